This is an optimization exercise on Yosys and OpenROAD, whose aim is small area, not a production implementation. In this exercise RTL edits were held to simulation tests only and were not proved equivalent to the original. The runs stand in the order in which they began. Some may have run side by side, so a run need not build on the results above it, and the first need not be the original design. Some runs may be left out. An edit can pass the tests and still lose a function that they never use.

==> flow/design.v <==
module pcf2127_rrc (
    input  wire        clk,
    input  wire        rst,           
    input  wire        cmd_valid,
    input  wire [55:0] cmd_word,
    output wire        busy,
    output reg         done,
    output reg  [2:0]  status,
    output reg         bus_init,
    output reg  [7:0]  bus_selid,
    output reg         sel,
    output wire        xfer_req,
    output wire        xfer_rd,
    output reg  [7:0]  xfer_txd,
    input  wire        xfer_ack,
    input  wire        xfer_err,
    input  wire [7:0]  xfer_rxd,
    output wire        diag_valid,
    output wire [4:0]  diag_idx,
    output wire [7:0]  diag_val,
    output reg  [7:0]  t_second,
    output reg  [7:0]  t_minute,
    output reg  [7:0]  t_hour,
    output reg  [7:0]  t_day,
    output reg  [7:0]  t_weekday,
    output reg  [7:0]  t_month,
    output reg  [7:0]  t_year
);
    localparam [4:0] ALM_CTL_IDX  = 5'h01;
    localparam [4:0] PWR_CTL_IDX  = 5'h02;
    localparam [7:0] PWR_MASK     = 8'hE0;
    localparam [7:0] TSOFF_MASK   = 8'h40;
    localparam [7:0] CLKOUT_LP    = 8'h07;
    localparam [7:0] OTPR_MASK    = 8'h20;
    localparam [7:0] WDT_CLR_MASK = 8'hC3;
    localparam [7:0] WDT_SET_1HZ  = 8'h42;
    localparam [7:0] WDT_SET_60TH = 8'h43;
    localparam [7:0] WDT_CTL_OFF  = 8'h03;
    localparam [7:0] ALARM_OFF    = 8'h80;
    localparam [6:0] OTP_WAIT     = 7'd100;
    localparam [2:0] ST_OK        = 3'd0;
    localparam [2:0] ST_ILLEGAL   = 3'd1;
    localparam [2:0] ST_NOT_INIT  = 3'd2;
    localparam [2:0] ST_RANGE     = 3'd3;
    localparam [2:0] ST_TRANSPORT = 3'd4;
    localparam [7:0] OP_INIT     = 8'h00;
    localparam [7:0] OP_RESET    = 8'h01;
    localparam [7:0] OP_OTP      = 8'h02;
    localparam [7:0] OP_LOWPWR   = 8'h03;
    localparam [7:0] OP_DUMP     = 8'h04;
    localparam [7:0] OP_SETTIME  = 8'h05;
    localparam [7:0] OP_READTIME = 8'h06;
    localparam [7:0] OP_ENALM    = 8'h07;
    localparam [7:0] OP_SETALM   = 8'h08;
    localparam [7:0] OP_CLRAF    = 8'h09;
    localparam [7:0] OP_DISALM   = 8'h0A;
    localparam [7:0] OP_ENCDT    = 8'h0B;
    localparam [7:0] OP_SETCDT   = 8'h0C;
    localparam [7:0] OP_CLRCDTF  = 8'h0D;
    localparam [7:0] OP_DISCDT   = 8'h0E;
    localparam [2:0] K_END  = 3'd0;
    localparam [2:0] K_RD   = 3'd1;
    localparam [2:0] K_WR   = 3'd2;
    localparam [2:0] K_WAIT = 3'd3;
    localparam [2:0] K_DIAG = 3'd4;
    localparam [2:0] PH_IDLE  = 3'd0;
    localparam [2:0] PH_CHECK = 3'd1;
    localparam [2:0] PH_START = 3'd2;
    localparam [2:0] PH_ADDR  = 3'd3;
    localparam [2:0] PH_DATA  = 3'd4;
    localparam [2:0] PH_WAIT  = 3'd5;
    localparam [2:0] PH_DIAG  = 3'd6;
    function [7:0] to_bcd;
        input [7:0] n;
        reg [15:0] t;
        begin
            t = ({8'd0, n} / 16'd10) * 16'd16 + ({8'd0, n} % 16'd10);
            to_bcd = t[7:0];
        end
    endfunction
    function [7:0] from_bcd;
        input [7:0] b;
        begin
            from_bcd = b[7:4] * 8'd10 + {4'd0, b[3:0]};
        end
    endfunction
    function [7:0] default_image;
        input [4:0] i;
        begin
            case (i)
                5'h00: default_image = 8'h00;    
                5'h01: default_image = 8'h00;    
                5'h02: default_image = 8'h00;    
                5'h03: default_image = 8'h00;    
                5'h04: default_image = 8'h00;    
                5'h05: default_image = 8'h00;    
                5'h06: default_image = 8'h01;    
                5'h07: default_image = 8'h06;    
                5'h08: default_image = 8'h01;    
                5'h09: default_image = 8'h00;    
                5'h0A: default_image = 8'h80;    
                5'h0B: default_image = 8'h80;    
                5'h0C: default_image = 8'h80;    
                5'h0D: default_image = 8'h80;    
                5'h0E: default_image = 8'h80;    
                5'h0F: default_image = 8'h07;    
                5'h10: default_image = 8'h03;    
                5'h11: default_image = 8'h00;    
                5'h12: default_image = 8'h40;    
                5'h13: default_image = 8'h00;
                5'h14: default_image = 8'h00;
                5'h15: default_image = 8'h00;
                5'h16: default_image = 8'h01;
                5'h17: default_image = 8'h01;
                5'h18: default_image = 8'h00;
                5'h19: default_image = 8'h08;    
                default: default_image = 8'h00;
            endcase
        end
    endfunction
    reg  [2:0]  phase;
    reg  [2:0]  step;
    reg  [4:0]  k;
    reg  [6:0]  dly;
    reg         inited;
    reg  [55:0] ir;
    reg  [7:0]  tmp0;
    reg  [7:0]  tmp1;
    reg  [7:0]  rxb [0:25];
    wire [7:0]  opc = ir[55:48];
    wire [47:0] A   = ir[47:0];
    wire [7:0]  t6_year   = A[47:40];
    wire [7:0]  t6_month  = A[39:32];
    wire [7:0]  t6_day    = A[31:24];
    wire [7:0]  t6_hour   = A[23:16];
    wire [7:0]  t6_minute = A[15:8];
    wire [7:0]  t6_second = A[7:0];
    wire [7:0]  a4_second = A[31:24];
    wire [7:0]  a4_minute = A[23:16];
    wire [7:0]  a4_hour   = A[15:8];
    wire [7:0]  a4_day    = A[7:0];
    wire [15:0] period    = A[15:0];
    wire [7:0]  s8_selid  = A[7:0];
    wire legal = (opc <= OP_DISCDT);
    reg  in_range;
    always @(*) begin
        case (opc)
            OP_SETTIME: in_range = (t6_year <= 8'd99) && (t6_month <= 8'd12) &&
                                   (t6_day <= 8'd31) && (t6_hour <= 8'd23) &&
                                   (t6_minute <= 8'd59) && (t6_second <= 8'd59);
            OP_SETALM:  in_range = (a4_second <= 8'd59) && (a4_minute <= 8'd59) &&
                                   (a4_hour <= 8'd23) && (a4_day <= 8'd31);
            OP_SETCDT:  in_range = (period <= 16'd15359);
            default:    in_range = 1'b1;
        endcase
    end
    reg [2:0] u_kind;
    reg [4:0] u_idx;
    reg [4:0] u_len;
    always @(*) begin
        u_kind = K_END;
        u_idx  = 5'h00;
        u_len  = 5'd1;
        case (opc)
            OP_RESET:
                if (step == 3'd0) begin u_kind = K_WR; u_idx = 5'h00; u_len = 5'd26; end
            OP_OTP:
                case (step)
                    3'd0: begin u_kind = K_RD;   u_idx = 5'h0F; end
                    3'd1: begin u_kind = K_WR;   u_idx = 5'h0F; end
                    3'd2: begin u_kind = K_WAIT;                end
                    3'd3: begin u_kind = K_RD;   u_idx = 5'h0F; end
                    3'd4: begin u_kind = K_WR;   u_idx = 5'h0F; end
                    default: ;
                endcase
            OP_LOWPWR:
                case (step)
                    3'd0: begin u_kind = K_RD; u_idx = PWR_CTL_IDX; end
                    3'd1: begin u_kind = K_RD; u_idx = 5'h12;       end
                    3'd2: begin u_kind = K_WR; u_idx = 5'h0F;       end
                    3'd3: begin u_kind = K_WR; u_idx = PWR_CTL_IDX; end
                    3'd4: begin u_kind = K_WR; u_idx = 5'h12;       end
                    default: ;
                endcase
            OP_DUMP:
                case (step)
                    3'd0: begin u_kind = K_RD;   u_idx = 5'h00; u_len = 5'd26; end
                    3'd1: begin u_kind = K_DIAG;                               end
                    default: ;
                endcase
            OP_SETTIME:
                if (step == 3'd0) begin u_kind = K_WR; u_idx = 5'h03; u_len = 5'd7; end
            OP_READTIME:
                if (step == 3'd0) begin u_kind = K_RD; u_idx = 5'h03; u_len = 5'd7; end
            OP_ENALM, OP_CLRAF, OP_ENCDT, OP_CLRCDTF:
                case (step)
                    3'd0: begin u_kind = K_RD; u_idx = ALM_CTL_IDX; end
                    3'd1: begin u_kind = K_WR; u_idx = ALM_CTL_IDX; end
                    default: ;
                endcase
            OP_SETALM, OP_DISALM:
                case (step)
                    3'd0: begin u_kind = K_RD; u_idx = ALM_CTL_IDX;               end
                    3'd1: begin u_kind = K_WR; u_idx = ALM_CTL_IDX;               end
                    3'd2: begin u_kind = K_WR; u_idx = 5'h0A;       u_len = 5'd5; end
                    default: ;
                endcase
            OP_SETCDT:
                case (step)
                    3'd0: begin u_kind = K_RD; u_idx = ALM_CTL_IDX;               end
                    3'd1: begin u_kind = K_WR; u_idx = ALM_CTL_IDX;               end
                    3'd2: begin u_kind = K_RD; u_idx = 5'h10;                     end
                    3'd3: begin u_kind = K_WR; u_idx = 5'h10;       u_len = 5'd2; end
                    default: ;
                endcase
            OP_DISCDT:
                case (step)
                    3'd0: begin u_kind = K_RD; u_idx = ALM_CTL_IDX;               end
                    3'd1: begin u_kind = K_WR; u_idx = ALM_CTL_IDX;               end
                    3'd2: begin u_kind = K_WR; u_idx = 5'h10;       u_len = 5'd2; end
                    default: ;
                endcase
            default: ;
        endcase
    end
    wire [15:0] ticks_full = (period <= 16'd60) ? period : (period / 16'd60);
    wire [7:0]  ticks      = ticks_full[7:0];
    wire [7:0]  srcb       = (period <= 16'd60) ? WDT_SET_1HZ : WDT_SET_60TH;
    reg [7:0] wdata;
    always @(*) begin
        wdata = 8'h00;
        case (opc)
            OP_RESET:
                wdata = default_image(k);
            OP_OTP:
                if (step == 3'd1) wdata = tmp0 | OTPR_MASK;
                else              wdata = tmp0 & ~OTPR_MASK;
            OP_LOWPWR:
                case (step)
                    3'd2:    wdata = CLKOUT_LP;
                    3'd3:    wdata = tmp0 | PWR_MASK;
                    default: wdata = tmp1 | TSOFF_MASK;
                endcase
            OP_SETTIME:
                case (k)
                    5'd0:    wdata = to_bcd(t6_second);
                    5'd1:    wdata = to_bcd(t6_minute);
                    5'd2:    wdata = to_bcd(t6_hour);
                    5'd3:    wdata = to_bcd(t6_day);
                    5'd4:    wdata = 8'h00;
                    5'd5:    wdata = to_bcd(t6_month);
                    default: wdata = to_bcd(t6_year);
                endcase
            OP_ENALM:
                wdata = tmp0 | 8'h02;
            OP_SETALM:
                if (step == 3'd1) wdata = tmp0 | 8'h02;
                else
                    case (k)
                        5'd0:    wdata = to_bcd(a4_second) & 8'h7F;
                        5'd1:    wdata = to_bcd(a4_minute) & 8'h7F;
                        5'd2:    wdata = to_bcd(a4_hour)   & 8'h7F;
                        5'd3:    wdata = to_bcd(a4_day)    & 8'h7F;
                        default: wdata = ALARM_OFF;
                    endcase
            OP_CLRAF:
                wdata = tmp0 & ~8'h10;
            OP_DISALM:
                if (step == 3'd1) wdata = tmp0 & ~8'h02;
                else              wdata = ALARM_OFF;
            OP_ENCDT:
                wdata = tmp0 | 8'h01;
            OP_SETCDT:
                if (step == 3'd1)    wdata = tmp0 | 8'h01;
                else if (k == 5'd0)  wdata = (tmp0 & ~WDT_CLR_MASK) | srcb;
                else                 wdata = ticks;
            OP_CLRCDTF:
                wdata = tmp0 & ~8'h08;
            OP_DISCDT:
                if (step == 3'd1)    wdata = tmp0 & ~8'h01;
                else if (k == 5'd0)  wdata = WDT_CTL_OFF;
                else                 wdata = 8'h00;
            default: ;
        endcase
    end
    assign busy       = (phase != PH_IDLE);
    assign xfer_req   = (phase == PH_ADDR) || (phase == PH_DATA);
    assign xfer_rd    = (phase == PH_DATA) && (u_kind == K_RD);
    assign diag_valid = (phase == PH_DIAG);
    assign diag_idx   = k;
    assign diag_val   = rxb[k];
    always @(*) begin
        if (phase == PH_ADDR)
            xfer_txd = {(u_kind == K_RD), 2'b01, u_idx};
        else if (u_kind == K_WR)
            xfer_txd = wdata;
        else
            xfer_txd = 8'h00;
    end
    wire xfer_done = xfer_req && (xfer_ack || xfer_err);
    always @(posedge clk) begin
        if (rst) begin
            phase    <= PH_IDLE;
            step     <= 3'd0;
            k        <= 5'd0;
            dly      <= 7'd0;
            inited   <= 1'b0;
            status   <= ST_OK;
            done     <= 1'b0;
            sel      <= 1'b0;
            bus_init <= 1'b0;
        end else begin
            done     <= 1'b0;
            bus_init <= 1'b0;
            case (phase)
                PH_IDLE: begin
                    if (cmd_valid) begin
                        ir    <= cmd_word;
                        phase <= PH_CHECK;
                    end
                end
                PH_CHECK: begin
                    step <= 3'd0;
                    k    <= 5'd0;
                    if (!legal) begin
                        status <= ST_ILLEGAL;
                        done   <= 1'b1;
                        phase  <= PH_IDLE;
                    end else if (opc == OP_INIT) begin
                        bus_selid <= s8_selid;
                        bus_init  <= 1'b1;
                        inited    <= 1'b1;
                        status    <= ST_OK;
                        done      <= 1'b1;
                        phase     <= PH_IDLE;
                    end else if (!inited) begin
                        status <= ST_NOT_INIT;
                        done   <= 1'b1;
                        phase  <= PH_IDLE;
                    end else if (!in_range) begin
                        status <= ST_RANGE;
                        done   <= 1'b1;
                        phase  <= PH_IDLE;
                    end else begin
                        phase <= PH_START;
                    end
                end
                PH_START: begin
                    k <= 5'd0;
                    case (u_kind)
                        K_RD, K_WR: begin
                            sel   <= 1'b1;
                            phase <= PH_ADDR;
                        end
                        K_WAIT: begin
                            dly   <= OTP_WAIT;
                            phase <= PH_WAIT;
                        end
                        K_DIAG: begin
                            phase <= PH_DIAG;
                        end
                        default: begin
                            if (opc == OP_READTIME) begin
                                t_second  <= from_bcd(rxb[0]);
                                t_minute  <= from_bcd(rxb[1]);
                                t_hour    <= from_bcd(rxb[2]);
                                t_day     <= from_bcd(rxb[3]);
                                t_weekday <= from_bcd(rxb[4]);
                                t_month   <= from_bcd(rxb[5]);
                                t_year    <= from_bcd(rxb[6]);
                            end
                            status <= ST_OK;
                            done   <= 1'b1;
                            phase  <= PH_IDLE;
                        end
                    endcase
                end
                PH_ADDR: begin
                    if (xfer_done) begin
                        if (xfer_err) begin
                            sel    <= 1'b0;
                            status <= ST_TRANSPORT;
                            done   <= 1'b1;
                            phase  <= PH_IDLE;
                        end else begin
                            phase <= PH_DATA;
                        end
                    end
                end
                PH_DATA: begin
                    if (xfer_done) begin
                        if (xfer_err) begin
                            sel    <= 1'b0;
                            status <= ST_TRANSPORT;
                            done   <= 1'b1;
                            phase  <= PH_IDLE;
                        end else begin
                            if (u_kind == K_RD) begin
                                rxb[k] <= xfer_rxd;
                                if (opc == OP_LOWPWR && step == 3'd1)
                                    tmp1 <= xfer_rxd;
                                else
                                    tmp0 <= xfer_rxd;
                            end
                            if (k == u_len - 5'd1) begin
                                sel   <= 1'b0;
                                step  <= step + 3'd1;
                                phase <= PH_START;
                            end else begin
                                k <= k + 5'd1;
                            end
                        end
                    end
                end
                PH_WAIT: begin
                    if (dly == 7'd0) begin
                        step  <= step + 3'd1;
                        phase <= PH_START;
                    end else begin
                        dly <= dly - 7'd1;
                    end
                end
                PH_DIAG: begin
                    if (k == 5'd25) begin
                        step  <= step + 3'd1;
                        phase <= PH_START;
                    end else begin
                        k <= k + 5'd1;
                    end
                end
                default: phase <= PH_IDLE;
            endcase
        end
    end
endmodule
==> flow/run.sh <==
#!/bin/bash
# synth_recipe.tcl (not shown) runs the flow's synth.tcl, then flattens the netlist and writes it again
# the make line also repeats each setting of config.mk as NAME=value (left out here)
make -C /OpenROAD-flow-scripts/flow DESIGN_CONFIG=/design/flow/config.mk WORK_HOME=/design/flow/orfs CLKGATE_MAP_FILE= SYNTH_SCRIPT=/design/flow/synth_recipe.tcl finish
==> flow/config.mk <==
export PLATFORM = sky130hd
export DESIGN_NAME = pcf2127_rrc
export DESIGN_NICKNAME = pcf2127_rrc
export VERILOG_FILES = /design/flow/design.v
export SDC_FILE = /design/flow/constraint.sdc
export NUM_CORES = 4
export LEC_CHECK = 0
export CAP_MARGIN = 20
export CORE_MARGIN = 2
export CORE_UTILIZATION = 40
export PLACE_DENSITY = 0.6
export SLEW_MARGIN = 20
==> flow/constraint.sdc <==
create_clock -name core_clock -period 14.0 [get_ports {clk}]
set_input_delay 2.8000 -clock core_clock [delete_from_list [all_inputs] [get_ports {clk}]]
set_output_delay 2.8000 -clock core_clock [all_outputs]
set_load 0.01 [all_outputs]
==> impl_results.md, run 1 <==
* CP Max Fanout at 16
* Pre-antenna DRT Iters at 9
* # rows at 96
* # IOs at 164
* Final HPWL DP at 54900 um
* Fmax at 87.1 MHz
* Setup bufs post-CTS at 0
* CTS Buf Count at 47
* Total track usage at 0.211
* Worst-case clock buffer depth at 3
* CP endpoint: xfer_txd[6]
* Clock Latency Late Sink at 0.60 ns
* ANT cells at 0
* DR WL/cell at 21.4 um
* WL final at 76400 um
* CTS H-tree lvls at 2
* Critical path endpoint category: primary output
* Synth Flop Type: edfxtp_1
* Fraction of layout cells with a size suffix above 1 at 0.0945
* Clk_skew at 0.0181 ns
* Critical Path Slowest Stage Cell: or4_1
* Post-Route Setup TNS at 0 ns
* Die area at 0.0707 mm2
* Total gr overflow at 0
* CTS clk-pin slew, worst paths at 0.06 ns
* Initial antenna violation count at 0
* Hold crit path type: flop to flop
* Post-synthesis adder-cell area fraction at 0.0620
* Sequential fraction of the synthesis area at 0.454
* Largest family of logic cells by synthesized area: compound AO/OA/AOI/OAI gates
* Fin crit share at 0.820
* Critical Path AT at 8.68 ns
* Hold Fails Final Rpt at 0
* Die W at 266 um
* Simple-gate share of the synthesized area at 0.141
* Critical path startpoint category: flop
* Root buffer cell: clkbuf_16
* # clock sinks at 427
* Avg Synthesized Cell Area at 10.7 um2
* Reg2reg setup slack at 8.78 ns
* Fraction of synthesized area in multiplexers at 0.0845
* # Max-Cap Violations at 0
* Nets at 2838
* WS Path Type: flop to primary output
* Final Core Density at 0.459
* PortBufs at 163
* Vias per inst at 6.01
* Max stage delay on crit path at 0.65 ns
* Fillers at 6216
* Synthesis-to-finish area growth at 14.1%
* Syn_nets at 2742
* CTS tree: done
* Least-Margin Pin Slew at 1.03 ns
* Worst-case reg-to-reg path depth at 17
* Vias in the first global route at 20521
* Post-Syn Instances at 2558
* Compound-Gate Fraction of Synth Area at 0.184
* Routability Congestion at 0.907
* Yosys cell types at 115
* Synthesized cell area at 0.0274 mm2
* Final ANT Viol Nets at 0
* Initial DRC count at 2113
* Post-synthesis register bit count at 427
* XOR/XNOR Fraction of Synth Area at 0.0373
* Number of warnings issued by yosys at 1
* Post-CTS resize count at 0
* Final Max Tran Viols at 0
* Post-synth EDFFs at 391
* Core ar. at 0.0682 mm2
* Relative slew slack at 0.312
* Status: timing/DRC/antenna clean
* Initial core utilization at 0.402
* Worst path required time at 11.20 ns
* Residual DRC count at 0
* Final setup vio count at 0
* Via count at 21456
* Reg2reg start: ir[52]
* Die height at 266 um
* Largest net degree at the start of global routing at 65
* CP startpoint: ir[22]
* Tmin final at 11.48 ns
* Hold_buf cts at 0
* RSZ-0062 raised after global routing: no
* Worst hold slack at 0.450 ns
* First-pass GRT wire length at 118000 um
* Ys async rst share at 0
## layer usage
metal | GRT usage | part of all wire | routed length, um
met1 | 0.281 | 0.43 | 33000
met2 | 0.362 | 0.49 | 37400
met3 | 0.0264 | 0.052 | 3990
met4 | 0.0589 | 0.026 | 2020
met5 | 0 | 0 | 0
## cells in the final DEF (no fill, tap or decap), types with 38 or more instances in the layout
master	count
nand2_1	181
edfxtp_1	391
nor2_1	236
nand3_1	62
mux4_2	80
xnor2_1	99
inv_1	110
clkdlybuf4s50_1	163
o21ai_0	135
ha_1	95
nand2b_1	38
nor3_1	59
clkbuf_16	47
a21oi_1	162
a211oi_1	38
## Yosys cell counts, drive strengths merged (16+ instances only)
| cell type | number | area (um2) |
|---|---|---|
| buf | 48 | 254 |
| fa | 20 | 400 |
| nor3 | 61 | 317 |
| nand4 | 19 | 119 |
| a21oi | 164 | 828 |
| edfxtp | 391 | 11700 |
| a31oi | 32 | 200 |
| mux4 | 80 | 1800 |
| mux2i | 36 | 360 |
| nand3b | 21 | 170 |
| nand2b | 38 | 238 |
| clkbuf | 91 | 345 |
| a21o | 32 | 240 |
| nor4 | 26 | 178 |
| a221oi | 24 | 223 |
| a211oi | 42 | 343 |
| nor2b | 36 | 225 |
| and2 | 27 | 169 |
| xnor2 | 99 | 867 |
| nand3 | 62 | 310 |
| ha | 95 | 1190 |
| o211ai | 27 | 223 |
| o22ai | 22 | 138 |
| o31ai | 16 | 120 |
| xor2 | 18 | 158 |
| o21ai | 149 | 749 |
| inv | 114 | 430 |
| nor2 | 240 | 908 |
| dfxtp | 36 | 721 |
| nand2 | 181 | 679 |
## state kept, by name (all words and copies together) (netlist names), named ones only
| register | count |
|---|---|
| rxb | 256 |
| inited | 1 |
| t_year | 8 |
| step | 3 |
| t_weekday | 8 |
| dly | 7 |
| tmp0 | 8 |
| done | 1 |
| ir | 56 |
| t_day | 8 |
| tmp1 | 7 |
| k | 5 |
| bus_selid | 8 |
| bus_init | 1 |
| phase | 3 |
| t_hour | 8 |
| t_second | 8 |
| t_minute | 8 |
| sel | 1 |
| t_month | 8 |
| status | 3 |
## layout make-up
class / instances / area (um2) / share of cell area
Timing Repair Buffer: 186 / 1800 / 0.0576
Multi-Input combinational cell: 1876 / 14000 / 0.446
Clock inverter: 24 / 293 / 0.00935
Clock buffer: 58 / 1250 / 0.0398
Inverter: 116 / 438 / 0.0140
Sequential cell: 427 / 12500 / 0.398
Tap cell: 882 / 1100 / 0.0352
## how the worst min path moves through the flow
stage                         start            to  slack [ns]  cells past startpoint
after floorplan               ir[6]  bus_selid[6]        0.42                      0
after global placement    rxb[2][0]     t_hour[0]        0.43                      0
after detailed placement  rxb[3][0]      t_day[0]        0.43                      0
after CTS                 rxb[3][0]      t_day[0]        0.45                      0
after global routing         inited        inited        0.48                      1
final                     rxb[3][0]      t_day[0]        0.45                      0
## critical path, delay by kind of cell, from the launching register on
kind | cells | cell delay, ns
multiplexers | 1 | 0.27
adder cells (fa/ha/maj) | 4 | 1.22
AND/OR/NAND/NOR | 8 | 2.05
AO/OA/AOI/OAI | 12 | 2.45
flip-flops | 1 | 0.61
buffers and inverters | 3 | 0.96
XOR/XNOR | 2 | 0.52
## stage by stage
step | setup slack (ns) | cell area (um2) | instances
after floorplan | 5.07 | 27400 | 2558
after global placement | 3.54 | 29800 | 3487
after detailed placement | 3.33 | 29800 | 3487
after CTS | 2.66 | 31300 | 3569
after global routing | 1.93 | 31300 | 3569
final | 2.52 | 31300 | 3569
## logic make-up (layout without fill, tap and decap cells)
group	count (synthesis)	count (layout)
AND/OR/NAND/NOR	785	785
XOR/XNOR	117	117
buffers and inverters	255	384
flip-flops	427	427
multiplexers	130	130
adder cells (fa/ha/maj)	126	126
AO/OA/AOI/OAI	718	718
Power of run 1 is not shown: the default activity estimate is doubtful for this run.
==> run 2, diff against run 1 <==
==> flow/design.v (replaced) <==
module pcf2127_rrc (
    input  wire        clk,
    input  wire        rst,
    input  wire        cmd_valid,
    input  wire [55:0] cmd_word,
    output wire        busy,
    output reg         done,
    output reg  [2:0]  status,
    output reg         bus_init,
    output reg  [7:0]  bus_selid,
    output reg         sel,
    output wire        xfer_req,
    output wire        xfer_rd,
    output wire [7:0]  xfer_txd,
    input  wire        xfer_ack,
    input  wire        xfer_err,
    input  wire [7:0]  xfer_rxd,
    output wire        diag_valid,
    output wire [4:0]  diag_idx,
    output wire [7:0]  diag_val,
    output reg  [7:0]  t_second,
    output reg  [7:0]  t_minute,
    output reg  [7:0]  t_hour,
    output reg  [7:0]  t_day,
    output reg  [7:0]  t_weekday,
    output reg  [7:0]  t_month,
    output reg  [7:0]  t_year
);
    localparam [2:0] S_IDLE  = 3'd0;
    localparam [2:0] S_START = 3'd1;    
    localparam [2:0] S_ADDR  = 3'd2;    
    localparam [2:0] S_DATA  = 3'd3;    
    localparam [2:0] S_SLOT  = 3'd4;    
    localparam [2:0] S_WAIT  = 3'd5;    
    localparam [2:0] S_WALK  = 3'd6;    
    localparam [2:0] S_DIV   = 3'd7;    
    localparam [2:0] K_END  = 3'd0;
    localparam [2:0] K_RD   = 3'd1;
    localparam [2:0] K_WR   = 3'd2;
    localparam [2:0] K_WAIT = 3'd3;
    localparam [2:0] K_WALK = 3'd4;
    localparam [2:0] K_DIV  = 3'd5;
    reg  [207:0] ring;
    reg  [2:0]   state;
    reg  [2:0]   step;
    reg  [3:0]   opc;
    reg  [4:0]   k;
    reg  [4:0]   pos;
    reg  [7:0]   tx;
    reg          inited;
    wire [7:0] r0  = ring[7:0];
    wire [7:0] r1  = ring[15:8];
    wire [7:0] r20 = ring[167:160];
    wire [7:0] r25 = ring[207:200];
    wire [7:0] c_opc = cmd_word[55:48];
    reg        c_inrange;
    always @(*) begin
        case (c_opc)
            8'h05: c_inrange = (cmd_word[47:40] <= 8'd99) && (cmd_word[39:32] <= 8'd12) &&
                               (cmd_word[31:24] <= 8'd31) && (cmd_word[23:16] <= 8'd23) &&
                               (cmd_word[15:8]  <= 8'd59) && (cmd_word[7:0]   <= 8'd59);
            8'h08: c_inrange = (cmd_word[31:24] <= 8'd59) && (cmd_word[23:16] <= 8'd59) &&
                               (cmd_word[15:8]  <= 8'd23) && (cmd_word[7:0]   <= 8'd31);
            8'h0C: c_inrange = (cmd_word[15:0] <= 16'd15359);
            default: c_inrange = 1'b1;
        endcase
    end
    wire c_illegal = (c_opc > 8'h0E);
    wire c_init    = (c_opc == 8'h00);
    wire c_go      = !c_illegal && !c_init && inited && c_inrange;
    wire [2:0] c_code = c_illegal ? 3'd1 : c_init ? 3'd0 : !inited ? 3'd2 : 3'd3;
    reg [2:0] u_kind;
    reg [4:0] u_idx;
    reg [4:0] u_last;
    always @(*) begin
        u_kind = K_END;
        u_idx  = 5'h01;
        u_last = 5'd0;
        case (opc)
            4'h1: if (step == 3'd0) begin u_kind = K_WR; u_idx = 5'h00; u_last = 5'd25; end
            4'h2: case (step)
                    3'd0: begin u_kind = K_RD;   u_idx = 5'h0F; end
                    3'd1: begin u_kind = K_WR;   u_idx = 5'h0F; end
                    3'd2: begin u_kind = K_WAIT;                end
                    3'd3: begin u_kind = K_RD;   u_idx = 5'h0F; end
                    3'd4: begin u_kind = K_WR;   u_idx = 5'h0F; end
                    default: ;
                  endcase
            4'h3: case (step)
                    3'd0: begin u_kind = K_RD; u_idx = 5'h02; end
                    3'd1: begin u_kind = K_RD; u_idx = 5'h12; end
                    3'd2: begin u_kind = K_WR; u_idx = 5'h0F; end
                    3'd3: begin u_kind = K_WR; u_idx = 5'h02; end
                    3'd4: begin u_kind = K_WR; u_idx = 5'h12; end
                    default: ;
                  endcase
            4'h4: case (step)
                    3'd0: begin u_kind = K_RD;   u_idx = 5'h00; u_last = 5'd25; end
                    3'd1: begin u_kind = K_WALK;                u_last = 5'd25; end
                    default: ;
                  endcase
            4'h5: if (step == 3'd0) begin u_kind = K_WR; u_idx = 5'h03; u_last = 5'd6; end
            4'h6: case (step)
                    3'd0: begin u_kind = K_RD;   u_idx = 5'h03; u_last = 5'd6; end
                    3'd1: begin u_kind = K_WALK;                u_last = 5'd6; end
                    default: ;
                  endcase
            4'h7, 4'h9, 4'hB, 4'hD:
                  case (step)
                    3'd0: u_kind = K_RD;
                    3'd1: u_kind = K_WR;
                    default: ;
                  endcase
            4'h8, 4'hA:
                  case (step)
                    3'd0: u_kind = K_RD;
                    3'd1: u_kind = K_WR;
                    3'd2: begin u_kind = K_WR; u_idx = 5'h0A; u_last = 5'd4; end
                    default: ;
                  endcase
            4'hC: case (step)
                    3'd0: u_kind = K_DIV;
                    3'd1: u_kind = K_RD;
                    3'd2: u_kind = K_WR;
                    3'd3: begin u_kind = K_RD; u_idx = 5'h10; end
                    3'd4: begin u_kind = K_WR; u_idx = 5'h10; u_last = 5'd1; end
                    default: ;
                  endcase
            4'hE: case (step)
                    3'd0: u_kind = K_RD;
                    3'd1: u_kind = K_WR;
                    3'd2: begin u_kind = K_WR; u_idx = 5'h10; u_last = 5'd1; end
                    default: ;
                  endcase
            default: ;
        endcase
    end
    wire u_rd   = (u_kind == K_RD);
    wire u_lastk = (k == u_last);
    reg [4:0] u_slot;
    always @(*) begin
        u_slot = k;
        case (opc)
            4'h2: u_slot = (step >= 3'd3) ? 5'd7 : 5'd6;
            4'h3: u_slot = (step == 3'd1 || step == 3'd4) ? 5'd7 : 5'd6;
            4'h5: u_slot = (k[2] && k[1:0] != 2'd0) ? k - 5'd1 : k;
            4'h8: u_slot = (step == 3'd2) ? {3'd0, ~k[1:0]} : 5'd6;
            4'hC: u_slot = step[2] ? (k[0] ? 5'd0 : 5'd7) :
                           (step == 3'd3) ? 5'd7 : 5'd6;
            4'h1, 4'h4, 4'h6: u_slot = k;
            default: u_slot = 5'd6;
        endcase
    end
    wire [6:0] bn    = r0[6:0];                  
    wire [13:0] bprod = bn * 7'd103;
    wire [3:0] btens = bprod[13:10];              
    wire [7:0] bcd   = {btens, bn[3:0] - {btens[2:0], 1'b0} - {btens[0], 3'b000}};
    wire [7:0] frombcd = {r0[7:4], 3'b000} + {2'b00, r0[7:4], 1'b0} + {4'd0, r0[3:0]};
    reg [7:0] wdata;
    always @(*) begin
        wdata = r0;
        case (opc)
            4'h1: case (k)
                    5'd6, 5'd8, 5'd22, 5'd23: wdata = 8'h01;
                    5'd7:  wdata = 8'h06;
                    5'd10, 5'd11, 5'd12, 5'd13, 5'd14: wdata = 8'h80;
                    5'd15: wdata = 8'h07;
                    5'd16: wdata = 8'h03;
                    5'd18: wdata = 8'h40;
                    5'd25: wdata = 8'h08;
                    default: wdata = 8'h00;
                  endcase
            4'h2: wdata = step[2] ? (r0 & ~8'h20) : (r0 | 8'h20);
            4'h3: case (step)
                    3'd2: wdata = 8'h07;
                    3'd3: wdata = r0 | 8'hE0;
                    default: wdata = r0 | 8'h40;
                  endcase
            4'h5: wdata = (k == 5'd4) ? 8'h00 : bcd;
            4'h7: wdata = r0 | 8'h02;
            4'h8: wdata = (step == 3'd1) ? (r0 | 8'h02) : (k == 5'd4) ? 8'h80 : bcd;
            4'h9: wdata = r0 & ~8'h10;
            4'hA: wdata = (step == 3'd1) ? (r0 & ~8'h02) : 8'h80;
            4'hB: wdata = r0 | 8'h01;
            4'hC: wdata = (step == 3'd2) ? (r0 | 8'h01) :
                          k[0] ? r0 : ((r0 & ~8'hC3) | {7'b0100001, r20[6]});
            4'hD: wdata = r0 & ~8'h08;
            4'hE: wdata = (step == 3'd1) ? (r0 & ~8'h01) : k[0] ? 8'h00 : 8'h03;
            default: ;
        endcase
    end
    wire [6:0] dv_r2 = {r0[5:0], r25[7]};
    wire       dv_ge = (dv_r2 >= 7'd60);
    wire [6:0] dv_rn = dv_ge ? dv_r2 - 7'd60 : dv_r2;
    wire hit = (pos == u_slot);
    assign busy       = (state != S_IDLE);
    assign xfer_req   = (state == S_ADDR) || (state == S_DATA);
    assign xfer_rd    = (state == S_DATA) && u_rd;
    assign xfer_txd   = tx;
    assign diag_valid = (state == S_WALK) && !opc[1] && hit;
    assign diag_idx   = k;
    assign diag_val   = r0;
    wire accept = (state == S_IDLE) && cmd_valid;
    reg [7:0] tail;
    always @(*) begin
        tail = r0;
        if (state == S_SLOT && u_rd && hit)
            tail = tx;
        else if (state == S_DIV && pos == 5'd0 && k != 5'd0)
            tail = {r0[6:0], r1[7]};
        else if (state == S_DIV && pos == 5'd1 && k != 5'd8)
            tail = {dv_ge, 1'b1, dv_rn[5:0]};
    end
    always @(posedge clk) begin
        ring <= {tail, ring[207:8]};
        if (accept)
            ring[47:0] <= cmd_word[47:0];
        pos <= (pos == 5'd25) ? 5'd0 : pos + 5'd1;
        if (accept)
            pos <= 5'd0;
    end
    always @(posedge clk) begin
        if (rst) begin
            state    <= S_IDLE;
            inited   <= 1'b0;
            status   <= 3'd0;
            done     <= 1'b0;
            sel      <= 1'b0;
            bus_init <= 1'b0;
        end else begin
            done     <= 1'b0;
            bus_init <= 1'b0;
            case (state)
                S_IDLE: begin
                    if (cmd_valid) begin
                        opc  <= c_opc[3:0];
                        step <= 3'd0;
                        if (c_go) begin
                            state <= S_START;
                        end else begin
                            status <= c_code;
                            done   <= 1'b1;
                            if (c_init) begin
                                bus_selid <= cmd_word[7:0];
                                bus_init  <= 1'b1;
                                inited    <= 1'b1;
                            end
                        end
                    end
                end
                S_START: begin
                    k <= 5'd0;
                    case (u_kind)
                        K_RD, K_WR: begin
                            sel   <= 1'b1;
                            tx    <= {u_rd, 2'b01, u_idx};
                            state <= S_ADDR;
                        end
                        K_WAIT: state <= S_WAIT;
                        K_WALK: state <= S_WALK;
                        K_DIV: begin
                            if (r1[5:0] == 6'd0 && r0 <= 8'd60)
                                step <= step + 3'd1;
                            else
                                state <= S_DIV;
                        end
                        default: begin
                            status <= 3'd0;
                            done   <= 1'b1;
                            state  <= S_IDLE;
                        end
                    endcase
                end
                S_ADDR: begin
                    if (xfer_err) begin
                        sel    <= 1'b0;
                        status <= 3'd4;
                        done   <= 1'b1;
                        state  <= S_IDLE;
                    end else if (xfer_ack) begin
                        state <= u_rd ? S_DATA : S_SLOT;
                    end
                end
                S_SLOT: begin
                    if (hit) begin
                        if (u_rd) begin
                            if (!sel) begin
                                step  <= step + 3'd1;
                                state <= S_START;
                            end else begin
                                k     <= k + 5'd1;
                                state <= S_DATA;
                            end
                        end else begin
                            tx    <= wdata;
                            state <= S_DATA;
                        end
                    end
                end
                S_DATA: begin
                    if (xfer_err) begin
                        sel    <= 1'b0;
                        status <= 3'd4;
                        done   <= 1'b1;
                        state  <= S_IDLE;
                    end else if (xfer_ack) begin
                        if (u_lastk) sel <= 1'b0;
                        if (u_rd) begin
                            tx    <= xfer_rxd;
                            state <= S_SLOT;
                        end else if (u_lastk) begin
                            step  <= step + 3'd1;
                            state <= S_START;
                        end else begin
                            k     <= k + 5'd1;
                            state <= S_SLOT;
                        end
                    end
                end
                S_WAIT: begin
                    if (pos == 5'd0) begin
                        k <= k + 5'd1;
                        if (k == 5'd4) begin
                            step  <= step + 3'd1;
                            state <= S_START;
                        end
                    end
                end
                S_WALK: begin
                    if (hit) begin
                        k <= k + 5'd1;
                        if (u_lastk) begin
                            step  <= step + 3'd1;
                            state <= S_START;
                        end
                    end
                end
                S_DIV: begin
                    if (pos == 5'd1 && k != 5'd8)
                        k <= k + 5'd1;
                    if (pos == 5'd0 && k == 5'd8) begin
                        step  <= step + 3'd1;
                        state <= S_START;
                    end
                end
                default: state <= S_IDLE;
            endcase
        end
    end
    always @(posedge clk) begin
        if (state == S_WALK && opc[1] && hit) begin
            t_year    <= frombcd;
            t_month   <= t_year;
            t_weekday <= t_month;
            t_day     <= t_weekday;
            t_hour    <= t_day;
            t_minute  <= t_hour;
            t_second  <= t_minute;
        end
    end
endmodule
==> impl_results.md, run 2 <==
* Critical path startpoint category: flop
* # rows at 64
* Fillers at 2820
* Avg Synthesized Cell Area at 10.4 um2
* Hold crit path type: flop to flop
* WL final at 33300 um
* Vias in the first global route at 9026
* DR WL/cell at 18.9 um
* Global Route met3 Usage at 0.0372
* Final setup vio count at 0
* Total gr overflow at 0
* Nets at 1477
* Core ar. at 0.0306 mm2
* Post-Syn Instances at 1191
* Post-synthesis register bit count at 313
* Relative slew slack at 0.309
* Syn_nets at 1330
* Clock Latency Late Sink at 0.57 ns
* Worst setup margin at 6.49 ns
* Largest cells by area after synthesis: dfxtp_1 37%, edfxtp_1 20%, nand2_1 6.1%, ha_1 6.0%, nor2_1 2.8%
* Synth top cells by count: 229 x dfxtp_1, 203 x nand2_1, 94 x nor2_1
* Post-Route Setup TNS at 0 ns
* Critical Path Slowest Stage Cell: edfxtp_1
* WS Path Type: flop to primary output
* Final instance area at 0.0154 mm2
* Post-CTS resize count at 0
* Share of Yosys cell area claimed by the top area cell type at 0.369
* CTS clk-pin slew, worst paths at 0.06 ns
* Commonest cells after routing, fill and taps aside: 229 x dfxtp_1, 202 x nand2_1, 163 x clkdlybuf4s50_1, 93 x nor2_1, 84 x edfxtp_1
* Pre-antenna DRT Iters at 5
* Number of warnings issued by yosys at 1
* Critical path cell sequence: inv_1 -> ha_1 -> inv_1 -> ha_1 -> nand4bb_1 -> a211o_1 -> a2111oi_0 -> o311ai_1 -> a311oi_2 -> nand3_1 -> nor2_1 -> clkdlybuf4s50_1
* Initial core utilization at 0.406
* Initial DRC count at 817
* Synthesized cell area at 0.0124 mm2
* Die W at 180 um
* Dpl ws at 7.11 ns
* Count leader, synth: dfxtp_1
* Synthesis-to-finish area growth at 24.1%
* Hold Fails Final Rpt at 0
* Largest net degree at the start of global routing at 57
* PortBufs at 163
* Fmax at 133 MHz
* Commonest non-fill, non-tap cell in the layout: dfxtp_1
* Most flop-heavy register: ring
* Critical Path AT at 4.71 ns
* Final ANT Viol Nets at 0
* # clock sinks at 313
* Top Family by Delay on Critical Path: compound AO/OA/AOI/OAI gates
* First-pass GRT wire length at 52200 um
* Routability Congestion at 0.902
* CTS H-tree lvls at 1
* M1 GR Usage at 0.285
* Final Max Tran Viols at 0
* Largest area contributor in the netlist: dfxtp_1
* Worst path required time at 11.20 ns
* Critical path buffers and inverters at 3
* Clk_skew at 0.00922 ns
* Residual DRC count at 0
* CP Max Fanout at 18
* Vias per inst at 5.29
* Placed cell area at 0.0143 mm2
* Yosys cell types at 81
* Setup bufs post-CTS at 0
* # Max-Cap Violations at 0
* # IOs at 164
* Max reg flops at 208
* Fraction of layout cells with a size suffix above 1 at 0.0625
* Fin crit share at 0.537
* Final HPWL DP at 24000 um
* Status: timing/DRC/antenna clean
* Layer with the highest usage: met2
* Via count at 9295
* Hold_buf cts at 0
* Sequential fraction of the synthesis area at 0.572
* Ys async rst share at 0
* Total track usage at 0.201
* Initial antenna violation count at 0
* Post-synth EDFFs at 84
* Tmin final at 7.51 ns
* CTS tree: done
* ANT cells at 0
* Max stage delay on crit path at 0.70 ns
* Worst-case clock buffer depth at 3
* Synth Flop Type: dfxtp_1
* Met2 GRT Util at 0.322
* Critical path endpoint category: primary output
* CTS Buf Count at 31
* Root buffer cell: clkbuf_16
* Die area at 0.0325 mm2
* Least-Margin Pin Slew at 1.03 ns
* RSZ-0062 raised after global routing: no
* Die height at 180 um
-- run 2: cell count changes in the layout (fill, tap and decap cells not counted), moves of 34 or more --
cell | previous run | this run
a21oi_1 | 162 | 57
inv_1 | 110 | 58
nor2_1 | 236 | 93
nor3_1 | 59 | 19
edfxtp_1 | 391 | 84
xnor2_1 | 99 | 16
mux4_2 | 80 | 0
ha_1 | 95 | 60
nand3_1 | 62 | 28
dfxtp_1 | 33 | 229
o21ai_0 | 135 | 34
-- run 2: stage by stage --
stage / hold WS [ns] / cells / utilization
after floorplan: 0.310 / 1191 / -
after global placement: 0.310 / 1701 / 0.469
after CTS: 0.326 / 1757 / 0.504
after detailed placement: 0.312 / 1701 / 0.469
after global routing: 0.327 / 1757 / 0.504
final: 0.323 / 1757 / 0.504
-- run 2: layout make-up --
type                    instances  area, um2  share of cell area
flip-flops and latches        313       7110               0.461
multi-input cells             761       4830               0.313
repair buffers                171       1690               0.110
clock buffers                  47        980              0.0635
well taps                     396        495              0.0321
inverters                      60        225              0.0146
clock inverters                 9       96.3             0.00625
-- run 2: worst reg2reg max path, delay by kind of cell, from the launching register on --
kind | cells | cell delay, ns
compound gates | 7 | 1.98
simple gates | 2 | 1.17
mux | 1 | 0.40
flops | 1 | 0.70
fa+ha+maj | 2 | 0.49
buf+inv | 2 | 0.32
-- run 2: worst paths after layout --
check	start	to	slack [ns]	depth (start not counted)
worst max-delay path	k[0]	diag_valid	6.49	12
worst min-delay path	ring[119]	ring[111]	0.32	0
worst max register to register	k[0]	flop	8.82	14
worst min register to register	ring[119]	ring[111]	0.32	0
-- run 2: logic make-up after synthesis --
| group | after synthesis | share of synthesized area |
|---|---|---|
| adders and majority gates | 71 | 0.0773 |
| AOI/OAI and AO/OA | 218 | 0.121 |
| and+or+nand+nor | 437 | 0.163 |
| xor gates and xnor gates | 22 | 0.0155 |
| muxes | 13 | 0.0108 |
| buffers and inverters | 117 | 0.0412 |
| DFF | 313 | 0.572 |
-- run 2: metal layers --
layer	part of all wire	vias up
met5	0	-
met2	0.45	366
met1	0.45	4415
met3	0.077	40
met4	0.016	0
li1	-	4474
Power of run 2 is not shown: the default activity estimate is doubtful for this run.
==> run 3, diff against run 2 <==
--- a/flow/design.v
+++ b/flow/design.v
@@ -152,42 +152,53 @@
         endcase
     end
-    wire [6:0] bn    = r0[6:0];                  
-    wire [13:0] bprod = bn * 7'd103;
-    wire [3:0] btens = bprod[13:10];              
-    wire [7:0] bcd   = {btens, bn[3:0] - {btens[2:0], 1'b0} - {btens[0], 3'b000}};
+    function [3:0] add3;
+        input [3:0] x;
+        add3 = (x >= 4'd5) ? x + 4'd3 : x;
+    endfunction
+    wire [3:0] bc1 = add3({1'b0, r0[6:4]});
+    wire [3:0] bc2 = add3({bc1[2:0], r0[3]});
+    wire [3:0] bc3 = add3({bc2[2:0], r0[2]});
+    wire [3:0] bc4 = add3({bc3[2:0], r0[1]});
+    wire [7:0] bcd = {bc1[3], bc2[3], bc3[3], bc4[3], bc4[2:0], r0[0]};
     wire [7:0] frombcd = {r0[7:4], 3'b000} + {2'b00, r0[7:4], 1'b0} + {4'd0, r0[3:0]};
-    reg [7:0] wdata;
+    reg [7:0] am, om;
+    reg       use_bcd;
     always @(*) begin
-        wdata = r0;
+        am = 8'hFF;
+        om = 8'h00;
+        use_bcd = 1'b0;
         case (opc)
-            4'h1: case (k)
-                    5'd6, 5'd8, 5'd22, 5'd23: wdata = 8'h01;
-                    5'd7:  wdata = 8'h06;
-                    5'd10, 5'd11, 5'd12, 5'd13, 5'd14: wdata = 8'h80;
-                    5'd15: wdata = 8'h07;
-                    5'd16: wdata = 8'h03;
-                    5'd18: wdata = 8'h40;
-                    5'd25: wdata = 8'h08;
-                    default: wdata = 8'h00;
-                  endcase
-            4'h2: wdata = step[2] ? (r0 & ~8'h20) : (r0 | 8'h20);
+            4'h1: begin
+                am = 8'h00;
+                om[0] = (k == 5'd6) || (k == 5'd8) || (k == 5'd15) || (k == 5'd16) ||
+                        (k == 5'd22) || (k == 5'd23);
+                om[1] = (k == 5'd7) || (k == 5'd15) || (k == 5'd16);
+                om[2] = (k == 5'd7) || (k == 5'd15);
+                om[3] = (k == 5'd25);
+                om[6] = (k == 5'd18);
+                om[7] = (k >= 5'd10) && (k <= 5'd14);
+            end
+            4'h2: if (step[2]) am = ~8'h20; else om = 8'h20;
             4'h3: case (step)
-                    3'd2: wdata = 8'h07;
-                    3'd3: wdata = r0 | 8'hE0;
-                    default: wdata = r0 | 8'h40;
+                    3'd2: begin am = 8'h00; om = 8'h07; end
+                    3'd3: om = 8'hE0;
+                    default: om = 8'h40;
                   endcase
-            4'h5: wdata = (k == 5'd4) ? 8'h00 : bcd;
-            4'h7: wdata = r0 | 8'h02;
-            4'h8: wdata = (step == 3'd1) ? (r0 | 8'h02) : (k == 5'd4) ? 8'h80 : bcd;
-            4'h9: wdata = r0 & ~8'h10;
-            4'hA: wdata = (step == 3'd1) ? (r0 & ~8'h02) : 8'h80;
-            4'hB: wdata = r0 | 8'h01;
-            4'hC: wdata = (step == 3'd2) ? (r0 | 8'h01) :
-                          k[0] ? r0 : ((r0 & ~8'hC3) | {7'b0100001, r20[6]});
-            4'hD: wdata = r0 & ~8'h08;
-            4'hE: wdata = (step == 3'd1) ? (r0 & ~8'h01) : k[0] ? 8'h00 : 8'h03;
+            4'h5: begin use_bcd = 1'b1; if (k == 5'd4) am = 8'h00; end
+            4'h7: om = 8'h02;
+            4'h8: if (step == 3'd1) om = 8'h02;
+                  else begin use_bcd = 1'b1; if (k == 5'd4) begin am = 8'h00; om = 8'h80; end end
+            4'h9: am = ~8'h10;
+            4'hA: if (step == 3'd1) am = ~8'h02; else begin am = 8'h00; om = 8'h80; end
+            4'hB: om = 8'h01;
+            4'hC: if (step == 3'd2) om = 8'h01;
+                  else if (!k[0]) begin am = ~8'hC3; om = {7'b0100001, r20[6]}; end
+            4'hD: am = ~8'h08;
+            4'hE: if (step == 3'd1) am = ~8'h01;
+                  else begin am = 8'h00; om = k[0] ? 8'h00 : 8'h03; end
             default: ;
         endcase
     end
+    wire [7:0] wdata = ((use_bcd ? bcd : r0) & am) | om;
     wire [6:0] dv_r2 = {r0[5:0], r25[7]};
     wire       dv_ge = (dv_r2 >= 7'd60);
--- a/flow/config.mk
+++ b/flow/config.mk
@@ -6,7 +6,9 @@
 export NUM_CORES = 4
 export LEC_CHECK = 0
+export ABC_AREA = 1
 export CAP_MARGIN = 20
 export CORE_MARGIN = 2
 export CORE_UTILIZATION = 40
+export CTS_BUF_LIST = sky130_fd_sc_hd__clkbuf_4
 export PLACE_DENSITY = 0.6
 export SLEW_MARGIN = 20
==> impl_results.md, run 3 <==
* Top Family by Delay on Critical Path: buffers and inverters
* Setup bufs post-CTS at 0
* Worst-case reg-to-reg path depth at 16
* Hold_buf cts at 0
* Post-CTS resize count at 0
* Avg Synthesized Cell Area at 9.91 um2
* # clock sinks at 307
* Initial core utilization at 0.409
* Synthesis-to-finish area growth at 26.1%
* Critical Path AT at 4.00 ns
* WS Path Type: flop to primary output
* Worst path required time at 11.20 ns
* Initial antenna violation count at 2
* Critical path buffers and inverters at 5
* Post-synth EDFFs at 84
* Commonest cells after routing, fill and taps aside: 223 x dfxtp_1, 214 x nand2_1, 163 x clkdlybuf4s50_1, 128 x nor2_1, 117 x inv_1
* Fraction of layout cells with a size suffix above 1 at 0.134
* Post-synthesis register bit count at 307
* CTS tree: done
* Hold Fails Final Rpt at 0
* Status: timing/DRC/antenna clean
* Worst setup margin at 7.20 ns
* Ys async rst share at 0
* DR WL/cell at 16.9 um
* CP startpoint: k[0]
* Clk_skew at 0.0505 ns
* Worst-case clock buffer depth at 3
* Critical path endpoint category: primary output
* Core ar. at 0.0279 mm2
* CTS clk-pin slew, worst paths at 0.06 ns
* Reg2reg start: k[0]
* Die area at 0.0300 mm2
* Number of warnings issued by yosys at 1
* Most used cell, CP: inv_1
* Final HPWL DP at 22900 um
* Syn_nets at 1258
* Reg2reg setup slack at 9.96 ns
* # Max-Cap Violations at 0
* Vias per inst at 4.84
* Routability Congestion at 0.943
* Max stage delay on crit path at 0.65 ns
* Critical Path Slowest Stage Cell: edfxtp_1
* Sequential fraction of the synthesis area at 0.611
* Count leader, synth: dfxtp_1
* Synthesized cell area at 0.0114 mm2
* Post-Route Setup TNS at 0 ns
* Synth top cells by count: 223 x dfxtp_1, 215 x nand2_1, 128 x nor2_1
* Largest area contributor in the netlist: dfxtp_1
* Final Max Tran Viols at 0
* Die W at 173 um
* # IOs at 164
* Most flop-heavy register: ring
* Pre-antenna DRT Iters at 6
* Die height at 173 um
* Final instance area at 0.0144 mm2
* Residual DRC count at 0
* Commonest non-fill, non-tap cell in the layout: dfxtp_1
* Clock Latency Late Sink at 0.67 ns
* Root buffer cell: clkbuf_4
* Initial DRC count at 514
* CP Max Fanout at 13
* Share of Yosys cell area claimed by the top area cell type at 0.390
* Max reg flops at 208
* Instance count on the critical path at 16
* Total gr overflow at 0
* Yosys cell types at 50
* Relative slew slack at 0.369
* Fmax at 147 MHz
* Hold crit path type: flop to flop
* Largest net degree at the start of global routing at 61
* Final setup vio count at 0
* Via count at 8781
* Dpl ws at 7.90 ns
* Tmin final at 6.80 ns
* Synth Flop Type: dfxtp_1
* Critical path cell sequence: inv_1 -> ha_1 -> inv_1 -> ha_1 -> inv_1 -> nor2_1 -> nand2_1 -> xor2_1 -> nand2_1 -> nand2_1 -> xor2_1 -> nor2_1 -> inv_1 -> nor2_4 -> and3_1 -> clkdlybuf4s50_1
* Total track usage at 0.203
* Largest cells by area after synthesis: dfxtp_1 39%, edfxtp_1 22%, nand2_1 7.1%, nor2_1 4.2%, inv_1 3.8%
* Post-Syn Instances at 1154
* Worst R2R End: k[3]
* Vias in the first global route at 8756
* Nets at 1477
* Placed cell area at 0.0134 mm2
* CTS H-tree lvls at 3
* PortBufs at 163
* Least-Margin Pin Slew at 0.941 ns
* CTS Buf Count at 76
* Fin crit share at 0.486
* Critical path startpoint category: flop
* CP endpoint: diag_valid
* Final ANT Viol Nets at 0
* WL final at 30600 um
* # rows at 61
* RSZ-0062 raised after global routing: no
* First-pass GRT wire length at 47900 um
-- run 3: cell type report --
type | instances | area, um2
diodes | 2 | 5.00
clock buffers | 107 | 803
clock inverters | 33 | 181
fillers | 2650 | 13500
inverters | 124 | 465
multi-input cells | 698 | 3850
flip-flops and latches | 307 | 6990
well taps | 378 | 473
repair buffers | 166 | 1650
-- run 3: cells by family (layout without fill, tap and decap cells) --
family	after synthesis	after routing	share of synthesized area
fa+ha+maj	35	35	0.0396
xor+xnor	11	11	0.00843
compound gates	139	139	0.0708
simple gates	477	477	0.182
buf+inv	149	430	0.0530
mux	36	36	0.0355
other cells	0	2	0
flops	307	307	0.611
-- run 3: worst min-delay path by stage --
| stage | depth (start not counted) | slack, ns | end | from |
|---|---|---|---|---|
| final | 0 | 0.29 | ring[49] | ring[57] |
| after global routing | 0 | 0.29 | ring[96] | ring[104] |
| after CTS | 0 | 0.27 | ring[138] | ring[146] |
| after detailed placement | 0 | 0.31 | ring[100] | ring[108] |
| after global placement | 0 | 0.31 | ring[84] | ring[92] |
| after floorplan | 0 | 0.31 | ring[100] | ring[108] |
-- run 3: worst reg2reg max path: stages (launching register included) --
cell and delay [ns]:
edfxtp_1 0.65, inv_1 0.23, ha_1 0.25, inv_1 0.10
ha_1 0.22, inv_1 0.10, nor2_1 0.13, nand2_1 0.09
xor2_1 0.14, nand2_1 0.07, nand2_1 0.06, xor2_1 0.14
nor2_1 0.11, inv_1 0.09, o21ai_2 0.43, nand2_1 0.14
nor3_1 0.73
-- run 3: stage by stage --
| step | utilization | cells | hold WS [ns] |
|---|---|---|---|
| floorplan | - | 1154 | 0.310 |
| global placement | 0.481 | 1673 | 0.310 |
| detailed placement | 0.481 | 1673 | 0.312 |
| CTS | 0.516 | 1813 | 0.272 |
| global route | 0.516 | 1815 | 0.291 |
| finish | 0.516 | 1815 | 0.289 |
-- run 3: layer usage --
| metal | share of wire | global-route usage | wire length, um | vias up |
|---|---|---|---|---|
| met1 | 0.45 | 0.263 | 13900 | 4067 |
| met3 | 0.064 | 0.0519 | 1970 | 57 |
| met5 | 0 | 0 | 0 | - |
| li1 | - | - | - | 4329 |
| met4 | 0.026 | 0.0794 | 788 | 0 |
| met2 | 0.46 | 0.327 | 14000 | 328 |
Power of run 3 is not shown: the default activity estimate is doubtful for this run.
==> run 4, diff against run 3 <==
--- a/flow/design.v
+++ b/flow/design.v
@@ -34,5 +34,4 @@
     localparam [2:0] S_WAIT  = 3'd5;    
     localparam [2:0] S_WALK  = 3'd6;    
-    localparam [2:0] S_DIV   = 3'd7;    
     localparam [2:0] K_END  = 3'd0;
     localparam [2:0] K_RD   = 3'd1;
@@ -40,5 +39,4 @@
     localparam [2:0] K_WAIT = 3'd3;
     localparam [2:0] K_WALK = 3'd4;
-    localparam [2:0] K_DIV  = 3'd5;
     reg  [207:0] ring;
     reg  [2:0]   state;
@@ -51,20 +49,73 @@
     wire [7:0] r0  = ring[7:0];
     wire [7:0] r1  = ring[15:8];
+    wire [7:0] r19 = ring[159:152];
     wire [7:0] r20 = ring[167:160];
-    wire [7:0] r25 = ring[207:200];
+    function [4:0] add4;
+        input [3:0] a, b;
+        input       ci;
+        integer i;
+        reg c;
+        begin
+            c = ci;
+            for (i = 0; i < 4; i = i + 1) begin
+                add4[i] = a[i] ^ b[i] ^ c;
+                c = (a[i] & b[i]) | (c & (a[i] ^ b[i]));
+            end
+            add4[4] = c;
+        end
+    endfunction
+    function le8;                        
+        input [7:0] a, b;
+        integer i;
+        reg lt, eq;
+        begin
+            lt = 1'b0;
+            eq = 1'b1;
+            for (i = 7; i >= 0; i = i - 1) begin
+                lt = lt | (eq & ~a[i] & b[i]);
+                eq = eq & ~(a[i] ^ b[i]);
+            end
+            le8 = lt | eq;
+        end
+    endfunction
+    function [4:0] inc5;
+        input [4:0] a;
+        integer i;
+        reg c;
+        begin
+            c = 1'b1;
+            for (i = 0; i < 5; i = i + 1) begin
+                inc5[i] = a[i] ^ c;
+                c = a[i] & c;
+            end
+        end
+    endfunction
+    function [3:0] inc4;
+        input [3:0] a;
+        input       ci;
+        integer i;
+        reg c;
+        begin
+            c = ci;
+            for (i = 0; i < 4; i = i + 1) begin
+                inc4[i] = a[i] ^ c;
+                c = a[i] & c;
+            end
+        end
+    endfunction
     wire [7:0] c_opc = cmd_word[55:48];
     reg        c_inrange;
     always @(*) begin
         case (c_opc)
-            8'h05: c_inrange = (cmd_word[47:40] <= 8'd99) && (cmd_word[39:32] <= 8'd12) &&
-                               (cmd_word[31:24] <= 8'd31) && (cmd_word[23:16] <= 8'd23) &&
-                               (cmd_word[15:8]  <= 8'd59) && (cmd_word[7:0]   <= 8'd59);
-            8'h08: c_inrange = (cmd_word[31:24] <= 8'd59) && (cmd_word[23:16] <= 8'd59) &&
-                               (cmd_word[15:8]  <= 8'd23) && (cmd_word[7:0]   <= 8'd31);
-            8'h0C: c_inrange = (cmd_word[15:0] <= 16'd15359);
+            8'h05: c_inrange = le8(cmd_word[47:40], 8'd99) && le8(cmd_word[39:32], 8'd12) &&
+                               le8(cmd_word[31:24], 8'd31) && le8(cmd_word[23:16], 8'd23) &&
+                               le8(cmd_word[15:8], 8'd59)  && le8(cmd_word[7:0], 8'd59);
+            8'h08: c_inrange = le8(cmd_word[31:24], 8'd59) && le8(cmd_word[23:16], 8'd59) &&
+                               le8(cmd_word[15:8], 8'd23)  && le8(cmd_word[7:0], 8'd31);
+            8'h0C: c_inrange = le8(cmd_word[15:8], 8'd59);    
             default: c_inrange = 1'b1;
         endcase
     end
-    wire c_illegal = (c_opc > 8'h0E);
+    wire c_illegal = (|c_opc[7:4]) | (&c_opc[3:0]);
     wire c_init    = (c_opc == 8'h00);
     wire c_go      = !c_illegal && !c_init && inited && c_inrange;
@@ -120,9 +171,8 @@
                   endcase
             4'hC: case (step)
-                    3'd0: u_kind = K_DIV;
-                    3'd1: u_kind = K_RD;
-                    3'd2: u_kind = K_WR;
-                    3'd3: begin u_kind = K_RD; u_idx = 5'h10; end
-                    3'd4: begin u_kind = K_WR; u_idx = 5'h10; u_last = 5'd1; end
+                    3'd0: u_kind = K_RD;
+                    3'd1: u_kind = K_WR;
+                    3'd2: begin u_kind = K_RD; u_idx = 5'h10; end
+                    3'd3: begin u_kind = K_WR; u_idx = 5'h10; u_last = 5'd1; end
                     default: ;
                   endcase
@@ -142,10 +192,9 @@
         u_slot = k;
         case (opc)
-            4'h2: u_slot = (step >= 3'd3) ? 5'd7 : 5'd6;
+            4'h2: u_slot = (step[2] | (step[1] & step[0])) ? 5'd7 : 5'd6;
             4'h3: u_slot = (step == 3'd1 || step == 3'd4) ? 5'd7 : 5'd6;
-            4'h5: u_slot = (k[2] && k[1:0] != 2'd0) ? k - 5'd1 : k;
+            4'h5: u_slot = (k[2] && k[1:0] != 2'd0) ? {3'b001, 1'b0, k[1]} : k;
             4'h8: u_slot = (step == 3'd2) ? {3'd0, ~k[1:0]} : 5'd6;
-            4'hC: u_slot = step[2] ? (k[0] ? 5'd0 : 5'd7) :
-                           (step == 3'd3) ? 5'd7 : 5'd6;
+            4'hC: u_slot = step[1] ? 5'd7 : 5'd6;
             4'h1, 4'h4, 4'h6: u_slot = k;
             default: u_slot = 5'd6;
@@ -154,5 +203,8 @@
     function [3:0] add3;
         input [3:0] x;
-        add3 = (x >= 4'd5) ? x + 4'd3 : x;
+        add3 = {x[3] | (x[2] & (x[1] | x[0])),
+                (x[2] & ~x[1] & ~x[0]) | (x[3] & x[0]),
+                (~x[3] & ~x[2] & x[1]) | (x[2] & x[1] & x[0]) | (x[3] & ~x[0]),
+                (~x[3] & ~x[2] & x[0]) | (x[2] & x[1] & ~x[0]) | (x[3] & ~x[0])};
     endfunction
     wire [3:0] bc1 = add3({1'b0, r0[6:4]});
@@ -161,5 +213,7 @@
     wire [3:0] bc4 = add3({bc3[2:0], r0[1]});
     wire [7:0] bcd = {bc1[3], bc2[3], bc3[3], bc4[3], bc4[2:0], r0[0]};
-    wire [7:0] frombcd = {r0[7:4], 3'b000} + {2'b00, r0[7:4], 1'b0} + {4'd0, r0[3:0]};
+    wire [4:0] fb_s  = add4(r0[7:4], {1'b0, r0[3:1]}, 1'b0);      
+    wire [4:0] fb_t  = add4(r0[7:4], {1'b0, fb_s[4:2]}, 1'b0);
+    wire [7:0] frombcd = {fb_t[4:0], fb_s[1:0], r0[0]};
     reg [7:0] am, om;
     reg       use_bcd;
@@ -177,5 +231,5 @@
                 om[3] = (k == 5'd25);
                 om[6] = (k == 5'd18);
-                om[7] = (k >= 5'd10) && (k <= 5'd14);
+                om[7] = (k == 5'd10) || (k == 5'd11) || (k == 5'd12) || (k == 5'd13) || (k == 5'd14);
             end
             4'h2: if (step[2]) am = ~8'h20; else om = 8'h20;
@@ -192,6 +246,7 @@
             4'hA: if (step == 3'd1) am = ~8'h02; else begin am = 8'h00; om = 8'h80; end
             4'hB: om = 8'h01;
-            4'hC: if (step == 3'd2) om = 8'h01;
-                  else if (!k[0]) begin am = ~8'hC3; om = {7'b0100001, r20[6]}; end
+            4'hC: if (step == 3'd1) om = 8'h01;
+                  else if (!k[0]) begin am = ~8'hC3; om = {7'b0100001, ~cdt_le60}; end
+                  else begin am = 8'h00; om = cdt_ticks; end
             4'hD: am = ~8'h08;
             4'hE: if (step == 3'd1) am = ~8'h01;
@@ -201,8 +256,21 @@
     end
     wire [7:0] wdata = ((use_bcd ? bcd : r0) & am) | om;
-    wire [6:0] dv_r2 = {r0[5:0], r25[7]};
-    wire       dv_ge = (dv_r2 >= 7'd60);
-    wire [6:0] dv_rn = dv_ge ? dv_r2 - 7'd60 : dv_r2;
+    wire [7:0] p_lo = r19;
+    wire [7:0] p_hi = r20;
+    wire       cdt_le60 = (p_hi[5:0] == 6'd0) && le8(p_lo, 8'd60);
+    wire [3:0] dd2 = p_hi[5:2];
+    wire [3:0] dd1 = {p_hi[1:0], p_lo[7:6]};
+    wire [3:0] dd0 = p_lo[5:2];
+    wire [4:0] ds1 = add4(dd2, dd1, 1'b0);
+    wire       dc1 = ds1[4] | (&ds1[3:0]);
+    wire [3:0] dq1 = inc4(dd2, dc1);
+    wire [3:0] dr2 = inc4(ds1[3:0], dc1);
+    wire [4:0] ds2 = add4(dr2, dd0, 1'b0);
+    wire       dc2 = ds2[4] | (&ds2[3:0]);
+    wire [3:0] dq0 = inc4(dr2, dc2);
+    wire [7:0] cdt_ticks = cdt_le60 ? p_lo : {dq1, dq0};
     wire hit = (pos == u_slot);
+    wire [4:0] k_inc    = inc5(k);
+    wire [2:0] step_inc = {step[2] ^ (step[1] & step[0]), step[1] ^ step[0], ~step[0]};
     assign busy       = (state != S_IDLE);
     assign xfer_req   = (state == S_ADDR) || (state == S_DATA);
@@ -218,14 +286,16 @@
         if (state == S_SLOT && u_rd && hit)
             tail = tx;
-        else if (state == S_DIV && pos == 5'd0 && k != 5'd0)
-            tail = {r0[6:0], r1[7]};
-        else if (state == S_DIV && pos == 5'd1 && k != 5'd8)
-            tail = {dv_ge, 1'b1, dv_rn[5:0]};
     end
     always @(posedge clk) begin
         ring <= {tail, ring[207:8]};
-        if (accept)
-            ring[47:0] <= cmd_word[47:0];
-        pos <= (pos == 5'd25) ? 5'd0 : pos + 5'd1;
+        if (accept) begin
+            ring[7:0]   <= cmd_word[7:0];
+            ring[14:8]  <= {1'b0, cmd_word[13:8]};
+            ring[22:16] <= {1'b0, cmd_word[21:16]};
+            ring[30:24] <= {1'b0, cmd_word[29:24]};
+            ring[38:32] <= {3'b000, cmd_word[35:32]};
+            ring[46:40] <= cmd_word[46:40];
+        end
+        pos <= (pos == 5'd25) ? 5'd0 : inc5(pos);
         if (accept)
             pos <= 5'd0;
@@ -270,10 +340,4 @@
                         K_WAIT: state <= S_WAIT;
                         K_WALK: state <= S_WALK;
-                        K_DIV: begin
-                            if (r1[5:0] == 6'd0 && r0 <= 8'd60)
-                                step <= step + 3'd1;
-                            else
-                                state <= S_DIV;
-                        end
                         default: begin
                             status <= 3'd0;
@@ -297,8 +361,8 @@
                         if (u_rd) begin
                             if (!sel) begin
-                                step  <= step + 3'd1;
+                                step  <= step_inc;
                                 state <= S_START;
                             end else begin
-                                k     <= k + 5'd1;
+                                k     <= k_inc;
                                 state <= S_DATA;
                             end
@@ -321,8 +385,8 @@
                             state <= S_SLOT;
                         end else if (u_lastk) begin
-                            step  <= step + 3'd1;
+                            step  <= step_inc;
                             state <= S_START;
                         end else begin
-                            k     <= k + 5'd1;
+                            k     <= k_inc;
                             state <= S_SLOT;
                         end
@@ -331,7 +395,7 @@
                 S_WAIT: begin
                     if (pos == 5'd0) begin
-                        k <= k + 5'd1;
+                        k <= k_inc;
                         if (k == 5'd4) begin
-                            step  <= step + 3'd1;
+                            step  <= step_inc;
                             state <= S_START;
                         end
@@ -340,19 +404,11 @@
                 S_WALK: begin
                     if (hit) begin
-                        k <= k + 5'd1;
+                        k <= k_inc;
                         if (u_lastk) begin
-                            step  <= step + 3'd1;
+                            step  <= step_inc;
                             state <= S_START;
                         end
                     end
                 end
-                S_DIV: begin
-                    if (pos == 5'd1 && k != 5'd8)
-                        k <= k + 5'd1;
-                    if (pos == 5'd0 && k == 5'd8) begin
-                        step  <= step + 3'd1;
-                        state <= S_START;
-                    end
-                end
                 default: state <= S_IDLE;
             endcase
==> flow/flow/run.sh (new file) <==
#!/bin/bash
set -euo pipefail
export BUFFER_PORTS_ARGS="-buffer_cell sky130_fd_sc_hd__buf_1"
export CTS_ARGS="-sink_clustering_enable -repair_clock_nets -dont_use_dummy_load -buf_list sky130_fd_sc_hd__clkbuf_8 -sink_clustering_size 16 -sink_clustering_max_diameter 50"
bash standard.sh > standard_make.log 2>&1
==> flow/standard.sh (new file) <==
#!/bin/bash
# synth_recipe.tcl (not shown) runs the flow's synth.tcl, then flattens the netlist and writes it again
# the make line also repeats each setting of config.mk as NAME=value (left out here)
make -C /OpenROAD-flow-scripts/flow DESIGN_CONFIG=/design/flow/config.mk WORK_HOME=/design/flow/orfs CLKGATE_MAP_FILE= SYNTH_SCRIPT=/design/flow/synth_recipe.tcl "${@:-finish}"
--- a/flow/config.mk
+++ b/flow/config.mk
@@ -10,5 +10,4 @@
 export CORE_MARGIN = 2
 export CORE_UTILIZATION = 40
-export CTS_BUF_LIST = sky130_fd_sc_hd__clkbuf_4
 export PLACE_DENSITY = 0.6
 export SLEW_MARGIN = 20
removed: flow/run.sh
==> impl_results.md, run 4 <==
* Relative slew slack at 0.534
* Initial DRC count at 687
* Syn_nets at 1208
* Reg2reg start: ring[162]
* Largest net degree at the start of global routing at 57
* Least-Margin Pin Slew at 0.699 ns
* Fraction of synthesized area in multiplexers at 0.0333
* Cell count after placement at 1620
* Total track usage at 0.179
* Post-synth EDFFs at 84
* Critical path startpoint category: flop
* Post-CTS resize count at 0
* Fmax at 172 MHz
* Compound-Gate Fraction of Synth Area at 0.0572
* XOR/XNOR Fraction of Synth Area at 0.00393
* Avg Synthesized Cell Area at 10.2 um2
* Hold Crit Endpoint: ring[175]
* Critical Path Slowest Stage Cell: edfxtp_1
* Synthesized cell area at 0.0112 mm2
* CTS Buf Count at 30
* Post-Layout Cell Count at 1650
* Hold crit path type: flop to flop
* Critical path endpoint category: primary output
* Total gr overflow at 0
* Vias per inst at 4.84
* Ys async rst share at 0
* Die area at 0.0292 mm2
* # rows at 61
* Max stage delay on crit path at 0.63 ns
* Simple-gate share of the synthesized area at 0.175
* Status: timing/DRC/antenna clean
* Post-Syn Instances at 1097
* CTS clk-pin slew, worst paths at 0.09 ns
* DR WL/cell at 16.3 um
* # Max-Cap Violations at 0
* Count leader, synth: dfxtp_1
* Most used cell, CP: nand2_1
* # IOs at 164
* Via count at 7980
* Root buffer cell: clkbuf_8
* Sequential fraction of the synthesis area at 0.627
* Largest cells by area after synthesis: dfxtp_1 40%, edfxtp_1 23%, nand2_1 7.0%, nor2_1 4.5%, inv_1 3.6%
* Die W at 171 um
* Vias in the first global route at 7482
* Largest area contributor in the netlist: dfxtp_1
* Core ar. at 0.0276 mm2
* Share of Yosys cell area claimed by the top area cell type at 0.400
* Critical path cell sequence: inv_1 -> ha_1 -> nor2_1 -> inv_1 -> nand3_1 -> nand2_1 -> nand2_1 -> nand2_1 -> inv_1 -> nand2_1 -> nor2_1 -> nand3_1 -> nor3_1 -> buf_1
* Residual DRC count at 0
* CTS tree: done
* Yosys cell types at 46
* Initial antenna violation count at 0
* Worst hold stages at 0
* Worst R2R End: tx[2]
* Tmin final at 5.81 ns
* Final HPWL DP at 20600 um
* Fraction of layout cells with a size suffix above 1 at 0.0731
* Hold Fails Final Rpt at 0
* First-pass GRT wire length at 40200 um
* Critical Path AT at 3.01 ns
* Most flop-heavy register: ring
* Synthesis-to-finish area growth at 12.8%
* Commonest cells after routing, fill and taps aside: 223 x dfxtp_1, 207 x nand2_1, 163 x buf_1, 134 x nor2_1, 107 x inv_1
* Nets at 1385
* PortBufs at 163
* Routability Congestion at 0.899
* Reg2reg setup slack at 8.64 ns
* RSZ-0062 raised after global routing: no
* Hold path start: ring[183]
* ANT cells at 0
* Number of warnings issued by yosys at 1
* Commonest non-fill, non-tap cell in the layout: dfxtp_1
* Setup bufs post-CTS at 0
* Worst-case clock buffer depth at 3
* Synth top cells by count: 223 x dfxtp_1, 208 x nand2_1, 134 x nor2_1
* CTS H-tree lvls at 1
* Initial core utilization at 0.404
* WS Path Type: flop to primary output
* Largest family of logic cells by synthesized area: simple AND/OR/NAND/NOR gates
* Worst-case reg-to-reg path depth at 23
* WL final at 27000 um
* Final Max Tran Viols at 0
* Final ANT Viol Nets at 0
* Hold_buf cts at 0
* Die height at 171 um
* # clock sinks at 307
* Clock Latency Late Sink at 0.59 ns
* Synth Flop Type: dfxtp_1
* Clk_skew at 0.0833 ns
* Post-synthesis adder-cell area fraction at 0.0539
* Post-Route Setup TNS at 0 ns
* Max reg flops at 208
* CP Max Fanout at 11
* Post-synthesis register bit count at 307
* Final setup vio count at 0
* Pre-antenna DRT Iters at 7
* Fin crit share at 0.415
* Worst path required time at 11.20 ns
run 4: cell types whose count changed in the layout (fill, tap and decap cells not counted), sizes merged, moves of 10 or more:
cell and delta:
buf +166, clkdlybuf4s50 -163, inv -14, o21ai -19, clkbuf -77, xor2 -10, nor3 -10, clkinv -29
run 4: kinds of logic (layout without fill, tap and decap cells):
kind of cell	Yosys count	after routing
xor gates and xnor gates	5	5
adders and majority gates	42	42
muxes	33	33
buffers and inverters	136	311
and+or+nand+nor	461	461
AOI/OAI and AO/OA	113	113
DFF	307	307
run 4: layout make-up:
cell class | instances | area, um2
fillers | 2691 | 15100
well taps | 378 | 473
clock buffers | 30 | 413
multi-input cells | 654 | 3620
flip-flops and latches | 307 | 6990
repair buffers | 169 | 657
inverters | 112 | 423
run 4: through the flow:
step | hold WS (ns) | instance area [um2] | utilization | worst slack, ns
after global placement | 0.310 | 12200 | 0.440 | 8.82
after CTS | 0.263 | 12600 | 0.455 | 8.16
after floorplan | 0.310 | 11200 | - | 7.95
after detailed placement | 0.312 | 12200 | 0.440 | 8.70
final | 0.270 | 12600 | 0.455 | 8.19
after global routing | 0.269 | 12600 | 0.455 | 7.89
run 4: worst max path at each step:
stage	startpoint	end	slack [ns]
2_1_floorplan	k[0]	t_day[0]	7.95
3_3_place_gp	k[0]	diag_valid	8.82
3_5_place_dp	ring[162]	tx[3]	8.70
4_1_cts	k[0]	diag_valid	8.16
5_1_grt	k[0]	diag_valid	7.89
6_report	k[0]	diag_valid	8.19
run 4: critical path: cells and delay by family (launching register included):
kind | cells | cell delay, ns
fa+ha+maj | 1 | 0.32
flops | 1 | 0.63
simple gates | 9 | 0.93
buf+inv | 4 | 0.59
run 4: routing by layer:
layer  vias up  GRT usage  share of wire
met5         -          0              0
met4         0     0.0608          0.028
met3        48     0.0296          0.068
met2       269      0.292           0.44
met1      3727      0.244           0.46
li1       3936          -              -
Power of run 4 is not shown: the default activity estimate is doubtful for this run.
==> run 5, diff against run 4 <==
--- a/flow/design.v
+++ b/flow/design.v
@@ -48,7 +48,7 @@
     reg          inited;
     wire [7:0] r0  = ring[7:0];
-    wire [7:0] r1  = ring[15:8];
+    wire [7:0] r17 = ring[143:136];
+    wire [7:0] r18 = ring[151:144];
     wire [7:0] r19 = ring[159:152];
-    wire [7:0] r20 = ring[167:160];
     function [4:0] add4;
         input [3:0] a, b;
@@ -65,16 +65,15 @@
         end
     endfunction
-    function le8;                        
-        input [7:0] a, b;
+    function [3:0] inc4;
+        input [3:0] a;
+        input       ci;
         integer i;
-        reg lt, eq;
+        reg c;
         begin
-            lt = 1'b0;
-            eq = 1'b1;
-            for (i = 7; i >= 0; i = i - 1) begin
-                lt = lt | (eq & ~a[i] & b[i]);
-                eq = eq & ~(a[i] ^ b[i]);
+            c = ci;
+            for (i = 0; i < 4; i = i + 1) begin
+                inc4[i] = a[i] ^ c;
+                c = a[i] & c;
             end
-            le8 = lt | eq;
         end
     endfunction
@@ -91,15 +90,30 @@
         end
     endfunction
-    function [3:0] inc4;
-        input [3:0] a;
-        input       ci;
+    function le8;                        
+        input [7:0] a, b;
         integer i;
-        reg c;
+        reg lt, eq;
         begin
-            c = ci;
-            for (i = 0; i < 4; i = i + 1) begin
-                inc4[i] = a[i] ^ c;
-                c = a[i] & c;
+            lt = 1'b0;
+            eq = 1'b1;
+            for (i = 7; i >= 0; i = i - 1) begin
+                lt = lt | (eq & ~a[i] & b[i]);
+                eq = eq & ~(a[i] ^ b[i]);
+            end
+            le8 = lt | eq;
+        end
+    endfunction
+    function ge4;                        
+        input [3:0] a, b;
+        integer i;
+        reg gt, eq;
+        begin
+            gt = 1'b0;
+            eq = 1'b1;
+            for (i = 3; i >= 0; i = i - 1) begin
+                gt = gt | (eq & a[i] & ~b[i]);
+                eq = eq & ~(a[i] ^ b[i]);
             end
+            ge4 = gt | eq;
         end
     endfunction
@@ -123,15 +137,19 @@
     reg [2:0] u_kind;
     reg [4:0] u_idx;
+    reg [4:0] u_k0;
     reg [4:0] u_last;
     always @(*) begin
         u_kind = K_END;
         u_idx  = 5'h01;
-        u_last = 5'd0;
+        u_k0   = 5'd7;
+        u_last = 5'd7;
         case (opc)
-            4'h1: if (step == 3'd0) begin u_kind = K_WR; u_idx = 5'h00; u_last = 5'd25; end
+            4'h1: if (step == 3'd0) begin
+                      u_kind = K_WR; u_idx = 5'h00; u_k0 = 5'd0; u_last = 5'd25;
+                  end
             4'h2: case (step)
                     3'd0: begin u_kind = K_RD;   u_idx = 5'h0F; end
                     3'd1: begin u_kind = K_WR;   u_idx = 5'h0F; end
-                    3'd2: begin u_kind = K_WAIT;                end
+                    3'd2: begin u_kind = K_WAIT; u_k0 = 5'd0;   end
                     3'd3: begin u_kind = K_RD;   u_idx = 5'h0F; end
                     3'd4: begin u_kind = K_WR;   u_idx = 5'h0F; end
@@ -140,19 +158,21 @@
             4'h3: case (step)
                     3'd0: begin u_kind = K_RD; u_idx = 5'h02; end
-                    3'd1: begin u_kind = K_RD; u_idx = 5'h12; end
+                    3'd1: begin u_kind = K_RD; u_idx = 5'h12; u_k0 = 5'd8; u_last = 5'd8; end
                     3'd2: begin u_kind = K_WR; u_idx = 5'h0F; end
                     3'd3: begin u_kind = K_WR; u_idx = 5'h02; end
-                    3'd4: begin u_kind = K_WR; u_idx = 5'h12; end
+                    3'd4: begin u_kind = K_WR; u_idx = 5'h12; u_k0 = 5'd8; u_last = 5'd8; end
                     default: ;
                   endcase
             4'h4: case (step)
-                    3'd0: begin u_kind = K_RD;   u_idx = 5'h00; u_last = 5'd25; end
-                    3'd1: begin u_kind = K_WALK;                u_last = 5'd25; end
+                    3'd0: begin u_kind = K_RD;   u_idx = 5'h00; u_k0 = 5'd0; u_last = 5'd25; end
+                    3'd1: begin u_kind = K_WALK;                u_k0 = 5'd0; u_last = 5'd25; end
                     default: ;
                   endcase
-            4'h5: if (step == 3'd0) begin u_kind = K_WR; u_idx = 5'h03; u_last = 5'd6; end
+            4'h5: if (step == 3'd0) begin
+                      u_kind = K_WR; u_idx = 5'h03; u_k0 = 5'd0; u_last = 5'd6;
+                  end
             4'h6: case (step)
-                    3'd0: begin u_kind = K_RD;   u_idx = 5'h03; u_last = 5'd6; end
-                    3'd1: begin u_kind = K_WALK;                u_last = 5'd6; end
+                    3'd0: begin u_kind = K_RD;   u_idx = 5'h03; u_k0 = 5'd0; u_last = 5'd6; end
+                    3'd1: begin u_kind = K_WALK;                u_k0 = 5'd0; u_last = 5'd6; end
                     default: ;
                   endcase
@@ -167,5 +187,5 @@
                     3'd0: u_kind = K_RD;
                     3'd1: u_kind = K_WR;
-                    3'd2: begin u_kind = K_WR; u_idx = 5'h0A; u_last = 5'd4; end
+                    3'd2: begin u_kind = K_WR; u_idx = 5'h0A; u_k0 = 5'd0; u_last = 5'd4; end
                     default: ;
                   endcase
@@ -173,6 +193,6 @@
                     3'd0: u_kind = K_RD;
                     3'd1: u_kind = K_WR;
-                    3'd2: begin u_kind = K_RD; u_idx = 5'h10; end
-                    3'd3: begin u_kind = K_WR; u_idx = 5'h10; u_last = 5'd1; end
+                    3'd2: begin u_kind = K_RD; u_idx = 5'h10; u_k0 = 5'd8; u_last = 5'd8; end
+                    3'd3: begin u_kind = K_WR; u_idx = 5'h10; u_k0 = 5'd8; u_last = 5'd9; end
                     default: ;
                   endcase
@@ -180,5 +200,5 @@
                     3'd0: u_kind = K_RD;
                     3'd1: u_kind = K_WR;
-                    3'd2: begin u_kind = K_WR; u_idx = 5'h10; u_last = 5'd1; end
+                    3'd2: begin u_kind = K_WR; u_idx = 5'h10; u_k0 = 5'd0; u_last = 5'd1; end
                     default: ;
                   endcase
@@ -186,19 +206,10 @@
         endcase
     end
-    wire u_rd   = (u_kind == K_RD);
+    wire u_rd    = (u_kind == K_RD);
     wire u_lastk = (k == u_last);
-    reg [4:0] u_slot;
-    always @(*) begin
-        u_slot = k;
-        case (opc)
-            4'h2: u_slot = (step[2] | (step[1] & step[0])) ? 5'd7 : 5'd6;
-            4'h3: u_slot = (step == 3'd1 || step == 3'd4) ? 5'd7 : 5'd6;
-            4'h5: u_slot = (k[2] && k[1:0] != 2'd0) ? {3'b001, 1'b0, k[1]} : k;
-            4'h8: u_slot = (step == 3'd2) ? {3'd0, ~k[1:0]} : 5'd6;
-            4'hC: u_slot = step[1] ? 5'd7 : 5'd6;
-            4'h1, 4'h4, 4'h6: u_slot = k;
-            default: u_slot = 5'd6;
-        endcase
-    end
+    wire u_rev   = (opc == 4'h8) && (step == 3'd2);
+    wire hit     = (pos == {k[4:2], k[1:0] ^ {2{u_rev}}});
+    wire [4:0] k_inc    = inc5(k);
+    wire [2:0] step_inc = {step[2] ^ (step[1] & step[0]), step[1] ^ step[0], ~step[0]};
     function [3:0] add3;
         input [3:0] x;
@@ -213,7 +224,18 @@
     wire [3:0] bc4 = add3({bc3[2:0], r0[1]});
     wire [7:0] bcd = {bc1[3], bc2[3], bc3[3], bc4[3], bc4[2:0], r0[0]};
-    wire [4:0] fb_s  = add4(r0[7:4], {1'b0, r0[3:1]}, 1'b0);      
-    wire [4:0] fb_t  = add4(r0[7:4], {1'b0, fb_s[4:2]}, 1'b0);
+    wire [4:0] fb_s    = add4(r0[7:4], {1'b0, r0[3:1]}, 1'b0);      
+    wire [4:0] fb_t    = add4(r0[7:4], {1'b0, fb_s[4:2]}, 1'b0);
     wire [7:0] frombcd = {fb_t[4:0], fb_s[1:0], r0[0]};
+    wire       cdt_le60_a = (r19[5:0] == 6'd0) && le8(r18, 8'd60);
+    wire       cdt_le60_b = (r18[5:0] == 6'd0) && le8(r17, 8'd60);
+    wire [3:0] dd2 = r18[5:2];
+    wire [3:0] dd1 = {r18[1:0], r17[7:6]};
+    wire [3:0] dd0 = r17[5:2];
+    wire       dc1 = ge4(dd2, ~dd1);                  
+    wire [3:0] dr2 = add4(dd2, dd1, dc1);             
+    wire [3:0] dq1 = inc4(dd2, dc1);
+    wire       dc2 = ge4(dr2, ~dd0);                  
+    wire [3:0] dq0 = inc4(dr2, dc2);
+    wire [7:0] cdt_ticks = cdt_le60_b ? r17 : {dq1, dq0};
     reg [7:0] am, om;
     reg       use_bcd;
@@ -247,5 +269,5 @@
             4'hB: om = 8'h01;
             4'hC: if (step == 3'd1) om = 8'h01;
-                  else if (!k[0]) begin am = ~8'hC3; om = {7'b0100001, ~cdt_le60}; end
+                  else if (!k[0]) begin am = ~8'hC3; om = {7'b0100001, ~cdt_le60_a}; end
                   else begin am = 8'h00; om = cdt_ticks; end
             4'hD: am = ~8'h08;
@@ -256,21 +278,4 @@
     end
     wire [7:0] wdata = ((use_bcd ? bcd : r0) & am) | om;
-    wire [7:0] p_lo = r19;
-    wire [7:0] p_hi = r20;
-    wire       cdt_le60 = (p_hi[5:0] == 6'd0) && le8(p_lo, 8'd60);
-    wire [3:0] dd2 = p_hi[5:2];
-    wire [3:0] dd1 = {p_hi[1:0], p_lo[7:6]};
-    wire [3:0] dd0 = p_lo[5:2];
-    wire [4:0] ds1 = add4(dd2, dd1, 1'b0);
-    wire       dc1 = ds1[4] | (&ds1[3:0]);
-    wire [3:0] dq1 = inc4(dd2, dc1);
-    wire [3:0] dr2 = inc4(ds1[3:0], dc1);
-    wire [4:0] ds2 = add4(dr2, dd0, 1'b0);
-    wire       dc2 = ds2[4] | (&ds2[3:0]);
-    wire [3:0] dq0 = inc4(dr2, dc2);
-    wire [7:0] cdt_ticks = cdt_le60 ? p_lo : {dq1, dq0};
-    wire hit = (pos == u_slot);
-    wire [4:0] k_inc    = inc5(k);
-    wire [2:0] step_inc = {step[2] ^ (step[1] & step[0]), step[1] ^ step[0], ~step[0]};
     assign busy       = (state != S_IDLE);
     assign xfer_req   = (state == S_ADDR) || (state == S_DATA);
@@ -281,10 +286,5 @@
     assign diag_val   = r0;
     wire accept = (state == S_IDLE) && cmd_valid;
-    reg [7:0] tail;
-    always @(*) begin
-        tail = r0;
-        if (state == S_SLOT && u_rd && hit)
-            tail = tx;
-    end
+    wire [7:0] tail = (state == S_SLOT && u_rd && hit) ? tx : r0;
     always @(posedge clk) begin
         ring <= {tail, ring[207:8]};
@@ -294,6 +294,6 @@
             ring[22:16] <= {1'b0, cmd_word[21:16]};
             ring[30:24] <= {1'b0, cmd_word[29:24]};
-            ring[38:32] <= {3'b000, cmd_word[35:32]};
-            ring[46:40] <= cmd_word[46:40];
+            ring[46:40] <= {3'b000, cmd_word[35:32]};
+            ring[54:48] <= cmd_word[46:40];
         end
         pos <= (pos == 5'd25) ? 5'd0 : inc5(pos);
@@ -331,5 +331,5 @@
                 end
                 S_START: begin
-                    k <= 5'd0;
+                    k <= u_k0;
                     case (u_kind)
                         K_RD, K_WR: begin
==> flow/flow/run.sh (replaced) <==
#!/bin/bash
# The standard layout (standard.sh) with three choices made through ORFS's own variables:
#  - synthesis: the standard synthesis script, but ABC maps for area with the script in
#    flow/abc_area.script (set through a copy of ORFS's scripts folder used for synth only);
#    registers, flattening and renaming are untouched;
#  - port buffers use the smallest buffer cell (every port still gets its own buffer);
#  - the clock tree uses mid-size clock buffers in small clusters and no dummy loads.
set -euo pipefail
here=$(pwd)
rm -rf "$here/synth_scripts"
cp -r "$FLOW_HOME/scripts" "$here/synth_scripts"
cp "$here/flow/abc_area.script" "$here/synth_scripts/abc_area.script"
SCRIPTS_DIR="$here/synth_scripts" bash standard.sh synth > synth_make.log 2>&1
export BUFFER_PORTS_ARGS="-buffer_cell sky130_fd_sc_hd__buf_1"
export CTS_ARGS="-sink_clustering_enable -repair_clock_nets -dont_use_dummy_load -buf_list sky130_fd_sc_hd__clkbuf_8 -sink_clustering_size 16 -sink_clustering_max_diameter 50"
bash standard.sh > standard_make.log 2>&1
==> flow/flow/abc_area.script (new file) <==
strash
&get -n
&deepsyn -T 60
&put
dch -f
amap -F 4 -A 8
topo
==> impl_results.md, run 5 <==
* Status: timing/DRC/antenna clean
* # clock sinks at 307
* Die area at 0.0268 mm2
* Root buffer cell: clkbuf_8
* Reg2reg start: ring[146]
* Commonest non-fill, non-tap cell in the layout: dfxtp_1
* Worst-case clock buffer depth at 3
* Worst-case reg-to-reg path depth at 23
* Cell count after placement at 1331
* Initial core utilization at 0.406
* PortBufs at 163
* Largest net degree at the start of global routing at 57
* Reg2reg setup slack at 8.88 ns
* Avg Synthesized Cell Area at 12.1 um2
* Initial DRC count at 781
* Worst R2R End: tx[3]
* Placed cell area at 0.0112 mm2
* Share of Yosys cell area claimed by the top area cell type at 0.438
* Most flop-heavy register: ring
* Final ANT Viol Nets at 0
* Clock Latency Late Sink at 0.58 ns
* Count leader, synth: dfxtp_1
* Sequential fraction of the synthesis area at 0.685
* Synthesized cell area at 0.0102 mm2
* ANT cells at 0
* Syn_nets at 950
* # rows at 58
* CTS tree: done
* CTS clk-pin slew, worst paths at 0.09 ns
* Total gr overflow at 0
* Core ar. at 0.0251 mm2
* Synth Flop Type: dfxtp_1
* Final instance area at 0.0116 mm2
* CTS Buf Count at 29
* Hold_buf cts at 0
* Clk_skew at 0.0891 ns
* Post-Layout Cell Count at 1360
* Final Max Tran Viols at 0
* Commonest cells after routing, fill and taps aside: 223 x dfxtp_1, 163 x buf_1, 100 x nor2_1, 88 x clkinv_1, 84 x edfxtp_1
* Total track usage at 0.173
* Synthesis-to-finish area growth at 13.7%
* Relative slew slack at 0.477
* Die height at 164 um
* Final HPWL DP at 17700 um
* Synth top cells by count: 223 x dfxtp_1, 101 x nor2_1, 88 x clkinv_1
* Vias in the first global route at 6555
* CP endpoint: diag_valid
* Tmin final at 6.14 ns
* Nets at 1139
* Fillers at 2407
* Post-synth EDFFs at 84
* Vias per inst at 5.15
* Number of warnings issued by yosys at 1
* Critical Path AT at 3.34 ns
* Routability Congestion at 0.889
* CP Max Fanout at 7
* WL final at 23700 um
* Post-CTS resize count at 0
* CP startpoint: opc[3]
* Yosys cell types at 48
* Pre-antenna DRT Iters at 5
* Fraction of layout cells with a size suffix above 1 at 0.0330
* DR WL/cell at 17.4 um
* Post-Syn Instances at 843
* Least-Margin Pin Slew at 0.782 ns
* Die W at 164 um
* Hold crit path type: flop to flop
* Initial antenna violation count at 0
* Fmax at 163 MHz
* Critical path endpoint category: primary output
* Largest area contributor in the netlist: dfxtp_1
* RSZ-0062 raised after global routing: no
* WS Path Type: flop to primary output
* CTS H-tree lvls at 1
* Residual DRC count at 0
* Post-Route Setup TNS at 0 ns
* Worst path required time at 11.20 ns
* Post-synthesis register bit count at 307
* Worst hold slack at 0.285 ns
* Setup bufs post-CTS at 0
* First-pass GRT wire length at 36000 um
* Hold Fails Final Rpt at 0
* Critical path startpoint category: flop
* Final setup vio count at 0
* Ys async rst share at 0
* Fin crit share at 0.439
* # IOs at 164
* # Max-Cap Violations at 0
* Max reg flops at 208
* Largest cells by area after synthesis: dfxtp_1 44%, edfxtp_1 25%, ha_1 3.8%, nor2_1 3.7%, clkinv_1 3.2%
* Via count at 7007
run 5: cell types whose count changed after synthesis, moves of 11 or more:
cell and change:
nand2_1 -176, nor2b_1 +11, o22a_1 +30, nand3_1 -53
clkbuf_1 -11, inv_1 -107, mux2_2 -33, clkinv_1 +88
o21ai_0 -13, nor2_1 -33
run 5: metrics by stage:
stage / util / worst slack (ns)
after global routing: 0.462 / 7.47
after floorplan: - / 9.00
final: 0.462 / 7.86
after global placement: 0.446 / 8.38
after detailed placement: 0.446 / 8.43
after CTS: 0.462 / 7.83
run 5: worst max-delay path, stage by stage, from the launching register on:
cell	delay [ns]
edfxtp_1	0.55
clkinv_1	0.26
nor2_1	0.25
clkinv_1	0.26
nor2_1	0.22
clkinv_1	0.14
nor2_1	0.17
clkinv_1	0.08
a221oi_1	0.35
nand3_1	0.20
nor2_1	0.15
buf_1	0.17
run 5: cells by family (layout without fill, tap and decap cells):
group                    Yosys count  count (layout)  share of synthesized area
buffers and inverters             97             284                     0.0387
AND/OR/NAND/NOR                  203             203                     0.0893
flip-flops                       307             307                      0.685
adder cells (fa/ha/maj)           38              38                     0.0518
AO/OA/AOI/OAI                    198             198                      0.135
run 5: layout make-up:
| class | count | area [um2] | share of cell area |
|---|---|---|---|
| sequential | 307 | 6990 | 0.603 |
| multi-input combinational | 439 | 2820 | 0.243 |
| timing repair buffer | 167 | 642 | 0.0554 |
| tap | 330 | 413 | 0.0356 |
| clock buffer | 29 | 399 | 0.0344 |
| inverter | 88 | 330 | 0.0285 |
run 5: worst min-delay path by stage:
stage | start | to | slack, ns | depth (start not counted)
6_report | ring[133] | ring[125] | 0.28 | 0
5_1_grt | ring[133] | ring[125] | 0.29 | 0
4_1_cts | ring[133] | ring[125] | 0.29 | 0
3_5_place_dp | ring[129] | ring[121] | 0.31 | 0
3_3_place_gp | ring[188] | ring[180] | 0.31 | 0
2_1_floorplan | ring[108] | ring[100] | 0.31 | 0
run 5: layer usage:
metal	global-route usage	up-vias	part of all wire	routed length [um]
met5	0	-	0	0
met4	0.0518	0	0.023	547
met3	0.0333	48	0.080	1890
met2	0.275	300	0.44	10400
met1	0.241	3280	0.46	10900
li1	-	3379	-	-
Power of run 5 is not shown: the default activity estimate is doubtful for this run.
==> run 6, diff against run 5 <==
--- a/flow/design.v
+++ b/flow/design.v
@@ -34,4 +34,5 @@
     localparam [2:0] S_WAIT  = 3'd5;    
     localparam [2:0] S_WALK  = 3'd6;    
+    localparam [2:0] S_DIV   = 3'd7;    
     localparam [2:0] K_END  = 3'd0;
     localparam [2:0] K_RD   = 3'd1;
@@ -39,4 +40,5 @@
     localparam [2:0] K_WAIT = 3'd3;
     localparam [2:0] K_WALK = 3'd4;
+    localparam [2:0] K_DIV  = 3'd5;
     reg  [207:0] ring;
     reg  [2:0]   state;
@@ -48,6 +50,5 @@
     reg          inited;
     wire [7:0] r0  = ring[7:0];
-    wire [7:0] r17 = ring[143:136];
-    wire [7:0] r18 = ring[151:144];
+    wire [7:0] r1  = ring[15:8];
     wire [7:0] r19 = ring[159:152];
     function [4:0] add4;
@@ -191,8 +192,9 @@
                   endcase
             4'hC: case (step)
-                    3'd0: u_kind = K_RD;
-                    3'd1: u_kind = K_WR;
-                    3'd2: begin u_kind = K_RD; u_idx = 5'h10; u_k0 = 5'd8; u_last = 5'd8; end
-                    3'd3: begin u_kind = K_WR; u_idx = 5'h10; u_k0 = 5'd8; u_last = 5'd9; end
+                    3'd0: u_kind = K_DIV;
+                    3'd1: u_kind = K_RD;
+                    3'd2: u_kind = K_WR;
+                    3'd3: begin u_kind = K_RD; u_idx = 5'h10; u_k0 = 5'd8; u_last = 5'd8; end
+                    3'd4: begin u_kind = K_WR; u_idx = 5'h10; u_k0 = 5'd8; u_last = 5'd9; end
                     default: ;
                   endcase
@@ -227,15 +229,8 @@
     wire [4:0] fb_t    = add4(r0[7:4], {1'b0, fb_s[4:2]}, 1'b0);
     wire [7:0] frombcd = {fb_t[4:0], fb_s[1:0], r0[0]};
-    wire       cdt_le60_a = (r19[5:0] == 6'd0) && le8(r18, 8'd60);
-    wire       cdt_le60_b = (r18[5:0] == 6'd0) && le8(r17, 8'd60);
-    wire [3:0] dd2 = r18[5:2];
-    wire [3:0] dd1 = {r18[1:0], r17[7:6]};
-    wire [3:0] dd0 = r17[5:2];
-    wire       dc1 = ge4(dd2, ~dd1);                  
-    wire [3:0] dr2 = add4(dd2, dd1, dc1);             
-    wire [3:0] dq1 = inc4(dd2, dc1);
-    wire       dc2 = ge4(dr2, ~dd0);                  
-    wire [3:0] dq0 = inc4(dr2, dc2);
-    wire [7:0] cdt_ticks = cdt_le60_b ? r17 : {dq1, dq0};
+    wire       cdt_le60 = (r1[5:0] == 6'd0) && le8(r0, 8'd60);
+    wire [6:0] dv_r  = {r0[5:0], tx[7]};                  
+    wire       dv_ge = dv_r[6] | (&dv_r[5:2]);             
+    wire [5:0] dv_rn = {inc4(dv_r[5:2], dv_ge), dv_r[1:0]};  
     reg [7:0] am, om;
     reg       use_bcd;
@@ -268,7 +263,6 @@
             4'hA: if (step == 3'd1) am = ~8'h02; else begin am = 8'h00; om = 8'h80; end
             4'hB: om = 8'h01;
-            4'hC: if (step == 3'd1) om = 8'h01;
-                  else if (!k[0]) begin am = ~8'hC3; om = {7'b0100001, ~cdt_le60_a}; end
-                  else begin am = 8'h00; om = cdt_ticks; end
+            4'hC: if (step == 3'd2) om = 8'h01;
+                  else if (step == 3'd4 && !k[0]) begin am = ~8'hC3; om = {7'b0100001, r19[6]}; end
             4'hD: am = ~8'h08;
             4'hE: if (step == 3'd1) am = ~8'h01;
@@ -286,5 +280,8 @@
     assign diag_val   = r0;
     wire accept = (state == S_IDLE) && cmd_valid;
-    wire [7:0] tail = (state == S_SLOT && u_rd && hit) ? tx : r0;
+    wire dv_step = (state == S_DIV) && (pos == 5'd1) && (k != 5'd8);
+    wire dv_end  = (state == S_DIV) && (pos == 5'd9) && (k == 5'd8);
+    wire [7:0] tail = ((state == S_SLOT && u_rd && hit) || dv_end) ? tx :
+                      dv_step ? {2'b01, dv_rn} : r0;
     always @(posedge clk) begin
         ring <= {tail, ring[207:8]};
@@ -340,4 +337,9 @@
                         K_WAIT: state <= S_WAIT;
                         K_WALK: state <= S_WALK;
+                        K_DIV: begin
+                            tx    <= r0;
+                            k     <= cdt_le60 ? 5'd8 : 5'd0;
+                            state <= S_DIV;
+                        end
                         default: begin
                             status <= 3'd0;
@@ -411,4 +413,14 @@
                     end
                 end
+                S_DIV: begin
+                    if (dv_step) begin
+                        tx <= {tx[6:0], dv_ge};
+                        k  <= k_inc;
+                    end
+                    if (dv_end) begin
+                        step  <= step_inc;
+                        state <= S_START;
+                    end
+                end
                 default: state <= S_IDLE;
             endcase
==> impl_results.md, run 6 <==
* Final setup vio count at 0
* Nets at 1121
* Root buffer cell: clkbuf_8
* Largest cells by area after synthesis: dfxtp_1 45%, edfxtp_1 25%, nor2_1 4.1%, clkinv_1 3.5%, ha_1 2.9%
* Instance count on the critical path at 13
* Die height at 162 um
* Register Area at 0.00699 mm2
* Cell count after placement at 1319
* Post-synth EDFFs at 84
* ANT cells at 0
* Final instance area at 0.0114 mm2
* Worst-case clock buffer depth at 3
* Commonest non-fill, non-tap cell in the layout: dfxtp_1
* Max reg flops at 208
* WL final at 24100 um
* Most used cell, CP: clkinv_1
* CTS tree: done
* CP startpoint: opc[1]
* DR WL/cell at 17.9 um
* Sequential fraction of the synthesis area at 0.699
* CP endpoint: xfer_rd
* Largest area contributor in the netlist: dfxtp_1
* Final ANT Viol Nets at 0
* Worst path required time at 11.20 ns
* Clk_skew at 0.0906 ns
* Post-synthesis register bit count at 307
* Synth top cells by count: 223 x dfxtp_1, 108 x nor2_1, 94 x clkinv_1
* Ys async rst share at 0
* Die W at 162 um
* Hold_buf cts at 0
* Syn_nets at 933
* Critical path startpoint category: flop
* RSZ-0062 raised after global routing: no
* Initial DRC count at 491
* Post-Layout Cell Count at 1347
* Max stage delay on crit path at 0.50 ns
* Synth Flop Type: dfxtp_1
* Initial antenna violation count at 0
* Tmin final at 6.50 ns
* Share of Yosys cell area claimed by the top area cell type at 0.447
* Yosys cell types at 44
* Pre-antenna DRT Iters at 6
* Die area at 0.0263 mm2
* Worst R2R End: step[1]
* Relative slew slack at 0.242
* Final HPWL DP at 18200 um
* Synthesized cell area at 0.00999 mm2
* Number of warnings issued by yosys at 1
* Total track usage at 0.180
* Fillers at 2303
* # Max-Cap Violations at 0
* Reg2reg setup slack at 9.50 ns
* Total gr overflow at 0
* Synthesis-to-finish area growth at 13.9%
* Hold crit path type: flop to flop
* Count leader, synth: dfxtp_1
* Clock Latency Late Sink at 0.59 ns
* Worst-case reg-to-reg path depth at 15
* # rows at 57
* Fin crit share at 0.465
* Critical path endpoint category: primary output
* Top Family by Delay on Critical Path: simple AND/OR/NAND/NOR gates
* CTS H-tree lvls at 1
* Most flop-heavy register: ring
* CP Max Fanout at 9
* Status: timing/DRC/antenna clean
* Critical Path AT at 3.70 ns
* Final Max Tran Viols at 0
* # IOs at 164
* Core ar. at 0.0244 mm2
* # clock sinks at 307
* Critical path buffers and inverters at 5
* Reg2reg start: opc[3]
* Vias in the first global route at 6559
* Commonest cells after routing, fill and taps aside: 223 x dfxtp_1, 163 x buf_1, 106 x nor2_1, 94 x clkinv_1, 84 x edfxtp_1
* Multi-input logic area at 0.00261 mm2
* First-pass GRT wire length at 36700 um
* Post-CTS resize count at 0
* Least-Margin Pin Slew at 1.13 ns
* Initial core utilization at 0.410
* Fmax at 154 MHz
* Setup bufs post-CTS at 0
* CTS clk-pin slew, worst paths at 0.09 ns
* Post-Route Setup TNS at 0 ns
* Post-Syn Instances at 837
* WS Path Type: flop to primary output
* Fraction of layout cells with a size suffix above 1 at 0.0342
* Routability Congestion at 0.996
* Critical path cell sequence: clkinv_1 -> nor3_1 -> clkinv_1 -> nor2_1 -> clkinv_1 -> o21ai_0 -> a221oi_1 -> a31oi_1 -> clkinv_1 -> nor2_1 -> nand2_1 -> nor2_1 -> buf_1
* Avg Synthesized Cell Area at 11.9 um2
* CTS Buf Count at 28
* Critical Path Slowest Stage Cell: edfxtp_1
* Placed cell area at 0.0110 mm2
* Vias per inst at 5.13
* Largest net degree at the start of global routing at 61
* PortBufs at 163
* Residual DRC count at 0
* Via count at 6913
* Hold Fails Final Rpt at 0
## run 6: cell count changes after synthesis, moves of 4 or more
cell	change
ha_1	-8
nor2_1	+7
o22a_1	-7
clkinv_1	+6
nor3_1	+6
or3_1	+6
o2111ai_1	-5
o21ai_0	+5
a211oi_1	-4
## run 6: worst reg2reg max path: stages, from the launching register on
cell and delay [ns]:
edfxtp_1 0.56, clkinv_1 0.27, nor2_1 0.24, clkinv_1 0.14, nor2_1 0.24, o21ai_0 0.11, a21boi_0 0.16, o21ai_0 0.21
clkinv_1 0.16, nor2_1 0.28, o21ai_0 0.25, o41ai_1 0.43, o21ai_0 0.21, nor2_1 0.30, nor3_1 0.10, nor3_1 0.47
## run 6: layout make-up
type                       count  share of cell area
clock buffer                  28              0.0339
inverter                      94              0.0310
multi-input combinational    427               0.229
sequential                   307               0.614
tap                          324              0.0356
timing repair buffer         167              0.0564
## run 6: stage by stage
step                utilization  setup WS (ns)  hold WS, ns
floorplan                     -           6.63        0.310
global placement          0.451           8.12        0.310
detailed placement        0.451           8.09        0.312
CTS                       0.467           7.52        0.214
global route              0.467           7.12        0.220
finish                    0.467           7.50        0.229
## run 6: cells by family after synthesis
logic type	count (synthesis)	share of synthesized area
adder cells (fa/ha/maj)	27	0.0368
AND/OR/NAND/NOR	217	0.0977
flip-flops	307	0.699
buffers and inverters	103	0.0417
AO/OA/AOI/OAI	183	0.125
## run 6: how the worst min path moves through the flow
stage / startpoint / to / slack (ns) / depth (start not counted)
floorplan: ring[108] / ring[100] / 0.31 / 0
global placement: ring[175] / ring[167] / 0.31 / 0
detailed placement: ring[40] / ring[32] / 0.31 / 0
CTS: ring[200] / ring[192] / 0.21 / 0
global route: ring[200] / ring[192] / 0.22 / 0
finish: ring[200] / ring[192] / 0.23 / 0
## run 6: metal layers
| metal | part of all wire | global-route usage |
|---|---|---|
| met5 | 0 | 0 |
| met4 | 0.023 | 0.0422 |
| met3 | 0.076 | 0.0411 |
| met2 | 0.44 | 0.287 |
| met1 | 0.46 | 0.252 |
Power of run 6 is not shown: the default activity estimate is doubtful for this run.
==> run 7, diff against run 6 <==
--- a/flow/design.v
+++ b/flow/design.v
@@ -338,5 +338,5 @@
                         K_WALK: state <= S_WALK;
                         K_DIV: begin
-                            tx    <= r0;
+                            tx    <= wdata;             
                             k     <= cdt_le60 ? 5'd8 : 5'd0;
                             state <= S_DIV;
--- a/flow/flow/run.sh
+++ b/flow/flow/run.sh
@@ -5,5 +5,5 @@
 #    registers, flattening and renaming are untouched;
 #  - port buffers use the smallest buffer cell (every port still gets its own buffer);
-#  - the clock tree uses mid-size clock buffers in small clusters and no dummy loads.
+#  - the clock tree uses small clock buffers in small clusters and no dummy loads.
 set -euo pipefail
 here=$(pwd)
@@ -13,4 +13,4 @@
 SCRIPTS_DIR="$here/synth_scripts" bash standard.sh synth > synth_make.log 2>&1
 export BUFFER_PORTS_ARGS="-buffer_cell sky130_fd_sc_hd__buf_1"
-export CTS_ARGS="-sink_clustering_enable -repair_clock_nets -dont_use_dummy_load -buf_list sky130_fd_sc_hd__clkbuf_8 -sink_clustering_size 16 -sink_clustering_max_diameter 50"
+export CTS_ARGS="-sink_clustering_enable -repair_clock_nets -dont_use_dummy_load -buf_list sky130_fd_sc_hd__clkbuf_4 -sink_clustering_size 10 -sink_clustering_max_diameter 40"
 bash standard.sh > standard_make.log 2>&1
==> impl_results.md, run 7 <==
* Status: timing/DRC/antenna clean
* CTS Buf Count at 43
* Clock Latency Late Sink at 0.67 ns
* Total gr overflow at 0
* CP Max Fanout at 10
* Synth Flop Type: dfxtp_1
* CTS tree: done
* Yosys cell types at 49
* Final HPWL DP at 19000 um
* RSZ-0062 raised after global routing: no
* Initial antenna violation count at 1
* Relative slew slack at 0.279
* Top Family by Delay on Critical Path: simple AND/OR/NAND/NOR gates
* Post-Route Setup TNS at 0 ns
* Nets at 1128
* Die W at 162 um
* Hold crit path type: flop to flop
* Commonest non-fill, non-tap cell in the layout: dfxtp_1
* Tmin final at 7.08 ns
* WS Path Type: flop to primary output
* Initial DRC count at 603
* Ys async rst share at 0
* Sequential fraction of the synthesis area at 0.697
* First-pass GRT wire length at 38900 um
* Multi-input logic area at 0.00266 mm2
* Worst-case clock buffer depth at 3
* Largest net degree at the start of global routing at 57
* Synth top cells by count: 223 x dfxtp_1, 99 x nor2_1, 84 x clkinv_1, 84 x edfxtp_1, 55 x o21ai_0
* Total track usage at 0.192
* Via count at 7084
* Fraction of layout cells with a size suffix above 1 at 0.0485
* Commonest cells after routing, fill and taps aside: 223 x dfxtp_1, 163 x buf_1, 98 x nor2_1, 84 x clkinv_1, 84 x edfxtp_1
* Cell count after placement at 1311
* Post-Syn Instances at 827
* Critical Path AT at 4.28 ns
* # Max-Cap Violations at 0
* # clock sinks at 307
* CTS H-tree lvls at 2
* Routability Congestion at 0.974
* Die area at 0.0263 mm2
* # IOs at 164
* Pre-antenna DRT Iters at 6
* Residual DRC count at 0
* Fmax at 141 MHz
* Fin crit share at 0.506
* Max stage delay on crit path at 0.91 ns
* Die height at 162 um
* Largest area contributor in the netlist: dfxtp_1
* Critical path startpoint category: flop
* Critical path cell sequence: clkinv_1 -> nor2_1 -> nand3_1 -> o311ai_0 -> clkinv_1 -> nor2_1 -> clkinv_1 -> nor2_1 -> clkinv_1 -> nor2_1 -> buf_1
* Max reg flops at 208
* Critical path endpoint category: primary output
* Final Max Tran Viols at 0
* Post-synthesis register bit count at 307
* Number of warnings issued by yosys at 1
* Count leader, synth: dfxtp_1
* Share of Yosys cell area claimed by the top area cell type at 0.446
* Final setup vio count at 0
* Worst path required time at 11.20 ns
* Syn_nets at 923
* Final ANT Viol Nets at 0
* Synthesis-to-finish area growth at 13.3%
* Post-synth EDFFs at 84
* Clk_skew at 0.0829 ns
* WL final at 25400 um
* Initial core utilization at 0.409
* Vias per inst at 5.23
* Most flop-heavy register: ring
* Avg Synthesized Cell Area at 12.1 um2
* # rows at 57
* DR WL/cell at 18.7 um
* Least-Margin Pin Slew at 1.07 ns
* Hold Fails Final Rpt at 0
* PortBufs at 163
* Hold_buf cts at 0
* Synthesized cell area at 0.0100 mm2
* Post-CTS resize count at 0
* Vias in the first global route at 6874
* Post-Layout Cell Count at 1355
* Reg2reg setup slack at 9.34 ns
* Critical path buffers and inverters at 5
* Setup bufs post-CTS at 0
* Critical Path Slowest Stage Cell: o311ai_0
* Largest cells by area after synthesis: dfxtp_1 45%, edfxtp_1 25%, nor2_1 3.7%, clkinv_1 3.1%, ha_1 2.9%
* Core ar. at 0.0245 mm2
* Register Area at 0.00699 mm2
* Fillers at 2310
* CTS clk-pin slew, worst paths at 0.10 ns
* Root buffer cell: clkbuf_4
==> run 7: cell types whose count changed in the layout (fill, tap and decap cells not counted), moves of 4 or more <==
cell,before,now
o21ai_0,41,55
clkbuf_4,0,43
and3_1,0,5
nor2_1,106,98
clkinv_1,94,84
clkbuf_8,28,0
a21oi_1,37,28
nand2_1,30,25
or4_1,6,2
o22ai_1,10,15
a31oi_1,10,6
o22a_1,23,31
==> run 7: logic make-up (layout without fill, tap and decap cells) <==
| family | count (synthesis) | in the layout | synth area share |
|---|---|---|---|
| adders and majority gates | 27 | 27 | 0.0367 |
| other | 0 | 1 | 0 |
| DFF | 307 | 307 | 0.697 |
| buffers and inverters | 93 | 296 | 0.0378 |
| AOI/OAI and AO/OA | 202 | 202 | 0.139 |
| and+or+nand+nor | 198 | 198 | 0.0888 |
==> run 7: metrics by stage <==
step | worst slack, ns | hold slack [ns] | utilization | cell area, um2
after floorplan | 8.51 | 0.310 | - | 10000
after global placement | 7.68 | 0.310 | 0.451 | 11000
after detailed placement | 7.63 | 0.312 | 0.451 | 11000
after CTS | 6.92 | 0.292 | 0.464 | 11300
after global routing | 6.53 | 0.273 | 0.464 | 11300
final | 6.92 | 0.288 | 0.464 | 11300
==> run 7: final timing paths <==
kind              cells after the start        end      start
hold reg to reg                       0  ring[173]  ring[181]
setup / recovery                     11    xfer_rd     opc[2]
hold / removal                        0  ring[173]  ring[181]
setup reg to reg                     13    step[2]     opc[2]
==> run 7: metal layers <==
| metal | share of wire | vias to the layer above | global-route usage |
|---|---|---|---|
| met1 | 0.45 | 3335 | 0.256 |
| met5 | 0.00051 | - | 0 |
| met3 | 0.079 | 58 | 0.0508 |
| li1 | - | 3386 | - |
| met2 | 0.44 | 303 | 0.297 |
| met4 | 0.032 | 2 | 0.0780 |
==> run 7: worst reg2reg max path, cell delays in order (launching register included) <==
cell and delay [ns]:
edfxtp_1 0.55, clkinv_1 0.26, nor2_1 0.27, nand3_1 0.18, o311ai_0 0.91, clkinv_1 0.22, nor2_1 0.24, clkinv_1 0.11
nor2_1 0.32, clkinv_1 0.23, nor2_1 0.16, o21ai_0 0.11, o211a_1 0.14, nor3b_1 0.65
==> run 7: layout make-up <==
cell class	count	area share
diodes	1	0.000221
clock buffers	43	0.0284
inverters	84	0.0278
multi-input cells	427	0.234
flip-flops and latches	307	0.616
well taps	324	0.0357
repair buffers	169	0.0579
Power of run 7 is not shown: the default activity estimate is doubtful for this run.
==> run 8, diff against run 7 <==
--- a/flow/design.v
+++ b/flow/design.v
@@ -43,5 +43,5 @@
     reg  [207:0] ring;
     reg  [2:0]   state;
-    reg  [2:0]   step;
+    reg  [2:0]   step;         
     reg  [3:0]   opc;
     reg  [4:0]   k;
@@ -146,61 +146,61 @@
         u_last = 5'd7;
         case (opc)
-            4'h1: if (step == 3'd0) begin
+            4'h1: if (step == 3'b000) begin
                       u_kind = K_WR; u_idx = 5'h00; u_k0 = 5'd0; u_last = 5'd25;
                   end
             4'h2: case (step)
-                    3'd0: begin u_kind = K_RD;   u_idx = 5'h0F; end
-                    3'd1: begin u_kind = K_WR;   u_idx = 5'h0F; end
-                    3'd2: begin u_kind = K_WAIT; u_k0 = 5'd0;   end
-                    3'd3: begin u_kind = K_RD;   u_idx = 5'h0F; end
-                    3'd4: begin u_kind = K_WR;   u_idx = 5'h0F; end
+                    3'b000: begin u_kind = K_RD;   u_idx = 5'h0F; end
+                    3'b001: begin u_kind = K_WR;   u_idx = 5'h0F; end
+                    3'b011: begin u_kind = K_WAIT; u_k0 = 5'd0;   end
+                    3'b111: begin u_kind = K_RD;   u_idx = 5'h0F; end
+                    3'b110: begin u_kind = K_WR;   u_idx = 5'h0F; end
                     default: ;
                   endcase
             4'h3: case (step)
-                    3'd0: begin u_kind = K_RD; u_idx = 5'h02; end
-                    3'd1: begin u_kind = K_RD; u_idx = 5'h12; u_k0 = 5'd8; u_last = 5'd8; end
-                    3'd2: begin u_kind = K_WR; u_idx = 5'h0F; end
-                    3'd3: begin u_kind = K_WR; u_idx = 5'h02; end
-                    3'd4: begin u_kind = K_WR; u_idx = 5'h12; u_k0 = 5'd8; u_last = 5'd8; end
+                    3'b000: begin u_kind = K_RD; u_idx = 5'h02; end
+                    3'b001: begin u_kind = K_RD; u_idx = 5'h12; u_k0 = 5'd8; u_last = 5'd8; end
+                    3'b011: begin u_kind = K_WR; u_idx = 5'h0F; end
+                    3'b111: begin u_kind = K_WR; u_idx = 5'h02; end
+                    3'b110: begin u_kind = K_WR; u_idx = 5'h12; u_k0 = 5'd8; u_last = 5'd8; end
                     default: ;
                   endcase
             4'h4: case (step)
-                    3'd0: begin u_kind = K_RD;   u_idx = 5'h00; u_k0 = 5'd0; u_last = 5'd25; end
-                    3'd1: begin u_kind = K_WALK;                u_k0 = 5'd0; u_last = 5'd25; end
+                    3'b000: begin u_kind = K_RD;   u_idx = 5'h00; u_k0 = 5'd0; u_last = 5'd25; end
+                    3'b001: begin u_kind = K_WALK;                u_k0 = 5'd0; u_last = 5'd25; end
                     default: ;
                   endcase
-            4'h5: if (step == 3'd0) begin
+            4'h5: if (step == 3'b000) begin
                       u_kind = K_WR; u_idx = 5'h03; u_k0 = 5'd0; u_last = 5'd6;
                   end
             4'h6: case (step)
-                    3'd0: begin u_kind = K_RD;   u_idx = 5'h03; u_k0 = 5'd0; u_last = 5'd6; end
-                    3'd1: begin u_kind = K_WALK;                u_k0 = 5'd0; u_last = 5'd6; end
+                    3'b000: begin u_kind = K_RD;   u_idx = 5'h03; u_k0 = 5'd0; u_last = 5'd6; end
+                    3'b001: begin u_kind = K_WALK;                u_k0 = 5'd0; u_last = 5'd6; end
                     default: ;
                   endcase
             4'h7, 4'h9, 4'hB, 4'hD:
                   case (step)
-                    3'd0: u_kind = K_RD;
-                    3'd1: u_kind = K_WR;
+                    3'b000: u_kind = K_RD;
+                    3'b001: u_kind = K_WR;
                     default: ;
                   endcase
             4'h8, 4'hA:
                   case (step)
-                    3'd0: u_kind = K_RD;
-                    3'd1: u_kind = K_WR;
-                    3'd2: begin u_kind = K_WR; u_idx = 5'h0A; u_k0 = 5'd0; u_last = 5'd4; end
+                    3'b000: u_kind = K_RD;
+                    3'b001: u_kind = K_WR;
+                    3'b011: begin u_kind = K_WR; u_idx = 5'h0A; u_k0 = 5'd0; u_last = 5'd4; end
                     default: ;
                   endcase
             4'hC: case (step)
-                    3'd0: u_kind = K_DIV;
-                    3'd1: u_kind = K_RD;
-                    3'd2: u_kind = K_WR;
-                    3'd3: begin u_kind = K_RD; u_idx = 5'h10; u_k0 = 5'd8; u_last = 5'd8; end
-                    3'd4: begin u_kind = K_WR; u_idx = 5'h10; u_k0 = 5'd8; u_last = 5'd9; end
+                    3'b000: u_kind = K_DIV;
+                    3'b001: u_kind = K_RD;
+                    3'b011: u_kind = K_WR;
+                    3'b111: begin u_kind = K_RD; u_idx = 5'h10; u_k0 = 5'd8; u_last = 5'd8; end
+                    3'b110: begin u_kind = K_WR; u_idx = 5'h10; u_k0 = 5'd8; u_last = 5'd9; end
                     default: ;
                   endcase
             4'hE: case (step)
-                    3'd0: u_kind = K_RD;
-                    3'd1: u_kind = K_WR;
-                    3'd2: begin u_kind = K_WR; u_idx = 5'h10; u_k0 = 5'd0; u_last = 5'd1; end
+                    3'b000: u_kind = K_RD;
+                    3'b001: u_kind = K_WR;
+                    3'b011: begin u_kind = K_WR; u_idx = 5'h10; u_k0 = 5'd0; u_last = 5'd1; end
                     default: ;
                   endcase
@@ -210,8 +210,8 @@
     wire u_rd    = (u_kind == K_RD);
     wire u_lastk = (k == u_last);
-    wire u_rev   = (opc == 4'h8) && (step == 3'd2);
+    wire u_rev   = (opc == 4'h8) && (step == 3'b011);
     wire hit     = (pos == {k[4:2], k[1:0] ^ {2{u_rev}}});
     wire [4:0] k_inc    = inc5(k);
-    wire [2:0] step_inc = {step[2] ^ (step[1] & step[0]), step[1] ^ step[0], ~step[0]};
+    wire [2:0] step_inc = {step[1:0], ~step[2]};    
     function [3:0] add3;
         input [3:0] x;
@@ -252,19 +252,19 @@
             4'h2: if (step[2]) am = ~8'h20; else om = 8'h20;
             4'h3: case (step)
-                    3'd2: begin am = 8'h00; om = 8'h07; end
-                    3'd3: om = 8'hE0;
+                    3'b011: begin am = 8'h00; om = 8'h07; end
+                    3'b111: om = 8'hE0;
                     default: om = 8'h40;
                   endcase
             4'h5: begin use_bcd = 1'b1; if (k == 5'd4) am = 8'h00; end
             4'h7: om = 8'h02;
-            4'h8: if (step == 3'd1) om = 8'h02;
+            4'h8: if (step == 3'b001) om = 8'h02;
                   else begin use_bcd = 1'b1; if (k == 5'd4) begin am = 8'h00; om = 8'h80; end end
             4'h9: am = ~8'h10;
-            4'hA: if (step == 3'd1) am = ~8'h02; else begin am = 8'h00; om = 8'h80; end
+            4'hA: if (step == 3'b001) am = ~8'h02; else begin am = 8'h00; om = 8'h80; end
             4'hB: om = 8'h01;
-            4'hC: if (step == 3'd2) om = 8'h01;
-                  else if (step == 3'd4 && !k[0]) begin am = ~8'hC3; om = {7'b0100001, r19[6]}; end
+            4'hC: if (step == 3'b011) om = 8'h01;
+                  else if (step == 3'b110 && !k[0]) begin am = ~8'hC3; om = {7'b0100001, r19[6]}; end
             4'hD: am = ~8'h08;
-            4'hE: if (step == 3'd1) am = ~8'h01;
+            4'hE: if (step == 3'b001) am = ~8'h01;
                   else begin am = 8'h00; om = k[0] ? 8'h00 : 8'h03; end
             default: ;
==> impl_results.md, run 8 <==
* Final Max Tran Viols at 0
* Total gr overflow at 0
* Number of warnings issued by yosys at 1
* Clk_skew at 0.0474 ns
* Hold path start: ring[70]
* Largest area contributor in the netlist: dfxtp_1
* Final instance area at 0.0112 mm2
* Root buffer cell: clkbuf_4
* Fraction of layout cells with a size suffix above 1 at 0.0468
* CTS Buf Count at 41
* # clock sinks at 307
* Hold crit path type: flop to flop
* Post-synthesis register bit count at 307
* Worst path required time at 11.20 ns
* Worst-case clock buffer depth at 3
* Yosys cell types at 46
* Final ANT Viol Nets at 0
* Max stage delay on crit path at 0.71 ns
* Status: timing/DRC/antenna clean
* Hold Fails Final Rpt at 0
* Share of Yosys cell area claimed by the top area cell type at 0.453
* Nets at 1098
* Synthesized cell area at 0.00986 mm2
* Fmax at 121 MHz
* WL final at 24200 um
* Worst-case reg-to-reg path depth at 16
* Most flop-heavy register: ring
* Die area at 0.0259 mm2
* Clock Latency Late Sink at 0.64 ns
* Initial antenna violation count at 1
* CTS tree: done
* Fillers at 2336
* Most used cell, CP: nor2_1
* Final setup vio count at 0
* Hold_buf cts at 0
* Avg Synthesized Cell Area at 12.2 um2
* Die W at 161 um
* CTS H-tree lvls at 2
* M1 GR Usage at 0.257
* Largest net degree at the start of global routing at 57
* Initial core utilization at 0.407
* DR WL/cell at 18.1 um
* Ys async rst share at 0
* Syn_nets at 898
* Vias in the first global route at 6753
* Via count at 6856
* Least-Margin Pin Slew at 1.06 ns
* Post-synth EDFFs at 84
* Critical Path AT at 5.49 ns
* WS Path Type: flop to primary output
* Synthesis-to-finish area growth at 13.3%
* Largest cells by area after synthesis: dfxtp_1 45%, edfxtp_1 26%, nor2_1 3.4%, clkinv_1 3.3%, o22a_1 2.3%
* Synth Flop Type: dfxtp_1
* Critical path startpoint category: flop
* Commonest non-fill, non-tap cell in the layout: dfxtp_1
* Met2 GRT Util at 0.292
* Layer with the highest usage: met2
* # IOs at 164
* Post-Route Setup TNS at 0 ns
* Count leader, synth: dfxtp_1
* # Max-Cap Violations at 0
* Core ar. at 0.0242 mm2
* Synth top cells by count: 223 x dfxtp_1, 90 x nor2_1, 87 x clkinv_1
* Total track usage at 0.186
* Vias per inst at 5.14
* First-pass GRT wire length at 37200 um
* Routability Congestion at 0.929
* Tmin final at 8.29 ns
* Reg2reg start: opc[1]
* Hold Crit Endpoint: ring[62]
* RSZ-0062 raised after global routing: no
* Relative slew slack at 0.290
* Post-CTS resize count at 0
* CTS clk-pin slew, worst paths at 0.09 ns
* Fin crit share at 0.592
* Placed cell area at 0.0109 mm2
* Sequential fraction of the synthesis area at 0.708
* CP Max Fanout at 14
* Initial DRC count at 516
* PortBufs at 163
* Max reg flops at 208
* Setup bufs post-CTS at 0
* Worst R2R End: k[1]
* # rows at 57
* Die height at 161 um
* Critical path endpoint category: primary output
* Final HPWL DP at 18100 um
* Commonest cells after routing, fill and taps aside: 223 x dfxtp_1, 163 x buf_1, 88 x nor2_1, 87 x clkinv_1, 84 x edfxtp_1
* Post-Syn Instances at 807
* Pre-antenna DRT Iters at 5
* Worst hold stages at 0
* Residual DRC count at 0
* Critical Path Slowest Stage Cell: edfxtp_1
* Global Route met3 Usage at 0.0372
* Critical path cell sequence: clkinv_1 -> o22ai_1 -> a21oi_1 -> nor3_1 -> a221oi_1 -> o21ai_0 -> o22ai_1 -> nor2b_1 -> nor2_1 -> o21ai_0 -> nor2_1 -> a21oi_1 -> a2111oi_0 -> nand3_1 -> nor2_1 -> buf_1
* Reg2reg setup slack at 7.88 ns
[run 8: worst max-delay path, delay by kind of cell (launching register included)]
kind            cells  cell delay, ns
simple gates        6            1.52
flops               1            0.71
buf+inv             2            0.65
compound gates      8            2.01
[run 8: cell families (layout without fill, tap and decap cells)]
group / Yosys count / in the layout / synth area share
DFF: 307 / 307 / 0.708
and+or+nand+nor: 195 / 195 / 0.0899
AOI/OAI and AO/OA: 187 / 187 / 0.131
buffers and inverters: 96 / 294 / 0.0396
adders and majority gates: 22 / 22 / 0.0309
other: 0 / 4 / 0
[run 8: final cells by class]
| class | instances | area, um2 | area share |
|---|---|---|---|
| antenna | 4 | 10.0 | 0.000895 |
| timing repair buffer | 166 | 634 | 0.0567 |
| sequential | 307 | 6990 | 0.625 |
| tap | 324 | 405 | 0.0363 |
| multi-input combinational | 404 | 2510 | 0.224 |
| inverter | 87 | 327 | 0.0292 |
| clock buffer | 41 | 308 | 0.0275 |
[run 8: worst max-delay path by stage]
| stage | to | startpoint |
|---|---|---|
| global placement | diag_valid | opc[1] |
| floorplan | bus_selid[0] | cmd_valid |
| global route | diag_valid | opc[1] |
| finish | diag_valid | opc[1] |
| CTS | diag_valid | opc[1] |
| detailed placement | diag_valid | opc[1] |
[run 8: per-stage QoR]
step                utilization  worst slack [ns]  std cells  hold slack, ns
CTS                       0.461              5.75       1329           0.294
global placement          0.448              6.57       1288           0.309
floorplan                     -              6.93        807           0.310
detailed placement        0.448              6.43       1288           0.312
finish                    0.461              5.71       1333           0.297
global route              0.461              5.04       1333           0.299
[run 8: routing by layer]
| metal | share of wire | wire length (um) |
|---|---|---|
| met2 | 0.44 | 10700 |
| met1 | 0.46 | 11100 |
| met5 | 0 | 0 |
| met4 | 0.026 | 632 |
| met3 | 0.072 | 1750 |
Power of run 8 is not shown: the default activity estimate is doubtful for this run.
==> run 9, diff against run 8 <==
--- a/flow/design.v
+++ b/flow/design.v
@@ -32,5 +32,4 @@
     localparam [2:0] S_DATA  = 3'd3;    
     localparam [2:0] S_SLOT  = 3'd4;    
-    localparam [2:0] S_WAIT  = 3'd5;    
     localparam [2:0] S_WALK  = 3'd6;    
     localparam [2:0] S_DIV   = 3'd7;    
@@ -38,5 +37,4 @@
     localparam [2:0] K_RD   = 3'd1;
     localparam [2:0] K_WR   = 3'd2;
-    localparam [2:0] K_WAIT = 3'd3;
     localparam [2:0] K_WALK = 3'd4;
     localparam [2:0] K_DIV  = 3'd5;
@@ -152,5 +150,5 @@
                     3'b000: begin u_kind = K_RD;   u_idx = 5'h0F; end
                     3'b001: begin u_kind = K_WR;   u_idx = 5'h0F; end
-                    3'b011: begin u_kind = K_WAIT; u_k0 = 5'd0;   end
+                    3'b011: u_kind = K_DIV;           
                     3'b111: begin u_kind = K_RD;   u_idx = 5'h0F; end
                     3'b110: begin u_kind = K_WR;   u_idx = 5'h0F; end
@@ -294,5 +292,5 @@
             ring[54:48] <= cmd_word[46:40];
         end
-        pos <= (pos == 5'd25) ? 5'd0 : inc5(pos);
+        pos <= (pos[4] & pos[3] & pos[0]) ? 5'd0 : inc5(pos);      
         if (accept)
             pos <= 5'd0;
@@ -335,9 +333,8 @@
                             state <= S_ADDR;
                         end
-                        K_WAIT: state <= S_WAIT;
                         K_WALK: state <= S_WALK;
                         K_DIV: begin
-                            tx    <= wdata;             
-                            k     <= cdt_le60 ? 5'd8 : 5'd0;
+                            tx    <= wdata;
+                            k     <= (cdt_le60 && opc[3]) ? 5'd8 : 5'd0;
                             state <= S_DIV;
                         end
@@ -394,13 +391,4 @@
                         end
                     end
-                end
-                S_WAIT: begin
-                    if (pos == 5'd0) begin
-                        k <= k_inc;
-                        if (k == 5'd4) begin
-                            step  <= step_inc;
-                            state <= S_START;
-                        end
-                    end
                 end
                 S_WALK: begin
==> impl_results.md, run 9 <==
* Status: timing/DRC/antenna clean
* Avg Synthesized Cell Area at 11.9 um2
* Post-synthesis register bit count at 307
* Commonest cells after routing, fill and taps aside: 223 x dfxtp_1, 163 x buf_1, 104 x nor2_1, 87 x clkinv_1, 84 x edfxtp_1
* Yosys cell types at 46
* Largest family of logic cells by synthesized area: compound AO/OA/AOI/OAI gates
* Hold Fails Final Rpt at 0
* Final ANT Viol Nets at 0
* Initial antenna violation count at 1
* Post-synth EDFFs at 84
* Cell count after placement at 1313
* Fmax at 133 MHz
* Die height at 161 um
* Post-Route Setup TNS at 0 ns
* Post-Layout Cell Count at 1356
* Residual DRC count at 0
* Worst path required time at 11.20 ns
* Via count at 6951
* Least-Margin Pin Slew at 0.914 ns
* Post-synthesis adder-cell area fraction at 0.0321
* Final HPWL DP at 18200 um
* Fraction of layout cells with a size suffix above 1 at 0.0485
* Sequential fraction of the synthesis area at 0.706
* PortBufs at 163
* Number of warnings issued by yosys at 1
* Vias per inst at 5.13
* Synthesized cell area at 0.00989 mm2
* Worst hold slack at 0.287 ns
* Hold crit path type: flop to flop
* Share of Yosys cell area claimed by the top area cell type at 0.451
* Hold_buf cts at 0
* Critical Path AT at 4.71 ns
* Initial core utilization at 0.407
* # Max-Cap Violations at 0
* RSZ-0062 raised after global routing: no
* Post-Syn Instances at 828
* Critical Path Slowest Stage Cell: edfxtp_1
* Fin crit share at 0.536
* Synthesis-to-finish area growth at 13.5%
* Total gr overflow at 0
* CP Max Fanout at 15
* Total track usage at 0.187
* Setup bufs post-CTS at 0
* WL final at 24600 um
* Fraction of synthesized area in multiplexers at 0
* Syn_nets at 920
* Max reg flops at 208
* Post-CTS resize count at 0
* Die W at 161 um
* Most used cell, CP: nor2_1
* Tmin final at 7.51 ns
* Synth top cells by count: 223 x dfxtp_1, 105 x nor2_1, 87 x clkinv_1
* CTS tree: done
* Most flop-heavy register: ring
* XOR/XNOR Fraction of Synth Area at 0
* Final setup vio count at 0
* Synth Flop Type: dfxtp_1
* Core ar. at 0.0243 mm2
* Vias in the first global route at 6608
* Routability Congestion at 0.960
* First-pass GRT wire length at 37600 um
* Largest net degree at the start of global routing at 57
* Clk_skew at 0.0720 ns
* WS Path Type: flop to primary output
* Final Max Tran Viols at 0
* CTS Buf Count at 41
* Final Core Density at 0.462
* DR WL/cell at 18.1 um
* Top Family by Delay on Critical Path: simple AND/OR/NAND/NOR gates
* Pre-antenna DRT Iters at 5
* Relative slew slack at 0.375
* Max stage delay on crit path at 0.58 ns
* Compound-Gate Fraction of Synth Area at 0.126
* Worst-case clock buffer depth at 3
* Ys async rst share at 0
* Clock Latency Late Sink at 0.64 ns
* # IOs at 164
* Nets at 1124
* CTS clk-pin slew, worst paths at 0.10 ns
* Largest cells by area after synthesis: dfxtp_1 45%, edfxtp_1 25%, nor2_1 4.0%, clkinv_1 3.3%, ha_1 2.4%
* Largest area contributor in the netlist: dfxtp_1
* # rows at 57
* Critical path endpoint category: primary output
* Initial DRC count at 442
* Commonest non-fill, non-tap cell in the layout: dfxtp_1
* CTS H-tree lvls at 2
* Critical path buffers and inverters at 3
* # clock sinks at 307
* Root buffer cell: clkbuf_4
* Critical path startpoint category: flop
* Critical path cell sequence: clkinv_1 -> or3_1 -> nor2_1 -> a211oi_1 -> nor3_1 -> a22oi_1 -> nor3_1 -> nor2_1 -> nor2_1 -> o21ai_0 -> nor3_1 -> clkinv_1 -> nor2_1 -> buf_1
* Simple-gate share of the synthesized area at 0.0961
* Count leader, synth: dfxtp_1
* Die area at 0.0260 mm2
run 9: cell types whose count changed after synthesis, sizes merged, moves of 6 or more:
cell / change
nor2: +15
a21oi: +11
o21ai: +10
o32ai: -7
or2: -7
nor4: -6
run 9: logic make-up (layout without fill, tap and decap cells):
| logic type | after synthesis | after routing |
|---|---|---|
| compound gates | 191 | 191 |
| fa+ha+maj | 23 | 23 |
| buf+inv | 96 | 298 |
| flops | 307 | 307 |
| other cells | 0 | 2 |
| simple gates | 211 | 211 |
run 9: metal layers:
metal	share of wire	GRT usage	vias to the layer above
met1	0.45	0.256	3245
li1	-	-	3365
met3	0.070	0.0403	45
met5	0	0	-
met4	0.021	0.0564	0
met2	0.46	0.301	296
run 9: stage by stage:
stage | setup WS [ns] | instance area [um2]
after floorplan | 8.31 | 9890
after global placement | 7.40 | 10900
after detailed placement | 7.30 | 10900
after CTS | 6.54 | 11200
after global routing | 6.06 | 11200
final | 6.49 | 11200
run 9: worst paths after layout:
kind                                 from         end  slack (ns)  cells after the start
worst min-delay path            ring[194]   ring[186]        0.29                      0
worst max register to register     opc[1]    t_day[5]        9.16                     14
worst min register to register  ring[194]   ring[186]        0.29                      0
worst max-delay path               opc[1]  diag_valid        6.49                     14
run 9: area by class of cell:
| type | count | area, um2 |
|---|---|---|
| flip-flops and latches | 307 | 6990 |
| well taps | 324 | 405 |
| fillers | 2304 | 13100 |
| clock buffers | 41 | 308 |
| multi-input cells | 425 | 2530 |
| repair buffers | 170 | 664 |
| diodes | 2 | 5.00 |
| inverters | 87 | 327 |
Power of run 9 is not shown: the default activity estimate is doubtful for this run.
==> run 10, diff against run 9 <==
--- a/flow/design.v
+++ b/flow/design.v
@@ -32,4 +32,5 @@
     localparam [2:0] S_DATA  = 3'd3;    
     localparam [2:0] S_SLOT  = 3'd4;    
+    localparam [2:0] S_WAIT  = 3'd5;    
     localparam [2:0] S_WALK  = 3'd6;    
     localparam [2:0] S_DIV   = 3'd7;    
@@ -37,4 +38,5 @@
     localparam [2:0] K_RD   = 3'd1;
     localparam [2:0] K_WR   = 3'd2;
+    localparam [2:0] K_WAIT = 3'd3;
     localparam [2:0] K_WALK = 3'd4;
     localparam [2:0] K_DIV  = 3'd5;
@@ -150,5 +152,5 @@
                     3'b000: begin u_kind = K_RD;   u_idx = 5'h0F; end
                     3'b001: begin u_kind = K_WR;   u_idx = 5'h0F; end
-                    3'b011: u_kind = K_DIV;           
+                    3'b011: begin u_kind = K_WAIT; u_k0 = 5'd0;   end
                     3'b111: begin u_kind = K_RD;   u_idx = 5'h0F; end
                     3'b110: begin u_kind = K_WR;   u_idx = 5'h0F; end
@@ -292,5 +294,5 @@
             ring[54:48] <= cmd_word[46:40];
         end
-        pos <= (pos[4] & pos[3] & pos[0]) ? 5'd0 : inc5(pos);      
+        pos <= (pos == 5'd25) ? 5'd0 : inc5(pos);
         if (accept)
             pos <= 5'd0;
@@ -333,8 +335,9 @@
                             state <= S_ADDR;
                         end
+                        K_WAIT: state <= S_WAIT;
                         K_WALK: state <= S_WALK;
                         K_DIV: begin
-                            tx    <= wdata;
-                            k     <= (cdt_le60 && opc[3]) ? 5'd8 : 5'd0;
+                            tx    <= wdata;             
+                            k     <= cdt_le60 ? 5'd8 : 5'd0;
                             state <= S_DIV;
                         end
@@ -391,4 +394,13 @@
                         end
                     end
+                end
+                S_WAIT: begin
+                    if (pos == 5'd0) begin
+                        k <= k_inc;
+                        if (k == 5'd4) begin
+                            step  <= step_inc;
+                            state <= S_START;
+                        end
+                    end
                 end
                 S_WALK: begin
==> flow/flow/run.sh (replaced) <==
#!/bin/bash
# The standard layout (standard.sh, unchanged synthesis, floorplan, power grid and taps),
# with two placement/CTS choices made through ORFS's own variables:
#  - port buffers use the smallest buffer cell (every port still gets its own buffer);
#  - the clock tree uses small clock buffers in small clusters and no dummy loads.
set -euo pipefail
export BUFFER_PORTS_ARGS="-buffer_cell sky130_fd_sc_hd__buf_1"
export CTS_ARGS="-sink_clustering_enable -repair_clock_nets -dont_use_dummy_load -buf_list sky130_fd_sc_hd__clkbuf_4 -sink_clustering_size 10 -sink_clustering_max_diameter 40"
bash standard.sh > standard_make.log 2>&1
removed: flow/flow/abc_area.script
==> impl_results.md, run 10 <==
* WS Path Type: flop to primary output
* Final ANT Viol Nets at 0
* # clock sinks at 307
* Synthesized cell area at 0.0110 mm2
* Critical path buffers and inverters at 3
* # rows at 60
* Largest net degree at the start of global routing at 57
* # Max-Cap Violations at 0
* CTS Buf Count at 42
* Post-Syn Instances at 1079
* Residual DRC count at 0
* Root buffer cell: clkbuf_4
* Critical path endpoint category: primary output
* Critical Path AT at 2.76 ns
* Clk_skew at 0.110 ns
* Critical path startpoint category: flop
* Routability Congestion at 0.960
* Vias in the first global route at 7652
* Dpl ws at 9.14 ns
* Syn_nets at 1170
* Post-CTS resize count at 0
* Clock Latency Late Sink at 0.68 ns
* Commonest non-fill, non-tap cell in the layout: dfxtp_1
* Hold crit path type: flop to flop
* Relative slew slack at 0.377
* Sequential fraction of the synthesis area at 0.634
* Worst path required time at 11.20 ns
* Instance count on the critical path at 10
* Avg Synthesized Cell Area at 10.2 um2
* Critical path cell sequence: inv_2 -> nand2_2 -> nor2_2 -> inv_2 -> o21ai_0 -> o21ai_1 -> nand2_1 -> nand3_2 -> nor2_1 -> buf_1
* Total track usage at 0.191
* Initial DRC count at 590
* Max stage delay on crit path at 0.52 ns
* Vias per inst at 5.02
* # IOs at 164
* Synth Flop Type: dfxtp_1
* Initial antenna violation count at 2
* Hold Crit Endpoint: ring[55]
* Worst setup margin at 8.44 ns
* Final HPWL DP at 21400 um
* Total gr overflow at 0
* Worst hold stages at 0
* Ys async rst share at 0
* Worst-case reg-to-reg path depth at 7
* Initial core utilization at 0.408
* Die area at 0.0289 mm2
* DR WL/cell at 17.4 um
* CTS clk-pin slew, worst paths at 0.10 ns
* Worst R2R End: t_year[6]
* Synth top cells by count: 223 x dfxtp_1, 222 x nand2_1, 102 x inv_1
* Setup bufs post-CTS at 0
* Reg2reg start: ring[4]
* Worst-case clock buffer depth at 3
* Synthesis-to-finish area growth at 11.6%
* Most used cell, CP: inv_2
* Post-synth EDFFs at 84
* Post-synthesis register bit count at 307
* Core ar. at 0.0270 mm2
* WL final at 27900 um
* Pre-antenna DRT Iters at 6
* Least-Margin Pin Slew at 0.928 ns
* First-pass GRT wire length at 42300 um
* Tmin final at 5.56 ns
* Commonest cells after routing, fill and taps aside: 223 x dfxtp_1, 221 x nand2_1, 163 x buf_1, 102 x inv_1, 93 x nor2_1
* CTS H-tree lvls at 2
* Yosys cell types at 55
* Die height at 170 um
* Via count at 8079
* Fmax at 180 MHz
* RSZ-0062 raised after global routing: no
* Fin crit share at 0.397
* CP Max Fanout at 9
* Nets at 1359
* Count leader, synth: dfxtp_1
* Final Max Tran Viols at 0
* Hold path start: ring[63]
* Top Family by Delay on Critical Path: simple AND/OR/NAND/NOR gates
* Max reg flops at 208
* Die W at 170 um
* Hold_buf cts at 0
* Largest cells by area after synthesis: dfxtp_1 40%, edfxtp_1 23%, nand2_1 7.6%, inv_1 3.5%, mux2_2 3.3%
* CTS tree: done
* Final setup vio count at 0
* Largest area contributor in the netlist: dfxtp_1
* Critical Path Slowest Stage Cell: edfxtp_1
* Share of Yosys cell area claimed by the top area cell type at 0.405
* Status: timing/DRC/antenna clean
* Post-Route Setup TNS at 0 ns
* Fraction of layout cells with a size suffix above 1 at 0.106
* Reg2reg setup slack at 10.73 ns
* Number of warnings issued by yosys at 1
* PortBufs at 163
* Hold Fails Final Rpt at 0
* Most flop-heavy register: ring
-- run 10: worst reg2reg max path, cell delays in order, from the launching register on --
cell	delay, ns
dfxtp_1	0.53
ha_1	0.31
fa_1	0.39
fa_1	0.37
ha_1	0.30
fa_1	0.41
fa_1	0.39
ha_1	0.28
-- run 10: how the worst max path moves through the flow --
| stage | from | endpoint | slack, ns |
|---|---|---|---|
| 2_1_floorplan | k[4] | t_day[0] | 8.43 |
| 3_3_place_gp | opc[0] | xfer_rd | 9.15 |
| 3_5_place_dp | opc[0] | xfer_rd | 9.14 |
| 4_1_cts | opc[0] | xfer_rd | 8.41 |
| 5_1_grt | opc[0] | xfer_rd | 8.11 |
| 6_report | opc[0] | xfer_rd | 8.44 |
-- run 10: through the flow --
step	utilization	cells	hold WS [ns]	area, um2
after floorplan	-	1079	0.310	11000
after global placement	0.443	1565	0.310	12000
after detailed placement	0.443	1565	0.312	12000
after CTS	0.455	1607	0.256	12300
after global routing	0.455	1608	0.244	12300
final	0.455	1608	0.257	12300
-- run 10: cells by family (layout without fill, tap and decap cells) --
group,count (synthesis),count (layout),share of synthesized area
AOI/OAI and AO/OA,116,116,0.0652
DFF,307,307,0.634
buffers and inverters,138,325,0.0504
muxes,32,32,0.0327
xor gates and xnor gates,5,5,0.00397
other,0,1,0
and+or+nand+nor,459,459,0.186
adders and majority gates,22,22,0.0277
-- run 10: cell type report --
cell class	instances	area [um2]
timing repair buffer	167	642
sequential	307	6990
antenna	1	2.50
tap	341	427
inverter	116	435
multi-input combinational	634	3490
clock buffer	42	315
fill	2664	14700
-- run 10: routing by layer --
| metal | track usage | wire length [um] | part of all wire |
|---|---|---|---|
| met5 | 0 | 13 | 0.00047 |
| met2 | 0.305 | 12100 | 0.43 |
| met1 | 0.260 | 12800 | 0.46 |
| met4 | 0.0476 | 558 | 0.020 |
| met3 | 0.0472 | 2410 | 0.086 |
Power of run 10 is not shown: the default activity estimate is doubtful for this run.

re-timing with driven ports:
How much do the figures lean on ideal ports? The routed layouts below were timed once more, with nothing changed but the port constraints. Step 1 (the two cells are an assumption about what drives the block):
set clk [get_ports {clk}]
set_driving_cell -lib_cell sky130_fd_sc_hd__clkbuf_16 $clk
set_driving_cell -lib_cell sky130_fd_sc_hd__buf_2 [delete_from_list [all_inputs] $clk]
Step 2 moves the port delays by t, midway between the first and last clock arrival at a register: inputs arrive t later, outputs are due t later. That takes back most of the time a late clock gives input paths. Slacks: no drivers / after step 1 / after step 2; pairs: no drivers / after step 1.
run	t (ns)	slack for setup (ns)	worst hold slack (ns)	worst setup path at the end	slew at the worst register clock pin (ns)
run 1	0.655	2.525 / 2.465 / 3.119	0.450 / 0.450 / 0.450	register to output	0.07 / 0.07
run 2	0.621	6.485 / 6.433 / 7.055	0.323 / 0.323 / 0.323	register to output	0.06 / 0.06
run 3	0.692	7.201 / 7.154 / 7.846	0.289 / 0.289 / 0.289	register to output	0.09 / 0.09
run 4	0.585	8.194 / 8.154 / 8.641	0.270 / 0.270 / 0.270	register to register	0.09 / 0.09
run 5	0.578	7.856 / 7.815 / 8.373	0.285 / 0.285 / 0.285	input to register	0.10 / 0.10
run 6	0.583	7.496 / 7.453 / 8.036	0.229 / 0.229 / 0.229	register to output	0.09 / 0.09
run 7	0.679	6.922 / 6.879 / 7.558	0.288 / 0.288 / 0.288	register to output	0.11 / 0.11
run 8	0.665	5.713 / 5.665 / 6.330	0.297 / 0.297 / 0.297	register to output	0.10 / 0.10
run 9	0.645	6.495 / 6.454 / 7.099	0.287 / 0.287 / 0.287	register to output	0.11 / 0.11
run 10	0.664	8.442 / 8.400 / 9.064	0.257 / 0.257 / 0.257	register to output	0.11 / 0.11
After both steps setup and hold are still met in every run listed.
